This design comes from an exercise in tuning for small area on the open sky130 flow, not from production work. In this exercise RTL edits were held to simulation tests only and were not proved equivalent to the original. Runs are listed by start time; runs that overlapped did not see each other's results, and the first one shown may already differ from the original design. Not every run is shown, and edits may drop behaviour that the tests do not exercise. Power is estimated from default activity; no workload was simulated.

==> design/flow/design.v <==
module bsrw (
    input             clk,
    input             rst,
    input             host_we,
    input      [2:0]  host_addr,
    input      [31:0] host_wdata,
    output            busy,
    output     [31:0] res0,
    output     [31:0] status,
    output            mem_req,
    output            mem_we,
    output     [9:0]  mem_addr,
    output     [7:0]  mem_wdata,
    input      [7:0]  mem_rdata,
    input             mem_ready,
    output            out_valid,
    output     [7:0]  out_data,
    input             out_ready
);
    localparam N_CTX    = 8;
    localparam MEM_SIZE = 1024;
    localparam LEN_MAX  = 32'h0FFF_FFFF;
    localparam POS_MAX  = 14'h3FFF;
    localparam OP_CREATE = 4'h1, OP_DESTROY = 4'h2, OP_AT_END = 4'h3,
               OP_RD1    = 4'h4, OP_RDBITS  = 4'h5, OP_RDFIELD = 4'h6,
               OP_RDBA   = 4'h7, OP_REMBYT  = 4'h8, OP_REMBIT  = 4'h9,
               OP_WRBITS = 4'hA, OP_WRFIELD = 4'hB, OP_WRBA    = 4'hC,
               OP_DUMP   = 4'hD;
    localparam F_ILLEGAL = 4'd1, F_INVALID = 4'd2, F_ALLOC = 4'd3,
               F_LENGTH  = 4'd4, F_FIELD   = 4'd5, F_ADDR  = 4'd6,
               F_POSOVF  = 4'd7, F_OVERRUN = 4'd8;
    localparam RS_OK = 2'd0, RS_TRUNC = 2'd1, RS_PAST = 2'd2;
    localparam S_IDLE    = 5'd0,
               S_DEC     = 5'd1,
               S_DONE    = 5'd2,
               S_CR_Z    = 5'd3,
               S_RBIT    = 5'd4,
               S_RF_NEXT = 5'd5,
               S_RF_WR   = 5'd6,
               S_RBA_RD  = 5'd7,
               S_RBA_WR  = 5'd8,
               S_WB_START= 5'd9,
               S_WB_BIT  = 5'd10,
               S_WB_WR   = 5'd11,
               S_WB_ZERO = 5'd12,
               S_WF_NEXT = 5'd13,
               S_BW_NEXT = 5'd14,
               S_AC_WR   = 5'd15,
               S_AC_ZERO = 5'd16,
               S_SP_RD   = 5'd17,
               S_SP_WR1  = 5'd18,
               S_SP_WR2  = 5'd19,
               S_DH_HDR  = 5'd20,
               S_DH_ROW  = 5'd21,
               S_DH_FETCH= 5'd22,
               S_DH_HEX  = 5'd23,
               S_DH_BAR  = 5'd24,
               S_DH_ASC  = 5'd25,
               S_DH_SP   = 5'd26,
               S_DH_LF   = 5'd27;
    reg [31:0] arg0, arg1, arg2;
    reg [31:0] cmdw;
    reg [31:0] res0_r;
    reg        err_r;
    reg [3:0]  fcode_r;
    reg [1:0]  rstat_r;
    reg        ctx_valid [0:N_CTX-1];
    reg [10:0] ctx_base  [0:N_CTX-1];
    reg [10:0] ctx_len   [0:N_CTX-1];
    reg [13:0] ctx_pos   [0:N_CTX-1];
    reg [3:0]  ctx_brib  [0:N_CTX-1];
    reg [4:0]  state;
    reg [2:0]  cur;         
    reg [10:0] w_base;
    reg [10:0] w_len;
    reg [13:0] w_pos;
    reg [3:0]  w_brib;
    reg [31:0] pend_res;    
    reg [1:0]  pend_rstat;
    reg        res_acc;     
    reg        wb_ctx;      
    reg [3:0]  cnt;         
    reg [7:0]  acc;         
    reg [31:0] rem;         
    reg [3:0]  chunk;       
    reg        ge8;         
    reg        tail;        
    reg [10:0] ptr;         
    reg [10:0] nbytes;      
    reg [7:0]  xbyte;       
    reg [7:0]  ybyte;       
    reg [7:0]  wval;        
    reg [4:0]  wret;        
    reg        aligned;     
    reg [10:0] dsize;       
    reg [3:0]  hidx;        
    reg [4:0]  nrow;        
    reg [3:0]  col;         
    reg [1:0]  sub;         
    reg [7:0]  rowbuf [0:15];
    assign busy   = (state != S_IDLE);
    assign res0   = res0_r;
    assign status = {22'd0, rstat_r, fcode_r, 3'd0, err_r};
    wire [3:0] opc  = cmdw[3:0];
    wire [3:0] cid  = cmdw[7:4];
    wire [3:0] wf   = cmdw[11:8];
    wire       sf   = cmdw[12];
    wire       zf   = cmdw[13];
    wire [7:0] valf = cmdw[23:16];
    wire       w_ok = (wf >= 4'd1) && (wf <= 4'd8);
    reg illegal;
    always @(*) begin
        illegal = (cmdw[15:14] != 2'b00) || (cmdw[31:24] != 8'd0);
        case (opc)
            OP_CREATE:  illegal = illegal || (cid != 0) || (wf != 0) || sf || (valf != 0);
            OP_DESTROY, OP_AT_END, OP_RDBA, OP_REMBYT, OP_REMBIT:
                        illegal = illegal || (wf != 0) || sf || zf || (valf != 0);
            OP_RD1, OP_RDFIELD, OP_WRFIELD, OP_WRBA:
                        illegal = illegal || (wf != 0) || zf || (valf != 0);
            OP_RDBITS:  illegal = illegal || !w_ok || zf || (valf != 0);
            OP_WRBITS:  illegal = illegal || !w_ok || zf;
            OP_DUMP:    illegal = illegal || (cid != 0) || (wf != 0) || sf || zf || (valf != 0);
            default:    illegal = 1'b1;
        endcase
    end
    wire [2:0]  ci     = cid[2:0];
    wire        uses_ctx = (opc != OP_CREATE) && (opc != OP_DUMP);
    wire        invalid  = uses_ctx && (cid[3] || !ctx_valid[ci]);
    wire [10:0] c_base = ctx_base[ci];
    wire [10:0] c_len  = ctx_len[ci];
    wire [13:0] c_pos  = ctx_pos[ci];
    wire [3:0]  c_brib = ctx_brib[ci];
    wire        c_at_end = ({3'd0, c_len} <= c_pos);
    wire [15:0] c_len_m_pos = {5'd0, c_len} - {2'd0, c_pos};
    wire [31:0] rembits = c_at_end ? 32'd0
                        : ({16'd0, (c_len_m_pos - 16'd1)} << 3) + {28'd0, c_brib};
    function in_range;
        input [31:0] a;
        input [34:0] n;
        begin
            in_range = ({3'd0, a} + n) <= MEM_SIZE;
        end
    endfunction
    function [29:0] ceil8;
        input [31:0] x;
        reg [32:0] t;
        begin
            t = {1'b0, x} + 33'd7;
            ceil8 = t[32:3];
        end
    endfunction
    reg [31:0] nbits;
    always @(*) begin
        case (opc)
            OP_RD1:    nbits = 32'd1;
            OP_RDBITS: nbits = {28'd0, wf};
            default:   nbits = arg0;
        endcase
    end
    wire [33:0] adv_t   = {2'd0, nbits} + {30'd0, (4'd8 - c_brib)};
    wire [31:0] adv_pos = {18'd0, c_pos} + {1'b0, adv_t[33:3]};
    wire        pos_ovf = adv_pos > {18'd0, POS_MAX};
    wire [29:0] fcount = (arg0 >= 32'd8) ? ceil8(arg0) : 30'd1;
    wire signed [31:0] maxl     = arg0;
    wire signed [31:0] rem_bytes_s = $signed({21'd0, c_len}) - $signed({18'd0, c_pos});
    wire signed [31:0] rba_min  = (maxl < rem_bytes_s) ? maxl : rem_bytes_s;
    wire [31:0]        rba_n    = (rba_min < 0) ? 32'd0 : rba_min;
    wire [31:0]        rba_req  = (maxl < 0) ? 32'd0 : maxl;
    wire [11:0] dump_sz15 = {1'b0, arg1[10:0]} + 12'd15;
    wire [7:0]  dump_rows = dump_sz15[11:4];
    reg        any_free;
    reg [2:0]  free_idx;
    integer    k;
    always @(*) begin
        any_free = 1'b0;
        free_idx = 3'd0;
        for (k = N_CTX - 1; k >= 0; k = k - 1) begin
            if (!ctx_valid[k]) begin
                any_free = 1'b1;
                free_idx = k[2:0];
            end
        end
    end
    function [1:0] classify;
        input [34:0] req;
        input [31:0] rb;
        begin
            if (req <= {3'd0, rb})
                classify = RS_OK;
            else if (rb == 32'd0)
                classify = RS_PAST;
            else
                classify = RS_TRUNC;
        end
    endfunction
    reg [3:0] fault;
    always @(*) begin
        fault = 4'd0;
        if (illegal)
            fault = F_ILLEGAL;
        else if (invalid)
            fault = F_INVALID;
        else begin
            case (opc)
                OP_CREATE: begin
                    if (!any_free)                          fault = F_ALLOC;
                    else if (arg1 > LEN_MAX)                fault = F_LENGTH;
                    else if (!in_range(arg0, {3'd0, arg1})) fault = F_ADDR;
                end
                OP_RD1, OP_RDBITS: begin
                    if (pos_ovf)                            fault = F_POSOVF;
                    else if (sf && (nbits > rembits))       fault = F_OVERRUN;
                end
                OP_RDFIELD: begin
                    if (!in_range(arg1, {5'd0, fcount}))    fault = F_ADDR;
                    else if (pos_ovf)                       fault = F_POSOVF;
                    else if (sf && (arg0 > rembits))        fault = F_OVERRUN;
                end
                OP_RDBA: begin
                    if (!in_range(arg1, {3'd0, rba_n}))     fault = F_ADDR;
                end
                OP_WRBITS: begin
                    if (sf && ({28'd0, wf} > rembits))      fault = F_OVERRUN;
                end
                OP_WRFIELD: begin
                    if (arg1 != {2'd0, ceil8(arg2)})        fault = F_FIELD;
                    else if (!in_range(arg0, {3'd0, arg1})) fault = F_ADDR;
                    else if (sf && (arg2 > rembits))        fault = F_OVERRUN;
                end
                OP_WRBA: begin
                    if (!in_range(arg0, {3'd0, arg1}))      fault = F_ADDR;
                    else if (sf && ({arg1, 3'd0} > {3'd0, rembits})) fault = F_OVERRUN;
                end
                OP_DUMP: begin
                    if (!in_range(arg0, {3'd0, arg1}))      fault = F_ADDR;
                end
                default: ;
            endcase
        end
    end
    wire        w_in_buf   = (w_pos < {3'd0, w_len});
    wire [13:0] w_pos_inc  = w_pos + 14'd1;
    wire        w_next_in  = (w_pos_inc < {3'd0, w_len});
    wire [9:0]  w_addr     = w_base[9:0] + w_pos[9:0];
    wire [3:0]  nb         = w_brib - 4'd1;    
    wire [3:0]  cnt_m1     = cnt - 4'd1;
    wire        wbit       = wval[cnt_m1[2:0]];
    function [7:0] hexdigit;
        input [3:0] d;
        begin
            hexdigit = (d < 4'd10) ? (8'h30 + {4'd0, d}) : (8'h37 + {4'd0, d});
        end
    endfunction
    function [7:0] hdr_char;
        input [3:0] i;
        begin
            case (i)
                4'd0: hdr_char = "H";
                4'd1: hdr_char = "E";
                4'd2: hdr_char = "X";
                4'd3: hdr_char = "D";
                4'd4: hdr_char = "U";
                4'd5: hdr_char = "M";
                4'd6: hdr_char = "P";
                default: hdr_char = 8'h0A;
            endcase
        end
    endfunction
    localparam HDR_LAST = 4'd7;
    wire [7:0] cellb = rowbuf[col];
    wire       col_used = ({1'b0, col} < nrow);
    reg [7:0] dump_char;
    always @(*) begin
        case (state)
            S_DH_HDR: dump_char = hdr_char(hidx);
            S_DH_HEX: begin
                if (!col_used || sub >= 2'd2)
                    dump_char = 8'h20;
                else if (sub == 2'd0)
                    dump_char = hexdigit(cellb[7:4]);
                else
                    dump_char = hexdigit(cellb[3:0]);
            end
            S_DH_BAR: dump_char = (sub == 2'd0) ? 8'h7C : 8'h20;
            S_DH_ASC: dump_char = (cellb >= 8'h20 && cellb <= 8'h7E) ? cellb : 8'h2E;
            S_DH_SP:  dump_char = 8'h20;
            default:  dump_char = 8'h0A;
        endcase
    end
    assign out_valid = (state >= S_DH_HDR) && (state != S_DH_ROW) && (state != S_DH_FETCH);
    assign out_data  = dump_char;
    reg        m_req, m_we;
    reg [9:0]  m_addr;
    reg [7:0]  m_wdata;
    always @(*) begin
        m_req   = 1'b0;
        m_we    = 1'b0;
        m_addr  = w_addr;
        m_wdata = 8'd0;
        case (state)
            S_CR_Z:    begin m_req = 1'b1; m_we = 1'b1; m_addr = w_base[9:0]; end
            S_RBIT:    begin m_req = w_in_buf; end
            S_RF_WR:   begin m_req = 1'b1; m_we = 1'b1; m_addr = ptr[9:0];
                             m_wdata = tail ? (acc << (4'd8 - chunk)) : acc; end
            S_RBA_RD:  begin m_req = 1'b1; end
            S_RBA_WR:  begin m_req = 1'b1; m_we = 1'b1; m_addr = ptr[9:0]; m_wdata = xbyte; end
            S_WB_BIT:  begin m_req = w_in_buf; end
            S_WB_WR:   begin m_req = 1'b1; m_we = 1'b1; m_wdata = ybyte; end
            S_WB_ZERO: begin m_req = 1'b1; m_we = 1'b1; end
            S_WF_NEXT: begin m_req = 1'b1; m_addr = ptr[9:0]; end
            S_BW_NEXT: begin m_req = w_in_buf; m_addr = ptr[9:0]; end
            S_AC_WR:   begin m_req = 1'b1; m_we = 1'b1; m_wdata = xbyte; end
            S_AC_ZERO: begin m_req = 1'b1; m_we = 1'b1; end
            S_SP_RD:   begin m_req = 1'b1; end
            S_SP_WR1:  begin m_req = 1'b1; m_we = 1'b1; m_wdata = ybyte; end
            S_SP_WR2:  begin m_req = 1'b1; m_we = 1'b1; m_wdata = xbyte << w_brib; end
            S_DH_FETCH:begin m_req = 1'b1; m_addr = ptr[9:0]; end
            default: ;
        endcase
    end
    assign mem_req   = m_req;
    assign mem_we    = m_we;
    assign mem_addr  = m_addr;
    assign mem_wdata = m_wdata;
    integer i;
    always @(posedge clk) begin
        if (rst) begin
            state   <= S_IDLE;
            arg0    <= 32'd0;
            arg1    <= 32'd0;
            arg2    <= 32'd0;
            cmdw    <= 32'd0;
            res0_r  <= 32'd0;
            err_r   <= 1'b0;
            fcode_r <= 4'd0;
            rstat_r <= 2'd0;
            for (i = 0; i < N_CTX; i = i + 1)
                ctx_valid[i] <= 1'b0;
        end else begin
            case (state)
            S_IDLE: begin
                if (host_we) begin
                    case (host_addr)
                        3'd0: begin cmdw <= host_wdata; state <= S_DEC; end
                        3'd1: arg0 <= host_wdata;
                        3'd2: arg1 <= host_wdata;
                        3'd3: arg2 <= host_wdata;
                        default: ;
                    endcase
                end
            end
            S_DEC: begin
                cur        <= ci;
                w_base     <= c_base;
                w_len      <= c_len;
                w_pos      <= c_pos;
                w_brib     <= c_brib;
                res_acc    <= 1'b0;
                wb_ctx     <= 1'b0;
                pend_res   <= 32'd0;
                pend_rstat <= RS_OK;
                if (fault != 4'd0) begin
                    res0_r  <= 32'd0;
                    fcode_r <= fault;
                    rstat_r <= RS_OK;
                    err_r   <= 1'b1;
                    state   <= S_IDLE;
                end else begin
                    case (opc)
                    OP_CREATE: begin
                        ctx_valid[free_idx] <= 1'b1;
                        ctx_base[free_idx]  <= arg0[10:0];
                        ctx_len[free_idx]   <= arg1[10:0];
                        ctx_pos[free_idx]   <= 14'd0;
                        ctx_brib[free_idx]  <= 4'd8;
                        w_base   <= arg0[10:0];
                        pend_res <= {29'd0, free_idx};
                        if (zf && arg1 != 32'd0)
                            state <= S_CR_Z;
                        else
                            state <= S_DONE;
                    end
                    OP_DESTROY: begin
                        ctx_valid[ci] <= 1'b0;
                        state <= S_DONE;
                    end
                    OP_AT_END: begin
                        pend_res <= {31'd0, c_at_end};
                        state <= S_DONE;
                    end
                    OP_REMBYT: begin
                        pend_res <= rem_bytes_s;
                        state <= S_DONE;
                    end
                    OP_REMBIT: begin
                        pend_res <= rembits;
                        state <= S_DONE;
                    end
                    OP_RD1, OP_RDBITS: begin
                        wb_ctx     <= 1'b1;
                        res_acc    <= 1'b1;
                        pend_rstat <= classify({3'd0, nbits}, rembits);
                        acc        <= 8'd0;
                        cnt        <= nbits[3:0];
                        state      <= S_RBIT;
                    end
                    OP_RDFIELD: begin
                        wb_ctx     <= 1'b1;
                        pend_res   <= {2'd0, fcount};
                        pend_rstat <= classify({3'd0, arg0}, rembits);
                        rem        <= arg0;
                        ge8        <= (arg0 >= 32'd8);
                        ptr        <= arg1[10:0];
                        state      <= S_RF_NEXT;
                    end
                    OP_RDBA: begin
                        wb_ctx     <= 1'b1;
                        pend_res   <= rba_n;
                        pend_rstat <= (rba_n == rba_req) ? RS_OK :
                                      (rba_n == 32'd0)   ? RS_PAST : RS_TRUNC;
                        nbytes     <= rba_n[10:0];
                        ptr        <= arg1[10:0];
                        state      <= (rba_n == 32'd0) ? S_DONE : S_RBA_RD;
                    end
                    OP_WRBITS: begin
                        wb_ctx     <= 1'b1;
                        pend_rstat <= classify({31'd0, wf}, rembits);
                        wval       <= valf;
                        cnt        <= wf;
                        wret       <= S_DONE;
                        state      <= S_WB_START;
                    end
                    OP_WRFIELD: begin
                        wb_ctx     <= 1'b1;
                        pend_rstat <= classify({3'd0, arg2}, rembits);
                        ptr        <= arg0[10:0];
                        nbytes     <= arg1[10:0];
                        rem        <= arg2;
                        aligned    <= 1'b1;
                        if (arg1 == 32'd0)
                            state <= S_DONE;
                        else if (c_brib == 4'd8 && arg2[2:0] == 3'd0)
                            state <= S_BW_NEXT;
                        else
                            state <= S_WF_NEXT;
                    end
                    OP_WRBA: begin
                        wb_ctx     <= 1'b1;
                        pend_rstat <= classify({arg1, 3'd0}, rembits);
                        ptr        <= arg0[10:0];
                        nbytes     <= arg1[10:0];
                        aligned    <= (c_brib == 4'd8);
                        state      <= (arg1 == 32'd0) ? S_DONE : S_BW_NEXT;
                    end
                    OP_DUMP: begin
                        pend_res <= {24'd0, dump_rows};
                        ptr      <= arg0[10:0];
                        dsize    <= arg1[10:0];
                        hidx     <= 4'd0;
                        state    <= S_DH_HDR;
                    end
                    default: state <= S_DONE;
                    endcase
                end
            end
            S_CR_Z: if (mem_ready) state <= S_DONE;
            S_RBIT: begin
                if (!w_in_buf || mem_ready) begin
                    acc <= {acc[6:0], (w_in_buf ? mem_rdata[nb[2:0]] : 1'b0)};
                    if (nb == 4'd0) begin
                        w_pos  <= w_pos_inc;
                        w_brib <= 4'd8;
                    end else begin
                        w_brib <= nb;
                    end
                    cnt <= cnt - 4'd1;
                    if (cnt == 4'd1)
                        state <= res_acc ? S_DONE : S_RF_WR;
                end
            end
            S_RF_NEXT: begin
                acc <= 8'd0;
                if (ge8) begin
                    if (rem == 32'd0) begin
                        state <= S_DONE;
                    end else begin
                        chunk <= (rem >= 32'd8) ? 4'd8 : {1'b0, rem[2:0]};
                        cnt   <= (rem >= 32'd8) ? 4'd8 : {1'b0, rem[2:0]};
                        tail  <= (rem < 32'd8);
                        state <= S_RBIT;
                    end
                end else begin
                    chunk <= {1'b0, rem[2:0]};
                    cnt   <= {1'b0, rem[2:0]};
                    tail  <= 1'b0;
                    state <= (rem[2:0] == 3'd0) ? S_RF_WR : S_RBIT;
                end
            end
            S_RF_WR: begin
                if (mem_ready) begin
                    ptr <= ptr + 11'd1;
                    rem <= rem - {28'd0, chunk};
                    state <= ge8 ? S_RF_NEXT : S_DONE;
                end
            end
            S_RBA_RD: begin
                if (mem_ready) begin
                    xbyte <= mem_rdata;
                    state <= S_RBA_WR;
                end
            end
            S_RBA_WR: begin
                if (mem_ready) begin
                    ptr    <= ptr + 11'd1;
                    w_pos  <= w_pos_inc;
                    nbytes <= nbytes - 11'd1;
                    state  <= (nbytes == 11'd1) ? S_DONE : S_RBA_RD;
                end
            end
            S_WB_START: begin
                state <= w_in_buf ? S_WB_BIT : wret;
            end
            S_WB_BIT: begin
                if (w_in_buf) begin
                    if (mem_ready) begin
                        ybyte <= mem_rdata | ({7'd0, wbit} << nb[2:0]);
                        state <= S_WB_WR;
                    end
                end else begin
                    cnt <= cnt - 4'd1;
                    if (nb == 4'd0) begin
                        w_pos  <= w_pos_inc;
                        w_brib <= 4'd8;
                    end else begin
                        w_brib <= nb;
                    end
                    if (cnt == 4'd1)
                        state <= wret;
                end
            end
            S_WB_WR: begin
                if (mem_ready) begin
                    cnt <= cnt - 4'd1;
                    if (nb == 4'd0) begin
                        w_pos  <= w_pos_inc;
                        w_brib <= 4'd8;
                        if (w_next_in)
                            state <= S_WB_ZERO;
                        else
                            state <= (cnt == 4'd1) ? wret : S_WB_BIT;
                    end else begin
                        w_brib <= nb;
                        state  <= (cnt == 4'd1) ? wret : S_WB_BIT;
                    end
                end
            end
            S_WB_ZERO: begin
                if (mem_ready)
                    state <= (cnt == 4'd0) ? wret : S_WB_BIT;
            end
            S_WF_NEXT: begin
                if (mem_ready) begin
                    ptr    <= ptr + 11'd1;
                    nbytes <= nbytes - 11'd1;
                    if (rem < 32'd8) begin
                        wval <= mem_rdata >> (4'd8 - rem[3:0]);
                        cnt  <= rem[3:0];
                    end else begin
                        wval <= mem_rdata;
                        cnt  <= 4'd8;
                        rem  <= rem - 32'd8;
                    end
                    wret  <= (nbytes == 11'd1) ? S_DONE : S_WF_NEXT;
                    state <= S_WB_START;
                end
            end
            S_BW_NEXT: begin
                if (!w_in_buf) begin
                    state <= S_DONE;
                end else if (mem_ready) begin
                    xbyte <= mem_rdata;
                    ptr   <= ptr + 11'd1;
                    state <= aligned ? S_AC_WR : S_SP_RD;
                end
            end
            S_AC_WR: begin
                if (mem_ready) begin
                    w_pos  <= w_pos_inc;
                    nbytes <= nbytes - 11'd1;
                    if (w_next_in)
                        state <= S_AC_ZERO;
                    else
                        state <= (nbytes == 11'd1) ? S_DONE : S_BW_NEXT;
                end
            end
            S_AC_ZERO: begin
                if (mem_ready)
                    state <= (nbytes == 11'd0) ? S_DONE : S_BW_NEXT;
            end
            S_SP_RD: begin
                if (mem_ready) begin
                    ybyte <= mem_rdata | (xbyte >> (4'd8 - w_brib));
                    state <= S_SP_WR1;
                end
            end
            S_SP_WR1: begin
                if (mem_ready) begin
                    w_pos  <= w_pos_inc;
                    nbytes <= nbytes - 11'd1;
                    if (w_next_in)
                        state <= S_SP_WR2;
                    else
                        state <= (nbytes == 11'd1) ? S_DONE : S_BW_NEXT;
                end
            end
            S_SP_WR2: begin
                if (mem_ready)
                    state <= (nbytes == 11'd0) ? S_DONE : S_BW_NEXT;
            end
            S_DH_HDR: begin
                if (out_ready) begin
                    hidx <= hidx + 4'd1;
                    if (hidx == HDR_LAST)
                        state <= S_DH_ROW;
                end
            end
            S_DH_ROW: begin
                if (dsize == 11'd0) begin
                    state <= S_DONE;
                end else begin
                    nrow  <= (dsize >= 11'd16) ? 5'd16 : dsize[4:0];
                    col   <= 4'd0;
                    state <= S_DH_FETCH;
                end
            end
            S_DH_FETCH: begin
                if (mem_ready) begin
                    rowbuf[col] <= mem_rdata;
                    ptr <= ptr + 11'd1;
                    col <= col + 4'd1;
                    if ({1'b0, col} == nrow - 5'd1) begin
                        col   <= 4'd0;
                        sub   <= 2'd0;
                        state <= S_DH_HEX;
                    end
                end
            end
            S_DH_HEX: begin
                if (out_ready) begin
                    if (sub == 2'd3 || (sub == 2'd2 && col != 4'd7)) begin
                        sub <= 2'd0;
                        col <= col + 4'd1;
                        if (col == 4'd15)
                            state <= S_DH_BAR;
                    end else begin
                        sub <= sub + 2'd1;
                    end
                end
            end
            S_DH_BAR: begin
                if (out_ready) begin
                    sub <= sub + 2'd1;
                    if (sub == 2'd2) begin
                        col   <= 4'd0;
                        state <= S_DH_ASC;
                    end
                end
            end
            S_DH_ASC: begin
                if (out_ready) begin
                    col <= col + 4'd1;
                    if ({1'b0, col} == nrow - 5'd1)
                        state <= S_DH_SP;
                end
            end
            S_DH_SP: if (out_ready) state <= S_DH_LF;
            S_DH_LF: begin
                if (out_ready) begin
                    dsize <= dsize - {6'd0, nrow};
                    state <= S_DH_ROW;
                end
            end
            S_DONE: begin
                if (wb_ctx) begin
                    ctx_pos[cur]  <= w_pos;
                    ctx_brib[cur] <= w_brib;
                end
                res0_r  <= res_acc ? {24'd0, acc} : pend_res;
                fcode_r <= 4'd0;
                rstat_r <= pend_rstat;
                state   <= S_IDLE;
            end
            default: state <= S_IDLE;
            endcase
        end
    end
endmodule
==> design/flow/run.sh <==
#!/bin/bash
# synth_recipe.tcl (not shown) runs the flow's synth.tcl, then flattens the netlist and writes it again
# the make line also repeats each setting of config.mk as NAME=value (left out here)
make -C /OpenROAD-flow-scripts/flow DESIGN_CONFIG=/design/flow/config.mk WORK_HOME=/design/flow/orfs CLKGATE_MAP_FILE= SYNTH_SCRIPT=/design/flow/synth_recipe.tcl finish
==> design/flow/config.mk <==
export PLATFORM = sky130hd
export DESIGN_NAME = bsrw
export DESIGN_NICKNAME = bsrw
export VERILOG_FILES = /design/flow/design.v
export SDC_FILE = /design/flow/constraint.sdc
export NUM_CORES = 4
export LEC_CHECK = 0
export CAP_MARGIN = 20
export CORE_MARGIN = 2
export CORE_UTILIZATION = 40
export SLEW_MARGIN = 20
==> design/flow/constraint.sdc <==
create_clock -name core_clock -period 20.0 [get_ports {clk}]
set_input_delay 4.0000 -clock core_clock [delete_from_list [all_inputs] [get_ports {clk}]]
set_output_delay 4.0000 -clock core_clock [all_outputs]
set_load 0.01 [all_outputs]
==> results of run 1 <==
## registers in the layout, indices dropped and copies added, names as in the netlist, 10 cells and up, named ones only
signal / flops
rowbuf: 128
ctx_pos: 112
ctx_len: 88
ctx_base: 80
arg0: 32
arg1: 32
arg2: 32
cmdw: 32
ctx_brib: 32
pend_res: 32
rem: 32
res0_r: 32
w_pos: 14
dsize: 11
nbytes: 11
w_len: 11
ptr: 10
w_base: 10
## how the worst max path moves through the flow
stage                   from                   endpoint  slack, ps  depth (start not counted)
CTS                 register        nbytes[2]$_DFFE_PP_       6820                         35
global placement    register        nbytes[5]$_DFFE_PP_       6940                         35
detailed placement  register        nbytes[6]$_DFFE_PP_       6800                         35
finish              register  pend_res[4]$_SDFFCE_PP0P_       6900                         35
floorplan           register          rem[10]$_DFFE_PP_       7170                         43
global route        register  pend_res[1]$_SDFFCE_PP0P_       6150                         34
## power groups by stage
stage	Sequential [uW]	Combinational (uW)	Clock, uW
6_report	1910	417	1720
5_1_grt	1910	443	1820
4_1_cts	1910	404	1750
3_5_place_dp	1940	403	0
3_3_place_gp	1940	399	0
2_1_floorplan	1920	244	0
## through the flow
stage | hold WS [ps] | instance area, sq um | total power (uW)
after floorplan | 435.5 | 54210 | 2169
after global placement | 442.8 | 57480 | 2343
after detailed placement | 446.4 | 57480 | 2346
after CTS | 457.4 | 60550 | 4063
after global routing | 472.8 | 60590 | 4168
final | 455.5 | 60600 | 4048
## kinds of logic after synthesis
family | share of synthesized area
xor gates and xnor gates | 0.03794
muxes | 0.08516
other | 0.00006930
and+or+nand+nor | 0.1742
buffers and inverters | 0.03575
adders and majority gates | 0.07344
AOI/OAI and AO/OA | 0.1665
DFF | 0.4269
## layout make-up
class / instances / area (sq um) / share of cell area
antenna: 3 / 7.507 / 0.0001239
clock buffer: 114 / 2447 / 0.04039
clock inverter: 60 / 619.3 / 0.01022
inverter: 155 / 581.8 / 0.009601
multi-input combinational: 4178 / 29340 / 0.4841
sequential: 829 / 23110 / 0.3814
tap: 1768 / 2212 / 0.03650
timing repair buffer: 263 / 2280 / 0.03762
## critical path: cells and delay by family (launching register included)
family / cells / cell delay [ps]
buf+inv: 2 / 1020
compound gates: 16 / 4030
flops: 1 / 880
xor+xnor: 1 / 90
fa+ha+maj: 4 / 1640
simple gates: 10 / 4130
mux: 2 / 980
## metal layers
metal,GRT usage,wire length [um],up-vias
li1,-,-,20740
met1,0.3816,83350,22550
met2,0.4205,85460,2174
met3,0.05047,15890,531
met4,0.1554,12770,4
met5,0,34,-
## layout by cell type, fill, tap and decap left out, types with 70 or more instances in the layout
cell and instances:
nand2_1 704, edfxtp_1 650, a21oi_1 434, nor2_1 344
ha_1 304, o21ai_0 254, dfxtp_1 175, nand3_1 149
inv_1 148, buf_4 148, nor3_1 137, xnor2_1 136
mux4_2 131, clkdlybuf4s50_1 114, mux2i_1 106, xor2_1 94
clkbuf_16 94, a21o_1 91, and3_1 71, nand4_1 70
==> qor.log, run 1 <==
[status] run status timing/DRC/antenna clean
[synth] synth unique cells 106
[route] WL per Instance 26.80 um
[clock_network] Clock Path Buffers 3
[clock_network] clock tree from TritonCTS built
[route] detail-routed via count per cell 6.241
[power_and_ir_drop] Internal Power 2963 uW
[sta] setup violation total in the final timing report 0
[synth] most repeated cell in the gate-level netlist after synthesis nand2_1
[critical_path] Critical Path Slowest Stage Cell nand3_2
[placed_design] placer congestion estimate 1.019
[synth] Mapped Cells 5455
[clock_network] Sink Count 829
[critical_path] Required @ worst endpoint 20510 ps
[route] vias after detailed routing 46.00k
[clock_network] level count of the clock H-tree 3
[sta] RSZ-0062 raised after global routing no
[power_and_ir_drop] maximum vdd drop 0.06712 mV
[route] drt total wl 197500 um
[critical_path] Critical Setup Path Class register to register
[power_and_ir_drop] net switching power of the design 1086 uW
[sta] Max Freq 76.31 MHz
[critical_path] crit start category register
[floorplanning] core box area 0.1338 sq mm
[placed_design] detailed placement HPWL 144200 um
[critical_path] Register-to-Register Path Depth 35
[finish] nets 5879
[power_and_ir_drop] fraction of power consumed by the clock network 0.426
[floorplanning] initial core utilization 0.4045
[grt] wire length of the first global-routing pass 289100 um
[min_path] hold path start cmdw[24]$_SDFFE_PP0P_
[synth] commonest cells in the synthesized netlist 704 x nand2_1, 650 x edfxtp_1, 437 x a21oi_1
[critical_path] slack of the worst reg-to-reg path 6900 ps
[clock_network] CTS root buffer clkbuf_16
[sta] fin worst setup slack 6896 ps
[placed_design] port buffer count 115
[critical_path] end of the worst register-to-register path pend_res[4]$_SDFFCE_PP0P_
[synth] flops & latches, synth 829
[power_and_ir_drop] power density over the cells 66.81 mW/mm^2
[critical_path] crit-path max FO 41
[grt] maximum number of pins on one net before global-route repair 67
[synth] top cells by area in the synthesized netlist edfxtp_1 36%, ha_1 7.0%, dfxtp_1 6.6%
[clock_network] CTS clk-pin slew, worst paths 60 ps
[synth] fraction of synthesis flops using an asynchronous set or reset pin 0
[route] Residual DRC 0
[synth] Synth Area per Inst 9.920 sq um
[sta] Hold Violations, Final 0
[synth] fraction of post-synthesis cell area in the top cell type by area 0.3607
[synth] sequential element share of the synthesized area 0.4269
[synth] number of enable flip-flop cells after synthesis 650
[power_and_ir_drop] fraction of power consumed by combinational cells 0.103
[sta] count of pins over their slew limit 0
[route] initial DRC count 5441
[sta] worst clock skew 53.08 ps
[synth] largest area contributor in the netlist edfxtp_1
[finish] post-layout instance count excluding filler cells 7370
[clock_network] CTS Hold Bufs 0
[sta] clock period minus final worst setup slack 13100 ps
[floorplanning] Die Ht 371.8 um
[sta] portion of the clock cycle consumed by the worst path in the final layout 0.6552
[power_and_ir_drop] share of total power consumed by net switching 0.2682
[floorplanning] Site Rows 134
[finish] utilization of the core after routing 0.4529
[finish] synth-to-layout area growth 11.98%
[sta] Max-Slew Margin vs Limit 0.2564
[sta] setup total negative slack 0 ps
[sta] Worst Tran Pin Value 1104 ps
[grt] number of global-route vias before repair 42.88k
[run] Max-cap violations 0
[power_and_ir_drop] Leak 0.02154 uW
[grt] total routing usage reported by global routing 0.2800
[placed_design] Placed Instances 7192
[floorplanning] die width 371.8 um
[critical_path] maximum cell stage delay along the critical path 930 ps
[clock_network] clock latency on the worst-skew pair 740 ps
[finish] fraction of final layout cells sized beyond drive strength 1 0.1059
[synth] yosys warns 1
[floorplanning] die outline area 0.1382 sq mm
[floorplanning] top-level port count 142
[synth] netlist area before placement 0.05411 sq mm
[route] number of optimization iterations in the first detailed-route pass 10
[grt] final global-route overflow total 0
[grt] initial antenna violation count 7
[placed_design] dpl ws 6801 ps
[power_and_ir_drop] relative contribution of sequential cells to total power 0.471
[clock_network] number of buffers inserted during clock tree synthesis 92
[critical_path] critical path data arrival time 13610 ps
[clock_network] post-cts repair resize count 0
[critical_path] endpoint kind of the worst setup timing path register
[min_path] hold path depth 2
[finish] number of fill cells 12.67k
[min_path] terminating pin of the worst hold path cmdw[24]$_SDFFE_PP0P_
[synth] ys flop type edfxtp_1
[clock_network] Post-CTS Setup Inserts 0
[min_path] kind of path behind the tightest hold check register to register
[route] Antenna Violating Nets Remaining 0
==> run 2: changes to the inputs <==
==> design/flow/design.v (replaced) <==
module bsrw (
    input             clk,
    input             rst,
    input             host_we,
    input      [2:0]  host_addr,
    input      [31:0] host_wdata,
    output            busy,
    output     [31:0] res0,
    output     [31:0] status,
    output            mem_req,
    output            mem_we,
    output     [9:0]  mem_addr,
    output     [7:0]  mem_wdata,
    input      [7:0]  mem_rdata,
    input             mem_ready,
    output            out_valid,
    output     [7:0]  out_data,
    input             out_ready
);
    localparam OP_CREATE = 4'h1, OP_DESTROY = 4'h2, OP_AT_END = 4'h3,
               OP_RD1    = 4'h4, OP_RDBITS  = 4'h5, OP_RDFIELD = 4'h6,
               OP_RDBA   = 4'h7, OP_REMBYT  = 4'h8, OP_REMBIT  = 4'h9,
               OP_WRBITS = 4'hA, OP_WRFIELD = 4'hB, OP_WRBA    = 4'hC,
               OP_DUMP   = 4'hD;
    localparam ST_IDLE = 4'd0,  ST_LD   = 4'd1,  ST_DEC  = 4'd2,  ST_CR   = 4'd3,
               ST_RD   = 4'd4,  ST_RW   = 4'd5,  ST_BA   = 4'd6,  ST_BW   = 4'd7,
               ST_WR   = 4'd8,  ST_DHDR = 4'd9,  ST_DROW = 4'd10, ST_DHEX = 4'd11,
               ST_DBAR = 4'd12, ST_DASC = 4'd13, ST_DSP  = 4'd14, ST_DLF  = 4'd15;
    reg [3:0]  st;
    reg [2:0]  ph;           
    reg [7:0]   rv;
    reg [79:0]  rbase;
    reg [87:0]  rlen;
    reg [111:0] rpos;
    reg [23:0]  rcb;         
    reg [13:0] a0v;
    reg        a0sat, a0neg;
    reg [31:0] arg1, arg2;
    reg [3:0]  opc, cid, wf;
    reg        sf, zf, ill;
    reg [14:0] r0;
    reg        err;
    reg [3:0]  fc;
    reg [1:0]  rs;
    reg [7:0]  acc;
    reg [13:0] R;            
    reg [2:0]  b;            
    reg [10:0] ptr;
    reg [3:0]  col;
    reg        ain, aout;    
    reg        zp;           
    reg        cs, skip;     
    reg        nsrc;         
    assign busy   = (st != ST_IDLE);
    assign res0   = {{17{r0[14]}}, r0};
    assign status = {22'd0, rs, fc, 3'd0, err};
    wire        hv    = rv[7];
    wire [9:0]  hbase = rbase[79:70];
    wire [10:0] hlen  = rlen[87:77];
    wire [13:0] hpos  = rpos[111:98];
    wire [2:0]  hcb   = rcb[23:21];
    wire        at_head = (ph == cid[2:0]);
    wire        inbuf   = ({3'd0, hlen} > hpos);
    wire [9:0]  caddr   = hbase + hpos[9:0];
    wire        rbit    = mem_rdata[~hcb];
    wire        nocb  = (opc == OP_REMBYT) || (opc == OP_RDBA);
    wire [17:0] U     = {hpos, (nocb ? 3'd0 : hcb)} + {4'd0, R};
    wire [18:0] V     = {5'd0, hlen, 3'd0} - {1'b0, U};
    wire        Rnz   = (R != 14'd0);
    wire        posovf = U[17];
    wire        ovr   = sf && Rnz && V[18];
    wire        ge8    = a0sat || (a0v[13:3] != 11'd0);
    wire [11:0] a0c    = ({1'b0, a0v[13:3]} + {11'd0, (a0v[2:0] != 3'd0)});
    wire [11:0] fcount = ge8 ? a0c : 12'd1;
    wire [10:0] dd     = V[13:3];
    wire        a0ge   = a0sat || (a0v >= {3'd0, dd});
    wire        a0eq   = !a0sat && (a0v == {3'd0, dd});
    wire [10:0] nba    = (a0neg || !inbuf) ? 11'd0 : (a0ge ? dd : a0v[10:0]);
    wire        a0zero = !a0sat && (a0v == 14'd0);
    wire        ba_out = !a0neg && (inbuf ? (a0ge && !a0eq) : !a0zero);
    wire        ba_in  = inbuf && !a0neg && !a0zero;
    wire [13:0] Y      = (opc == OP_RDFIELD) ? {2'd0, fcount} :
                         (opc == OP_RDBA)    ? {3'd0, nba} : a0v;
    wire        ysat   = (opc != OP_RDBA) && a0sat;
    wire [14:0] insum  = {1'b0, arg1[13:0]} + {1'b0, Y};
    wire        inr    = !ysat && (arg1[31:14] == 18'd0) && (insum <= 15'd1024);
    wire [32:0] c8t    = {1'b0, arg2} + 33'd7;
    wire        feq    = (arg1 == {2'd0, c8t[32:3]});
    wire        lenbad = (arg1[31:28] != 4'd0);
    wire        uses_ctx = (opc != OP_CREATE) && (opc != OP_DUMP);
    reg [3:0] fault;
    always @(*) begin
        fault = 4'd0;
        if (ill)
            fault = 4'd1;
        else if (uses_ctx && (cid[3] || !hv))
            fault = 4'd2;
        else begin
            case (opc)
                OP_RD1, OP_RDBITS:
                    fault = posovf ? 4'd7 : ovr ? 4'd8 : 4'd0;
                OP_RDFIELD:
                    fault = !inr ? 4'd6 : posovf ? 4'd7 : ovr ? 4'd8 : 4'd0;
                OP_RDBA, OP_DUMP:
                    fault = !inr ? 4'd6 : 4'd0;
                OP_WRBITS:
                    fault = ovr ? 4'd8 : 4'd0;
                OP_WRFIELD:
                    fault = !feq ? 4'd5 : !inr ? 4'd6 : ovr ? 4'd8 : 4'd0;
                OP_WRBA:
                    fault = !inr ? 4'd6 : ovr ? 4'd8 : 4'd0;
                default: fault = 4'd0;
            endcase
        end
    end
    wire [3:0] crfault = lenbad ? 4'd4 : !inr ? 4'd6 : 4'd0;
    wire [31:0] hw = host_wdata;
    reg hill;
    always @(*) begin
        hill = (hw[15:14] != 2'b00) || (hw[31:24] != 8'd0);
        case (hw[3:0])
            OP_CREATE:  hill = hill || (hw[7:4] != 0) || (hw[11:8] != 0) || hw[12] || (hw[23:16] != 0);
            OP_DESTROY, OP_AT_END, OP_RDBA, OP_REMBYT, OP_REMBIT:
                        hill = hill || (hw[11:8] != 0) || hw[12] || hw[13] || (hw[23:16] != 0);
            OP_RD1, OP_RDFIELD, OP_WRFIELD, OP_WRBA:
                        hill = hill || (hw[11:8] != 0) || hw[13] || (hw[23:16] != 0);
            OP_RDBITS:  hill = hill || (hw[11:8] == 0) || (hw[11:8] > 8) || hw[13] || (hw[23:16] != 0);
            OP_WRBITS:  hill = hill || (hw[11:8] == 0) || (hw[11:8] > 8) || hw[13];
            OP_DUMP:    hill = hill || (hw[7:4] != 0) || (hw[11:8] != 0) || hw[12] || hw[13] || (hw[23:16] != 0);
            default:    hill = 1'b1;
        endcase
    end
    wire       bulk   = (opc == OP_WRBA) || ((opc == OP_WRFIELD) && (arg2[2:0] == 3'd0));
    wire       ovw    = bulk && (hcb == 3'd0);
    wire       eskip  = cs ? !inbuf : skip;
    wire       wbit   = acc[~b];
    wire       used = (R[13:4] != 10'd0) || (R[3:0] > col);
    wire [3:0] nib  = b[0] ? mem_rdata[3:0] : mem_rdata[7:4];
    wire [7:0] hexc = (nib < 4'd10) ? {4'h3, nib} : {4'h4, nib - 4'd9};
    reg [7:0] hdrc;
    always @(*) begin
        case (b)
            3'd0: hdrc = "H";
            3'd1: hdrc = "E";
            3'd2: hdrc = "X";
            3'd3: hdrc = "D";
            3'd4: hdrc = "U";
            3'd5: hdrc = "M";
            3'd6: hdrc = "P";
            default: hdrc = 8'h0A;
        endcase
    end
    reg [7:0] dch;
    reg       dout, dmem;
    always @(*) begin
        dch  = 8'h20;
        dout = 1'b0;
        dmem = 1'b0;
        case (st)
            ST_DHDR: begin dout = 1'b1; dch = hdrc; end
            ST_DHEX: begin
                dout = 1'b1;
                if (used && !b[1]) begin dmem = 1'b1; dch = hexc; end
            end
            ST_DBAR: begin dout = 1'b1; dch = (b == 3'd0) ? 8'h7C : 8'h20; end
            ST_DASC: begin
                dout = used; dmem = used;
                dch  = (mem_rdata >= 8'h20 && mem_rdata <= 8'h7E) ? mem_rdata : 8'h2E;
            end
            ST_DSP:  begin dout = 1'b1; end
            ST_DLF:  begin dout = 1'b1; dch = 8'h0A; end
            default: ;
        endcase
    end
    assign out_valid = at_head && dout && (!dmem || mem_ready);
    assign out_data  = dch;
    wire   dgo       = at_head && dout && (!dmem || mem_ready) && out_ready;
    reg m_req, m_we, m_ctx, m_acc, m_zero;
    always @(*) begin
        m_req = 1'b0; m_we = 1'b0; m_ctx = 1'b0; m_acc = 1'b0; m_zero = 1'b0;
        if (at_head) begin
            case (st)
                ST_RD: if (Rnz && inbuf) begin m_req = 1'b1; m_ctx = 1'b1; end
                ST_RW, ST_BW: begin m_req = 1'b1; m_we = 1'b1; m_acc = 1'b1; end
                ST_BA: if (Rnz) begin m_req = 1'b1; m_ctx = 1'b1; end
                ST_WR: begin
                    if (zp) begin
                        m_ctx = 1'b1; m_zero = 1'b1;
                        if (inbuf) begin m_req = 1'b1; m_we = 1'b1; end
                    end else if (!Rnz) begin
                    end else if (nsrc) begin
                        m_req = 1'b1;
                    end else if (!eskip && inbuf) begin
                        m_req = 1'b1; m_we = 1'b1; m_ctx = 1'b1;
                    end
                end
                default: m_req = dmem;
            endcase
        end
    end
    wire [7:0] bmask = 8'h80 >> hcb;
    assign mem_req   = m_req;
    assign mem_we    = m_we;
    assign mem_addr  = m_ctx ? caddr : (ptr[9:0] + {6'd0, col});
    assign mem_wdata = m_acc ? acc :
                       ((m_zero || ovw) ? 8'd0 : mem_rdata) | ((!m_zero && wbit) ? bmask : 8'd0);
    reg        alloc, destroy, mvbit, mvbyte;
    reg        nv;
    reg [9:0]  nbase;
    reg [10:0] nlen;
    reg [13:0] npos;
    reg [2:0]  ncb;
    always @(*) begin
        nv    = hv;
        nbase = hbase;
        nlen  = hlen;
        npos  = hpos + {13'd0, (mvbit && hcb == 3'd7) || mvbyte};
        ncb   = hcb + {2'd0, mvbit};
        if (destroy) nv = 1'b0;
        if (alloc) begin
            nv    = 1'b1;
            nbase = a0v[9:0];
            nlen  = arg1[10:0];
            npos  = 14'd0;
            ncb   = 3'd0;
        end
    end
    wire cr_here = ((st == ST_DEC && at_head && !ill) || st == ST_CR) && (opc == OP_CREATE);
    always @(*) begin
        alloc   = cr_here && !hv && (crfault == 4'd0);
        destroy = (st == ST_DEC) && at_head && (fault == 4'd0) && (opc == OP_DESTROY);
        mvbit   = 1'b0;
        mvbyte  = 1'b0;
        if (at_head) begin
            case (st)
                ST_RD: mvbit  = Rnz && (!inbuf || mem_ready);
                ST_BA: mvbyte = Rnz && mem_ready;
                ST_WR: mvbit  = !zp && Rnz && !nsrc && !eskip && (!inbuf || mem_ready);
                default: ;
            endcase
        end
    end
    always @(posedge clk) begin
        rbase <= {rbase[69:0], nbase};
        rlen  <= {rlen[76:0], nlen};
        rpos  <= {rpos[97:0], npos};
        rcb   <= {rcb[20:0], ncb};
        if (rst) begin
            rv <= 8'd0;
            ph <= 3'd0;
        end else begin
            rv <= {rv[6:0], nv};
            ph <= ph + 3'd1;
        end
    end
    wire [1:0] frs = aout ? (ain ? 2'd1 : 2'd2) : 2'd0;
    always @(posedge clk) begin
        if (rst) begin
            st    <= ST_IDLE;
            a0v   <= 14'd0;
            a0sat <= 1'b0;
            a0neg <= 1'b0;
            arg1  <= 32'd0;
            arg2  <= 32'd0;
            r0    <= 15'd0;
            err   <= 1'b0;
            fc    <= 4'd0;
            rs    <= 2'd0;
        end else begin
            if (host_we) begin
                case (host_addr)
                    3'd1: begin
                        a0v   <= host_wdata[13:0];
                        a0sat <= (host_wdata[31:14] != 18'd0);
                        a0neg <= host_wdata[31];
                    end
                    3'd2: arg1 <= host_wdata;
                    3'd3: arg2 <= host_wdata;
                    default: ;
                endcase
            end
            case (st)
            ST_IDLE: begin
                if (host_we && host_addr == 3'd0) begin
                    opc <= host_wdata[3:0];
                    cid <= host_wdata[7:4];
                    wf  <= host_wdata[11:8];
                    sf  <= host_wdata[12];
                    zf  <= host_wdata[13];
                    ill <= hill;
                    acc <= host_wdata[23:16];
                    st  <= ST_LD;
                end
            end
            ST_LD: begin
                case (opc)
                    OP_RD1:               R <= 14'd1;
                    OP_RDBITS, OP_WRBITS: R <= {10'd0, wf};
                    OP_RDFIELD:           R <= a0v;
                    OP_WRFIELD:           R <= arg2[13:0];
                    OP_WRBA:              R <= {arg1[10:0], 3'd0};
                    OP_DUMP:              R <= arg1[13:0];
                    default:              R <= 14'd0;
                endcase
                b    <= (opc == OP_WRBITS) ? (3'd0 - wf[2:0]) : 3'd0;
                ptr  <= (opc == OP_RDFIELD || opc == OP_RDBA) ? arg1[10:0] : a0v[10:0];
                col  <= 4'd0;
                ain  <= 1'b0;
                aout <= 1'b0;
                zp   <= 1'b0;
                cs   <= 1'b1;
                nsrc <= (opc == OP_WRFIELD) || (opc == OP_WRBA);
                st   <= ST_DEC;
            end
            ST_DEC, ST_CR: begin
                if (opc == OP_CREATE && !ill) begin
                    if (cr_here) begin
                        if (!hv) begin
                            if (crfault != 4'd0) begin
                                r0 <= 15'd0; fc <= crfault; rs <= 2'd0; err <= 1'b1;
                                st <= ST_IDLE;
                            end else begin
                                r0  <= {12'd0, ph};
                                fc  <= 4'd0;
                                rs  <= 2'd0;
                                cid <= {1'b0, ph};
                                zp  <= zf;
                                st  <= ST_WR;
                            end
                        end else if (ph == 3'd7) begin
                            r0 <= 15'd0; fc <= 4'd3; rs <= 2'd0; err <= 1'b1;
                            st <= ST_IDLE;
                        end else begin
                            st <= ST_CR;
                        end
                    end
                end else if (at_head) begin
                    if (fault != 4'd0) begin
                        r0 <= 15'd0; fc <= fault; rs <= 2'd0; err <= 1'b1;
                        st <= ST_IDLE;
                    end else begin
                        r0 <= 15'd0;
                        fc <= 4'd0;
                        rs <= 2'd0;
                        case (opc)
                            OP_DESTROY: st <= ST_IDLE;
                            OP_AT_END:  begin r0 <= {14'd0, !inbuf}; st <= ST_IDLE; end
                            OP_REMBYT:  begin r0 <= V[17:3]; st <= ST_IDLE; end
                            OP_REMBIT:  begin r0 <= inbuf ? {1'b0, V[13:0]} : 15'd0; st <= ST_IDLE; end
                            OP_RD1, OP_RDBITS: st <= ST_RD;
                            OP_RDFIELD: begin r0 <= {3'd0, fcount}; st <= ST_RD; end
                            OP_RDBA: begin
                                r0   <= {4'd0, nba};
                                R    <= {3'd0, nba};
                                ain  <= ba_in;
                                aout <= ba_out;
                                st   <= ST_BA;
                            end
                            OP_DUMP: begin
                                r0 <= {8'd0, ({1'b0, arg1[10:4]} + {7'd0, (arg1[3:0] != 4'd0)})};
                                st <= ST_DHDR;
                            end
                            default: st <= ST_WR;    
                        endcase
                    end
                end
            end
            ST_RD: if (at_head) begin
                if (Rnz) begin
                    if (!inbuf || mem_ready) begin
                        acc  <= {acc[6:0], inbuf & rbit};
                        R    <= R - 14'd1;
                        b    <= b + 3'd1;
                        ain  <= ain | inbuf;
                        aout <= aout | !inbuf;
                        if (opc == OP_RDFIELD && ge8 && b == 3'd7)
                            st <= ST_RW;
                    end
                end else if (opc == OP_RDFIELD) begin
                    if (!ge8)
                        st <= ST_RW;
                    else if (b != 3'd0) begin
                        acc <= {acc[6:0], 1'b0};
                        b   <= b + 3'd1;
                        if (b == 3'd7)
                            st <= ST_RW;
                    end else begin
                        rs <= frs;
                        st <= ST_IDLE;
                    end
                end else begin
                    r0 <= {7'd0, acc};
                    rs <= frs;
                    st <= ST_IDLE;
                end
            end
            ST_RW: if (at_head && mem_ready) begin
                ptr <= ptr + 11'd1;
                if (ge8)
                    st <= ST_RD;
                else begin
                    rs <= frs;
                    st <= ST_IDLE;
                end
            end
            ST_BA: if (at_head) begin
                if (!Rnz) begin
                    rs <= frs;
                    st <= ST_IDLE;
                end else if (mem_ready) begin
                    acc <= mem_rdata;
                    st  <= ST_BW;
                end
            end
            ST_BW: if (at_head && mem_ready) begin
                ptr <= ptr + 11'd1;
                R   <= R - 14'd1;
                st  <= ST_BA;
            end
            ST_WR: if (at_head) begin
                if (zp) begin
                    if (!inbuf || mem_ready)
                        zp <= 1'b0;
                end else if (!Rnz) begin
                    rs <= frs;
                    st <= ST_IDLE;
                end else if (nsrc) begin
                    if (mem_ready) begin
                        acc  <= mem_rdata;
                        ptr  <= ptr + 11'd1;
                        nsrc <= 1'b0;
                        cs   <= 1'b1;
                    end
                end else if (eskip || !inbuf || mem_ready) begin
                    R    <= R - 14'd1;
                    b    <= b + 3'd1;
                    cs   <= 1'b0;
                    skip <= eskip;
                    ain  <= ain | (!eskip && inbuf);
                    aout <= aout | eskip | !inbuf;
                    if (!eskip && hcb == 3'd7)
                        zp <= 1'b1;
                    if (b == 3'd7 && opc != OP_WRBITS)
                        nsrc <= 1'b1;
                end
            end
            ST_DHDR: if (dgo) begin
                b <= b + 3'd1;
                if (b == 3'd7)
                    st <= ST_DROW;
            end
            ST_DROW: if (at_head) begin
                b   <= 3'd0;
                col <= 4'd0;
                if (!Rnz) begin
                    rs <= frs;
                    st <= ST_IDLE;
                end else
                    st <= ST_DHEX;
            end
            ST_DHEX: if (dgo) begin
                if (b == 3'd3 || (b == 3'd2 && col != 4'd7)) begin
                    b   <= 3'd0;
                    col <= col + 4'd1;
                    if (col == 4'd15)
                        st <= ST_DBAR;
                end else
                    b <= b + 3'd1;
            end
            ST_DBAR: if (dgo) begin
                b <= b + 3'd1;
                if (b == 3'd2)
                    st <= ST_DASC;
            end
            ST_DASC: if (at_head) begin
                if (!used)
                    st <= ST_DSP;
                else if (dgo) begin
                    col <= col + 4'd1;
                    if (col == 4'd15)
                        st <= ST_DSP;
                end
            end
            ST_DSP: if (dgo) st <= ST_DLF;
            ST_DLF: if (dgo) begin
                R   <= (R[13:4] == 10'd0 || R == 14'd16) ? 14'd0 : R - 14'd16;
                ptr <= ptr + 11'd16;
                st  <= ST_DROW;
            end
            default: st <= ST_IDLE;
            endcase
        end
    end
endmodule
==> qor.log, run 2 <==
[synth] commonest cells in the synthesized netlist 421 x dfxtp_1, 341 x nand2_1, 207 x a21oi_1
[grt] number of global-route vias before repair 18.74k
[grt] total routing usage reported by global routing 0.2670
[finish] Regs by FF count rpos x112, rlen x88, rbase x80
[placed_design] port buffer count 115
[finish] most frequent cells in the layout 421 x dfxtp_1, 340 x nand2_1, 206 x a21oi_1, 157 x nor2_1, 114 x clkdlybuf4s50_1
[synth] post-synthesis xor/xnor area fraction 0.04676
[floorplanning] Die Ht 243.4 um
[run] Max-cap violations 0
[synth] netlist area before placement 0.02293 sq mm
[synth] fraction of the mapped netlist area in compound gates 0.1882
[sta] Max-Slew Margin vs Limit 0.3215
[critical_path] critical path data arrival time 12000 ps
[power_and_ir_drop] Final Total Pwr 2658 uW
[route] number of optimization iterations in the first detailed-route pass 9
[placed_design] detailed placement HPWL 60490 um
[synth] most repeated cell in the gate-level netlist after synthesis dfxtp_1
[floorplanning] core box area 0.05650 sq mm
[sta] count of pins over their slew limit 0
[placed_design] placer congestion estimate 0.9856
[clock_network] CTS clk-pin slew, worst paths 70 ps
[critical_path] endpoint kind of the worst setup timing path register
[finish] most common cell after layout, fill and taps aside dfxtp_1
[sta] setup total negative slack 0 ps
[clock_network] clock latency on the worst-skew pair 640 ps
[clock_network] post-cts repair resize count 0
[finish] nets 2768
[synth] top cells by area in the synthesized netlist dfxtp_1 37%, edfxtp_1 7.9%, ha_1 5.7%
[sta] Max Freq 85.14 MHz
[floorplanning] initial core utilization 0.4059
[power_and_ir_drop] maximum vdd drop 0.07297 mV
[route] Residual DRC 0
[critical_path] cell type group with the largest total delay on the critical path compound AO/OA/AOI/OAI gates
[clock_network] CTS Hold Bufs 0
[floorplanning] die outline area 0.05926 sq mm
[grt] wire length of the first global-routing pass 120100 um
[grt] final global-route overflow total 0
[finish] Sequential Area 0.01023 sq mm
[floorplanning] Site Rows 87
[synth] Synth Area per Inst 9.021 sq um
[floorplanning] die width 243.4 um
[route] initial DRC count 2223
[finish] most flop-heavy register rpos
[synth] Mapped Cells 2542
[synth] Adder-Cell Fraction of Synth Area 0.06078
[critical_path] maximum cell stage delay along the critical path 790 ps
[finish] Multi-input gate area 0.01165 sq mm
[floorplanning] top-level port count 142
[sta] setup violation total in the final timing report 0
[synth] sequential element share of the synthesized area 0.4461
[route] Antenna Violating Nets Remaining 0
[synth] Simple-Gate Fraction of Synth Area 0.1814
[sta] clock period minus final worst setup slack 11750 ps
[route] detail-routed via count per cell 5.803
[synth] flops & latches, synth 481
[finish] Antenna diodes 0
[synth] fraction of synthesis flops using an asynchronous set or reset pin 0
[clock_network] Sink Count 481
[critical_path] Required @ worst endpoint 20250 ps
[synth] yosys warns 1
[clock_network] Post-CTS Setup Inserts 0
[critical_path] crit start category register
[sta] RSZ-0062 raised after global routing no
[clock_network] level count of the clock H-tree 2
[critical_path] Most common cell on crit path a21oi_1
[sta] Hold Violations, Final 0
[synth] ys flop type dfxtp_1
[route] drt total wl 80880 um
[clock_network] Clock Path Buffers 3
[critical_path] Critical Path Slowest Stage Cell o41ai_2
[status] run status timing/DRC/antenna clean
[clock_network] number of buffers inserted during clock tree synthesis 51
[sta] worst clock skew 43.02 ps
[critical_path] crit-path max FO 21
[route] WL per Instance 23.72 um
[synth] main combinational cell family by area after synthesis compound AO/OA/AOI/OAI gates
[power_and_ir_drop] Leak 0.01024 uW
[min_path] kind of path behind the tightest hold check register to register
[clock_network] CTS root buffer clkbuf_16
[finish] Largest register FFs 112
[sta] Worst Tran Pin Value 1015 ps
[critical_path] number of buffer and inverter instances along the worst setup path 3
[synth] largest area contributor in the netlist dfxtp_1
[grt] maximum number of pins on one net before global-route repair 86
[finish] synth-to-layout area growth 15.18%
[finish] fraction of final layout cells sized beyond drive strength 1 0.07687
[synth] synth unique cells 95
[power_and_ir_drop] power density over the cells 100.6 mW/mm^2
[critical_path] Critical Setup Path Class register to register
[synth] mux contribution to synthesized area 0.02526
[grt] initial antenna violation count 1
[route] vias after detailed routing 19.79k
[synth] fraction of post-synthesis cell area in the top cell type by area 0.3675
[clock_network] clock tree from TritonCTS built
[finish] number of fill cells 5326
[sta] portion of the clock cycle consumed by the worst path in the final layout 0.5873
[synth] number of enable flip-flop cells after synthesis 60
==> run 2: changes by cell type after synthesis, moves of 85 or more <==
cell	change
edfxtp_1	-590
nand2_1	-363
dfxtp_1	+242
a21oi_1	-230
nor2_1	-200
ha_1	-199
o21ai_0	-147
clkbuf_1	-129
mux4_2	-127
nand3_1	-89
nor3_1	-85
==> run 2: worst paths after layout <==
kind	startpoint	to	slack, ps	depth (start not counted)
worst max-delay path	opc[3]$_DFFE_PP_	R[3]$_DFFE_PP_	8250	41
worst min-delay path	rlen[12]$_DFF_P_	rlen[23]$_DFF_P_	310	0
worst max register to register	opc[3]$_DFFE_PP_	R[3]$_DFFE_PP_	8250	41
worst min register to register	rlen[12]$_DFF_P_	rlen[23]$_DFF_P_	310	0
==> run 2: cells by family (layout without fill, tap and decap cells) <==
logic type	count (synthesis)	in the layout
AO/OA/AOI/OAI	648	648
XOR/XNOR	120	120
adder cells (fa/ha/maj)	109	109
buffers and inverters	263	350
flip-flops	481	481
multiplexers	50	50
other	1	26
AND/OR/NAND/NOR	870	870
==> run 2: stage by stage <==
stage          area [sq um]  utilization  worst slack, ps  hold WS, ps  std cells
2_1_floorplan         23020            -             9632        309.6       2567
3_3_place_gp          24660       0.4365             8756        309.6       3314
3_5_place_dp          24660       0.4366             8534        312.1       3314
4_1_cts               26410       0.4674             8460        311.4       3410
5_1_grt               26410       0.4675             7410        313.7       3410
6_report              26410       0.4675             8255        307.6       3410
==> run 2: cell type report <==
class,count,share of cell area
Sequential cell,481,0.3873
Tap cell,756,0.03581
Clock buffer,69,0.05623
Inverter,94,0.01336
Timing Repair Buffer,160,0.05628
Clock inverter,27,0.009759
Multi-Input combinational cell,1823,0.4412
==> run 2: routing by layer <==
layer  global-route usage  vias up  share of wire
li1                     -     9222              -
met1               0.3658     9566           0.44
met2               0.4233      841           0.45
met3              0.04043      156          0.067
met4               0.1043        2          0.038
met5                    0        -        0.00048
==> run 2: report_power, final <==
part / internal (uW) / switching (uW) / leakage, uW
registers: 1030 / 61.4 / 0.00395
clock network: 545 / 418 / 0.000852
logic: 225 / 383 / 0.00544
==> run 3: changes to the inputs <==
--- a/design/flow/design.v
+++ b/design/flow/design.v
@@ -60,32 +60,36 @@
     wire [13:0] hpos  = rpos[111:98];
     wire [2:0]  hcb   = rcb[23:21];
     wire        at_head = (ph == cid[2:0]);
-    wire        inbuf   = ({3'd0, hlen} > hpos);
     wire [9:0]  caddr   = hbase + hpos[9:0];
     wire        rbit    = mem_rdata[~hcb];
-    wire        nocb  = (opc == OP_REMBYT) || (opc == OP_RDBA);
-    wire [17:0] U     = {hpos, (nocb ? 3'd0 : hcb)} + {4'd0, R};
-    wire [18:0] V     = {5'd0, hlen, 3'd0} - {1'b0, U};
-    wire        Rnz   = (R != 14'd0);
-    wire        posovf = U[17];
-    wire        ovr   = sf && Rnz && V[18];
+    reg         dph;         
+    wire        pomode = (st == ST_DEC) && !dph;
+    wire        nocb   = (opc == OP_RDBA);
+    wire [15:0] K      = (pomode ? 16'h4000 : {5'd0, hlen}) - {2'd0, hpos};
+    wire        inbuf  = !K[15] && (K[14:0] != 15'd0);
+    wire [2:0]  cm     = nocb ? 3'd0 : hcb;
+    wire [15:0] Kd     = K - {15'd0, (pomode || cm != 3'd0)};
+    wire [2:0]  low3   = pomode ? ~cm : (3'd0 - cm);
+    wire        Rnz    = (R != 14'd0);
+    wire        gt     = Kd[15] ? Rnz : ((Kd[14:11] == 4'd0) && (R > {Kd[10:0], low3}));
+    wire        posovf = gt;
+    wire        ovr    = sf && gt;
     wire        ge8    = a0sat || (a0v[13:3] != 11'd0);
     wire [11:0] a0c    = ({1'b0, a0v[13:3]} + {11'd0, (a0v[2:0] != 3'd0)});
     wire [11:0] fcount = ge8 ? a0c : 12'd1;
-    wire [10:0] dd     = V[13:3];
-    wire        a0ge   = a0sat || (a0v >= {3'd0, dd});
-    wire        a0eq   = !a0sat && (a0v == {3'd0, dd});
-    wire [10:0] nba    = (a0neg || !inbuf) ? 11'd0 : (a0ge ? dd : a0v[10:0]);
+    wire        a0big  = a0sat || (a0v[13:11] != 3'd0);
+    wire        trunc  = a0big || gt;
+    wire [10:0] nba    = (a0neg || !inbuf) ? 11'd0 : (trunc ? K[10:0] : a0v[10:0]);
     wire        a0zero = !a0sat && (a0v == 14'd0);
-    wire        ba_out = !a0neg && (inbuf ? (a0ge && !a0eq) : !a0zero);
+    wire        ba_out = !a0neg && (inbuf ? trunc : !a0zero);
     wire        ba_in  = inbuf && !a0neg && !a0zero;
     wire [13:0] Y      = (opc == OP_RDFIELD) ? {2'd0, fcount} :
                          (opc == OP_RDBA)    ? {3'd0, nba} : a0v;
     wire        ysat   = (opc != OP_RDBA) && a0sat;
     wire [14:0] insum  = {1'b0, arg1[13:0]} + {1'b0, Y};
     wire        inr    = !ysat && (arg1[31:14] == 18'd0) && (insum <= 15'd1024);
-    wire [32:0] c8t    = {1'b0, arg2} + 33'd7;
-    wire        feq    = (arg1 == {2'd0, c8t[32:3]});
+    wire [29:0] c8     = {1'b0, arg2[31:3]} + {29'd0, (arg2[2:0] != 3'd0)};
+    wire        feq    = (arg1 == {2'd0, c8});
     wire        lenbad = (arg1[31:28] != 4'd0);
     wire        uses_ctx = (opc != OP_CREATE) && (opc != OP_DUMP);
     reg [3:0] fault;
@@ -96,21 +100,27 @@
         else if (uses_ctx && (cid[3] || !hv))
             fault = 4'd2;
         else begin
-            case (opc)
-                OP_RD1, OP_RDBITS:
-                    fault = posovf ? 4'd7 : ovr ? 4'd8 : 4'd0;
-                OP_RDFIELD:
-                    fault = !inr ? 4'd6 : posovf ? 4'd7 : ovr ? 4'd8 : 4'd0;
-                OP_RDBA, OP_DUMP:
-                    fault = !inr ? 4'd6 : 4'd0;
-                OP_WRBITS:
-                    fault = ovr ? 4'd8 : 4'd0;
-                OP_WRFIELD:
-                    fault = !feq ? 4'd5 : !inr ? 4'd6 : ovr ? 4'd8 : 4'd0;
-                OP_WRBA:
-                    fault = !inr ? 4'd6 : ovr ? 4'd8 : 4'd0;
-                default: fault = 4'd0;
-            endcase
+            if (!dph) begin
+                case (opc)
+                    OP_RD1, OP_RDBITS:
+                        fault = posovf ? 4'd7 : 4'd0;
+                    OP_RDFIELD:
+                        fault = !inr ? 4'd6 : posovf ? 4'd7 : 4'd0;
+                    OP_DUMP, OP_WRBA:
+                        fault = !inr ? 4'd6 : 4'd0;
+                    OP_WRFIELD:
+                        fault = !feq ? 4'd5 : !inr ? 4'd6 : 4'd0;
+                    default: fault = 4'd0;
+                endcase
+            end else begin
+                case (opc)
+                    OP_RD1, OP_RDBITS, OP_RDFIELD, OP_WRBITS, OP_WRFIELD, OP_WRBA:
+                        fault = ovr ? 4'd8 : 4'd0;
+                    OP_RDBA:
+                        fault = !inr ? 4'd6 : 4'd0;
+                    default: fault = 4'd0;
+                endcase
+            end
         end
     end
     wire [3:0] crfault = lenbad ? 4'd4 : !inr ? 4'd6 : 4'd0;
@@ -228,7 +238,7 @@
     wire cr_here = ((st == ST_DEC && at_head && !ill) || st == ST_CR) && (opc == OP_CREATE);
     always @(*) begin
         alloc   = cr_here && !hv && (crfault == 4'd0);
-        destroy = (st == ST_DEC) && at_head && (fault == 4'd0) && (opc == OP_DESTROY);
+        destroy = (st == ST_DEC) && at_head && dph && (fault == 4'd0) && (opc == OP_DESTROY);
         mvbit   = 1'b0;
         mvbyte  = 1'b0;
         if (at_head) begin
@@ -300,6 +310,7 @@
                     OP_WRFIELD:           R <= arg2[13:0];
                     OP_WRBA:              R <= {arg1[10:0], 3'd0};
                     OP_DUMP:              R <= arg1[13:0];
+                    OP_RDBA:              R <= {a0v[10:0], 3'd0};
                     default:              R <= 14'd0;
                 endcase
                 b    <= (opc == OP_WRBITS) ? (3'd0 - wf[2:0]) : 3'd0;
@@ -310,6 +321,7 @@
                 zp   <= 1'b0;
                 cs   <= 1'b1;
                 nsrc <= (opc == OP_WRFIELD) || (opc == OP_WRBA);
+                dph  <= 1'b0;
                 st   <= ST_DEC;
             end
             ST_DEC, ST_CR: begin
@@ -338,6 +350,8 @@
                     if (fault != 4'd0) begin
                         r0 <= 15'd0; fc <= fault; rs <= 2'd0; err <= 1'b1;
                         st <= ST_IDLE;
+                    end else if (!dph) begin
+                        dph <= 1'b1;
                     end else begin
                         r0 <= 15'd0;
                         fc <= 4'd0;
@@ -345,8 +359,8 @@
                         case (opc)
                             OP_DESTROY: st <= ST_IDLE;
                             OP_AT_END:  begin r0 <= {14'd0, !inbuf}; st <= ST_IDLE; end
-                            OP_REMBYT:  begin r0 <= V[17:3]; st <= ST_IDLE; end
-                            OP_REMBIT:  begin r0 <= inbuf ? {1'b0, V[13:0]} : 15'd0; st <= ST_IDLE; end
+                            OP_REMBYT:  begin r0 <= K[14:0]; st <= ST_IDLE; end
+                            OP_REMBIT:  begin r0 <= inbuf ? {1'b0, Kd[10:0], low3} : 15'd0; st <= ST_IDLE; end
                             OP_RD1, OP_RDBITS: st <= ST_RD;
                             OP_RDFIELD: begin r0 <= {3'd0, fcount}; st <= ST_RD; end
                             OP_RDBA: begin
--- a/design/flow/config.mk
+++ b/design/flow/config.mk
@@ -7,5 +7,6 @@
 export LEC_CHECK = 0
 export CAP_MARGIN = 20
 export CORE_MARGIN = 2
-export CORE_UTILIZATION = 40
+export CORE_UTILIZATION = 65
+export CTS_BUF_LIST = sky130_fd_sc_hd__clkbuf_4
 export SLEW_MARGIN = 20
==> qor.log, run 3 <==
[route] Residual DRC 0
[clock_network] CTS root buffer clkbuf_4
[run] Max-cap violations 0
[route] WL per Instance 24.18 um
[synth] ys flop type dfxtp_1
[placed_design] placer congestion estimate 1.085
[synth] fraction of synthesis flops using an asynchronous set or reset pin 0
[clock_network] Sink Count 482
[status] run status timing/DRC/antenna clean
[finish] synth-to-layout area growth 10.54%
[finish] most common cell after layout, fill and taps aside dfxtp_1
[finish] Multi-input gate area 0.01193 sq mm
[route] vias after detailed routing 21.44k
[sta] Max Freq 82.96 MHz
[floorplanning] Die Ht 193.4 um
[route] initial DRC count 2984
[min_path] kind of path behind the tightest hold check register to register
[synth] main combinational cell family by area after synthesis simple AND/OR/NAND/NOR gates
[clock_network] number of buffers inserted during clock tree synthesis 113
[clock_network] clock latency on the worst-skew pair 850 ps
[sta] setup total negative slack 0 ps
[floorplanning] core box area 0.03548 sq mm
[clock_network] clock tree from TritonCTS built
[finish] Largest register FFs 112
[floorplanning] die outline area 0.03742 sq mm
[floorplanning] Site Rows 69
[clock_network] Post-CTS Setup Inserts 0
[sta] Max-Slew Margin vs Limit 0.2570
[critical_path] Critical Setup Path Class register to register
[finish] most flop-heavy register rpos
[synth] mux contribution to synthesized area 0.02387
[route] number of optimization iterations in the first detailed-route pass 8
[synth] synth unique cells 119
[synth] most repeated cell in the gate-level netlist after synthesis dfxtp_1
[synth] yosys warns 1
[sta] setup violation total in the final timing report 0
[synth] post-synthesis xor/xnor area fraction 0.04468
[sta] RSZ-0062 raised after global routing no
[finish] post-layout instance count excluding filler cells 3241
[clock_network] post-cts repair resize count 0
[synth] Mapped Cells 2609
[grt] final global-route overflow total 0
[clock_network] CTS clk-pin slew, worst paths 70 ps
[critical_path] maximum cell stage delay along the critical path 700 ps
[finish] fraction of final layout cells sized beyond drive strength 1 0.09942
[sta] fin worst setup slack 7946 ps
[critical_path] crit start category register
[clock_network] level count of the clock H-tree 3
[synth] sequential element share of the synthesized area 0.4399
[critical_path] crit-path max FO 32
[floorplanning] die width 193.4 um
[grt] number of global-route vias before repair 20.49k
[grt] initial antenna violation count 2
[synth] Simple-Gate Fraction of Synth Area 0.1956
[synth] Synth Area per Inst 8.940 sq um
[grt] wire length of the first global-routing pass 118400 um
[critical_path] Most common cell on crit path ha_1
[placed_design] dpl ws 8328 ps
[synth] fraction of the mapped netlist area in compound gates 0.1927
[floorplanning] initial core utilization 0.6574
[critical_path] Required @ worst endpoint 20450 ps
[synth] Adder-Cell Fraction of Synth Area 0.04957
[critical_path] endpoint kind of the worst setup timing path register
[power_and_ir_drop] maximum vdd drop 0.1056 mV
[synth] netlist area before placement 0.02332 sq mm
[critical_path] number of buffer and inverter instances along the worst setup path 2
[synth] largest area contributor in the netlist dfxtp_1
[power_and_ir_drop] power density over the cells 94.57 mW/mm^2
[synth] number of enable flip-flop cells after synthesis 61
[power_and_ir_drop] Leak 0.01001 uW
[placed_design] detailed placement HPWL 56950 um
[route] drt total wl 78350 um
[critical_path] critical path data arrival time 12500 ps
[sta] count of pins over their slew limit 0
[finish] nets 2837
[finish] Regs by FF count rpos x112, rlen x88, rbase x80
[route] detail-routed via count per cell 6.616
[synth] commonest cells in the synthesized netlist 421 x dfxtp_1, 397 x nand2_1, 199 x a21oi_1
[route] Antenna Violating Nets Remaining 0
[synth] flops & latches, synth 482
[power_and_ir_drop] Final Total Pwr 2438 uW
[sta] Min Hold Slack 304.4 ps
[synth] fraction of post-synthesis cell area in the top cell type by area 0.3613
[clock_network] CTS Hold Bufs 0
[finish] Sequential Area 0.01026 sq mm
[clock_network] Clock Path Buffers 3
[sta] clock period minus final worst setup slack 12050 ps
[placed_design] port buffer count 115
[placed_design] Placed Instances 3045
[grt] total routing usage reported by global routing 0.4056
[finish] most frequent cells in the layout 421 x dfxtp_1, 397 x nand2_1, 199 x a21oi_1, 159 x nor2_1, 158 x clkbuf_4
[sta] worst clock skew 44.97 ps
[floorplanning] top-level port count 142
[grt] maximum number of pins on one net before global-route repair 86
[finish] number of fill cells 2570
[sta] Worst Tran Pin Value 1112 ps
[sta] Hold Violations, Final 0
[critical_path] Critical Path Slowest Stage Cell nor2_1
[synth] top cells by area in the synthesized netlist dfxtp_1 36%, edfxtp_1 7.9%, nand2_1 6.4%
[sta] portion of the clock cycle consumed by the worst path in the final layout 0.6027
[critical_path] cell type group with the largest total delay on the critical path simple AND/OR/NAND/NOR gates
==> run 3: changes by cell type in the layout (fill, tap and decap cells not counted), sizes merged, moves of 9 or more <==
cell    previous run  this run
o31ai             10        19
a31oi             24        34
and2              22        36
mux2              23         5
clkinv            13        28
inv              102        77
o21ai            109       134
nand2b            34        23
a222oi            20         4
nand2            342       398
clkbuf            69       158
buf               46        25
mux2i             23        41
ha               105        86
==> run 3: cell families (layout without fill, tap and decap cells) <==
logic type                 Yosys count  in the layout
other                                1             30
DFF                                482            482
and+or+nand+nor                    939            939
buffers and inverters              262            404
muxes                               50             50
AOI/OAI and AO/OA                  666            666
adders and majority gates           90             90
xor gates and xnor gates           119            119
==> run 3: area by class of cell <==
type,instances,area share
Clock buffer,158,0.04600
Inverter,73,0.01063
Antenna cell,4,0.0003882
Multi-Input combinational cell,1890,0.4625
Sequential cell,482,0.3979
Tap cell,461,0.02237
Clock inverter,34,0.008638
Timing Repair Buffer,139,0.05154
==> run 3: path summary, 6_finish.rpt <==
check / startpoint / end / slack (ps) / cells past startpoint
max reg2reg: st[3]$_SDFFE_PP0P_ / R[9]$_DFFE_PP_ / 7950 / 36
min: rbase[56]$_DFF_P_ / rbase[66]$_DFF_P_ / 300 / 0
min reg2reg: rbase[56]$_DFF_P_ / rbase[66]$_DFF_P_ / 300 / 0
max: st[3]$_SDFFE_PP0P_ / R[9]$_DFFE_PP_ / 7950 / 36
==> run 3: through the flow <==
step	instance area, sq um	utilization
floorplan	23420	-
CTS	25770	0.7262
global route	25780	0.7264
global placement	24350	0.6864
detailed placement	24360	0.6865
finish	25780	0.7266
==> run 3: where the power goes <==
part           internal (uW)  total [uW]  switching, uW  leakage, uW
sequential              1030        1080           46.4      0.00396
clock                    392         781            389     0.000844
combinational            201         579            378      0.00520
total                   1630        2440            813       0.0100
==> run 3: layer usage <==
metal  track usage  wire [um]
met4        0.2335       4721
met2        0.6136      34230
met1        0.5299      30270
met5             0          0
met3        0.1011       9122
==> run 4: changes to the inputs <==
--- a/design/flow/design.v
+++ b/design/flow/design.v
@@ -264,31 +264,26 @@
         end
     end
     wire [1:0] frs = aout ? (ain ? 2'd1 : 2'd2) : 2'd0;
+    wire [31:0] awd = rst ? 32'd0 : host_wdata;
+    always @(posedge clk) begin
+        if (rst || (host_we && host_addr == 3'd1)) begin
+            a0v   <= awd[13:0];
+            a0sat <= (awd[31:14] != 18'd0);
+            a0neg <= awd[31];
+        end
+        if (rst || (host_we && host_addr == 3'd2))
+            arg1 <= awd;
+        if (rst || (host_we && host_addr == 3'd3))
+            arg2 <= awd;
+    end
     always @(posedge clk) begin
         if (rst) begin
             st    <= ST_IDLE;
-            a0v   <= 14'd0;
-            a0sat <= 1'b0;
-            a0neg <= 1'b0;
-            arg1  <= 32'd0;
-            arg2  <= 32'd0;
             r0    <= 15'd0;
             err   <= 1'b0;
             fc    <= 4'd0;
             rs    <= 2'd0;
         end else begin
-            if (host_we) begin
-                case (host_addr)
-                    3'd1: begin
-                        a0v   <= host_wdata[13:0];
-                        a0sat <= (host_wdata[31:14] != 18'd0);
-                        a0neg <= host_wdata[31];
-                    end
-                    3'd2: arg1 <= host_wdata;
-                    3'd3: arg2 <= host_wdata;
-                    default: ;
-                endcase
-            end
             case (st)
             ST_IDLE: begin
                 if (host_we && host_addr == 3'd0) begin
==> design/flow/flow/run.sh (new file) <==
#!/bin/bash
# The standard layout (standard.sh), with two changes to how it is made:
#  * ports are buffered with sky130_fd_sc_hd__buf_1 instead of the resizer's default pick;
#  * clock tree synthesis uses clkbuf_4 buffers and no dummy loads.
# The full make output (every tool's log) goes to flow_make.log here; ORFS keeps
# each step's own log under orfs/logs/.
set -uo pipefail
bash standard.sh \
  "BUFFER_PORTS_ARGS=-buffer_cell sky130_fd_sc_hd__buf_1" \
  "CTS_ARGS=-sink_clustering_enable -repair_clock_nets -dont_use_dummy_load -buf_list sky130_fd_sc_hd__clkbuf_4" \
  finish > flow_make.log 2>&1
status=$?
tail -20 flow_make.log
exit $status
==> design/flow/standard.sh (new file) <==
#!/bin/bash
# synth_recipe.tcl (not shown) runs the flow's synth.tcl, then flattens the netlist and writes it again
# the make line also repeats each setting of config.mk as NAME=value (left out here)
make -C /OpenROAD-flow-scripts/flow DESIGN_CONFIG=/design/flow/config.mk WORK_HOME=/design/flow/orfs CLKGATE_MAP_FILE= SYNTH_SCRIPT=/design/flow/synth_recipe.tcl "${@:-finish}"
--- a/design/flow/config.mk
+++ b/design/flow/config.mk
@@ -7,6 +7,5 @@
 export LEC_CHECK = 0
 export CAP_MARGIN = 20
 export CORE_MARGIN = 2
-export CORE_UTILIZATION = 65
-export CTS_BUF_LIST = sky130_fd_sc_hd__clkbuf_4
+export CORE_UTILIZATION = 40
 export SLEW_MARGIN = 20
removed: design/flow/run.sh
==> qor.log, run 4 <==
[status] run status timing/DRC/antenna clean
[sta] setup total negative slack 0 ps
[critical_path] Register-to-Register Path Depth 37
[synth] commonest cells in the synthesized netlist 341 x dfxtp_1, 272 x nand2_1, 167 x nor2_1
[floorplanning] die width 242.0 um
[clock_network] number of buffers inserted during clock tree synthesis 117
[critical_path] end of the worst register-to-register path R[7]$_DFFE_PP_
[sta] Worst Tran Pin Value 1091 ps
[route] Antenna Violating Nets Remaining 0
[grt] wire length of the first global-routing pass 112700 um
[floorplanning] Die Ht 242.0 um
[finish] nets 2616
[route] drt total wl 76130 um
[route] Residual DRC 0
[synth] netlist area before placement 0.02266 sq mm
[finish] utilization of the core after routing 0.4362
[floorplanning] Site Rows 87
[sta] portion of the clock cycle consumed by the worst path in the final layout 0.6037
[synth] synth unique cells 93
[power_and_ir_drop] maximum vdd drop 0.04803 mV
[route] number of optimization iterations in the first detailed-route pass 6
[clock_network] Post-CTS Setup Inserts 0
[synth] most repeated cell in the gate-level netlist after synthesis dfxtp_1
[clock_network] clock tree from TritonCTS built
[grt] maximum number of pins on one net before global-route repair 63
[floorplanning] initial core utilization 0.4034
[synth] flops & latches, synth 482
[clock_network] clock latency on the worst-skew pair 890 ps
[critical_path] critical path data arrival time 12550 ps
[synth] Simple-Gate Fraction of Synth Area 0.1792
[synth] fraction of post-synthesis cell area in the top cell type by area 0.3013
[critical_path] number of buffer and inverter instances along the worst setup path 2
[sta] Max-Slew Margin vs Limit 0.2698
[synth] largest area contributor in the netlist dfxtp_1
[grt] total routing usage reported by global routing 0.2529
[min_path] hold path start rbase[63]$_DFF_P_
[sta] setup violation total in the final timing report 0
[synth] sequential element share of the synthesized area 0.4881
[sta] worst clock skew 111.3 ps
[clock_network] Clock Path Buffers 3
[sta] RSZ-0062 raised after global routing no
[clock_network] CTS Hold Bufs 0
[route] detail-routed via count per cell 5.842
[critical_path] worst r2r src st[2]$_SDFFE_PP0P_
[floorplanning] core box area 0.05617 sq mm
[critical_path] maximum cell stage delay along the critical path 860 ps
[route] vias after detailed routing 18.89k
[run] Max-cap violations 0
[finish] fraction of final layout cells sized beyond drive strength 1 0.07515
[clock_network] Sink Count 482
[synth] fraction of the mapped netlist area in compound gates 0.1689
[min_path] kind of path behind the tightest hold check register to register
[sta] count of pins over their slew limit 0
[finish] number of fill cells 5564
[critical_path] crit start category register
[clock_network] CTS clk-pin slew, worst paths 60 ps
[synth] ys flop type dfxtp_1
[route] initial DRC count 1942
[clock_network] CTS root buffer clkbuf_4
[synth] number of enable flip-flop cells after synthesis 141
[synth] yosys warns 1
[synth] post-synthesis xor/xnor area fraction 0.04704
[placed_design] Placed Instances 3114
[placed_design] port buffer count 115
[critical_path] crit-path max FO 38
[power_and_ir_drop] Leak 0.009308 uW
[critical_path] endpoint kind of the worst setup timing path register
[route] WL per Instance 23.54 um
[min_path] hold path depth 0
[critical_path] Critical Path Slowest Stage Cell a21oi_1
[placed_design] detailed placement HPWL 57610 um
[synth] Adder-Cell Fraction of Synth Area 0.05157
[clock_network] level count of the clock H-tree 3
[finish] Largest register FFs 112
[synth] main combinational cell family by area after synthesis simple AND/OR/NAND/NOR gates
[synth] fraction of synthesis flops using an asynchronous set or reset pin 0
[grt] number of global-route vias before repair 18.10k
[placed_design] placer congestion estimate 0.9506
[critical_path] cell type group with the largest total delay on the critical path compound AO/OA/AOI/OAI gates
[floorplanning] top-level port count 142
[synth] mux contribution to synthesized area 0.02198
[sta] Min Hold Slack 271.8 ps
[critical_path] Critical Setup Path Class register to register
[synth] Synth Area per Inst 9.676 sq um
[synth] top cells by area in the synthesized netlist dfxtp_1 30%, edfxtp_1 19%, ha_1 4.8%
[finish] most frequent cells in the layout 341 x dfxtp_1, 271 x nand2_1, 167 x nor2_1, 141 x edfxtp_1, 137 x o21ai_0
[floorplanning] die outline area 0.05857 sq mm
[sta] Max Freq 82.82 MHz
[critical_path] Required @ worst endpoint 20470 ps
[sta] clock period minus final worst setup slack 12070 ps
[synth] Mapped Cells 2342
[power_and_ir_drop] power density over the cells 95.56 mW/mm^2
[clock_network] post-cts repair resize count 0
[finish] most flop-heavy register rpos
[min_path] terminating pin of the worst hold path rbase[73]$_DFF_P_
[finish] post-layout instance count excluding filler cells 3234
[grt] final global-route overflow total 0
[finish] most common cell after layout, fill and taps aside dfxtp_1
[critical_path] slack of the worst reg-to-reg path 7930 ps
[finish] Regs by FF count rpos x112, rlen x88, rbase x80
[sta] Hold Violations, Final 0
[finish] synth-to-layout area growth 8.116%
[grt] initial antenna violation count 4
## run 4: cell types whose count changed after synthesis, moves of 14 or more
cell / previous run / this run
nor2b_1: 39 / 68
clkbuf_1: 105 / 91
a21oi_1: 199 / 121
buf_2: 17 / 3
edfxtp_1: 61 / 141
nand2_1: 397 / 272
dfxtp_1: 421 / 341
## run 4: kinds of logic after synthesis
kind of cell	after synthesis
and+or+nand+nor	832
AOI/OAI and AO/OA	561
DFF	482
buffers and inverters	211
xor gates and xnor gates	120
adders and majority gates	91
muxes	44
other	1
## run 4: power by group
group	leakage [uW]	total (uW)	internal (uW)	switching (uW)
Clock	0.000538	591	263	329
Sequential	0.00409	1170	1080	92.1
Combinational	0.00468	575	202	373
Total	0.00931	2340	1550	793
## run 4: worst max-delay path by stage
stage                                   from              end  slack, ps  depth (start not counted)
after floorplan           st[3]$_SDFFE_PP0P_  R[10]$_DFFE_PP_      10780                         39
after CTS                 st[2]$_SDFFE_PP0P_   R[7]$_DFFE_PP_       8090                         37
after detailed placement  st[2]$_SDFFE_PP0P_   R[7]$_DFFE_PP_       8130                         37
final                     st[2]$_SDFFE_PP0P_   R[7]$_DFFE_PP_       7930                         37
after global placement    st[2]$_SDFFE_PP0P_   R[9]$_DFFE_PP_       8630                         37
after global routing      st[2]$_SDFFE_PP0P_   R[9]$_DFFE_PP_       6960                         37
## run 4: worst register-to-register path, delay by kind of cell, from the launching register on
family / cells / cell delay (ps)
compound gates: 13 / 4620
simple gates: 14 / 4110
fa+ha+maj: 5 / 1430
mux: 2 / 620
buf+inv: 2 / 420
flops: 1 / 300
xor+xnor: 1 / 190
## run 4: stage by stage
stage	total power (uW)	instance area (sq um)	setup WS [ps]
after floorplan	1545	22750	10780
after global placement	1748	23600	8629
after detailed placement	1753	23600	8129
after CTS	2352	24480	8089
after global routing	2468	24500	6960
final	2341	24500	7926
## run 4: metal layers
| metal | global-route usage | share of wire | up-vias |
|---|---|---|---|
| met5 | 0 | 0 | - |
| met4 | 0.09114 | 0.031 | 0 |
| met3 | 0.04930 | 0.072 | 126 |
| met2 | 0.4113 | 0.47 | 841 |
| met1 | 0.3347 | 0.43 | 9222 |
| li1 | - | - | 8705 |
## run 4: final cells by class
| cell class | instances | area, sq um | area share |
|---|---|---|---|
| diodes | 3 | 7.507 | 0.0003064 |
| repair buffers | 138 | 605.6 | 0.02472 |
| well taps | 756 | 945.9 | 0.03861 |
| multi-input cells | 1674 | 10760 | 0.4393 |
| inverters | 64 | 240.2 | 0.009805 |
| flip-flops and latches | 482 | 11060 | 0.4515 |
| clock buffers | 117 | 878.3 | 0.03585 |
==> run 5: changes to the inputs <==
--- a/design/flow/design.v
+++ b/design/flow/design.v
@@ -36,8 +36,8 @@
     reg [13:0] a0v;
     reg        a0sat, a0neg;
     reg [31:0] arg1, arg2;
-    reg [3:0]  opc, cid, wf;
-    reg        sf, zf, ill;
+    reg [3:0]  opc, cid;
+    reg        sf, ill;
     reg [14:0] r0;
     reg        err;
     reg [3:0]  fc;
@@ -46,11 +46,21 @@
     reg [13:0] R;            
     reg [2:0]  b;            
     reg [10:0] ptr;
-    reg [3:0]  col;
     reg        ain, aout;    
     reg        zp;           
     reg        cs, skip;     
     reg        nsrc;         
+    function gt14;
+        input [13:0] a, b;
+        integer i;
+        reg r;
+        begin
+            r = 1'b0;
+            for (i = 0; i < 14; i = i + 1)
+                r = (a[i] & ~b[i]) | (~(a[i] ^ b[i]) & r);
+            gt14 = r;
+        end
+    endfunction
     assign busy   = (st != ST_IDLE);
     assign res0   = {{17{r0[14]}}, r0};
     assign status = {22'd0, rs, fc, 3'd0, err};
@@ -62,24 +72,24 @@
     wire        at_head = (ph == cid[2:0]);
     wire [9:0]  caddr   = hbase + hpos[9:0];
     wire        rbit    = mem_rdata[~hcb];
-    reg         dph;         
-    wire        pomode = (st == ST_DEC) && !dph;
     wire        nocb   = (opc == OP_RDBA);
-    wire [15:0] K      = (pomode ? 16'h4000 : {5'd0, hlen}) - {2'd0, hpos};
-    wire        inbuf  = !K[15] && (K[14:0] != 15'd0);
+    wire [14:0] d      = {4'd0, hlen} - {1'b0, hpos};           
+    wire        inbuf  = gt14({3'd0, hlen}, hpos);              
     wire [2:0]  cm     = nocb ? 3'd0 : hcb;
-    wire [15:0] Kd     = K - {15'd0, (pomode || cm != 3'd0)};
-    wire [2:0]  low3   = pomode ? ~cm : (3'd0 - cm);
+    wire [10:0] dd     = d[10:0] - {10'd0, (cm != 3'd0)};
+    wire [2:0]  low3   = 3'd0 - cm;
     wire        Rnz    = (R != 14'd0);
-    wire        gt     = Kd[15] ? Rnz : ((Kd[14:11] == 4'd0) && (R > {Kd[10:0], low3}));
-    wire        posovf = gt;
+    wire        gt     = inbuf ? gt14(R, {dd, low3}) : Rnz;
+    wire [3:0]  cbr    = {1'b0, hcb} + {1'b0, R[2:0]};
+    wire        cy     = cbr[3];
+    wire        posovf = cy ? !gt14(~hpos, {3'd0, R[13:3]}) : gt14({3'd0, R[13:3]}, ~hpos);
     wire        ovr    = sf && gt;
     wire        ge8    = a0sat || (a0v[13:3] != 11'd0);
     wire [11:0] a0c    = ({1'b0, a0v[13:3]} + {11'd0, (a0v[2:0] != 3'd0)});
     wire [11:0] fcount = ge8 ? a0c : 12'd1;
     wire        a0big  = a0sat || (a0v[13:11] != 3'd0);
     wire        trunc  = a0big || gt;
-    wire [10:0] nba    = (a0neg || !inbuf) ? 11'd0 : (trunc ? K[10:0] : a0v[10:0]);
+    wire [10:0] nba    = (a0neg || !inbuf) ? 11'd0 : (trunc ? d[10:0] : a0v[10:0]);
     wire        a0zero = !a0sat && (a0v == 14'd0);
     wire        ba_out = !a0neg && (inbuf ? trunc : !a0zero);
     wire        ba_in  = inbuf && !a0neg && !a0zero;
@@ -100,27 +110,21 @@
         else if (uses_ctx && (cid[3] || !hv))
             fault = 4'd2;
         else begin
-            if (!dph) begin
-                case (opc)
-                    OP_RD1, OP_RDBITS:
-                        fault = posovf ? 4'd7 : 4'd0;
-                    OP_RDFIELD:
-                        fault = !inr ? 4'd6 : posovf ? 4'd7 : 4'd0;
-                    OP_DUMP, OP_WRBA:
-                        fault = !inr ? 4'd6 : 4'd0;
-                    OP_WRFIELD:
-                        fault = !feq ? 4'd5 : !inr ? 4'd6 : 4'd0;
-                    default: fault = 4'd0;
-                endcase
-            end else begin
-                case (opc)
-                    OP_RD1, OP_RDBITS, OP_RDFIELD, OP_WRBITS, OP_WRFIELD, OP_WRBA:
-                        fault = ovr ? 4'd8 : 4'd0;
-                    OP_RDBA:
-                        fault = !inr ? 4'd6 : 4'd0;
-                    default: fault = 4'd0;
-                endcase
-            end
+            case (opc)
+                OP_RD1, OP_RDBITS:
+                    fault = posovf ? 4'd7 : ovr ? 4'd8 : 4'd0;
+                OP_RDFIELD:
+                    fault = !inr ? 4'd6 : posovf ? 4'd7 : ovr ? 4'd8 : 4'd0;
+                OP_RDBA, OP_DUMP:
+                    fault = !inr ? 4'd6 : 4'd0;
+                OP_WRBITS:
+                    fault = ovr ? 4'd8 : 4'd0;
+                OP_WRFIELD:
+                    fault = !feq ? 4'd5 : !inr ? 4'd6 : ovr ? 4'd8 : 4'd0;
+                OP_WRBA:
+                    fault = !inr ? 4'd6 : ovr ? 4'd8 : 4'd0;
+                default: fault = 4'd0;
+            endcase
         end
     end
     wire [3:0] crfault = lenbad ? 4'd4 : !inr ? 4'd6 : 4'd0;
@@ -144,7 +148,7 @@
     wire       ovw    = bulk && (hcb == 3'd0);
     wire       eskip  = cs ? !inbuf : skip;
     wire       wbit   = acc[~b];
-    wire       used = (R[13:4] != 10'd0) || (R[3:0] > col);
+    wire       used = gt14({3'd0, insum[10:0]}, {3'd0, ptr});
     wire [3:0] nib  = b[0] ? mem_rdata[3:0] : mem_rdata[7:4];
     wire [7:0] hexc = (nib < 4'd10) ? {4'h3, nib} : {4'h4, nib - 4'd9};
     reg [7:0] hdrc;
@@ -211,7 +215,7 @@
     wire [7:0] bmask = 8'h80 >> hcb;
     assign mem_req   = m_req;
     assign mem_we    = m_we;
-    assign mem_addr  = m_ctx ? caddr : (ptr[9:0] + {6'd0, col});
+    assign mem_addr  = m_ctx ? caddr : ptr[9:0];
     assign mem_wdata = m_acc ? acc :
                        ((m_zero || ovw) ? 8'd0 : mem_rdata) | ((!m_zero && wbit) ? bmask : 8'd0);
     reg        alloc, destroy, mvbit, mvbyte;
@@ -238,7 +242,7 @@
     wire cr_here = ((st == ST_DEC && at_head && !ill) || st == ST_CR) && (opc == OP_CREATE);
     always @(*) begin
         alloc   = cr_here && !hv && (crfault == 4'd0);
-        destroy = (st == ST_DEC) && at_head && dph && (fault == 4'd0) && (opc == OP_DESTROY);
+        destroy = (st == ST_DEC) && at_head && (fault == 4'd0) && (opc == OP_DESTROY);
         mvbit   = 1'b0;
         mvbyte  = 1'b0;
         if (at_head) begin
@@ -289,34 +293,29 @@
                 if (host_we && host_addr == 3'd0) begin
                     opc <= host_wdata[3:0];
                     cid <= host_wdata[7:4];
-                    wf  <= host_wdata[11:8];
                     sf  <= host_wdata[12];
-                    zf  <= host_wdata[13];
                     ill <= hill;
                     acc <= host_wdata[23:16];
+                    R   <= {10'd0, host_wdata[11:8]} | {13'd0, (host_wdata[3:0] == OP_RD1)};
+                    b   <= (host_wdata[3:0] == OP_WRBITS) ? (3'd0 - host_wdata[10:8]) : 3'd0;
+                    zp  <= (host_wdata[3:0] == OP_CREATE) && host_wdata[13];
                     st  <= ST_LD;
                 end
             end
             ST_LD: begin
                 case (opc)
-                    OP_RD1:               R <= 14'd1;
-                    OP_RDBITS, OP_WRBITS: R <= {10'd0, wf};
+                    OP_RD1, OP_RDBITS, OP_WRBITS: ;
                     OP_RDFIELD:           R <= a0v;
                     OP_WRFIELD:           R <= arg2[13:0];
                     OP_WRBA:              R <= {arg1[10:0], 3'd0};
-                    OP_DUMP:              R <= arg1[13:0];
                     OP_RDBA:              R <= {a0v[10:0], 3'd0};
                     default:              R <= 14'd0;
                 endcase
-                b    <= (opc == OP_WRBITS) ? (3'd0 - wf[2:0]) : 3'd0;
                 ptr  <= (opc == OP_RDFIELD || opc == OP_RDBA) ? arg1[10:0] : a0v[10:0];
-                col  <= 4'd0;
                 ain  <= 1'b0;
                 aout <= 1'b0;
-                zp   <= 1'b0;
                 cs   <= 1'b1;
                 nsrc <= (opc == OP_WRFIELD) || (opc == OP_WRBA);
-                dph  <= 1'b0;
                 st   <= ST_DEC;
             end
             ST_DEC, ST_CR: begin
@@ -331,7 +330,6 @@
                                 fc  <= 4'd0;
                                 rs  <= 2'd0;
                                 cid <= {1'b0, ph};
-                                zp  <= zf;
                                 st  <= ST_WR;
                             end
                         end else if (ph == 3'd7) begin
@@ -345,8 +343,6 @@
                     if (fault != 4'd0) begin
                         r0 <= 15'd0; fc <= fault; rs <= 2'd0; err <= 1'b1;
                         st <= ST_IDLE;
-                    end else if (!dph) begin
-                        dph <= 1'b1;
                     end else begin
                         r0 <= 15'd0;
                         fc <= 4'd0;
@@ -354,8 +350,8 @@
                         case (opc)
                             OP_DESTROY: st <= ST_IDLE;
                             OP_AT_END:  begin r0 <= {14'd0, !inbuf}; st <= ST_IDLE; end
-                            OP_REMBYT:  begin r0 <= K[14:0]; st <= ST_IDLE; end
-                            OP_REMBIT:  begin r0 <= inbuf ? {1'b0, Kd[10:0], low3} : 15'd0; st <= ST_IDLE; end
+                            OP_REMBYT:  begin r0 <= d; st <= ST_IDLE; end
+                            OP_REMBIT:  begin r0 <= inbuf ? {1'b0, dd, low3} : 15'd0; st <= ST_IDLE; end
                             OP_RD1, OP_RDBITS: st <= ST_RD;
                             OP_RDFIELD: begin r0 <= {3'd0, fcount}; st <= ST_RD; end
                             OP_RDBA: begin
@@ -460,42 +456,42 @@
             end
             ST_DROW: if (at_head) begin
                 b   <= 3'd0;
-                col <= 4'd0;
-                if (!Rnz) begin
+                R   <= 14'd15;       
+                if (!used) begin
                     rs <= frs;
                     st <= ST_IDLE;
                 end else
                     st <= ST_DHEX;
             end
             ST_DHEX: if (dgo) begin
-                if (b == 3'd3 || (b == 3'd2 && col != 4'd7)) begin
+                if (b == 3'd3 || (b == 3'd2 && R[3:0] != 4'd8)) begin
                     b   <= 3'd0;
-                    col <= col + 4'd1;
-                    if (col == 4'd15)
+                    R   <= R - 14'd1;
+                    ptr <= ptr + 11'd1;
+                    if (R[3:0] == 4'd0)
                         st <= ST_DBAR;
                 end else
                     b <= b + 3'd1;
             end
             ST_DBAR: if (dgo) begin
                 b <= b + 3'd1;
-                if (b == 3'd2)
-                    st <= ST_DASC;
+                if (b == 3'd2) begin
+                    ptr <= ptr - 11'd16;
+                    st  <= ST_DASC;
+                end
             end
             ST_DASC: if (at_head) begin
                 if (!used)
                     st <= ST_DSP;
                 else if (dgo) begin
-                    col <= col + 4'd1;
-                    if (col == 4'd15)
+                    R   <= R - 14'd1;
+                    ptr <= ptr + 11'd1;
+                    if (R[3:0] == 4'd0)
                         st <= ST_DSP;
                 end
             end
             ST_DSP: if (dgo) st <= ST_DLF;
-            ST_DLF: if (dgo) begin
-                R   <= (R[13:4] == 10'd0 || R == 14'd16) ? 14'd0 : R - 14'd16;
-                ptr <= ptr + 11'd16;
-                st  <= ST_DROW;
-            end
+            ST_DLF: if (dgo) st <= ST_DROW;
             default: st <= ST_IDLE;
             endcase
         end
==> design/flow/flow/run.sh (replaced) <==
#!/bin/bash
# Own layout flow: the standard flow (standard.sh), with these changes to how the
# layout is made:
#  * synthesis: the same ORFS synthesis script (synth_recipe.tcl), so the same registers,
#    but ABC maps the logic with an area-oriented script (flow/abc_area.script) and
#    adders are left to ABC instead of the fa/ha cell map;
#  * ports are buffered with sky130_fd_sc_hd__buf_1;
#  * clock tree synthesis uses clkbuf_4 buffers and no dummy loads.
# Each make run's full output goes to its own log here (synth_make.log, layout_make.log);
# ORFS also keeps each tool's log under orfs/logs/.
set -uo pipefail
here=$(pwd)
rm -rf "$here/scripts_area"
cp -r "$FLOW_HOME/scripts" "$here/scripts_area"
chmod -R u+w "$here/scripts_area"
cp "$here/flow/abc_area.script" "$here/scripts_area/abc_area.script"
bash standard.sh "SCRIPTS_DIR=$here/scripts_area" ABC_AREA=1 ADDER_MAP_FILE= synth > synth_make.log 2>&1
status=$?
if [[ $status -ne 0 ]]; then
  tail -30 synth_make.log
  exit $status
fi
bash standard.sh \
  "BUFFER_PORTS_ARGS=-buffer_cell sky130_fd_sc_hd__buf_1" \
  "CTS_ARGS=-sink_clustering_enable -repair_clock_nets -dont_use_dummy_load -buf_list sky130_fd_sc_hd__clkbuf_4" \
  finish > layout_make.log 2>&1
status=$?
tail -20 layout_make.log
exit $status
==> design/flow/flow/abc_area.script (new file) <==
strash
&get -n
&fraig -x
&put
scorr
dc2
dretime
strash
&get -n
&dch -f
&nf {D}
&put
strash
&get -n
&dch -f
&nf {D}
&put
strash
&get -n
&dch -f
&nf {D}
&put
strash
&get -n
&dch -f
&nf {D}
&put
==> qor.log, run 5 <==
[sta] worst clock skew 104.9 ps
[clock_network] Post-CTS Setup Inserts 0
[clock_network] CTS Hold Bufs 0
[synth] yosys warns 1
[finish] most frequent cells in the layout 341 x dfxtp_1, 176 x nand2_1, 162 x nor2_1, 132 x edfxtp_1, 128 x a21oi_1
[synth] number of enable flip-flop cells after synthesis 132
[synth] commonest cells in the synthesized netlist 341 x dfxtp_1, 176 x nand2_1, 163 x nor2_1
[clock_network] number of buffers inserted during clock tree synthesis 117
[floorplanning] die outline area 0.05030 sq mm
[grt] maximum number of pins on one net before global-route repair 49
[sta] Worst Tran Pin Value 1044 ps
[synth] most repeated cell in the gate-level netlist after synthesis dfxtp_1
[synth] ys flop type dfxtp_1
[critical_path] crit start category register
[placed_design] detailed placement HPWL 49090 um
[floorplanning] top-level port count 142
[finish] most common cell after layout, fill and taps aside dfxtp_1
[synth] synth unique cells 65
[clock_network] clock tree from TritonCTS built
[synth] Synth Area per Inst 10.15 sq um
[finish] Regs by FF count rpos x112, rlen x88, rbase x80
[sta] Max-Slew Margin vs Limit 0.2966
[placed_design] dpl ws 7712 ps
[route] vias after detailed routing 16.19k
[critical_path] critical path data arrival time 9440 ps
[synth] sequential element share of the synthesized area 0.5560
[route] Antenna Violating Nets Remaining 0
[route] Residual DRC 0
[grt] initial antenna violation count 4
[finish] fraction of final layout cells sized beyond drive strength 1 0.07675
[sta] Hold Violations, Final 0
[clock_network] level count of the clock H-tree 3
[run] Max-cap violations 0
[sta] Min Hold Slack 211.8 ps
[power_and_ir_drop] power density over the cells 103.0 mW/mm^2
[critical_path] endpoint kind of the worst setup timing path output port
[critical_path] crit-path max FO 14
[grt] wire length of the first global-routing pass 96570 um
[critical_path] worst setup path startpoint rcb[22]$_DFF_P_
[floorplanning] core box area 0.04785 sq mm
[sta] setup total negative slack 0 ps
[grt] total routing usage reported by global routing 0.2580
[floorplanning] die width 224.3 um
[route] detail-routed via count per cell 5.814
[sta] Max Freq 74.41 MHz
[synth] netlist area before placement 0.01941 sq mm
[synth] fraction of post-synthesis cell area in the top cell type by area 0.3517
[sta] fin worst setup slack 6560 ps
[min_path] kind of path behind the tightest hold check register to register
[synth] fraction of synthesis flops using an asynchronous set or reset pin 0
[clock_network] post-cts repair resize count 0
[critical_path] worst r2r src rcb[22]$_DFF_P_
[synth] largest area contributor in the netlist dfxtp_1
[sta] portion of the clock cycle consumed by the worst path in the final layout 0.6720
[clock_network] CTS root buffer clkbuf_4
[power_and_ir_drop] maximum vdd drop 0.04799 mV
[grt] final global-route overflow total 0
[clock_network] clock latency on the worst-skew pair 880 ps
[synth] top cells by area in the synthesized netlist dfxtp_1 35%, edfxtp_1 20%, nand2_1 3.4%
[finish] most flop-heavy register rpos
[finish] nets 2213
[route] drt total wl 65060 um
[placed_design] placer congestion estimate 0.9720
[sta] setup violation total in the final timing report 0
[min_path] hold path start rbase[22]$_DFF_P_
[finish] synth-to-layout area growth 11.35%
[route] initial DRC count 1348
[critical_path] Critical Setup Path Class register to output port
[sta] count of pins over their slew limit 0
[synth] Mapped Cells 1912
[clock_network] Sink Count 473
[floorplanning] Site Rows 80
[route] WL per Instance 23.37 um
[clock_network] CTS clk-pin slew, worst paths 60 ps
[floorplanning] initial core utilization 0.4056
[sta] RSZ-0062 raised after global routing no
[placed_design] port buffer count 115
[finish] Largest register FFs 112
[sta] clock period minus final worst setup slack 13440 ps
[synth] flops & latches, synth 473
[power_and_ir_drop] Leak 0.007858 uW
[route] number of optimization iterations in the first detailed-route pass 7
[floorplanning] Die Ht 224.3 um
[clock_network] Clock Path Buffers 3
[critical_path] Required @ worst endpoint 16000 ps
[status] run status timing/DRC/antenna clean
[grt] number of global-route vias before repair 15.69k
-- run 5: cell count changes in the layout (fill, tap and decap cells not counted), sizes merged, moves of 12 or more --
cell    before  now
a21o        21    7
nor3        50   64
ha          87    0
nand3       65   47
a221oi      21    9
inv         63    0
a22oi       18   30
clkinv       1   25
buf        137  152
o21ai      143  121
nor4        34   21
nand2      273  176
mux2i       34    9
mux2         6   22
-- run 5: kinds of logic after synthesis --
logic type                 share of synthesized area
other                                      0.0001932
xor gates and xnor gates                     0.05144
and+or+nand+nor                               0.1804
AOI/OAI and AO/OA                             0.1675
DFF                                           0.5560
adders and majority gates                   0.004126
muxes                                        0.01857
buffers and inverters                        0.02185
-- run 5: metrics by stage --
stage                     cells  total power (uW)  utilization  cell area (sq um)
after floorplan            1937              1437            -              19500
after global placement     2661              1642       0.4330              20720
after detailed placement   2661              1644       0.4330              20720
after CTS                  2778              2241       0.4514              21600
after global routing       2784              2348       0.4517              21610
final                      2784              2225       0.4517              21610
-- run 5: cell type report --
type                       instances  area [sq um]
fill                            4606         26240
tap                              615         769.5
inverter                          25         93.84
antenna                            6         15.01
clock buffer                     117         878.3
timing repair buffer             153         718.2
multi-input combinational       1395          8346
sequential                       473         10790
-- run 5: critical path: stages (launching register included) --
cell      delay [ps]
dfxtp_1          740
or3_1            330
nand3_1          190
nor2_1           260
o211ai_1         170
a21o_1           250
or3_1            450
nor3_1           400
xor2_1           300
a22o_1           180
o221ai_1         150
a22oi_1          750
o21ai_0          240
a31oi_1          480
a211oi_1         190
o311a_1          380
o31ai_1          340
xnor2_1          210
nor2_1            60
o311ai_0         440
o221a_1          260
o221ai_1         110
a31oi_1          770
nor3_1           130
o31ai_1          350
o21a_1           240
buf_1            210
-- run 5: layer usage --
| layer | global-route usage | up-vias | wire [um] | share of wire |
|---|---|---|---|---|
| met3 | 0.05774 | 139 | 4708 | 0.072 |
| li1 | - | 7535 | - | - |
| met4 | 0.1070 | 2 | 2468 | 0.038 |
| met1 | 0.3592 | 7819 | 29680 | 0.46 |
| met5 | 0 | - | 16 | 0.00025 |
| met2 | 0.3877 | 690 | 28180 | 0.43 |
-- run 5: power breakdown --
part           total, uW  internal (uW)  switching (uW)
Combinational        497            169             328
Sequential          1140           1060            77.7
Clock                588            263             326
Total               2230           1490             732
-- run 5: path summary, 6_finish.rpt --
path	cells after the start	endpoint	slack, ps
setup / recovery	26	out_valid	6560
setup reg to reg	27	ptr[5]$_DFFE_PP_	9790
hold / removal	0	rbase[32]$_DFF_P_	210
hold reg to reg	0	rbase[32]$_DFF_P_	210
==> run 6: changes to the inputs <==
--- a/design/flow/design.v
+++ b/design/flow/design.v
@@ -28,7 +28,6 @@
                ST_DBAR = 4'd12, ST_DASC = 4'd13, ST_DSP  = 4'd14, ST_DLF  = 4'd15;
     reg [3:0]  st;
     reg [2:0]  ph;           
-    reg [7:0]   rv;
     reg [79:0]  rbase;
     reg [87:0]  rlen;
     reg [111:0] rpos;
@@ -64,7 +63,7 @@
     assign busy   = (st != ST_IDLE);
     assign res0   = {{17{r0[14]}}, r0};
     assign status = {22'd0, rs, fc, 3'd0, err};
-    wire        hv    = rv[7];
+    wire        hv    = !(hlen[10] && hbase[9]);
     wire [9:0]  hbase = rbase[79:70];
     wire [10:0] hlen  = rlen[87:77];
     wire [13:0] hpos  = rpos[111:98];
@@ -72,10 +71,9 @@
     wire        at_head = (ph == cid[2:0]);
     wire [9:0]  caddr   = hbase + hpos[9:0];
     wire        rbit    = mem_rdata[~hcb];
-    wire        nocb   = (opc == OP_RDBA);
     wire [14:0] d      = {4'd0, hlen} - {1'b0, hpos};           
     wire        inbuf  = gt14({3'd0, hlen}, hpos);              
-    wire [2:0]  cm     = nocb ? 3'd0 : hcb;
+    wire [2:0]  cm     = hcb;
     wire [10:0] dd     = d[10:0] - {10'd0, (cm != 3'd0)};
     wire [2:0]  low3   = 3'd0 - cm;
     wire        Rnz    = (R != 14'd0);
@@ -88,7 +86,7 @@
     wire [11:0] a0c    = ({1'b0, a0v[13:3]} + {11'd0, (a0v[2:0] != 3'd0)});
     wire [11:0] fcount = ge8 ? a0c : 12'd1;
     wire        a0big  = a0sat || (a0v[13:11] != 3'd0);
-    wire        trunc  = a0big || gt;
+    wire        trunc  = a0big || gt14({3'd0, a0v[10:0]}, {3'd0, d[10:0]});
     wire [10:0] nba    = (a0neg || !inbuf) ? 11'd0 : (trunc ? d[10:0] : a0v[10:0]);
     wire        a0zero = !a0sat && (a0v == 14'd0);
     wire        ba_out = !a0neg && (inbuf ? trunc : !a0zero);
@@ -219,20 +217,20 @@
     assign mem_wdata = m_acc ? acc :
                        ((m_zero || ovw) ? 8'd0 : mem_rdata) | ((!m_zero && wbit) ? bmask : 8'd0);
     reg        alloc, destroy, mvbit, mvbyte;
-    reg        nv;
     reg [9:0]  nbase;
     reg [10:0] nlen;
     reg [13:0] npos;
     reg [2:0]  ncb;
     always @(*) begin
-        nv    = hv;
         nbase = hbase;
         nlen  = hlen;
         npos  = hpos + {13'd0, (mvbit && hcb == 3'd7) || mvbyte};
         ncb   = hcb + {2'd0, mvbit};
-        if (destroy) nv = 1'b0;
+        if (destroy) begin
+            nbase[9] = 1'b1;
+            nlen[10] = 1'b1;
+        end
         if (alloc) begin
-            nv    = 1'b1;
             nbase = a0v[9:0];
             nlen  = arg1[10:0];
             npos  = 14'd0;
@@ -255,17 +253,14 @@
         end
     end
     always @(posedge clk) begin
-        rbase <= {rbase[69:0], nbase};
-        rlen  <= {rlen[76:0], nlen};
+        rbase <= {rbase[69:0], nbase} | (rst ? {8{10'h200}} : 80'd0);
+        rlen  <= {rlen[76:0], nlen}   | (rst ? {8{11'h400}} : 88'd0);
         rpos  <= {rpos[97:0], npos};
         rcb   <= {rcb[20:0], ncb};
-        if (rst) begin
-            rv <= 8'd0;
+        if (rst)
             ph <= 3'd0;
-        end else begin
-            rv <= {rv[6:0], nv};
+        else
             ph <= ph + 3'd1;
-        end
     end
     wire [1:0] frs = aout ? (ain ? 2'd1 : 2'd2) : 2'd0;
     wire [31:0] awd = rst ? 32'd0 : host_wdata;
@@ -308,7 +303,6 @@
                     OP_RDFIELD:           R <= a0v;
                     OP_WRFIELD:           R <= arg2[13:0];
                     OP_WRBA:              R <= {arg1[10:0], 3'd0};
-                    OP_RDBA:              R <= {a0v[10:0], 3'd0};
                     default:              R <= 14'd0;
                 endcase
                 ptr  <= (opc == OP_RDFIELD || opc == OP_RDBA) ? arg1[10:0] : a0v[10:0];
--- a/design/flow/flow/run.sh
+++ b/design/flow/flow/run.sh
@@ -5,7 +5,7 @@
 #    but ABC maps the logic with an area-oriented script (flow/abc_area.script) and
 #    adders are left to ABC instead of the fa/ha cell map;
 #  * ports are buffered with sky130_fd_sc_hd__buf_1;
-#  * clock tree synthesis uses clkbuf_4 buffers and no dummy loads.
+#  * clock tree synthesis uses small clusters of clkbuf_4 buffers and no dummy loads.
 # Each make run's full output goes to its own log here (synth_make.log, layout_make.log);
 # ORFS also keeps each tool's log under orfs/logs/.
 set -uo pipefail
@@ -22,7 +22,7 @@
 fi
 bash standard.sh \
   "BUFFER_PORTS_ARGS=-buffer_cell sky130_fd_sc_hd__buf_1" \
-  "CTS_ARGS=-sink_clustering_enable -repair_clock_nets -dont_use_dummy_load -buf_list sky130_fd_sc_hd__clkbuf_4" \
+  "CTS_ARGS=-sink_clustering_enable -repair_clock_nets -dont_use_dummy_load -buf_list sky130_fd_sc_hd__clkbuf_4 -sink_clustering_size 9 -sink_clustering_max_diameter 45" \
   finish > layout_make.log 2>&1
 status=$?
 tail -20 layout_make.log
==> qor.log, run 6 <==
[status] run status timing/DRC/antenna clean
[sta] clock period minus final worst setup slack 13080 ps
[synth] Synth Area per Inst 9.904 sq um
[placed_design] detailed placement HPWL 48310 um
[synth] sequential element share of the synthesized area 0.5516
[grt] initial antenna violation count 3
[critical_path] chain of cells forming the critical path xor2_1 -> o211a_1 -> o311ai_0 -> a21oi_1 -> o311a_1 -> nor2_1 -> o32ai_1 -> o221a_1 -> nor2_1 -> mux2i_1 -> o211ai_1 -> xnor2_1 -> xor2_1 -> maj3_1 -> maj3_1 -> maj3_1 -> maj3_1 -> o21ai_0 -> a211oi_1 -> o2bb2ai_1 -> nor3b_1 -> nand3_1 -> nand4_1 -> buf_1
[grt] final global-route overflow total 0
[critical_path] Register-to-Register Path Depth 26
[finish] number of fill cells 4608
[sta] setup total negative slack 0 ps
[route] detail-routed via count per cell 5.786
[synth] fraction of synthesis flops using an asynchronous set or reset pin 0
[critical_path] crit-path max FO 12
[finish] nets 2199
[critical_path] Levels on crit path 24
[synth] fraction of post-synthesis cell area in the top cell type by area 0.3459
[synth] Adder-Cell Fraction of Synth Area 0.007791
[clock_network] post-cts repair resize count 0
[grt] wire length of the first global-routing pass 96230 um
[grt] maximum number of pins on one net before global-route repair 70
[route] Residual DRC 0
[synth] number of enable flip-flop cells after synthesis 132
[finish] Regs by FF count rpos x112, rlen x88, rbase x80
[sta] count of pins over their slew limit 0
[critical_path] Critical Path Slowest Stage Cell nor2_1
[floorplanning] die width 223.5 um
[finish] most flop-heavy register rpos
[placed_design] placer congestion estimate 0.9849
[sta] setup violation total in the final timing report 0
[synth] synth unique cells 70
[run] Max-cap violations 0
[clock_network] Sink Count 465
[synth] fraction of the mapped netlist area in compound gates 0.1704
[critical_path] number of buffer and inverter instances along the worst setup path 1
[clock_network] Post-CTS Setup Inserts 0
[synth] post-synthesis xor/xnor area fraction 0.05031
[sta] Max-Slew Margin vs Limit 0.2351
[critical_path] worst r2r src rpos[99]$_DFF_P_
[min_path] hold path start rcb[7]$_DFF_P_
[placed_design] port buffer count 115
[synth] yosys warns 1
[clock_network] clock latency on the worst-skew pair 810 ps
[min_path] hold path depth 0
[floorplanning] Site Rows 80
[synth] Simple-Gate Fraction of Synth Area 0.1894
[sta] worst clock skew 82.66 ps
[synth] mux contribution to synthesized area 0.006622
[synth] main combinational cell family by area after synthesis simple AND/OR/NAND/NOR gates
[floorplanning] core box area 0.04765 sq mm
[min_path] terminating pin of the worst hold path rcb[10]$_DFF_P_
[route] initial DRC count 1443
[synth] largest area contributor in the netlist dfxtp_1
[finish] most frequent cells in the layout 333 x dfxtp_1, 222 x nor2_1, 172 x nand2_1, 135 x a21oi_1, 132 x edfxtp_1
[grt] total routing usage reported by global routing 0.2566
[floorplanning] die outline area 0.04995 sq mm
[critical_path] critical path data arrival time 9080 ps
[critical_path] crit start category register
[route] number of optimization iterations in the first detailed-route pass 5
[clock_network] number of buffers inserted during clock tree synthesis 70
[synth] flops & latches, synth 465
[synth] ys flop type dfxtp_1
[finish] most common cell after layout, fill and taps aside dfxtp_1
[finish] Largest register FFs 112
[clock_network] Clock Path Buffers 3
[power_and_ir_drop] maximum vdd drop 0.04760 mV
[clock_network] level count of the clock H-tree 3
[floorplanning] Die Ht 223.5 um
[critical_path] Most common cell on crit path maj3_1
[power_and_ir_drop] Leak 0.007484 uW
[clock_network] CTS Hold Bufs 0
[clock_network] clock tree from TritonCTS built
[finish] synth-to-layout area growth 9.459%
[route] Antenna Violating Nets Remaining 0
[synth] Mapped Cells 1946
[floorplanning] top-level port count 142
[synth] commonest cells in the synthesized netlist 333 x dfxtp_1, 222 x nor2_1, 172 x nand2_1
[critical_path] endpoint kind of the worst setup timing path output port
[route] vias after detailed routing 16.02k
[power_and_ir_drop] Final Total Pwr 2007 uW
[critical_path] cell type group with the largest total delay on the critical path compound AO/OA/AOI/OAI gates
[clock_network] CTS root buffer clkbuf_4
[sta] Hold Violations, Final 0
[synth] most repeated cell in the gate-level netlist after synthesis dfxtp_1
[synth] top cells by area in the synthesized netlist dfxtp_1 35%, edfxtp_1 21%, nor2_1 4.3%
[route] drt total wl 64190 um
[floorplanning] initial core utilization 0.4045
[power_and_ir_drop] power density over the cells 95.16 mW/mm^2
[min_path] kind of path behind the tightest hold check register to register
[critical_path] Required @ worst endpoint 16000 ps
[critical_path] slack of the worst reg-to-reg path 10500 ps
[sta] portion of the clock cycle consumed by the worst path in the final layout 0.6538
[sta] RSZ-0062 raised after global routing no
[clock_network] CTS clk-pin slew, worst paths 90 ps
[grt] number of global-route vias before repair 15.62k
[sta] Worst Tran Pin Value 1133 ps
[route] WL per Instance 23.19 um
[critical_path] end of the worst register-to-register path R[7]$_DFFE_PP_
[synth] netlist area before placement 0.01927 sq mm
[critical_path] Critical Setup Path Class register to output port
[critical_path] maximum cell stage delay along the critical path 780 ps
[finish] fraction of final layout cells sized beyond drive strength 1 0.05398
[sta] Max Freq 76.47 MHz
==> run 6: cell types whose count changed in the layout (fill, tap and decap cells not counted), moves of 8 or more <==
cell	previous run	this run
clkbuf_4	117	70
xor2_1	43	35
and2_0	29	20
a211oi_1	27	11
o21ai_0	118	130
nor2_1	162	222
dfxtp_1	341	333
or2_0	14	25
mux2_1	22	2
clkinv_1	25	34
==> run 6: cells by family after synthesis <==
group,after synthesis
mux,10
fa+ha+maj,15
simple gates,754
compound gates,514
buf+inv,78
flops,465
xor+xnor,109
other cells,1
==> run 6: power breakdown <==
part           internal (uW)  switching (uW)
Sequential              1040            82.1
Combinational            142             287
Clock                    161             297
==> run 6: metrics by stage <==
| stage | utilization | hold WS (ps) | instance area (sq um) | setup WS, ps | std cells |
|---|---|---|---|---|---|
| finish | 0.4428 | 285.8 | 21100 | 6923 | 2768 |
| global route | 0.4426 | 269.9 | 21090 | 6112 | 2766 |
| CTS | 0.4425 | 284.3 | 21090 | 6891 | 2764 |
| detailed placement | 0.4315 | 312.1 | 20560 | 7843 | 2694 |
| global placement | 0.4315 | 309.5 | 20560 | 7973 | 2694 |
| floorplan | - | 309.6 | 19370 | 9385 | 1971 |
==> run 6: layout make-up <==
class                   instances  area, sq um  area share
inverters                      34        127.6    0.006050
flip-flops and latches        465        10630      0.5039
repair buffers                152        710.7     0.03369
well taps                     615        769.5     0.03648
diodes                          4        10.01   0.0004745
multi-input cells            1428         8322      0.3945
clock buffers                  70        525.5     0.02491
==> run 6: metal layers <==
metal	vias up	track usage	wire, um
met5	-	0	13
met4	2	0.1176	2868
met3	153	0.05189	4659
met2	722	0.4054	28840
met1	7623	0.3393	27810
li1	7517	-	-
==> run 6: worst max path at each step <==
stage	startpoint	end	slack, ps
2_1_floorplan	rpos[99]$_DFF_P_	out_data[1]	9390
5_1_grt	rpos[99]$_DFF_P_	out_data[2]	6110
3_5_place_dp	rpos[99]$_DFF_P_	out_data[1]	7840
4_1_cts	rpos[99]$_DFF_P_	out_data[2]	6890
6_report	rpos[99]$_DFF_P_	out_data[2]	6920
3_3_place_gp	rpos[99]$_DFF_P_	out_data[0]	7970
==> run 7: changes to the inputs <==
==> design/flow/config.mk (replaced) <==
export PLATFORM = sky130hd
export DESIGN_NAME = bsrw
export DESIGN_NICKNAME = bsrw
export VERILOG_FILES = /design/flow/design.v
export SDC_FILE = /design/flow/constraint.sdc
export NUM_CORES = 4
export LEC_CHECK = 0
export CAP_MARGIN = 0
export CORE_MARGIN = 2
export CORE_UTILIZATION = 40
export SLEW_MARGIN = 0
==> qor.log, run 7 <==
[critical_path] chain of cells forming the critical path xor2_1 -> o211a_1 -> o311ai_0 -> a21oi_1 -> o311a_1 -> nor2_1 -> o32ai_1 -> o221a_1 -> nor2_1 -> mux2i_1 -> o211ai_1 -> xnor2_1 -> xor2_1 -> maj3_1 -> maj3_1 -> maj3_1 -> maj3_1 -> o21ai_0 -> a211oi_1 -> o2bb2ai_1 -> nor3b_1 -> nand3_1 -> nand4_1 -> buf_1
[clock_network] CTS clk-pin slew, worst paths 90 ps
[critical_path] Critical Setup Path Class register to output port
[placed_design] detailed placement HPWL 48310 um
[grt] maximum number of pins on one net before global-route repair 70
[sta] Min Hold Slack 285.9 ps
[floorplanning] die width 223.5 um
[synth] netlist area before placement 0.01927 sq mm
[critical_path] maximum cell stage delay along the critical path 810 ps
[critical_path] Most common cell on crit path maj3_1
[synth] top cells by area in the synthesized netlist dfxtp_1 35%, edfxtp_1 21%, nor2_1 4.3%
[clock_network] CTS Hold Bufs 0
[run] Max-cap violations 0
[grt] wire length of the first global-routing pass 96230 um
[synth] largest area contributor in the netlist dfxtp_1
[finish] synth-to-layout area growth 9.472%
[sta] Max-Slew Margin vs Limit 0.1078
[grt] final global-route overflow total 0
[route] drt total wl 64260 um
[clock_network] Clock Path Buffers 3
[synth] Mapped Cells 1946
[critical_path] number of buffer and inverter instances along the worst setup path 1
[synth] commonest cells in the synthesized netlist 333 x dfxtp_1, 222 x nor2_1, 172 x nand2_1
[route] number of optimization iterations in the first detailed-route pass 6
[synth] flops & latches, synth 465
[route] detail-routed via count per cell 5.792
[floorplanning] Die Ht 223.5 um
[grt] initial antenna violation count 3
[sta] Worst Tran Pin Value 1321 ps
[finish] Largest register FFs 112
[clock_network] post-cts repair resize count 0
[critical_path] Required @ worst endpoint 16000 ps
[clock_network] Post-CTS Setup Inserts 0
[clock_network] level count of the clock H-tree 3
[floorplanning] Site Rows 80
[finish] most flop-heavy register rpos
[critical_path] crit start category register
[clock_network] clock tree from TritonCTS built
[critical_path] critical path data arrival time 9110 ps
[clock_network] clock latency on the worst-skew pair 810 ps
[finish] post-layout instance count excluding filler cells 2769
[route] Residual DRC 0
[finish] most frequent cells in the layout 333 x dfxtp_1, 222 x nor2_1, 172 x nand2_1, 135 x a21oi_1, 132 x edfxtp_1
[floorplanning] die outline area 0.04995 sq mm
[sta] Hold Violations, Final 0
[finish] Layout Cell Area excl Fill 0.02110 sq mm
[synth] yosys warns 1
[placed_design] placer congestion estimate 0.9849
[route] initial DRC count 1431
[min_path] kind of path behind the tightest hold check register to register
[floorplanning] core box area 0.04765 sq mm
[power_and_ir_drop] maximum vdd drop 0.04762 mV
[synth] fraction of synthesis flops using an asynchronous set or reset pin 0
[power_and_ir_drop] power density over the cells 95.14 mW/mm^2
[synth] most repeated cell in the gate-level netlist after synthesis dfxtp_1
[sta] Max Freq 76.26 MHz
[synth] synth unique cells 70
[critical_path] Critical Path Slowest Stage Cell nor2_1
[synth] fraction of post-synthesis cell area in the top cell type by area 0.3459
[sta] fin worst setup slack 6887 ps
[sta] RSZ-0062 raised after global routing no
[finish] nets 2199
[placed_design] dpl ws 7843 ps
[clock_network] number of buffers inserted during clock tree synthesis 70
[critical_path] crit-path max FO 12
[clock_network] CTS root buffer clkbuf_4
[route] WL per Instance 23.21 um
[critical_path] cell type group with the largest total delay on the critical path compound AO/OA/AOI/OAI gates
[finish] fraction of final layout cells sized beyond drive strength 1 0.05398
[sta] setup total negative slack 0 ps
[route] Antenna Violating Nets Remaining 0
[sta] worst clock skew 80.32 ps
[floorplanning] initial core utilization 0.4045
[route] vias after detailed routing 16.04k
[sta] portion of the clock cycle consumed by the worst path in the final layout 0.6556
[placed_design] port buffer count 115
[critical_path] endpoint kind of the worst setup timing path output port
[synth] number of enable flip-flop cells after synthesis 132
[finish] Regs by FF count rpos x112, rlen x88, rbase x80
[finish] most common cell after layout, fill and taps aside dfxtp_1
[status] run status timing/DRC/antenna clean
[sta] count of pins over their slew limit 0
[grt] total routing usage reported by global routing 0.2566
[synth] ys flop type dfxtp_1
[sta] clock period minus final worst setup slack 13110 ps
[floorplanning] top-level port count 142
[clock_network] Sink Count 465
[power_and_ir_drop] Leak 0.007484 uW
[synth] sequential element share of the synthesized area 0.5516
[synth] Synth Area per Inst 9.904 sq um
[grt] number of global-route vias before repair 15.62k
[placed_design] Placed Instances 2694
[placed_design] total placed instance area 0.02056 sq mm
[sta] setup violation total in the final timing report 0
==> run 7: cell families after synthesis <==
| group | after synthesis | synth area share |
|---|---|---|
| XOR/XNOR | 109 | 0.05031 |
| adder cells (fa/ha/maj) | 15 | 0.007790 |
| AND/OR/NAND/NOR | 754 | 0.1894 |
| buffers and inverters | 78 | 0.02376 |
| other | 1 | 0.0001946 |
| AO/OA/AOI/OAI | 514 | 0.1704 |
| flip-flops | 465 | 0.5516 |
| multiplexers | 10 | 0.006622 |
==> run 7: cell type report <==
type | instances | area (sq um)
Inverter | 34 | 127.6
Sequential cell | 465 | 10630
Tap cell | 615 | 769.5
Timing Repair Buffer | 152 | 710.7
Clock buffer | 70 | 525.5
Fill cell | 4609 | 26550
Multi-Input combinational cell | 1428 | 8322
Antenna cell | 5 | 12.51
==> run 7: routing by layer <==
metal | part of all wire | up-vias | GRT usage
met5 | 0.00020 | - | 0
met1 | 0.43 | 7657 | 0.3393
met4 | 0.042 | 2 | 0.1176
met3 | 0.072 | 143 | 0.05189
li1 | - | 7519 | -
met2 | 0.45 | 718 | 0.4054
==> run 7: path summary, 6_finish.rpt <==
kind / startpoint / slack (ps) / cells past startpoint / end
max: rpos[99]$_DFF_P_ / 6890 / 24 / out_data[2]
min reg2reg: rcb[7]$_DFF_P_ / 290 / 0 / rcb[10]$_DFF_P_
min: rcb[7]$_DFF_P_ / 290 / 0 / rcb[10]$_DFF_P_
max reg2reg: rpos[99]$_DFF_P_ / 10500 / 26 / R[7]$_DFFE_PP_
==> run 7: power by group <==
part | switching, uW | internal (uW) | leakage [uW]
Sequential | 82.3 | 1040 | 0.00395
Combinational | 287 | 142 | 0.00321
Clock | 296 | 161 | 0.000322
==> run 7: per-stage QoR <==
step                      utilization  power (uW)
after detailed placement       0.4315        1560
after floorplan                     -        1372
final                          0.4428        2007
after global routing           0.4426        2111
after global placement         0.4315        1559
after CTS                      0.4425        2020
==> run 8: changes to the inputs <==
--- a/design/flow/design.v
+++ b/design/flow/design.v
@@ -47,7 +47,7 @@
     reg [10:0] ptr;
     reg        ain, aout;    
     reg        zp;           
-    reg        cs, skip;     
+    reg        skip;         
     reg        nsrc;         
     function gt14;
         input [13:0] a, b;
@@ -84,7 +84,7 @@
     wire        ovr    = sf && gt;
     wire        ge8    = a0sat || (a0v[13:3] != 11'd0);
     wire [11:0] a0c    = ({1'b0, a0v[13:3]} + {11'd0, (a0v[2:0] != 3'd0)});
-    wire [11:0] fcount = ge8 ? a0c : 12'd1;
+    wire [11:0] fcount = a0c | {11'd0, (a0v == 14'd0)};
     wire        a0big  = a0sat || (a0v[13:11] != 3'd0);
     wire        trunc  = a0big || gt14({3'd0, a0v[10:0]}, {3'd0, d[10:0]});
     wire [10:0] nba    = (a0neg || !inbuf) ? 11'd0 : (trunc ? d[10:0] : a0v[10:0]);
@@ -144,7 +144,7 @@
     end
     wire       bulk   = (opc == OP_WRBA) || ((opc == OP_WRFIELD) && (arg2[2:0] == 3'd0));
     wire       ovw    = bulk && (hcb == 3'd0);
-    wire       eskip  = cs ? !inbuf : skip;
+    wire       eskip  = skip;
     wire       wbit   = acc[~b];
     wire       used = gt14({3'd0, insum[10:0]}, {3'd0, ptr});
     wire [3:0] nib  = b[0] ? mem_rdata[3:0] : mem_rdata[7:4];
@@ -308,7 +308,6 @@
                 ptr  <= (opc == OP_RDFIELD || opc == OP_RDBA) ? arg1[10:0] : a0v[10:0];
                 ain  <= 1'b0;
                 aout <= 1'b0;
-                cs   <= 1'b1;
                 nsrc <= (opc == OP_WRFIELD) || (opc == OP_WRBA);
                 st   <= ST_DEC;
             end
@@ -359,7 +358,10 @@
                                 r0 <= {8'd0, ({1'b0, arg1[10:4]} + {7'd0, (arg1[3:0] != 4'd0)})};
                                 st <= ST_DHDR;
                             end
-                            default: st <= ST_WR;    
+                            default: begin           
+                                skip <= !inbuf;
+                                st   <= ST_WR;
+                            end
                         endcase
                     end
                 end
@@ -428,13 +430,11 @@
                         acc  <= mem_rdata;
                         ptr  <= ptr + 11'd1;
                         nsrc <= 1'b0;
-                        cs   <= 1'b1;
+                        skip <= !inbuf;
                     end
                 end else if (eskip || !inbuf || mem_ready) begin
                     R    <= R - 14'd1;
                     b    <= b + 3'd1;
-                    cs   <= 1'b0;
-                    skip <= eskip;
                     ain  <= ain | (!eskip && inbuf);
                     aout <= aout | eskip | !inbuf;
                     if (!eskip && hcb == 3'd7)
--- a/design/flow/config.mk
+++ b/design/flow/config.mk
@@ -5,7 +5,7 @@
 export SDC_FILE = /design/flow/constraint.sdc
 export NUM_CORES = 4
 export LEC_CHECK = 0
-export CAP_MARGIN = 0
+export CAP_MARGIN = 20
 export CORE_MARGIN = 2
 export CORE_UTILIZATION = 40
-export SLEW_MARGIN = 0
+export SLEW_MARGIN = 20
==> qor.log, run 8 <==
[status] run status timing/DRC/antenna clean
[synth] largest area contributor in the netlist dfxtp_1
[synth] netlist area before placement 0.01914 sq mm
[synth] flops & latches, synth 464
[clock_network] level count of the clock H-tree 3
[power_and_ir_drop] Final Total Pwr 2010 uW
[critical_path] endpoint kind of the worst setup timing path output port
[power_and_ir_drop] Leak 0.007310 uW
[clock_network] clock tree from TritonCTS built
[grt] total routing usage reported by global routing 0.2573
[finish] nets 2144
[route] number of optimization iterations in the first detailed-route pass 6
[critical_path] Required @ worst endpoint 16000 ps
[power_and_ir_drop] share of total power consumed by net switching 0.3341
[power_and_ir_drop] fraction of power consumed by the clock network 0.225
[synth] most repeated cell in the gate-level netlist after synthesis dfxtp_1
[critical_path] critical path data arrival time 8730 ps
[sta] portion of the clock cycle consumed by the worst path in the final layout 0.6366
[floorplanning] die width 222.8 um
[finish] synth-to-layout area growth 9.047%
[route] WL per Instance 23.76 um
[grt] final global-route overflow total 0
[floorplanning] die outline area 0.04962 sq mm
[synth] sequential element share of the synthesized area 0.5538
[run] Max-cap violations 0
[synth] number of enable flip-flop cells after synthesis 131
[critical_path] Critical Setup Path Class register to output port
[sta] Hold Violations, Final 0
[critical_path] crit-path max FO 14
[floorplanning] core box area 0.04745 sq mm
[power_and_ir_drop] maximum vdd drop 0.04084 mV
[clock_network] CTS Hold Bufs 0
[clock_network] post-cts repair resize count 0
[route] vias after detailed routing 15.83k
[grt] initial antenna violation count 2
[finish] most flop-heavy register rpos
[synth] yosys warns 1
[placed_design] Placed Instances 2639
[route] Residual DRC 0
[floorplanning] initial core utilization 0.4034
[floorplanning] Die Ht 222.8 um
[synth] fraction of the mapped netlist area in compound gates 0.1571
[grt] maximum number of pins on one net before global-route repair 53
[route] drt total wl 64440 um
[sta] worst clock skew 96.71 ps
[finish] most frequent cells in the layout 333 x dfxtp_1, 193 x nor2_1, 176 x nand2_1, 135 x a21oi_1, 131 x edfxtp_1
[route] detail-routed via count per cell 5.835
[critical_path] crit start category register
[placed_design] placer congestion estimate 1.031
[floorplanning] Site Rows 80
[finish] most common cell after layout, fill and taps aside dfxtp_1
[finish] fraction of final layout cells sized beyond drive strength 1 0.04823
[synth] top cells by area in the synthesized netlist dfxtp_1 35%, edfxtp_1 21%, nor2_1 3.8%
[sta] count of pins over their slew limit 0
[sta] Max-Slew Margin vs Limit 0.2751
[synth] synth unique cells 69
[min_path] kind of path behind the tightest hold check register to register
[placed_design] port buffer count 115
[route] initial DRC count 1633
[clock_network] CTS clk-pin slew, worst paths 100 ps
[power_and_ir_drop] power density over the cells 96.32 mW/mm^2
[synth] post-synthesis xor/xnor area fraction 0.05654
[finish] Largest register FFs 112
[clock_network] Clock Path Buffers 3
[synth] Adder-Cell Fraction of Synth Area 0.009413
[sta] setup violation total in the final timing report 0
[sta] setup total negative slack 0 ps
[clock_network] Post-CTS Setup Inserts 0
[synth] ys flop type dfxtp_1
[power_and_ir_drop] relative contribution of sequential cells to total power 0.558
[power_and_ir_drop] net switching power of the design 671.7 uW
[synth] Simple-Gate Fraction of Synth Area 0.1860
[sta] Max Freq 78.55 MHz
[clock_network] CTS root buffer clkbuf_4
[clock_network] clock latency on the worst-skew pair 840 ps
[synth] main combinational cell family by area after synthesis simple AND/OR/NAND/NOR gates
[finish] Regs by FF count rpos x112, rlen x88, rbase x80
[placed_design] detailed placement HPWL 48660 um
[sta] clock period minus final worst setup slack 12730 ps
[power_and_ir_drop] Internal Power 1339 uW
[synth] Mapped Cells 1906
[finish] post-layout instance count excluding filler cells 2712
[clock_network] Sink Count 464
[power_and_ir_drop] fraction of power consumed by combinational cells 0.217
[synth] fraction of synthesis flops using an asynchronous set or reset pin 0
[sta] Worst Tran Pin Value 1084 ps
[floorplanning] top-level port count 142
[clock_network] number of buffers inserted during clock tree synthesis 70
[grt] number of global-route vias before repair 15.01k
[synth] commonest cells in the synthesized netlist 333 x dfxtp_1, 194 x nor2_1, 176 x nand2_1
[sta] RSZ-0062 raised after global routing no
[synth] Synth Area per Inst 10.04 sq um
[synth] fraction of post-synthesis cell area in the top cell type by area 0.3483
[route] Antenna Violating Nets Remaining 0
[synth] mux contribution to synthesized area 0.01262
[grt] wire length of the first global-routing pass 95040 um
[run 8: cell types whose count changed after synthesis, sizes merged, moves of 8 or more]
cell,change
a311oi,+8
and3,-15
mux2,+15
o21ai,-28
xor2,+8
o221ai,+10
nor2,-28
[run 8: critical path, cell delays in order, from the launching register on]
cell and delay, ps:
dfxtp_1 570, xor2_1 170, nor3_1 300, a21oi_1 140, o21ai_0 240, a21oi_1 120, a2111oi_0 740, nand2_1 520
or3_1 580, a311oi_1 610, o21ai_0 340, xnor3_1 280, o32a_1 190, maj3_1 360, maj3_1 370, maj3_1 360
a221o_1 340, a31oi_1 190, o31ai_1 90, maj3_1 510, nor3_1 340, and2_0 250, a21oi_1 80, o21ai_0 80
buf_1 170
[run 8: kinds of logic (layout without fill, tap and decap cells)]
kind of cell | Yosys count | after routing
multiplexers | 22 | 22
adder cells (fa/ha/maj) | 18 | 18
buffers and inverters | 80 | 243
flip-flops | 464 | 464
AO/OA/AOI/OAI | 468 | 468
XOR/XNOR | 122 | 122
other | 1 | 29
AND/OR/NAND/NOR | 731 | 731
[run 8: path summary, 6_finish.rpt]
check / cells past startpoint / from / slack (ps) / endpoint
setup / recovery: 24 / rpos[102]$_DFF_P_ / 7270 / out_data[0]
hold / removal: 0 / rpos[0]$_SDFF_PP0_ / 270 / rpos[14]$_DFF_P_
setup reg to reg: 23 / rpos[102]$_DFF_P_ / 10830 / R[3]$_DFFE_PP_
hold reg to reg: 0 / rpos[0]$_SDFF_PP0_ / 270 / rpos[14]$_DFF_P_
[run 8: per-stage QoR]
stage	utilization	hold slack (ps)	setup slack (ps)	instance area [sq um]
global route	0.4399	248.7	6729	20870
detailed placement	0.4286	312.1	8302	20330
global placement	0.4284	309.9	8570	20330
CTS	0.4396	253.7	7326	20860
finish	0.4399	275.0	7268	20870
floorplan	-	309.6	9764	19230
[run 8: final cells by class]
type | instances | area (sq um)
fillers | 4691 | 26570
flip-flops and latches | 464 | 10600
multi-input cells | 1387 | 8237
well taps | 615 | 769.5
repair buffers | 137 | 598.1
clock buffers | 70 | 525.5
inverters | 36 | 135.1
diodes | 3 | 7.507
[run 8: power by group through the flow]
stage / registers (uW) / clock network (uW) / logic (uW)
floorplan: 1100 / 0 / 275
global placement: 1140 / 0 / 424
detailed placement: 1140 / 0 / 425
CTS: 1120 / 476 / 427
global route: 1130 / 511 / 471
finish: 1120 / 452 / 436
[run 8: per-layer routing]
layer | up-vias | GRT usage | part of all wire
met5 | - | 0 | 0
met3 | 177 | 0.05144 | 0.079
met1 | 7593 | 0.3564 | 0.44
met4 | 0 | 0.1232 | 0.047
li1 | 7311 | - | -
met2 | 744 | 0.3853 | 0.43
==> run 9: changes to the inputs <==
--- a/design/flow/config.mk
+++ b/design/flow/config.mk
@@ -7,5 +7,5 @@
 export LEC_CHECK = 0
 export CAP_MARGIN = 20
 export CORE_MARGIN = 2
-export CORE_UTILIZATION = 40
+export CORE_UTILIZATION = 55
 export SLEW_MARGIN = 20
==> qor.log, run 9 <==
[sta] portion of the clock cycle consumed by the worst path in the final layout 0.6283
[critical_path] number of buffer and inverter instances along the worst setup path 1
[clock_network] clock tree from TritonCTS built
[synth] Synth Area per Inst 10.04 sq um
[sta] RSZ-0062 raised after global routing no
[finish] most flop-heavy register rpos
[sta] Hold Violations, Final 0
[floorplanning] core box area 0.03437 sq mm
[sta] Worst Tran Pin Value 1044 ps
[power_and_ir_drop] share of total power consumed by net switching 0.3285
[synth] most repeated cell in the gate-level netlist after synthesis dfxtp_1
[grt] number of global-route vias before repair 14.85k
[synth] number of enable flip-flop cells after synthesis 131
[sta] clock period minus final worst setup slack 12570 ps
[sta] setup total negative slack 0 ps
[clock_network] post-cts repair resize count 0
[critical_path] Required @ worst endpoint 16000 ps
[min_path] kind of path behind the tightest hold check register to register
[finish] most common cell after layout, fill and taps aside dfxtp_1
[synth] fraction of post-synthesis cell area in the top cell type by area 0.3483
[critical_path] chain of cells forming the critical path xor2_1 -> nor3_1 -> a21oi_1 -> o21ai_0 -> a21oi_1 -> a2111oi_0 -> nand2_1 -> or3_1 -> a211oi_1 -> nor2_1 -> xnor3_1 -> o32a_1 -> maj3_1 -> maj3_1 -> maj3_1 -> a221o_1 -> a31oi_1 -> o31ai_1 -> maj3_1 -> nor3_1 -> and2_0 -> a21oi_1 -> o21ai_0 -> buf_1
[synth] mux contribution to synthesized area 0.01262
[sta] count of pins over their slew limit 0
[power_and_ir_drop] net switching power of the design 649.2 uW
[synth] commonest cells in the synthesized netlist 333 x dfxtp_1, 194 x nor2_1, 176 x nand2_1
[route] detail-routed via count per cell 6.215
[synth] largest area contributor in the netlist dfxtp_1
[synth] ys flop type dfxtp_1
[clock_network] Sink Count 464
[floorplanning] die outline area 0.03631 sq mm
[synth] yosys warns 1
[sta] Min Hold Slack 307.1 ps
[route] WL per Instance 23.46 um
[critical_path] crit start category register
[min_path] hold path start rbase[46]$_DFF_P_
[synth] post-synthesis xor/xnor area fraction 0.05654
[route] drt total wl 59710 um
[power_and_ir_drop] Leak 0.007286 uW
[synth] Mapped Cells 1906
[min_path] hold path depth 0
[finish] Largest register FFs 112
[critical_path] Critical Path Slowest Stage Cell a2111oi_0
[route] Residual DRC 0
[synth] main combinational cell family by area after synthesis simple AND/OR/NAND/NOR gates
[clock_network] number of buffers inserted during clock tree synthesis 66
[synth] netlist area before placement 0.01914 sq mm
[critical_path] Register-to-Register Path Depth 24
[synth] synth unique cells 69
[grt] initial antenna violation count 3
[grt] wire length of the first global-routing pass 88830 um
[clock_network] Post-CTS Setup Inserts 0
[power_and_ir_drop] maximum vdd drop 0.06699 mV
[finish] Regs by FF count rpos x112, rlen x88, rbase x80
[power_and_ir_drop] fraction of power consumed by combinational cells 0.211
[critical_path] critical path data arrival time 8570 ps
[synth] flops & latches, synth 464
[finish] most frequent cells in the layout 333 x dfxtp_1, 193 x nor2_1, 176 x nand2_1, 135 x a21oi_1, 131 x edfxtp_1
[critical_path] slack of the worst reg-to-reg path 10620 ps
[clock_network] CTS root buffer clkbuf_4
[power_and_ir_drop] fraction of power consumed by the clock network 0.220
[synth] Adder-Cell Fraction of Synth Area 0.009413
[finish] nets 2139
[sta] Max Freq 79.58 MHz
[sta] worst clock skew 65.48 ps
[critical_path] worst r2r src rpos[102]$_DFF_P_
[grt] maximum number of pins on one net before global-route repair 60
[critical_path] maximum cell stage delay along the critical path 780 ps
[clock_network] Clock Path Buffers 3
[route] routed length on met2 26270 um
[clock_network] CTS Hold Bufs 0
[clock_network] level count of the clock H-tree 3
[synth] fraction of the mapped netlist area in compound gates 0.1571
[critical_path] Critical Setup Path Class register to output port
[clock_network] clock latency on the worst-skew pair 760 ps
[route] WL met1 24820 um
[route] routed length on met3 5928 um
[critical_path] cell type group with the largest total delay on the critical path compound AO/OA/AOI/OAI gates
[synth] top cells by area in the synthesized netlist dfxtp_1 35%, edfxtp_1 21%, nor2_1 3.8%
[floorplanning] Die Ht 190.6 um
[critical_path] end of the worst register-to-register path R[5]$_DFFE_PP_
[finish] synth-to-layout area growth 7.733%
[synth] sequential element share of the synthesized area 0.5538
[floorplanning] Site Rows 68
[grt] total routing usage reported by global routing 0.3279
[finish] fraction of final layout cells sized beyond drive strength 1 0.04548
[floorplanning] die width 190.6 um
[route] initial DRC count 1944
[power_and_ir_drop] relative contribution of sequential cells to total power 0.569
[floorplanning] top-level port count 142
[synth] fraction of synthesis flops using an asynchronous set or reset pin 0
[route] Antenna Violating Nets Remaining 0
[status] run status timing/DRC/antenna clean
[placed_design] placer congestion estimate 1.059
[critical_path] crit-path max FO 14
[route] number of optimization iterations in the first detailed-route pass 8
[sta] setup violation total in the final timing report 0
[synth] Simple-Gate Fraction of Synth Area 0.1860
[min_path] terminating pin of the worst hold path rbase[56]$_DFF_P_
[route] Max Used Layer met5
[floorplanning] initial core utilization 0.5569
[critical_path] Most common cell on crit path maj3_1
[grt] final global-route overflow total 0
[power_and_ir_drop] power density over the cells 95.84 mW/mm^2
[power_and_ir_drop] Internal Power 1327 uW
[run] Max-cap violations 0
[placed_design] detailed placement HPWL 45000 um
[critical_path] endpoint kind of the worst setup timing path output port
[placed_design] port buffer count 115
[route] vias after detailed routing 15.82k
[clock_network] CTS clk-pin slew, worst paths 100 ps
[sta] Max-Slew Margin vs Limit 0.3037
==> run 9: cell counts after synthesis <==
Identical to the previous run, type by type.
==> run 9: cells by family after synthesis <==
logic type	after synthesis
DFF	464
buffers and inverters	80
AOI/OAI and AO/OA	468
other	1
adders and majority gates	18
xor gates and xnor gates	122
muxes	22
and+or+nand+nor	731
==> run 9: worst reg2reg max path, delay by kind of cell, from the launching register on <==
family / cells / cell delay [ps]
AOI/OAI and AO/OA: 14 / 4710
and+or+nand+nor: 7 / 3010
DFF: 1 / 570
buffers and inverters: 1 / 370
xor gates and xnor gates: 2 / 330
==> run 9: stage by stage <==
| stage | area, sq um | std cells | total power (uW) | setup slack (ps) | util |
|---|---|---|---|---|---|
| after floorplan | 19230 | 1931 | 1379 | 9764 | - |
| after global placement | 20110 | 2477 | 1540 | 8722 | 0.5851 |
| after detailed placement | 20120 | 2478 | 1545 | 8462 | 0.5854 |
| after CTS | 20620 | 2544 | 1975 | 7626 | 0.5998 |
| after global routing | 20620 | 2545 | 2068 | 6844 | 0.5999 |
| final | 20620 | 2545 | 1976 | 7434 | 0.5999 |
==> run 9: layout make-up <==
type                            instances  area [sq um]
Inverter                               36         135.1
Timing Repair Buffer                  136         588.1
Sequential cell                       464         10600
Tap cell                              455         569.3
Fill cell                            3095         13750
Antenna cell                            1         2.502
Multi-Input combinational cell       1387          8230
Clock buffer                           66         495.5
==> run 9: worst max path at each step <==
stage,slack [ps],cells past startpoint,startpoint,endpoint
finish,7430,24,rpos[102]$_DFF_P_,out_data[0]
global route,6840,24,rpos[102]$_DFF_P_,out_data[0]
floorplan,9760,24,rpos[102]$_DFF_P_,out_data[0]
CTS,7630,24,rpos[102]$_DFF_P_,out_data[0]
detailed placement,8460,24,rpos[102]$_DFF_P_,out_data[0]
global placement,8720,25,rpos[98]$_DFF_P_,out_data[0]
==> run 9: power groups by stage <==
stage                     clock network (uW)  logic [uW]  registers, uW
final                                    435         417           1120
after global routing                     488         453           1130
after CTS                                450         407           1120
after detailed placement                   0         406           1140
after global placement                     0         401           1140
after floorplan                            0         275           1100
==> run 9: per-layer routing <==
metal	GRT usage	vias up
li1	-	7295
met1	0.4490	7508
met2	0.4955	852
met3	0.07674	161
met4	0.1467	2
met5	0	-
==> run 10: changes to the inputs <==
--- a/design/flow/config.mk
+++ b/design/flow/config.mk
@@ -7,5 +7,6 @@
 export LEC_CHECK = 0
 export CAP_MARGIN = 20
 export CORE_MARGIN = 2
-export CORE_UTILIZATION = 55
+export CORE_UTILIZATION = 40
+export PLACE_DENSITY = 0.8
 export SLEW_MARGIN = 20
==> qor.log, run 10 <==
[route] drt total wl 62680 um
[critical_path] worst r2r src rpos[102]$_DFF_P_
[min_path] hold path start rpos[23]$_DFF_P_
[grt] initial antenna violation count 4
[power_and_ir_drop] power density over the cells 95.97 mW/mm^2
[sta] count of pins over their slew limit 0
[clock_network] Clock Path Buffers 3
[run] Max-cap violations 0
[grt] final global-route overflow total 0
[grt] wire length of the first global-routing pass 93610 um
[synth] fraction of post-synthesis cell area in the top cell type by area 0.3483
[sta] Max-Slew Margin vs Limit 0.2912
[route] WL per Instance 23.07 um
[grt] total routing usage reported by global routing 0.2505
[placed_design] placer congestion estimate 1.001
[critical_path] worst setup path startpoint rpos[102]$_DFF_P_
[clock_network] CTS clk-pin slew, worst paths 90 ps
[placed_design] Placed Instances 2644
[synth] commonest cells in the synthesized netlist 333 x dfxtp_1, 194 x nor2_1, 176 x nand2_1
[clock_network] clock latency on the worst-skew pair 840 ps
[clock_network] CTS Hold Bufs 0
[finish] Largest register FFs 112
[sta] setup total negative slack 0 ps
[placed_design] detailed placement HPWL 47620 um
[critical_path] crit start category register
[floorplanning] Site Rows 80
[critical_path] crit-path max FO 14
[synth] most repeated cell in the gate-level netlist after synthesis dfxtp_1
[critical_path] endpoint kind of the worst setup timing path output port
[floorplanning] die outline area 0.04962 sq mm
[synth] fraction of synthesis flops using an asynchronous set or reset pin 0
[route] vias after detailed routing 15.89k
[min_path] kind of path behind the tightest hold check register to register
[critical_path] slack of the worst reg-to-reg path 10690 ps
[floorplanning] initial core utilization 0.4034
[synth] synth unique cells 69
[clock_network] CTS root buffer clkbuf_4
[synth] number of enable flip-flop cells after synthesis 131
[placed_design] port buffer count 115
[critical_path] cell type group with the largest total delay on the critical path compound AO/OA/AOI/OAI gates
[clock_network] Sink Count 464
[synth] Synth Area per Inst 10.04 sq um
[synth] netlist area before placement 0.01914 sq mm
[sta] Hold Violations, Final 0
[clock_network] clock tree from TritonCTS built
[power_and_ir_drop] Leak 0.007334 uW
[critical_path] number of buffer and inverter instances along the worst setup path 1
[critical_path] Critical Setup Path Class register to output port
[critical_path] Critical Path Slowest Stage Cell a2111oi_0
[synth] yosys warns 1
[status] run status timing/DRC/antenna clean
[sta] RSZ-0062 raised after global routing no
[sta] clock period minus final worst setup slack 12830 ps
[power_and_ir_drop] maximum vdd drop 0.04347 mV
[synth] sequential element share of the synthesized area 0.5538
[sta] setup violation total in the final timing report 0
[route] Antenna Violating Nets Remaining 0
[floorplanning] die width 222.8 um
[critical_path] chain of cells forming the critical path xor2_1 -> nor3_1 -> a21oi_1 -> o21ai_0 -> a21oi_1 -> a2111oi_0 -> nand2_1 -> or3_1 -> a211oi_1 -> nor2_1 -> xnor3_1 -> o32a_1 -> maj3_1 -> maj3_1 -> maj3_1 -> a221o_1 -> a31oi_1 -> o31ai_1 -> maj3_1 -> nor3_1 -> and2_0 -> a21oi_1 -> nand3_1 -> buf_1
[synth] Mapped Cells 1906
[clock_network] post-cts repair resize count 0
[floorplanning] core box area 0.04745 sq mm
[finish] most flop-heavy register rpos
[finish] synth-to-layout area growth 9.184%
[sta] Worst Tran Pin Value 1059 ps
[critical_path] Required @ worst endpoint 16000 ps
[finish] post-layout instance count excluding filler cells 2717
[finish] Regs by FF count rpos x112, rlen x88, rbase x80
[synth] flops & latches, synth 464
[synth] top cells by area in the synthesized netlist dfxtp_1 35%, edfxtp_1 21%, nor2_1 3.8%
[critical_path] maximum cell stage delay along the critical path 710 ps
[critical_path] Most common cell on crit path maj3_1
[finish] nets 2148
[route] detail-routed via count per cell 5.849
[route] Residual DRC 0
[clock_network] number of buffers inserted during clock tree synthesis 69
[clock_network] Post-CTS Setup Inserts 0
[floorplanning] Die Ht 222.8 um
[finish] most frequent cells in the layout 333 x dfxtp_1, 193 x nor2_1, 176 x nand2_1, 135 x a21oi_1, 131 x edfxtp_1
[sta] Max Freq 77.92 MHz
[power_and_ir_drop] Final Total Pwr 2006 uW
[synth] ys flop type dfxtp_1
[floorplanning] top-level port count 142
[critical_path] critical path data arrival time 8830 ps
[grt] maximum number of pins on one net before global-route repair 73
[grt] number of global-route vias before repair 15.17k
[sta] worst clock skew 92.02 ps
[route] number of optimization iterations in the first detailed-route pass 7
[finish] fraction of final layout cells sized beyond drive strength 1 0.05005
[finish] most common cell after layout, fill and taps aside dfxtp_1
[clock_network] level count of the clock H-tree 3
[synth] largest area contributor in the netlist dfxtp_1
[sta] portion of the clock cycle consumed by the worst path in the final layout 0.6417
[route] initial DRC count 1624
run 10: kinds of logic (layout without fill, tap and decap cells):
| family | after synthesis | after routing | share of synthesized area |
|---|---|---|---|
| simple gates | 731 | 731 | 0.1860 |
| mux | 22 | 22 | 0.01262 |
| buf+inv | 80 | 247 | 0.02432 |
| other cells | 1 | 30 | 0.0001959 |
| xor+xnor | 122 | 122 | 0.05654 |
| compound gates | 468 | 468 | 0.1571 |
| flops | 464 | 464 | 0.5538 |
| fa+ha+maj | 18 | 18 | 0.009413 |
run 10: layout make-up:
cell class | instances | area, sq um
fill | 4578 | 26550
sequential | 464 | 10600
timing repair buffer | 142 | 635.6
antenna | 4 | 10.01
inverter | 36 | 135.1
multi-input combinational | 1387 | 8230
clock buffer | 69 | 518.0
tap | 615 | 769.5
run 10: through the flow:
step	cell area [sq um]	setup WS [ps]	util	hold WS, ps
final	20900	7166	0.4405	287.5
after global routing	20890	6838	0.4404	289.9
after CTS	20880	7370	0.4401	287.0
after detailed placement	20360	8295	0.4292	312.1
after global placement	20360	8495	0.4292	309.6
after floorplan	19230	9764	-	309.6
run 10: report_power, final:
part / total, uW / internal (uW) / switching, uW / leakage, uW
clock network: 450 / 159 / 291 / 0.000317
logic: 439 / 144 / 295 / 0.00308
registers: 1120 / 1030 / 82.9 / 0.00394
run 10: final timing paths:
kind	cells after the start	to
max	24	out_data[3]
min	0	rpos[37]$_DFF_P_
max reg2reg	25	R[6]$_DFFE_PP_
min reg2reg	0	rpos[37]$_DFF_P_
run 10: worst reg2reg max path, stage by stage, from the launching register on:
cell	delay, ps
dfxtp_1	550
xor2_1	170
nor3_1	280
a21oi_1	120
o21ai_0	310
a21oi_1	140
a2111oi_0	710
nand2_1	510
or3_1	580
a311oi_1	620
o21ai_0	360
o221ai_1	350
a311oi_1	220
o311ai_0	620
a311oi_1	240
o31ai_1	360
xor2_1	150
a31oi_1	460
or2_0	410
o21ai_0	160
o211ai_1	260
nor4bb_4	330
buf_4	370
nor2_1	150
nor3_2	260
buf_4	280
run 10: per-layer routing:
metal | wire length (um) | global-route usage | part of all wire | vias up
li1 | - | - | - | 7313
met1 | 26820 | 0.3440 | 0.43 | 7567
met2 | 27570 | 0.3818 | 0.44 | 842
met3 | 5470 | 0.05157 | 0.087 | 168
met4 | 2797 | 0.1102 | 0.045 | 2
met5 | 13 | 0 | 0.00021 | -
==> run 11: changes to the inputs <==
==> design/flow/flow/abc_area.script (replaced) <==
strash
&get -n
&fraig -x
&put
scorr
dc2
dretime
strash
&get -n
&dch -f
&nf -R 1000 {D}
&put
strash
&get -n
&dch -f
&nf -R 1000 {D}
&put
strash
&get -n
&dch -f
&nf -R 1000 {D}
&put
strash
&get -n
&dch -f
&nf -R 1000 {D}
&put
strash
&get -n
&dch -f
&nf -R 1000 {D}
&put
--- a/design/flow/config.mk
+++ b/design/flow/config.mk
@@ -8,5 +8,4 @@
 export CAP_MARGIN = 20
 export CORE_MARGIN = 2
 export CORE_UTILIZATION = 40
-export PLACE_DENSITY = 0.8
 export SLEW_MARGIN = 20
==> qor.log, run 11 <==
[clock_network] CTS Hold Bufs 0
[critical_path] maximum cell stage delay along the critical path 860 ps
[clock_network] Clock Path Buffers 3
[critical_path] crit-path max FO 19
[synth] top cells by area in the synthesized netlist dfxtp_1 35%, edfxtp_1 21%, xnor2_1 3.7%
[critical_path] Critical Setup Path Class register to output port
[placed_design] total placed instance area 0.02012 sq mm
[floorplanning] Site Rows 79
[synth] number of enable flip-flop cells after synthesis 131
[route] WL per Instance 22.04 um
[floorplanning] Die Ht 221.4 um
[synth] sequential element share of the synthesized area 0.5609
[placed_design] port buffer count 115
[clock_network] Post-CTS Setup Inserts 0
[synth] fraction of post-synthesis cell area in the top cell type by area 0.3527
[synth] netlist area before placement 0.01890 sq mm
[critical_path] critical path data arrival time 11070 ps
[grt] initial antenna violation count 3
[grt] maximum number of pins on one net before global-route repair 46
[sta] setup total negative slack 0 ps
[route] Antenna Violating Nets Remaining 0
[power_and_ir_drop] Leak 0.007262 uW
[clock_network] post-cts repair resize count 0
[sta] Worst Tran Pin Value 1106 ps
[sta] Hold Violations, Final 0
[sta] Max-Slew Margin vs Limit 0.2597
[floorplanning] die width 221.4 um
[critical_path] Most common cell on crit path maj3_1
[clock_network] clock latency on the worst-skew pair 820 ps
[sta] portion of the clock cycle consumed by the worst path in the final layout 0.7533
[sta] setup violation total in the final timing report 0
[critical_path] Critical Path Slowest Stage Cell nor4_1
[synth] Mapped Cells 1850
[finish] fraction of final layout cells sized beyond drive strength 1 0.05289
[synth] largest area contributor in the netlist dfxtp_1
[route] drt total wl 58420 um
[synth] Synth Area per Inst 10.22 sq um
[route] detail-routed via count per cell 5.729
[finish] synth-to-layout area growth 9.222%
[grt] total routing usage reported by global routing 0.2345
[floorplanning] top-level port count 142
[route] number of optimization iterations in the first detailed-route pass 6
[clock_network] CTS clk-pin slew, worst paths 90 ps
[finish] most frequent cells in the layout 333 x dfxtp_1, 182 x nor2_1, 168 x nand2_1, 131 x edfxtp_1, 122 x a21oi_1
[power_and_ir_drop] power density over the cells 95.95 mW/mm^2
[power_and_ir_drop] maximum vdd drop 0.05462 mV
[critical_path] endpoint kind of the worst setup timing path output port
[placed_design] detailed placement HPWL 43450 um
[grt] number of global-route vias before repair 14.60k
[clock_network] clock tree from TritonCTS built
[floorplanning] die outline area 0.04900 sq mm
[synth] most repeated cell in the gate-level netlist after synthesis dfxtp_1
[placed_design] placer congestion estimate 0.9345
[critical_path] crit start category register
[synth] ys flop type dfxtp_1
[route] initial DRC count 1422
[floorplanning] core box area 0.04656 sq mm
[clock_network] level count of the clock H-tree 3
[finish] most common cell after layout, fill and taps aside dfxtp_1
[synth] flops & latches, synth 464
[finish] Layout Cell Area excl Fill 0.02064 sq mm
[sta] RSZ-0062 raised after global routing no
[critical_path] Required @ worst endpoint 16000 ps
[finish] Largest register FFs 112
[finish] number of fill cells 4487
[route] vias after detailed routing 15.19k
[grt] wire length of the first global-routing pass 88150 um
[min_path] kind of path behind the tightest hold check register to register
[sta] count of pins over their slew limit 0
[clock_network] Sink Count 464
[finish] Regs by FF count rpos x112, rlen x88, rbase x80
[floorplanning] initial core utilization 0.4060
[sta] Max Freq 66.37 MHz
[clock_network] CTS root buffer clkbuf_4
[sta] worst clock skew 104.2 ps
[grt] final global-route overflow total 0
[route] Residual DRC 0
[synth] yosys warns 1
[finish] nets 2092
[run] Max-cap violations 0
[sta] clock period minus final worst setup slack 15070 ps
[synth] synth unique cells 61
[synth] commonest cells in the synthesized netlist 333 x dfxtp_1, 182 x nor2_1, 168 x nand2_1
[status] run status timing/DRC/antenna clean
[finish] most flop-heavy register rpos
[synth] fraction of synthesis flops using an asynchronous set or reset pin 0
[clock_network] number of buffers inserted during clock tree synthesis 68
## run 11: cells by family (layout without fill, tap and decap cells)
| logic type | count (synthesis) | after routing | share of synthesized area |
|---|---|---|---|
| AND/OR/NAND/NOR | 676 | 676 | 0.1735 |
| buffers and inverters | 67 | 234 | 0.02205 |
| adder cells (fa/ha/maj) | 36 | 36 | 0.01907 |
| flip-flops | 464 | 464 | 0.5609 |
| AO/OA/AOI/OAI | 453 | 453 | 0.1492 |
| multiplexers | 27 | 27 | 0.01675 |
| other | 1 | 28 | 0.0001984 |
| XOR/XNOR | 126 | 126 | 0.05839 |
## run 11: final timing paths
check                                       start           endpoint  slack (ps)  cells after the start
worst max register to register   rpos[98]$_DFF_P_   rbase[9]$_DFF_P_        8600                     41
worst min register to register  rbase[28]$_DFF_P_  rbase[38]$_DFF_P_         230                      0
worst min-delay path            rbase[28]$_DFF_P_  rbase[38]$_DFF_P_         230                      0
worst max-delay path             rpos[98]$_DFF_P_        out_data[0]        4930                     35
## run 11: area by class of cell
class	instances	area [sq um]	area share
inverters	23	86.33	0.004182
multi-input cells	1344	8038	0.3894
well taps	607	759.5	0.03679
clock buffers	68	510.5	0.02473
repair buffers	143	643.1	0.03116
diodes	2	5.005	0.0002425
flip-flops and latches	464	10600	0.5135
## run 11: worst max-delay path, delay by kind of cell, from the launching register on
kind / cells / cell delay (ps)
compound gates: 12 / 2210
xor+xnor: 1 / 230
fa+ha+maj: 13 / 5230
buf+inv: 1 / 150
flops: 1 / 520
mux: 1 / 280
simple gates: 7 / 1680
## run 11: per-layer routing
| metal | vias up | part of all wire | wire [um] | GRT usage |
|---|---|---|---|---|
| met4 | 2 | 0.032 | 1877 | 0.09179 |
| met3 | 135 | 0.075 | 4398 | 0.04979 |
| met2 | 691 | 0.45 | 26120 | 0.3629 |
| li1 | 7101 | - | - | - |
| met1 | 7258 | 0.45 | 26010 | 0.3207 |
| met5 | - | 0.00021 | 12 | 0 |
## run 11: power by group
| part | internal, uW | switching, uW |
|---|---|---|
| registers | 1030 | 82.0 |
| logic | 142 | 271 |
| clock network | 157 | 294 |
| total | 1330 | 647 |
## run 11: through the flow
stage	worst slack [ps]	hold WS [ps]	total power, uW	utilization	cells
3_3_place_gp	6083	309.7	1540	0.4323	2581
5_1_grt	4238	227.6	2084	0.4434	2651
3_5_place_dp	5897	312.1	1542	0.4323	2581
4_1_cts	5017	228.3	1993	0.4432	2649
6_report	4934	234.6	1981	0.4434	2651
2_1_floorplan	7477	309.6	1370	-	1875
==> run 12: changes to the inputs <==
--- a/design/flow/config.mk
+++ b/design/flow/config.mk
@@ -7,5 +7,5 @@
 export LEC_CHECK = 0
 export CAP_MARGIN = 20
 export CORE_MARGIN = 2
-export CORE_UTILIZATION = 40
+export CORE_UTILIZATION = 55
 export SLEW_MARGIN = 20
==> qor.log, run 12 <==
[synth] Synth Area per Inst 10.22 sq um
[power_and_ir_drop] share of total power consumed by net switching 0.3240
[placed_design] placer congestion estimate 0.9950
[critical_path] number of buffer and inverter instances along the worst setup path 1
[critical_path] critical path data arrival time 11050 ps
[power_and_ir_drop] maximum vdd drop 0.06446 mV
[grt] number of global-route vias before repair 14.50k
[synth] ys flop type dfxtp_1
[sta] clock period minus final worst setup slack 15050 ps
[critical_path] Required @ worst endpoint 16000 ps
[finish] Multi-input gate area 0.008031 sq mm
[route] routed length on met2 26080 um
[finish] Layout Cell Area excl Fill 0.02039 sq mm
[floorplanning] Site Rows 67
[power_and_ir_drop] fraction of power consumed by the clock network 0.223
[placed_design] detailed placement HPWL 42460 um
[sta] Hold Violations, Final 0
[route] Residual DRC 0
[synth] Mapped Cells 1850
[sta] Worst Tran Pin Value 1106 ps
[synth] fraction of synthesis flops using an asynchronous set or reset pin 0
[clock_network] post-cts repair resize count 0
[route] Antenna Violating Nets Remaining 0
[status] run status timing/DRC/antenna clean
[grt] final global-route overflow total 0
[route] Max Used Layer met5
[finish] Largest register FFs 112
[synth] sequential element share of the synthesized area 0.5609
[clock_network] clock tree from TritonCTS built
[sta] worst clock skew 52.95 ps
[clock_network] CTS root buffer clkbuf_4
[power_and_ir_drop] relative contribution of sequential cells to total power 0.567
[critical_path] cell type group with the largest total delay on the critical path adder cells
[floorplanning] initial core utilization 0.5608
[power_and_ir_drop] Leak 0.007228 uW
[synth] flops & latches, synth 464
[sta] count of pins over their slew limit 0
[sta] setup violation total in the final timing report 0
[clock_network] clock latency on the worst-skew pair 750 ps
[power_and_ir_drop] fraction of power consumed by combinational cells 0.210
[synth] synth unique cells 61
[finish] Sequential Area 0.01060 sq mm
[placed_design] total placed instance area 0.01989 sq mm
[floorplanning] core box area 0.03370 sq mm
[sta] RSZ-0062 raised after global routing no
[finish] most flop-heavy register rpos
[finish] number of fill cells 2889
[clock_network] CTS Hold Bufs 0
[critical_path] maximum cell stage delay along the critical path 790 ps
[finish] most common cell after layout, fill and taps aside dfxtp_1
[clock_network] Post-CTS Setup Inserts 0
[power_and_ir_drop] power density over the cells 96.40 mW/mm^2
[route] WL per Instance 22.87 um
[clock_network] Clock Path Buffers 3
[critical_path] endpoint kind of the worst setup timing path output port
[synth] netlist area before placement 0.01890 sq mm
[critical_path] Most common cell on crit path maj3_1
[synth] most repeated cell in the gate-level netlist after synthesis dfxtp_1
[synth] top cells by area in the synthesized netlist dfxtp_1 35%, edfxtp_1 21%, xnor2_1 3.7%
[finish] most frequent cells in the layout 333 x dfxtp_1, 182 x nor2_1, 168 x nand2_1, 131 x edfxtp_1, 122 x a21oi_1
[critical_path] Critical Setup Path Class register to output port
[floorplanning] die width 189.4 um
[power_and_ir_drop] net switching power of the design 637.0 uW
[synth] yosys warns 1
[synth] commonest cells in the synthesized netlist 333 x dfxtp_1, 182 x nor2_1, 168 x nand2_1
[route] drt total wl 56890 um
[grt] maximum number of pins on one net before global-route repair 60
[clock_network] CTS clk-pin slew, worst paths 80 ps
[route] routed length on met3 4835 um
[critical_path] crit start category register
[run] Max-cap violations 0
[grt] initial antenna violation count 2
[clock_network] number of buffers inserted during clock tree synthesis 66
[floorplanning] top-level port count 142
[finish] Regs by FF count rpos x112, rlen x88, rbase x80
[floorplanning] Die Ht 189.4 um
[finish] nets 2086
[synth] fraction of post-synthesis cell area in the top cell type by area 0.3527
[finish] fraction of final layout cells sized beyond drive strength 1 0.05010
[route] initial DRC count 1469
[finish] synth-to-layout area growth 7.911%
[critical_path] crit-path max FO 19
[min_path] kind of path behind the tightest hold check register to register
[floorplanning] die outline area 0.03586 sq mm
[grt] total routing usage reported by global routing 0.3195
[clock_network] level count of the clock H-tree 3
[sta] portion of the clock cycle consumed by the worst path in the final layout 0.7523
[route] vias after detailed routing 15.20k
[critical_path] Critical Path Slowest Stage Cell nor4_1
[grt] wire length of the first global-routing pass 86380 um
[route] number of optimization iterations in the first detailed-route pass 6
[synth] number of enable flip-flop cells after synthesis 131
[power_and_ir_drop] Internal Power 1329 uW
[sta] Max-Slew Margin vs Limit 0.2600
[sta] Max Freq 66.46 MHz
[route] WL met1 24340 um
[placed_design] port buffer count 115
[clock_network] Sink Count 464
[synth] largest area contributor in the netlist dfxtp_1
[sta] setup total negative slack 0 ps
[route] detail-routed via count per cell 6.113
-- run 12: area by class of cell --
cell class / count / area share
diodes: 3 / 0.0003681
clock buffers: 66 / 0.02429
inverters: 23 / 0.004233
multi-input cells: 1344 / 0.3938
flip-flops and latches: 464 / 0.5198
well taps: 448 / 0.02748
repair buffers: 139 / 0.03006
-- run 12: final timing paths --
path | start | end | slack (ps) | depth (start not counted)
worst max-delay path | rpos[99]$_DFF_P_ | out_data[0] | 4950 | 38
worst min-delay path | rpos[32]$_DFF_P_ | rpos[46]$_DFF_P_ | 310 | 0
worst max register to register | rpos[99]$_DFF_P_ | rlen[10]$_DFF_P_ | 8540 | 44
worst min register to register | rpos[32]$_DFF_P_ | rpos[46]$_DFF_P_ | 310 | 0
-- run 12: logic make-up after synthesis --
kind of cell | Yosys count | synth area share
simple gates | 676 | 0.1735
flops | 464 | 0.5609
compound gates | 453 | 0.1492
xor+xnor | 126 | 0.05839
buf+inv | 67 | 0.02205
fa+ha+maj | 36 | 0.01907
mux | 27 | 0.01675
other cells | 1 | 0.0001984
-- run 12: stage by stage --
step           std cells  hold slack, ps  setup WS, ps  power (uW)  utilization
5_1_grt             2485           294.2          4187        2063       0.6050
6_report            2487           310.3          4953        1966       0.6052
4_1_cts             2484           302.1          5075        1969       0.6049
3_5_place_dp        2418           312.1          5929        1536       0.5902
3_3_place_gp        2418           309.8          6200        1532       0.5901
2_1_floorplan       1875           309.6          7477        1370            -
-- run 12: power by group through the flow --
stage | logic, uW | registers (uW) | clock network, uW
after CTS | 405 | 1110 | 453
after detailed placement | 403 | 1130 | 0
after floorplan | 264 | 1110 | 0
after global routing | 449 | 1120 | 493
after global placement | 400 | 1130 | 0
final | 412 | 1120 | 439
-- run 12: metal layers --
| layer | up-vias | GRT usage |
|---|---|---|
| met1 | 7265 | 0.4369 |
| met2 | 745 | 0.5085 |
| met5 | - | 0 |
| met4 | 2 | 0.1047 |
| met3 | 110 | 0.06766 |
| li1 | 7082 | - |

## static timing again, ports no longer ideal
No port has a modelled driver above. Below, the same layouts with a new extraction and two added sets of constraints. Step 1 sets driving cells, clkbuf_16 on the clock port and buf_2 on the other inputs (assumed; they add their load-dependent delay and slew). Step 2 times the ports against the registers' clock, not the clock port: input delays grow and output delays shrink by t, the midpoint of the rising clock arrivals with the driver on. a / b / c = ideal / step 1 / step 2; a / b = the first two.
run	t, ns	setup WS [ns]	worst register clock-pin slew, ns	pins driven straight from the clock port
run 1	0.798	6.896 / 6.896 / 6.896	0.07 / 0.07	1
run 2	0.680	8.255 / 8.255 / 8.255	0.07 / 0.07	1
run 3	0.883	7.946 / 7.946 / 7.946	0.08 / 0.08	1
run 4	0.895	7.926 / 7.926 / 7.926	0.07 / 0.07	1
run 5	0.889	6.560 / 6.504 / 7.393	0.07 / 0.07	1
run 6	0.825	6.923 / 6.867 / 7.692	0.11 / 0.11	1
run 7	0.826	6.887 / 6.832 / 7.657	0.11 / 0.11	1
run 8	0.842	7.268 / 7.216 / 8.058	0.11 / 0.11	1
run 9	0.781	7.434 / 7.380 / 8.161	0.11 / 0.11	1
run 10	0.845	7.166 / 7.111 / 7.956	0.11 / 0.11	1
run 11	0.823	4.934 / 4.877 / 5.700	0.10 / 0.10	1
run 12	0.778	4.953 / 4.899 / 5.676	0.11 / 0.11	1
After both steps setup and hold are still met in every run listed.
